This is an optimization exercise on Yosys and OpenROAD, whose aim is small area, not a production implementation.
RTL that was checked went through simulation tests only; none was proved equivalent to the original.
Order is by start time. A run may have started before the one above it ended, and the first run may already hold edits.
Not every run is shown, and edits may drop behaviour that the tests do not exercise.
For runs 10 and 11, only the layout was checked, not whether the RTL still works.

<file path="flow/run.sh">
#!/bin/bash
# synth_recipe.tcl (not shown) runs the flow's synth.tcl, then flattens the netlist and writes it again
# the make line also repeats each setting of config.mk as NAME=value (left out here)
make -C /OpenROAD-flow-scripts/flow DESIGN_CONFIG=/design/flow/config.mk WORK_HOME=/design/flow/orfs CLKGATE_MAP_FILE= SYNTH_SCRIPT=/design/flow/synth_recipe.tcl finish
</file>
<file path="flow/config.mk">
export PLATFORM = sky130hd
export DESIGN_NAME = nb_engine
export DESIGN_NICKNAME = nb_engine
export VERILOG_FILES = /design/flow/design.v
export SDC_FILE = /design/flow/constraint.sdc
export NUM_CORES = 4
export LEC_CHECK = 0
export CAP_MARGIN = 20
export CORE_MARGIN = 2
export CORE_UTILIZATION = 40
export SLEW_MARGIN = 20
</file>
<file path="flow/constraint.sdc">
create_clock -name core_clock -period 8.0 [get_ports {clk}]
set_input_delay 1.6000 -clock core_clock [delete_from_list [all_inputs] [get_ports {clk}]]
set_output_delay 1.6000 -clock core_clock [all_outputs]
set_load 0.01 [all_outputs]
</file>
<file path="flow/design.v">
module nb_engine (
    input  wire         clk,
    input  wire         rst,
    input  wire         cmd_valid,
    output wire         cmd_ready,
    input  wire [127:0] cmd_desc,
    output wire         busy,
    input  wire         src_valid,
    output wire         src_ready,
    input  wire [31:0]  src_data,
    output wire         dst_valid,
    output wire [31:0]  dst_data,
    input  wire [15:0]  cfg_wait_bound,
    input  wire         cfg_rfin_clk_low,
    output wire         bus_clk,
    output wire         bus_nrd,
    output wire         bus_start,
    output wire         bus_doe,
    output wire [7:0]   bus_dout,
    input  wire [7:0]   bus_din,
    input  wire         bus_nwait,
    output wire         irq_inhibit,
    input  wire [15:0]  owm_in,
    output wire         owm_we,
    output wire [15:0]  owm_wdata,
    output wire [1:0]   status_code,
    output wire [1:0]   status_where,
    output wire [31:0]  status_index,
    output wire [39:0]  status_addr
);
    localparam [15:0] M_BUS = 16'h01FF;
    localparam [7:0] OPC_POKE = 8'h01;
    localparam [7:0] OPC_PEEK = 8'h02;
    localparam [1:0] CODE_OK      = 2'd0;
    localparam [1:0] CODE_TIMEOUT = 2'd1;
    localparam [1:0] CODE_CONTRACT = 2'd2;
    localparam [1:0] WHERE_ADDR  = 2'd0;
    localparam [1:0] WHERE_WDATA = 2'd1;
    localparam [1:0] WHERE_RFIN  = 2'd2;
    localparam [1:0] WHERE_NONE  = 2'd3;
    localparam [5:0]
        S_IDLE    = 6'd0,
        S_END     = 6'd1,
        S_A_NRD   = 6'd2,
        S_A_START = 6'd3,
        S_A_DIR   = 6'd4,
        S_A_WAIT  = 6'd5,
        S_A_CE1   = 6'd6,
        S_A_CE2   = 6'd7,
        S_A_CE3   = 6'd8,
        S_A_DRV   = 6'd9,
        S_A_HI    = 6'd10,
        S_A_LO    = 6'd11,
        S_A_CX1   = 6'd12,
        S_A_CX2   = 6'd13,
        S_W_NRD   = 6'd14,
        S_W_START = 6'd15,
        S_W_DIR   = 6'd16,
        S_W_CE1   = 6'd17,
        S_W_CE2   = 6'd18,
        S_W_CE3   = 6'd19,
        S_W_DRV   = 6'd20,
        S_W_HI    = 6'd21,
        S_W_LO    = 6'd22,
        S_W_CX1   = 6'd23,
        S_W_CX2   = 6'd24,
        S_W_WAIT  = 6'd25,
        S_R_DIR   = 6'd26,
        S_R_NRD   = 6'd27,
        S_R_LO    = 6'd28,
        S_R_HI    = 6'd29,
        S_R_SMP   = 6'd30,
        S_F_CLK   = 6'd31,
        S_F_NRD   = 6'd32,
        S_F_DIR   = 6'd33,
        S_F_WAIT  = 6'd34;
    reg [5:0]  seq;
    reg        busy_r;
    reg        op_peek;        
    reg [39:0] a;              
    reg [31:0] n;              
    reg [31:0] i;              
    reg [31:0] w;              
    reg [2:0]  k;              
    reg [15:0] polls;          
    reg [15:0] owm_saved;
    reg        clk_r, nrd_r, start_r, doe_r;
    reg [7:0]  dout_r;
    reg        irq_r;
    reg        owm_we_r;
    reg [15:0] owm_wdata_r;
    reg        dst_valid_r;
    reg [1:0]  st_code, st_where;
    reg [31:0] st_index;
    reg [39:0] st_addr;
    wire [7:0]  d_opc  = cmd_desc[127:120];
    wire [23:0] d_rsv  = cmd_desc[119:96];
    wire [31:0] d_n    = cmd_desc[95:64];
    wire [39:0] d_addr = cmd_desc[39:0];
    wire        d_ok   = (d_rsv == 24'd0) && (d_opc == OPC_POKE || d_opc == OPC_PEEK);
    wire [39:0] a_inc = a + 40'd1;
    wire [31:0] i_inc = i + 32'd1;
    wire is_wait = (seq == S_A_WAIT) || (seq == S_W_WAIT) || (seq == S_F_WAIT);
    wire [15:0] polls_inc = polls + 16'd1;
    wire timeout = (cfg_wait_bound != 16'd0) && (polls_inc == cfg_wait_bound);
    wire [5:0] rfin_first = cfg_rfin_clk_low ? S_F_CLK : S_F_NRD;
    reg [7:0] a_byte;
    always @(*) begin
        case (k)
            3'd0:    a_byte = a[7:0];
            3'd1:    a_byte = a[15:8];
            3'd2:    a_byte = a[23:16];
            3'd3:    a_byte = a[31:24];
            default: a_byte = a[39:32];
        endcase
    end
    reg [7:0] w_byte;
    always @(*) begin
        case (k[1:0])
            2'd0:    w_byte = w[7:0];
            2'd1:    w_byte = w[15:8];
            2'd2:    w_byte = w[23:16];
            default: w_byte = w[31:24];
        endcase
    end
    assign cmd_ready    = !busy_r;
    assign busy         = busy_r;
    assign src_ready    = (seq == S_W_NRD);
    assign dst_valid    = dst_valid_r;
    assign dst_data     = w;
    assign bus_clk      = clk_r;
    assign bus_nrd      = nrd_r;
    assign bus_start    = start_r;
    assign bus_doe      = doe_r;
    assign bus_dout     = dout_r;
    assign irq_inhibit  = irq_r;
    assign owm_we       = owm_we_r;
    assign owm_wdata    = owm_wdata_r;
    assign status_code  = st_code;
    assign status_where = st_where;
    assign status_index = st_index;
    assign status_addr  = st_addr;
    always @(posedge clk) begin
        if (rst) begin
            seq         <= S_IDLE;
            busy_r      <= 1'b0;
            clk_r       <= 1'b0;
            nrd_r       <= 1'b1;
            start_r     <= 1'b0;
            doe_r       <= 1'b1;
            dout_r      <= 8'd0;
            irq_r       <= 1'b0;
            owm_we_r    <= 1'b0;
            dst_valid_r <= 1'b0;
            st_code     <= CODE_OK;
            st_where    <= WHERE_ADDR;
            st_index    <= 32'd0;
            st_addr     <= 40'd0;
        end else begin
            dst_valid_r <= 1'b0;
            owm_we_r    <= 1'b0;
            if (!is_wait)
                polls <= 16'd0;
            case (seq)
                S_IDLE: begin
                    if (cmd_valid) begin
                        if (d_ok) begin
                            busy_r  <= 1'b1;
                            op_peek <= (d_opc == OPC_PEEK);
                            a       <= d_addr;
                            n       <= d_n;
                            i       <= 32'd0;
                            if (d_opc == OPC_POKE && d_n == 32'd0)
                                seq <= S_END;
                            else
                                seq <= S_A_NRD;
                        end else begin
                            st_code  <= CODE_CONTRACT;
                            st_where <= WHERE_NONE;
                            st_index <= 32'd0;
                            st_addr  <= 40'd0;
                        end
                    end
                end
                S_END: begin
                    busy_r   <= 1'b0;
                    st_code  <= CODE_OK;
                    st_where <= WHERE_ADDR;
                    st_index <= 32'd0;
                    st_addr  <= 40'd0;
                    seq      <= S_IDLE;
                end
                S_A_NRD:   begin nrd_r   <= 1'b1; seq <= S_A_START; end
                S_A_START: begin start_r <= 1'b1; seq <= S_A_DIR;   end
                S_A_DIR:   begin doe_r   <= 1'b1; seq <= S_A_WAIT;  end
                S_A_WAIT: begin
                    if (bus_nwait) begin
                        seq <= S_A_CE1;
                    end else if (timeout) begin
                        st_code  <= CODE_TIMEOUT;
                        st_where <= WHERE_ADDR;
                        st_index <= i;
                        st_addr  <= a;
                        busy_r   <= 1'b0;
                        seq      <= S_IDLE;
                    end else begin
                        polls <= polls_inc;
                    end
                end
                S_A_CE1: begin irq_r <= 1'b1; seq <= S_A_CE2; end
                S_A_CE2: begin owm_saved <= owm_in; seq <= S_A_CE3; end
                S_A_CE3: begin
                    owm_we_r    <= 1'b1;
                    owm_wdata_r <= M_BUS;
                    k           <= 3'd0;
                    seq         <= S_A_DRV;
                end
                S_A_DRV: begin
                    dout_r  <= a_byte;
                    start_r <= (k == 3'd0);
                    seq     <= S_A_HI;
                end
                S_A_HI: begin clk_r <= 1'b1; seq <= S_A_LO; end
                S_A_LO: begin
                    clk_r <= 1'b0;
                    if (k == 3'd4) begin
                        seq <= S_A_CX1;
                    end else begin
                        k   <= k + 3'd1;
                        seq <= S_A_DRV;
                    end
                end
                S_A_CX1: begin
                    owm_we_r    <= 1'b1;
                    owm_wdata_r <= owm_saved;
                    seq         <= S_A_CX2;
                end
                S_A_CX2: begin
                    irq_r <= 1'b0;
                    if (!op_peek)
                        seq <= S_W_NRD;
                    else if (i < n)
                        seq <= S_R_DIR;
                    else
                        seq <= rfin_first;
                end
                S_W_NRD: begin
                    if (src_valid) begin
                        w     <= src_data;
                        nrd_r <= 1'b1;
                        seq   <= S_W_START;
                    end
                end
                S_W_START: begin start_r <= 1'b0; seq <= S_W_DIR; end
                S_W_DIR:   begin doe_r   <= 1'b1; seq <= S_W_CE1; end
                S_W_CE1:   begin irq_r   <= 1'b1; seq <= S_W_CE2; end
                S_W_CE2:   begin owm_saved <= owm_in; seq <= S_W_CE3; end
                S_W_CE3: begin
                    owm_we_r    <= 1'b1;
                    owm_wdata_r <= M_BUS;
                    k           <= 3'd0;
                    seq         <= S_W_DRV;
                end
                S_W_DRV: begin
                    dout_r  <= w_byte;
                    start_r <= 1'b0;
                    seq     <= S_W_HI;
                end
                S_W_HI: begin clk_r <= 1'b1; seq <= S_W_LO; end
                S_W_LO: begin
                    clk_r <= 1'b0;
                    if (k == 3'd3) begin
                        seq <= S_W_CX1;
                    end else begin
                        k   <= k + 3'd1;
                        seq <= S_W_DRV;
                    end
                end
                S_W_CX1: begin
                    owm_we_r    <= 1'b1;
                    owm_wdata_r <= owm_saved;
                    seq         <= S_W_CX2;
                end
                S_W_CX2: begin irq_r <= 1'b0; seq <= S_W_WAIT; end
                S_W_WAIT: begin
                    if (bus_nwait) begin
                        a <= a_inc;
                        i <= i_inc;
                        if (i_inc < n)
                            seq <= (a_inc[7:0] == 8'd0) ? S_A_NRD : S_W_NRD;
                        else
                            seq <= S_END;
                    end else if (timeout) begin
                        st_code  <= CODE_TIMEOUT;
                        st_where <= WHERE_WDATA;
                        st_index <= i;
                        st_addr  <= a;
                        busy_r   <= 1'b0;
                        seq      <= S_IDLE;
                    end else begin
                        polls <= polls_inc;
                    end
                end
                S_R_DIR: begin doe_r <= 1'b0; seq <= S_R_NRD; end
                S_R_NRD: begin nrd_r <= 1'b0; k <= 3'd0; seq <= S_R_LO; end
                S_R_LO:  begin clk_r <= 1'b0; seq <= S_R_HI; end
                S_R_HI:  begin clk_r <= 1'b1; seq <= S_R_SMP; end
                S_R_SMP: begin
                    case (k[1:0])
                        2'd0:    w[7:0]   <= bus_din;
                        2'd1:    w[15:8]  <= bus_din;
                        2'd2:    w[23:16] <= bus_din;
                        default: w[31:24] <= bus_din;
                    endcase
                    if (k == 3'd3) begin
                        dst_valid_r <= 1'b1;
                        a <= a_inc;
                        i <= i_inc;
                        if (i_inc < n && a_inc[7:0] != 8'd0)
                            seq <= S_R_DIR;
                        else
                            seq <= rfin_first;
                    end else begin
                        k   <= k + 3'd1;
                        seq <= S_R_LO;
                    end
                end
                S_F_CLK: begin clk_r <= 1'b0; seq <= S_F_NRD; end
                S_F_NRD: begin nrd_r <= 1'b1; seq <= S_F_DIR; end
                S_F_DIR: begin doe_r <= 1'b1; seq <= S_F_WAIT; end
                S_F_WAIT: begin
                    if (bus_nwait) begin
                        seq <= (i < n) ? S_A_NRD : S_END;
                    end else if (timeout) begin
                        st_code  <= CODE_TIMEOUT;
                        st_where <= WHERE_RFIN;
                        st_index <= i;
                        st_addr  <= a;
                        busy_r   <= 1'b0;
                        seq      <= S_IDLE;
                    end else begin
                        polls <= polls_inc;
                    end
                end
                default: seq <= S_IDLE;
            endcase
        end
    end
endmodule
</file>
==> out/qor.txt, run 1 <==
Status: complete, no violations
Maximum fanout along the worst path: 7
Endpoints failing hold: 0
Post-route ant nets: 0
P&R area growth vs syn: 30.5%
Final setup violation count: 0
Total grt overflow: 0
Crit path cell chain: ha_1 > nand4_1 > nor4_1 > nand4_1 > nor2_1 > nand2_1 > xnor2_1 > ha_1 > nand4_1 > a211oi_1 > o21ai_0 > a31oi_1 > a211o_1 > nor2_1 > or3_1 > a31oi_1
Layout cell share with drive strength beyond 1: 4.66%
Biggest cell delay along the critical path: 0.67 ns
Die area: 39900 µm²
FP Rows: 71
Worst hold path class: flop to flop
CP top delay family: simple AND/OR/NAND/NOR gates
All-layer global routing usage: 23.4%
Main flop type after synthesis: edfxtp_1
Fmax: 0.210 GHz
Input/output buffers: 323
Post-synth ARST share: 0%
Post-CTS setup buffers: 0
Fin crit share: 59.6%
DR WL/cell: 19.4 µm
Critical Path RT: 8.49 ns
Most frequent cells in the layout: clkdlybuf4s50_1 (322), nand2_1 (283), edfxtp_1 (188)
Post-CTS Resized: 0
Commonest non-fill, non-tap cell in the layout: clkdlybuf4s50_1
First-pass GRT wire length: 72900 µm
Max-cap viol count: 0
Via density: 5.50
CTS tree: built
Mapped Cells: 1626
Via count: 13400
Cell variety after synth: 69
I/O pin cnt: 348
Crit path kind: flop to flop
CP Capture Type: flop
CTS Buffer Depth: 3
Final Wtd Congestion: 0.901
Antenna violations before repair: 1
Setup TNS: 0 ns
Post-synthesis sequential area ratio: 49.6%
Number of diodes: 0
Final WL: 47300 µm
Fin nets: 2181
CTS Sinks: 286
Number of CTS-inserted buffers: 31
Largest net degree at the start of global routing: 75
Clock-pin slew on the worst setup and hold paths: 0.06 ns
Tmin final: 4.77 ns
Max Slew Vio Count: 0
Cts hold-fix bufs: 0
RSZ-0062 raised after global routing: false
Htree depth: 1
Final Skew: 0.0162 ns
First DRT Iteration DRCs: 1026
Cell with the largest stage delay on the worst path: nor4_1
Placed wire-length estimate: 35200 µm
Remaining DRCs: 0
Count of warnings emitted by yosys: 1
Worst path arrival time: 5.26 ns
Insertion delay to the later sink of the worst-skew pair: 0.58 ns
CP Launch Type: flop
CP dominant cell by count: nand4_1
Vias in the first global route: 13000
WP buf/inv: 0
Die W: 200 µm
Area of the core: 37700 µm²
Worst-margin pin slew: 1.09 ns
EDFF count, synth: 188
#FFs+latches synth: 286
Relative max-transition margin: 27.6%
Synthesized area: 15300 µm²
Avg Cell Area, Syn: 9.43 µm²
Starting density of the core: 40.7%
DR pass1 iterations: 6
Flop-to-flop setup slack: 3.23 ns
DIE HEIGHT: 200 µm
Root buffer cell: clkbuf_16
[synthesized netlist by cell type (3+ instances only)]
cell,instances,area (µm²)
a211o_1,3,26.3
inv_1,56,210
ha_1,70,876
xnor2_1,52,455
nor2b_1,8,50.1
buf_2,11,55.1
nor4b_1,4,35.0
a221oi_1,11,96.3
nand2b_1,5,31.3
a22oi_1,4,30.0
nor3_1,21,105
nand3_1,124,621
and2_1,45,282
o221ai_1,4,35.0
nor4_1,30,188
or2_2,5,31.3
a21o_1,5,37.5
buf_1,7,26.3
dfxtp_1,98,1960
edfxtp_1,188,5650
nand2_1,285,1070
buf_4,5,37.5
a31oi_1,13,81.3
a21oi_1,107,536
nor2_1,98,368
nor4_2,5,62.6
nor3_2,3,30.0
or3_1,13,81.3
o211ai_1,15,113
and3_1,12,75.1
and4_1,10,87.6
a211oi_1,8,60.1
o21ai_0,80,400
o21a_1,5,37.5
clkbuf_1,68,255
a311oi_1,3,26.3
o22ai_1,4,25.0
nand4_1,28,175
a2111oi_0,4,35.0
a222oi_1,16,160
xor2_1,56,490
[tightest hold or removal path: stages, from the launching register on]
cell and delay (ns):
dfxtp_1 0.31, nand2_1 0.05, a21oi_1 0.05
[flip-flops by register name, indices dropped and copies added, names as in the netlist, 16 cells and up]
register	count
a	40
i	32
w	32
n	32
st_index	32
polls	16
owm_saved	16
st_addr	40
owm_wdata_r	16
[cell families (layout without fill, tap and decap cells)]
kind of cell,count (synthesis),after routing,share of synthesized area (%)
flip-flops,286,286,49.6
XOR/XNOR,108,108,6.17
AO/OA/AOI/OAI,306,306,12.5
AND/OR/NAND/NOR,707,707,22.1
multiplexers,2,2,0.131
adder cells (fa/ha/maj),70,70,5.71
buffers and inverters,147,451,3.81
[metal layers]
metal	share of wire, %	up-vias	global-route usage, %	wire length (µm)
met4	2.3	2	5.43	1070
met5	0.027	-	0	13
met1	45	6462	32.6	21300
met2	44	461	36.7	21000
li1	-	6440	-	-
met3	8.2	67	6.10	3890
[per-stage QoR]
stage          hold WS, ns  instance area (µm²)  utilization, %  setup slack [ns]  std cells
2_1_floorplan        0.476                15300               -             0.596       1626
3_3_place_gp         0.440                19000            50.4              2.71       2383
3_5_place_dp         0.445                19000            50.4              2.68       2383
4_1_cts              0.453                20000            53.1              3.27       2441
5_1_grt              0.468                20000            53.1              2.94       2441
6_report             0.449                20000            53.1              3.23       2441
[layout make-up]
class,count,area [µm²]
clock buffers,42,847
clock inverters,16,161
fillers,3607,17700
inverters,56,210
multi-input cells,1193,7210
flip-flops and latches,286,7610
well taps,511,639
repair buffers,337,3340
[final timing paths]
| path | end | startpoint | cells after the start |
|---|---|---|---|
| worst min register to register | st_index[24]$_SDFFE_PP0P_ | st_index[24]$_SDFFE_PP0P_ | 2 |
| worst max register to register | seq[5]$_SDFFE_PP0P_ | i[0]$_SDFFCE_PP0P_ | 16 |
| worst max-delay path | seq[5]$_SDFFE_PP0P_ | i[0]$_SDFFCE_PP0P_ | 16 |
| worst min-delay path | st_index[24]$_SDFFE_PP0P_ | st_index[24]$_SDFFE_PP0P_ | 2 |
Power of run 1 is not shown: the default activity estimate is doubtful for this run.
==> inputs of run 2 (changes only) <==
==> flow/design.v (replaced) <==
module nb_engine (
    input  wire         clk,
    input  wire         rst,
    input  wire         cmd_valid,
    output wire         cmd_ready,
    input  wire [127:0] cmd_desc,
    output wire         busy,
    input  wire         src_valid,
    output wire         src_ready,
    input  wire [31:0]  src_data,
    output wire         dst_valid,
    output wire [31:0]  dst_data,
    input  wire [15:0]  cfg_wait_bound,
    input  wire         cfg_rfin_clk_low,
    output wire         bus_clk,
    output wire         bus_nrd,
    output wire         bus_start,
    output wire         bus_doe,
    output wire [7:0]   bus_dout,
    input  wire [7:0]   bus_din,
    input  wire         bus_nwait,
    output wire         irq_inhibit,
    input  wire [15:0]  owm_in,
    output wire         owm_we,
    output wire [15:0]  owm_wdata,
    output wire [1:0]   status_code,
    output wire [1:0]   status_where,
    output wire [31:0]  status_index,
    output wire [39:0]  status_addr
);
    localparam [15:0] M_BUS = 16'h01FF;
    localparam [7:0] OPC_POKE = 8'h01;
    localparam [7:0] OPC_PEEK = 8'h02;
    localparam [5:0]
        S_IDLE    = 6'd0,
        S_END     = 6'd1,
        S_A_NRD   = 6'd2,
        S_A_START = 6'd3,
        S_A_DIR   = 6'd4,
        S_A_WAIT  = 6'd5,
        S_A_CE1   = 6'd6,
        S_A_CE2   = 6'd7,
        S_A_CE3   = 6'd8,
        S_A_DRV   = 6'd9,
        S_A_HI    = 6'd10,
        S_A_LO    = 6'd11,
        S_A_CX1   = 6'd12,
        S_A_CX2   = 6'd13,
        S_W_NRD   = 6'd14,
        S_W_START = 6'd15,
        S_W_DIR   = 6'd16,
        S_W_CE1   = 6'd17,
        S_W_CE2   = 6'd18,
        S_W_CE3   = 6'd19,
        S_W_DRV   = 6'd20,
        S_W_HI    = 6'd21,
        S_W_LO    = 6'd22,
        S_W_CX1   = 6'd23,
        S_W_CX2   = 6'd24,
        S_W_WAIT  = 6'd25,
        S_R_DIR   = 6'd26,
        S_R_NRD   = 6'd27,
        S_R_LO    = 6'd28,
        S_R_HI    = 6'd29,
        S_R_SMP   = 6'd30,
        S_F_CLK   = 6'd31,
        S_F_NRD   = 6'd32,
        S_F_DIR   = 6'd33,
        S_F_WAIT  = 6'd34;
    reg [5:0]  seq;
    reg        op_peek;
    reg [39:0] a;              
    reg [31:0] n;              
    reg [31:0] i;              
    reg        fin;            
    reg [31:0] w;              
    reg [15:0] c;              
    reg [15:0] owm_saved;
    reg        clk_r, nrd_r, start_r, doe_r;
    reg [7:0]  dout_r;
    reg        dst_valid_r;
    reg        st_tmo, st_con;
    reg [1:0]  st_wh;
    reg [31:0] st_index;
    reg [39:0] st_addr;
    wire [7:0]  d_opc  = cmd_desc[127:120];
    wire [23:0] d_rsv  = cmd_desc[119:96];
    wire [31:0] d_n    = cmd_desc[95:64];
    wire [39:0] d_addr = cmd_desc[39:0];
    wire        d_ok   = (d_rsv == 24'd0) && (d_opc == OPC_POKE || d_opc == OPC_PEEK);
    wire        d_n0   = (d_n == 32'd0);
    wire [40:0] a_cy;
    wire [32:0] i_cy;
    wire [16:0] c_cy;
    assign a_cy[0] = 1'b1;
    assign i_cy[0] = 1'b1;
    assign c_cy[0] = 1'b1;
    genvar g;
    generate
        for (g = 0; g < 40; g = g + 1) begin : g_a
            assign a_cy[g+1] = a_cy[g] & a[g];
        end
        for (g = 0; g < 32; g = g + 1) begin : g_i
            assign i_cy[g+1] = i_cy[g] & i[g];
        end
        for (g = 0; g < 16; g = g + 1) begin : g_c
            assign c_cy[g+1] = c_cy[g] & c[g];
        end
    endgenerate
    wire [39:0] a_inc = a ^ a_cy[39:0];
    wire [31:0] i_inc = i ^ i_cy[31:0];
    wire        last  = (i_inc == n);
    wire        pg_end = (a[7:0] == 8'hFF);
    wire [15:0] c_inc = c ^ c_cy[15:0];
    wire timeout = (cfg_wait_bound != 16'd0) && (c_inc == cfg_wait_bound);
    wire [5:0] rfin_first = cfg_rfin_clk_low ? S_F_CLK : S_F_NRD;
    wire idle = (seq == S_IDLE);
    wire s_drv = (seq == S_A_DRV) || (seq == S_W_DRV);
    wire s_cx2 = (seq == S_A_CX2) || (seq == S_W_CX2);
    wire in_cs = (seq >= S_A_CE2 && seq <= S_A_CX2) || (seq >= S_W_CE2 && seq <= S_W_CX2);
    reg [7:0] a_byte;
    always @(*) begin
        case (c[2:0])
            3'd0:    a_byte = a[7:0];
            3'd1:    a_byte = a[15:8];
            3'd2:    a_byte = a[23:16];
            3'd3:    a_byte = a[31:24];
            default: a_byte = a[39:32];
        endcase
    end
    wire smp_last = (seq == S_R_SMP) && (c[1:0] == 2'd3);
    wire w_go     = (seq == S_W_WAIT) && bus_nwait;
    wire step     = smp_last || w_go;
    wire tmo_ev = ((seq == S_A_WAIT) || (seq == S_W_WAIT) || (seq == S_F_WAIT)) && !bus_nwait && timeout;
    assign cmd_ready    = idle;
    assign busy         = !idle;
    assign src_ready    = (seq == S_W_NRD);
    assign dst_valid    = dst_valid_r;
    assign dst_data     = w;
    assign bus_clk      = clk_r;
    assign bus_nrd      = nrd_r;
    assign bus_start    = start_r;
    assign bus_doe      = doe_r;
    assign bus_dout     = dout_r;
    assign irq_inhibit  = in_cs;
    assign owm_we       = (s_drv && c[2:0] == 3'd0) || s_cx2;
    assign owm_wdata    = s_cx2 ? owm_saved : M_BUS;
    assign status_code  = {st_con, st_tmo};
    assign status_where = {st_con | (st_tmo & st_wh[1]), st_con | (st_tmo & st_wh[0])};
    assign status_index = st_index & {32{st_tmo}};
    assign status_addr  = st_addr & {40{st_tmo}};
    always @(posedge clk) begin
        if (idle) begin
            a       <= d_addr;
            n       <= d_n;
            i       <= 32'd0;
            fin     <= d_n0;
            op_peek <= (d_opc == OPC_PEEK);
        end else if (step) begin
            a   <= a_inc;
            i   <= i_inc;
            fin <= last;
        end
        case (seq)
            S_A_WAIT, S_W_WAIT, S_F_WAIT, S_A_LO, S_W_LO, S_R_SMP:
                c <= c_inc;
            S_A_DRV, S_A_HI, S_W_DRV, S_W_HI, S_R_LO, S_R_HI:
                c <= c;
            default:
                c <= 16'd0;
        endcase
        if (seq == S_W_NRD && src_valid)
            w <= src_data;
        else if (seq == S_W_DRV || seq == S_R_SMP)
            w <= {bus_din, w[31:8]};
        if (seq == S_A_CE2 || seq == S_W_CE2)
            owm_saved <= owm_in;
        if (tmo_ev) begin
            st_index <= i;
            st_addr  <= a;
        end
    end
    always @(posedge clk) begin
        if (rst) begin
            seq         <= S_IDLE;
            clk_r       <= 1'b0;
            nrd_r       <= 1'b1;
            start_r     <= 1'b0;
            doe_r       <= 1'b1;
            dout_r      <= 8'd0;
            dst_valid_r <= 1'b0;
            st_tmo      <= 1'b0;
            st_con      <= 1'b0;
            st_wh       <= 2'd0;
        end else begin
            dst_valid_r <= smp_last;
            if (tmo_ev) begin
                st_tmo <= 1'b1;
                st_con <= 1'b0;
                st_wh  <= (seq == S_A_WAIT) ? 2'd0 : (seq == S_W_WAIT) ? 2'd1 : 2'd2;
                seq    <= S_IDLE;
            end else begin
                case (seq)
                    S_IDLE: begin
                        if (cmd_valid) begin
                            if (d_ok) begin
                                if (d_opc == OPC_POKE && d_n0)
                                    seq <= S_END;
                                else
                                    seq <= S_A_NRD;
                            end else begin
                                st_tmo <= 1'b0;
                                st_con <= 1'b1;
                            end
                        end
                    end
                    S_END: begin
                        st_tmo <= 1'b0;
                        st_con <= 1'b0;
                        seq    <= S_IDLE;
                    end
                    S_A_NRD:   seq <= S_A_START;
                    S_A_START: begin start_r <= 1'b1; seq <= S_A_DIR; end
                    S_A_DIR:   seq <= S_A_WAIT;
                    S_A_WAIT:  if (bus_nwait) seq <= S_A_CE1;
                    S_A_CE1:   seq <= S_A_CE2;
                    S_A_CE2:   seq <= S_A_CE3;
                    S_A_CE3:   seq <= S_A_DRV;
                    S_A_DRV: begin
                        dout_r  <= a_byte;
                        start_r <= (c[2:0] == 3'd0);
                        seq     <= S_A_HI;
                    end
                    S_A_HI:    begin clk_r <= 1'b1; seq <= S_A_LO; end
                    S_A_LO: begin
                        clk_r <= 1'b0;
                        seq   <= c[2] ? S_A_CX1 : S_A_DRV;
                    end
                    S_A_CX1:   seq <= S_A_CX2;
                    S_A_CX2: begin
                        if (!op_peek)
                            seq <= S_W_NRD;
                        else if (!fin)
                            seq <= S_R_DIR;
                        else
                            seq <= rfin_first;
                    end
                    S_W_NRD:   if (src_valid) seq <= S_W_START;
                    S_W_START: seq <= S_W_DIR;
                    S_W_DIR:   seq <= S_W_CE1;
                    S_W_CE1:   seq <= S_W_CE2;
                    S_W_CE2:   seq <= S_W_CE3;
                    S_W_CE3:   seq <= S_W_DRV;
                    S_W_DRV: begin
                        dout_r <= w[7:0];
                        seq    <= S_W_HI;
                    end
                    S_W_HI:    begin clk_r <= 1'b1; seq <= S_W_LO; end
                    S_W_LO: begin
                        clk_r <= 1'b0;
                        seq   <= (c[1:0] == 2'd3) ? S_W_CX1 : S_W_DRV;
                    end
                    S_W_CX1:   seq <= S_W_CX2;
                    S_W_CX2:   seq <= S_W_WAIT;
                    S_W_WAIT: begin
                        if (bus_nwait) begin
                            if (last)
                                seq <= S_END;
                            else
                                seq <= pg_end ? S_A_NRD : S_W_NRD;
                        end
                    end
                    S_R_DIR:   begin doe_r <= 1'b0; seq <= S_R_NRD; end
                    S_R_NRD:   begin nrd_r <= 1'b0; seq <= S_R_LO; end
                    S_R_LO:    begin clk_r <= 1'b0; seq <= S_R_HI; end
                    S_R_HI:    begin clk_r <= 1'b1; seq <= S_R_SMP; end
                    S_R_SMP: begin
                        if (c[1:0] == 2'd3)
                            seq <= (!last && !pg_end) ? S_R_DIR : rfin_first;
                        else
                            seq <= S_R_LO;
                    end
                    S_F_CLK:   begin clk_r <= 1'b0; seq <= S_F_NRD; end
                    S_F_NRD:   begin nrd_r <= 1'b1; seq <= S_F_DIR; end
                    S_F_DIR:   begin doe_r <= 1'b1; seq <= S_F_WAIT; end
                    S_F_WAIT:  if (bus_nwait) seq <= fin ? S_END : S_A_NRD;
                    default:   seq <= S_IDLE;
                endcase
            end
        end
    end
endmodule
==> flow/flow/run.sh (new file) <==
#!/bin/bash
# Standard layout, with the port buffers made from the smallest buffer cell.
set -euo pipefail
export BUFFER_PORTS_ARGS="-buffer_cell sky130_fd_sc_hd__buf_1"
bash standard.sh > standard.log 2>&1
==> flow/standard.sh (new file) <==
#!/bin/bash
# synth_recipe.tcl (not shown) runs the flow's synth.tcl, then flattens the netlist and writes it again
# the make line also repeats each setting of config.mk as NAME=value (left out here)
make -C /OpenROAD-flow-scripts/flow DESIGN_CONFIG=/design/flow/config.mk WORK_HOME=/design/flow/orfs CLKGATE_MAP_FILE= SYNTH_SCRIPT=/design/flow/synth_recipe.tcl "${@:-finish}"
removed: flow/run.sh
==> run 2 against run 1 <==
Hold slack better by 0.012 ns. Global-route usage is 2.9 points lower. Die area is 15% lower. Final cell count is 23% lower. Count of clock-buffer cells in the layout stayed put. Flip-flop and latch count is 21 lower. Routed wire length is 24% lower. Final area is 22% lower. Critical path depth is 24 higher. Non-clock buffer count is 6 higher. Register-to-register slack worse by 2.9 ns.
==> out/qor.txt, run 2 <==
Worst hold path class: flop to flop
P&R area growth vs syn: 20.5%
Input/output buffers: 323 (unchanged)
Final Wtd Congestion: 0.861 (-4.5%)
CTS tree: built
Final Skew: 0.0295 ns (+0.0133 ns)
Status: complete, no violations
EDFF count, synth: 210 (+12%)
Commonest non-fill, non-tap cell in the layout: buf_1
Core Util, Final: 49.3% (-3.8 points)
Insertion delay to the later sink of the worst-skew pair: 0.57 ns (about the same)
FP Rows: 65 (-8.5%)
Starting density of the core: 40.9% (+0.23 points)
Worst-margin pin slew: 1.08 ns (-0.00201 ns)
Via count: 9798 (-27%)
Flop-to-flop setup slack: 0.36 ns (-2.87 ns)
Hold Path Depth: 0 (-2)
Area of the core: 31700 µm² (-16%)
Endpoints failing hold: 0 (unchanged)
Number of CTS-inserted buffers: 30 (-3.2%)
Total grt overflow: 0 (unchanged)
Cts hold-fix bufs: 0 (unchanged)
Count of warnings emitted by yosys: 1 (unchanged)
Clock-pin slew on the worst setup and hold paths: 0.06 ns (about the same)
Final WL: 36000 µm (-24%)
Maximum fanout along the worst path: 2 (-5)
Largest regs: a (40), st_addr (40)
Synth area leaders: edfxtp_1 (49%), dfxtp_1 (8.5%), ha_1 (8.3%)
Fin nets: 1742 (-20%)
Biggest cell delay along the critical path: 0.39 ns (-0.28 ns)
Origin of the worst setup path: a[1]$_DFFE_PP_
Fmax: 0.131 GHz (-38%)
Number of diodes: 0 (unchanged)
Antenna violations before repair: 1 (unchanged)
#FFs+latches synth: 265 (-7.3%)
R2r worst-path depth: 40 (+24)
Area after DPL: 14600 µm² (-23%)
First DRT Iteration DRCs: 582 (-43%)
Placed wire-length estimate: 26500 µm (-25%)
Main flop type after synthesis: edfxtp_1
Remaining DRCs: 0 (unchanged)
Max-cap viol count: 0 (unchanged)
Root buffer cell: clkbuf_16
Synth area leader: edfxtp_1
I/O pin cnt: 348 (unchanged)
CTS Sinks: 265 (-7.3%)
Setup TNS: 0 ns (unchanged)
R2R Path Start: a[1]$_DFFE_PP_
DR WL/cell: 19.2 µm (-0.88%)
Post-synth ARST share: 0% (unchanged)
Via density: 5.23 (-5.0%)
Die area: 33900 µm² (-15%)
All-layer global routing usage: 20.6% (-2.9 points)
Critical Path RT: 8.29 ns (-0.20 ns)
Most frequent cells in the layout: buf_1 (323), edfxtp_1 (210), nand2_1 (201)
Max Slew Vio Count: 0 (unchanged)
Cell variety after synth: 67 (-2.9%)
CTS Buffer Depth: 3 (unchanged)
Synthesized area: 13000 µm² (-15%)
Cell with the largest stage delay on the worst path: edfxtp_1
Post-synthesis sequential area ratio: 57.1% (+7.4 points)
Largest net degree at the start of global routing: 70 (-6.7%)
Post-route ant nets: 0 (unchanged)
Final setup violation count: 0 (unchanged)
Worst r2r dst: a[39]$_DFFE_PP_
Worst path arrival time: 7.93 ns (+2.67 ns)
Crit path kind: flop to flop
CP Capture Type: flop
Layout cell share with drive strength beyond 1: 8.42% (+3.8 points)
Avg Cell Area, Syn: 11.4 µm² (+21%)
Yosys top cell area share: 48.6% (+12 points)
Most frequent cell after synthesis: edfxtp_1
CP dominant cell by count: ha_1
Vias in the first global route: 9508 (-27%)
DIE HEIGHT: 184 µm (-7.8%)
Htree depth: 1 (unchanged)
Mapped Cells: 1135 (-30%)
Fin crit share: 95.5% (+36 points)
Die W: 184 µm (-7.8%)
Tmin final: 7.64 ns (+2.87 ns)
Commonest cells in the netlist: edfxtp_1 (210), nand2_1 (202), and2_1 (93)
First-pass GRT wire length: 53400 µm (-27%)
CP Launch Type: flop
CP endpoint: a[39]$_DFFE_PP_
Relative max-transition margin: 27.8% (+0.13 points)
Final instance area: 15600 µm² (-22%)
DR pass1 iterations: 5 (-1)
## run 2: layout make-up
type	count	area [µm²]
Clock inverter	13	109
Timing Repair Buffer	343	1380
Fill cell	2991	16100
Clock buffer	42	856
Sequential cell	265	7410
Tap cell	402	503
Multi-Input combinational cell	795	5340
Inverter	15	57.6
## run 2: per-stage QoR
| stage | hold WS [ns] | std cells | setup WS (ns) |
|---|---|---|---|
| floorplan | 0.434 | 1135 | 0.561 |
| global placement | 0.444 | 1816 | 0.195 |
| detailed placement | 0.455 | 1816 | 0.106 |
| CTS | 0.463 | 1871 | 0.0855 |
| global route | 0.479 | 1875 | -0.0847 |
| finish | 0.461 | 1875 | 0.362 |
## run 2: critical path: cells and delay by family, from the launching register on
| family | cells | cell delay, ns |
|---|---|---|
| xor gates and xnor gates | 1 | 0.15 |
| DFF | 1 | 0.39 |
| AOI/OAI and AO/OA | 1 | 0.06 |
| adders and majority gates | 38 | 6.79 |
## run 2: routing by layer
metal | vias to the layer above | wire length (µm) | global-route usage, %
li1 | 4766 | - | -
met1 | 4657 | 15500 | 26.6
met2 | 330 | 17300 | 35.3
met3 | 43 | 2470 | 4.45
met4 | 2 | 758 | 4.86
met5 | - | 14 | 0
## run 2: kinds of logic (layout without fill, tap and decap cells)
group	Yosys count	after routing	synth area share [%]
buffers and inverters	75	413	2.26
XOR/XNOR	55	55	3.71
multiplexers	35	35	3.02
AO/OA/AOI/OAI	155	155	8.02
AND/OR/NAND/NOR	464	464	17.6
adder cells (fa/ha/maj)	86	86	8.29
flip-flops	265	265	57.1
## run 2: how the worst min path moves through the flow
stage	start	end	slack [ns]
4_1_cts	i[1]$_SDFFE_PP0P_	st_index[1]$_DFFE_PP_	0.46
5_1_grt	i[26]$_SDFFE_PP0P_	st_index[26]$_DFFE_PP_	0.48
3_3_place_gp	i[2]$_SDFFE_PP0P_	st_index[2]$_DFFE_PP_	0.44
2_1_floorplan	i[1]$_SDFFE_PP0P_	st_index[1]$_DFFE_PP_	0.43
3_5_place_dp	i[26]$_SDFFE_PP0P_	st_index[26]$_DFFE_PP_	0.45
6_report	i[1]$_SDFFE_PP0P_	st_index[1]$_DFFE_PP_	0.46
## run 2: what timing repair did
item	4_1_cts	5_1_grt
resized for setup	0	13
setup buffers	0	4
hold endpoints to repair	0	0
setup endpoints to repair	0	7
Power of run 2 is not shown: the default activity estimate is doubtful for this run.
==> inputs of run 3 (changes only) <==
==> flow/run.sh (new file) <==
#!/bin/bash
# synth_recipe.tcl (not shown) runs the flow's synth.tcl, then flattens the netlist and writes it again
# the make line also repeats each setting of config.mk as NAME=value (left out here)
make -C /OpenROAD-flow-scripts/flow DESIGN_CONFIG=/design/flow/config.mk WORK_HOME=/design/flow/orfs CLKGATE_MAP_FILE= SYNTH_SCRIPT=/design/flow/synth_recipe.tcl finish
removed: flow/flow/run.sh
removed: flow/standard.sh
==> run 3 against run 2 <==
Register-to-register slack lost 0.05 ns. Setup slack lost 0.051 ns. Non-clock buffer count grew 2. Clock skew shrank 0.013 ns. Via count grew 0.52%. Critical path depth is the same. Flip-flop and latch count is the same. Final area grew 13%. Fmax shrank 0.66%. Critical path type unchanged.
==> out/qor.txt, run 3 <==
Crit path kind: flop to flop
Status: complete, no violations
Fin nets: 1744 (+0.11%)
All-layer global routing usage: 21.7% (+1.1 points)
Adder-cell share of the synthesized area: 8.29% (unchanged)
I/O pin cnt: 348 (unchanged)
Insertion delay to the later sink of the worst-skew pair: 0.57 ns (about the same)
Relative max-transition margin: 34.0% (+6.2 points)
Synth area leaders: edfxtp_1 (49%), dfxtp_1 (8.5%), ha_1 (8.3%)
EDFF count, synth: 210 (unchanged)
Core Util, Final: 55.8% (+6.5 points)
Avg Cell Area, Syn: 11.4 µm² (unchanged)
Final Wtd Congestion: 0.884 (+2.6%)
Root buffer cell: clkbuf_16
P&R area growth vs syn: 36.3%
Final WL: 37400 µm (+3.9%)
CP dominant cell by count: ha_1
Total grt overflow: 0 (unchanged)
CTS tree: built
Worst hold path class: flop to flop
Area of the core: 31700 µm² (unchanged)
Fin crit share: 96.1% (+0.64 points)
XOR/XNOR Fraction of Synth Area: 3.71% (unchanged)
CP top delay family: adder cells
Htree depth: 1 (unchanged)
FP Rows: 65 (unchanged)
Yosys top cell area share: 48.6% (unchanged)
Vias in the first global route: 9781 (+2.9%)
WP buf/inv: 0 (unchanged)
DIE HEIGHT: 184 µm (unchanged)
Largest family of logic cells by synthesized area: simple AND/OR/NAND/NOR gates
Die area: 33900 µm² (unchanged)
Main flop type after synthesis: edfxtp_1
Largest net degree at the start of global routing: 74 (+5.7%)
Post-synthesis mux area share: 3.02% (unchanged)
Remaining DRCs: 0 (unchanged)
DR pass1 iterations: 5 (unchanged)
Hold slack: 0.466 ns (+0.00482 ns)
Max Slew Vio Count: 0 (unchanged)
Post-synthesis simple-gate area fraction: 17.6% (unchanged)
Number of CTS-inserted buffers: 30 (unchanged)
Post-synth ARST share: 0% (unchanged)
Post-synthesis sequential area ratio: 57.1% (unchanged)
Setup TNS: 0 ns (unchanged)
DR WL/cell: 19.9 µm (+3.7%)
Clock-pin slew on the worst setup and hold paths: 0.06 ns (about the same)
Max-cap viol count: 0 (unchanged)
First-pass GRT wire length: 56300 µm (+5.4%)
Worst path arrival time: 7.97 ns (+0.04 ns)
Cell with the largest stage delay on the worst path: edfxtp_1
CTS Sinks: 265 (unchanged)
Post-route ant nets: 0 (unchanged)
Final Skew: 0.0161 ns (-0.0134 ns)
Commonest cells in the netlist: edfxtp_1 (210), nand2_1 (202), and2_1 (93)
Fmax: 0.130 GHz (-0.66%)
Most frequent cell after synthesis: edfxtp_1
CP Launch Type: flop
Biggest cell delay along the critical path: 0.39 ns (about the same)
Via density: 5.24 (+0.36%)
Maximum fanout along the worst path: 2 (unchanged)
Antenna violations before repair: 1 (unchanged)
Cell variety after synth: 67 (unchanged)
Most frequent cells in the layout: clkdlybuf4s50_1 (323), edfxtp_1 (210), nand2_1 (201)
Cts hold-fix bufs: 0 (unchanged)
Compound-gate portion of the synthesized area: 8.02% (unchanged)
Final setup violation count: 0 (unchanged)
CTS Buffer Depth: 3 (unchanged)
#FFs+latches synth: 265 (unchanged)
Synthesized area: 13000 µm² (unchanged)
Tmin final: 7.69 ns (+0.0509 ns)
Starting density of the core: 40.9% (unchanged)
Mapped Cells: 1135 (unchanged)
Via count: 9849 (+0.52%)
Count of warnings emitted by yosys: 1 (unchanged)
Synth area leader: edfxtp_1
Critical Path RT: 8.28 ns (about the same)
Largest regs: a (40), st_addr (40)
Endpoints failing hold: 0 (unchanged)
Die W: 184 µm (unchanged)
Input/output buffers: 323 (unchanged)
Commonest non-fill, non-tap cell in the layout: clkdlybuf4s50_1
CP Capture Type: flop
Placed wire-length estimate: 27600 µm (+3.9%)
Flop-to-flop setup slack: 0.31 ns (-0.05 ns)
Layout cell share with drive strength beyond 1: 8.40% (-0.017 points)
Worst-margin pin slew: 0.981 ns (-0.103 ns)
Number of diodes: 0 (unchanged)
First DRT Iteration DRCs: 515 (-12%)
## run 3: cells by family after synthesis
group | after synthesis
AOI/OAI and AO/OA | 155
xor gates and xnor gates | 55
adders and majority gates | 86
buffers and inverters | 75
DFF | 265
muxes | 35
and+or+nand+nor | 464
## run 3: final cells by class
| type | instances | area, µm² |
|---|---|---|
| Clock buffer | 40 | 818 |
| Clock inverter | 16 | 153 |
| Fill cell | 2772 | 14000 |
| Inverter | 15 | 57.6 |
| Multi-Input combinational cell | 795 | 5350 |
| Sequential cell | 265 | 7410 |
| Tap cell | 402 | 503 |
| Timing Repair Buffer | 345 | 3410 |
## run 3: path summary, 6_finish.rpt
path | from | end | depth (start not counted)
max | a[1]$_DFFE_PP_ | a[39]$_DFFE_PP_ | 40
min | i[22]$_SDFFE_PP0P_ | st_index[22]$_DFFE_PP_ | 0
max reg2reg | a[1]$_DFFE_PP_ | a[39]$_DFFE_PP_ | 40
min reg2reg | i[22]$_SDFFE_PP0P_ | st_index[22]$_DFFE_PP_ | 0
## run 3: through the flow
| step | area (µm²) | std cells | setup slack, ns |
|---|---|---|---|
| floorplan | 13000 | 1135 | 0.561 |
| global placement | 16700 | 1818 | 0.182 |
| detailed placement | 16700 | 1818 | 0.0447 |
| CTS | 17600 | 1874 | 0.0212 |
| global route | 17700 | 1878 | -0.00787 |
| finish | 17700 | 1878 | 0.311 |
## run 3: timing repair
item | 4_1_cts | 5_1_grt
hold endpoints to repair | 0 | 0
setup buffers | 0 | 4
resized for setup | 0 | 13
endpoints found under the setup margin | 0 | 7
## run 3: routing by layer
| metal | part of all wire (%) | GRT usage [%] |
|---|---|---|
| met1 | 43 | 29.2 |
| met2 | 47 | 35.3 |
| met3 | 7.8 | 5.33 |
| met4 | 2.2 | 5.02 |
| met5 | 0.051 | 0 |
Power of run 3 is not shown: the default activity estimate is doubtful for this run.
==> inputs of run 4 (changes only) <==
==> flow/flow/run.sh (new file) <==
#!/bin/bash
# Standard layout, with the port buffers made from the smallest buffer cell.
set -euo pipefail
export BUFFER_PORTS_ARGS="-buffer_cell sky130_fd_sc_hd__buf_1"
bash standard.sh > standard.log 2>&1
==> flow/standard.sh (new file) <==
#!/bin/bash
# synth_recipe.tcl (not shown) runs the flow's synth.tcl, then flattens the netlist and writes it again
# the make line also repeats each setting of config.mk as NAME=value (left out here)
make -C /OpenROAD-flow-scripts/flow DESIGN_CONFIG=/design/flow/config.mk WORK_HOME=/design/flow/orfs CLKGATE_MAP_FILE= SYNTH_SCRIPT=/design/flow/synth_recipe.tcl "${@:-finish}"
--- a/flow/config.mk
+++ b/flow/config.mk
@@ -8,4 +8,5 @@
 export CAP_MARGIN = 20
 export CORE_MARGIN = 2
-export CORE_UTILIZATION = 40
+export CORE_UTILIZATION = 60
+export CTS_BUF_LIST = sky130_fd_sc_hd__clkbuf_8
 export SLEW_MARGIN = 20
removed: flow/run.sh
==> run 4 against run 3 <==
First-iteration DRC count up 74%. Setup slack got worse by 0.088 ns. Area after synthesis is the same. Critical path depth is the same. Via count up 1.6%. Final area is 13% lower. Routed wire length shrank 12%. Non-clock buffer count decreased by 1. Synthesized cell count unchanged. Utilization increased by 17 points. Register-to-register slack worse by 0.09 ns. Fmax decreased by 1.1%. Critical path type unchanged. Highest routed layer is now met4.
==> out/qor.txt, run 4 <==
Flop-to-flop setup slack: 0.22 ns (-0.09 ns)
CP Launch Type: flop
Tmin final: 7.78 ns (+0.0878 ns)
Htree depth: 2 (+1)
Worst min-delay path startpoint: i[1]$_SDFFE_PP0P_
Fmax: 0.129 GHz (-1.1%)
Relative max-transition margin: 29.6% (-4.5 points)
Total grt overflow: 0 (unchanged)
Placed wire-length estimate: 23400 µm (-15%)
Fin crit share: 97.2% (+1.1 points)
All-layer global routing usage: 28.2% (+6.5 points)
R2R Path Start: a[1]$_DFFE_PP_
Area of the core: 21200 µm² (-33%)
Biggest cell delay along the critical path: 0.42 ns (+0.03 ns)
Post-synthesis sequential area ratio: 57.1% (unchanged)
Vias in the first global route: 9461 (-3.3%)
Starting density of the core: 61.4% (+20 points)
Die W: 151 µm (-18%)
Main flop type after synthesis: edfxtp_1
Worst-margin pin slew: 1.06 ns (+0.0760 ns)
Max Slew Vio Count: 0 (unchanged)
First-pass GRT wire length: 49300 µm (-12%)
Cts hold-fix bufs: 0 (unchanged)
Cell count after placement: 1689 (-7.1%)
Hold path endpoint: st_index[1]$_DFFE_PP_
FP Rows: 53 (-18%)
Status: complete, no violations
Post-synth ARST share: 0% (unchanged)
Crit path kind: flop to flop
Antenna violations before repair: 1 (unchanged)
Multi-input logic area: 5350 µm² (about the same)
Via density: 5.63 (+7.4%)
Hold Path Depth: 0 (unchanged)
#FFs+latches synth: 265 (unchanged)
CTS Sinks: 265 (unchanged)
Input/output buffers: 323 (unchanged)
Mapped Cells: 1135 (unchanged)
Insertion delay to the later sink of the worst-skew pair: 0.55 ns (-0.02 ns)
Most frequent cells in the layout: buf_1 (323), edfxtp_1 (210), nand2_1 (201)
Maximum fanout along the worst path: 3 (+1)
Commonest non-fill, non-tap cell in the layout: buf_1
Final setup violation count: 0 (unchanged)
R2r worst-path depth: 40 (unchanged)
Critical Path RT: 8.26 ns (-0.02 ns)
Cell variety after synth: 67 (unchanged)
Layout Cells excl Fill: 1777 (-5.4%)
Count of warnings emitted by yosys: 1 (unchanged)
Largest regs: a (40), st_addr (40)
CP Capture Type: flop
FF/Latch Area: 7410 µm² (unchanged)
Remaining DRCs: 0 (unchanged)
Commonest cells in the netlist: edfxtp_1 (210), nand2_1 (202), and2_1 (93)
DR WL/cell: 18.5 µm (-7.1%)
Post-route ant nets: 0 (unchanged)
Via count: 10000 (+1.6%)
Synthesized area: 13000 µm² (unchanged)
EDFF count, synth: 210 (unchanged)
Fin nets: 1757 (+0.75%)
Yosys top cell area share: 48.6% (unchanged)
Final WL: 32900 µm (-12%)
First DRT Iteration DRCs: 894 (+74%)
CTS tree: built
CTS Buffer Depth: 3 (unchanged)
Die area: 22800 µm² (-33%)
Endpoints failing hold: 0 (unchanged)
Root buffer cell: clkbuf_8
Fill cells: 1608 (-42%)
Avg Cell Area, Syn: 11.4 µm² (unchanged)
I/O pin cnt: 348 (unchanged)
WP buf/inv: 0 (unchanged)
DIE HEIGHT: 151 µm (-18%)
Worst r2r dst: a[39]$_DFFE_PP_
Cell with the largest stage delay on the worst path: edfxtp_1
CP top delay family: adder cells
Layout cell share with drive strength beyond 1: 9.46% (+1.1 points)
Final Skew: 0.0167 ns (+0.000675 ns)
Most frequent cell after synthesis: edfxtp_1
Worst path arrival time: 8.04 ns (+0.07 ns)
Synth area leaders: edfxtp_1 (49%), dfxtp_1 (8.5%), ha_1 (8.3%)
Worst hold path class: flop to flop
P&R area growth vs syn: 19.0%
Synth area leader: edfxtp_1
DR pass1 iterations: 6 (+1)
Max-cap viol count: 0 (unchanged)
Largest net degree at the start of global routing: 77 (+4.1%)
Number of CTS-inserted buffers: 44 (+47%)
Final Wtd Congestion: 0.944 (+6.8%)
Clock-pin slew on the worst setup and hold paths: 0.06 ns (about the same)
CP dominant cell by count: ha_1
## run 4: worst max-delay path by stage
stage | startpoint | cells after the start | to | slack (ns)
floorplan | a[0]$_DFFE_PP_ | 40 | a[39]$_DFFE_PP_ | 0.56
global placement | a[1]$_DFFE_PP_ | 40 | a[39]$_DFFE_PP_ | 0.23
detailed placement | a[0]$_DFFE_PP_ | 40 | a[39]$_DFFE_PP_ | -0.02
CTS | a[0]$_DFFE_PP_ | 40 | a[39]$_DFFE_PP_ | 0.004
global route | a[1]$_DFFE_PP_ | 40 | a[39]$_DFFE_PP_ | -0.04
finish | a[1]$_DFFE_PP_ | 40 | a[39]$_DFFE_PP_ | 0.22
## run 4: repair_timing
action / in CTS / in global routing
gates resized for setup: 1 / 15
setup endpoints to repair: 1 / 6
pin swaps: 0 / 3
setup buffers: 0 / 5
## run 4: cell type report
class	count	share of cell area, %
flip-flops and latches	265	48.0
multi-input cells	795	34.6
repair buffers	344	8.87
clock buffers	54	4.81
well taps	275	2.23
clock inverters	28	1.09
inverters	15	0.373
diodes	1	0.0162
## run 4: worst register-to-register path, delay by kind of cell (launching register included)
family / cells / cell delay (ns)
xor gates and xnor gates: 1 / 0.14
DFF: 1 / 0.42
AOI/OAI and AO/OA: 1 / 0.08
adders and majority gates: 38 / 6.85
## run 4: metrics by stage
step / setup TNS, ns / utilization [%] / instance area (µm²) / worst slack (ns) / hold WS (ns)
after global placement: 0 / 68.3 / 14500 / 0.229 / 0.440
after CTS: 0 / 72.6 / 15400 / 0.00373 / 0.464
after detailed placement: -0.0211 / 68.3 / 14500 / -0.0211 / 0.451
after global routing: -0.0368 / 73.0 / 15400 / -0.0368 / 0.476
final: 0 / 73.0 / 15400 / 0.223 / 0.463
after floorplan: 0 / - / 13000 / 0.561 / 0.434
## run 4: kinds of logic after synthesis
logic type	after synthesis	share of synthesized area (%)
flip-flops	265	57.1
adder cells (fa/ha/maj)	86	8.29
XOR/XNOR	55	3.71
multiplexers	35	3.02
AND/OR/NAND/NOR	464	17.6
buffers and inverters	75	2.26
AO/OA/AOI/OAI	155	8.02
## run 4: layer usage
layer  global-route usage (%)  wire length (µm)
met2                     48.9             16400
met5                        0                 0
met1                     36.1             13300
met4                     7.71               737
met3                     5.90              2460
Power of run 4 is not shown: the default activity estimate is doubtful for this run.
==> inputs of run 5 (changes only) <==
--- a/flow/config.mk
+++ b/flow/config.mk
@@ -9,4 +9,6 @@
 export CORE_MARGIN = 2
 export CORE_UTILIZATION = 60
-export CTS_BUF_LIST = sky130_fd_sc_hd__clkbuf_8
+export CTS_BUF_LIST = sky130_fd_sc_hd__clkbuf_16
+export CTS_CLUSTER_DIAMETER = 100
+export CTS_CLUSTER_SIZE = 30
 export SLEW_MARGIN = 20
==> run 5 against run 4 <==
Global-route usage decreased by 0.85 points. Register-to-register slack about the same. Critical path type unchanged. Flip-flop and latch count unchanged. Utilization down 2.7 points. Die area is the same. Via count fell by 2.1%. Area after synthesis unchanged. Final area down 3.7%.
==> out/qor.txt, run 5 <==
Status: complete, no violations
Final Skew: 0.0143 ns (-0.00247 ns)
Core Util, Final: 70.3% (-2.7 points)
Max Slew Vio Count: 0 (unchanged)
Via count: 9804 (-2.1%)
Synth area leader: edfxtp_1
Hold slack: 0.473 ns (+0.0103 ns)
Crit path kind: flop to flop
Total grt overflow: 0 (unchanged)
Fin crit share: 97.1% (-0.098 points)
Worst-margin pin slew: 1.05 ns (-0.00611 ns)
Cell with the largest stage delay on the worst path: edfxtp_1
Relative max-transition margin: 30.0% (+0.41 points)
Number of CTS-inserted buffers: 12 (-73%)
Yosys top cell area share: 48.6% (unchanged)
Post-synth ARST share: 0% (unchanged)
Largest net degree at the start of global routing: 77 (unchanged)
Post-route ant nets: 0 (unchanged)
All-layer global routing usage: 27.4% (-0.85 points)
Worst path arrival time: 8.00 ns (-0.04 ns)
Via density: 5.72 (+1.5%)
Vias in the first global route: 9069 (-4.1%)
First DRT Iteration DRCs: 775 (-13%)
Avg Cell Area, Syn: 11.4 µm² (unchanged)
#FFs+latches synth: 265 (unchanged)
Antenna violations before repair: 1 (unchanged)
CP dominant cell by count: ha_1
Main flop type after synthesis: edfxtp_1
Placed wire-length estimate: 23400 µm (unchanged)
Most frequent cells in the layout: buf_1 (323), edfxtp_1 (210), nand2_1 (201)
Commonest non-fill, non-tap cell in the layout: buf_1
Max-cap viol count: 0 (unchanged)
Final WL: 32100 µm (-2.4%)
Commonest cells in the netlist: edfxtp_1 (210), nand2_1 (202), and2_1 (93)
Layout cell share with drive strength beyond 1: 6.39% (-3.1 points)
Biggest cell delay along the critical path: 0.44 ns (+0.02 ns)
Count of warnings emitted by yosys: 1 (unchanged)
Tmin final: 7.77 ns (-0.00785 ns)
Maximum fanout along the worst path: 3 (unchanged)
Dpl ws: -0.0211 ns (unchanged)
Area of the core: 21200 µm² (unchanged)
FP Rows: 53 (unchanged)
DR WL/cell: 18.7 µm (+1.1%)
Critical Path RT: 8.23 ns (-0.03 ns)
Remaining DRCs: 0 (unchanged)
Starting density of the core: 61.4% (unchanged)
Fin nets: 1725 (-1.8%)
First-pass GRT wire length: 47800 µm (-2.9%)
Htree depth: 1 (-1)
Input/output buffers: 323 (unchanged)
Synthesized area: 13000 µm² (unchanged)
DIE HEIGHT: 151 µm (unchanged)
I/O pin cnt: 348 (unchanged)
CTS Buffer Depth: 3 (unchanged)
WP buf/inv: 0 (unchanged)
CTS Sinks: 265 (unchanged)
CP Launch Type: flop
CP top delay family: adder cells
Endpoints failing hold: 0 (unchanged)
Setup slack after layout: 0.231 ns (+0.00785 ns)
P&R area growth vs syn: 14.6%
Mapped Cells: 1135 (unchanged)
Cell variety after synth: 67 (unchanged)
Most frequent cell after synthesis: edfxtp_1
Post-synthesis sequential area ratio: 57.1% (unchanged)
CTS tree: built
EDFF count, synth: 210 (unchanged)
Die area: 22800 µm² (unchanged)
Worst hold path class: flop to flop
Fmax: 0.129 GHz (+0.10%)
Final setup violation count: 0 (unchanged)
Largest regs: a (40), st_addr (40)
Clock-pin slew on the worst setup and hold paths: 0.12 ns (+0.06 ns)
DR pass1 iterations: 6 (unchanged)
Die W: 151 µm (unchanged)
RSZ-0062 raised after global routing: true
Final Wtd Congestion: 0.944 (unchanged)
Synth area leaders: edfxtp_1 (49%), dfxtp_1 (8.5%), ha_1 (8.3%)
Insertion delay to the later sink of the worst-skew pair: 0.49 ns (-0.06 ns)
CP Capture Type: flop
Root buffer cell: clkbuf_16
==> run 5: changes by cell type in the layout (fill, tap and decap cells not counted), sizes merged <==
cell / change
clkbuf: -41
inv: -15
clkinv: -3
bufinv: -2
clkinvlp: -1
==> run 5: metrics by stage <==
step           std cells  setup TNS (ns)  instance area [µm²]
2_1_floorplan       1135               0                13000
3_3_place_gp        1689               0                14500
3_5_place_dp        1689         -0.0211                14500
4_1_cts             1709               0                14800
5_1_grt             1715          -0.210                14900
6_report            1715               0                14900
==> run 5: layout make-up <==
class	instances	area [µm²]
flip-flops and latches	265	7410
fillers	1667	6280
multi-input cells	795	5340
repair buffers	344	1370
well taps	275	344
clock buffers	13	325
inverters	15	57.6
clock inverters	7	28.8
diodes	1	2.50
==> run 5: routing by layer <==
metal / global-route usage (%) / share of wire, % / vias to the layer above
met1: 35.8 / 41 / 4646
met4: 7.06 / 2.1 / 0
met5: 0 / 0 / -
met3: 4.49 / 7.2 / 41
li1: - / - / 4707
met2: 47.7 / 50 / 410
==> run 5: worst reg2reg max path, delay by kind of cell, from the launching register on <==
family | cells | cell delay (ns)
DFF | 1 | 0.44
adders and majority gates | 38 | 6.89
xor gates and xnor gates | 1 | 0.12
AOI/OAI and AO/OA | 1 | 0.08
==> run 5: cells by family (layout without fill, tap and decap cells) <==
kind of cell	Yosys count	in the layout	share of synthesized area, %
XOR/XNOR	55	55	3.71
other	0	1	0
buffers and inverters	75	379	2.26
adder cells (fa/ha/maj)	86	86	8.29
AND/OR/NAND/NOR	464	464	17.6
flip-flops	265	265	57.1
AO/OA/AOI/OAI	155	155	8.02
multiplexers	35	35	3.02
==> run 5: worst paths after layout <==
check	startpoint	to	slack, ns	cells past startpoint
max	a[1]$_DFFE_PP_	a[39]$_DFFE_PP_	0.23	40
max reg2reg	a[1]$_DFFE_PP_	a[39]$_DFFE_PP_	0.23	40
min reg2reg	i[2]$_SDFFE_PP0P_	st_index[2]$_DFFE_PP_	0.47	0
min	i[2]$_SDFFE_PP0P_	st_index[2]$_DFFE_PP_	0.47	0
==> run 5: what timing repair did <==
item | 4_1_cts | 5_1_grt
setup buffers | 0 | 5
resized for setup | 1 | 10
pin swaps | 0 | 2
setup endpoints to repair | 1 | 7
hold buffers | 0 | 0
Power of run 5 is not shown: the default activity estimate is doubtful for this run.
==> inputs of run 6 (changes only) <==
==> flow/design.v (replaced) <==
module nb_engine (
    input  wire         clk,
    input  wire         rst,
    input  wire         cmd_valid,
    output wire         cmd_ready,
    input  wire [127:0] cmd_desc,
    output wire         busy,
    input  wire         src_valid,
    output wire         src_ready,
    input  wire [31:0]  src_data,
    output wire         dst_valid,
    output wire [31:0]  dst_data,
    input  wire [15:0]  cfg_wait_bound,
    input  wire         cfg_rfin_clk_low,
    output wire         bus_clk,
    output wire         bus_nrd,
    output wire         bus_start,
    output wire         bus_doe,
    output wire [7:0]   bus_dout,
    input  wire [7:0]   bus_din,
    input  wire         bus_nwait,
    output wire         irq_inhibit,
    input  wire [15:0]  owm_in,
    output wire         owm_we,
    output wire [15:0]  owm_wdata,
    output wire [1:0]   status_code,
    output wire [1:0]   status_where,
    output wire [31:0]  status_index,
    output wire [39:0]  status_addr
);
    localparam [15:0] M_BUS = 16'h01FF;
    localparam [7:0] OPC_POKE = 8'h01;
    localparam [7:0] OPC_PEEK = 8'h02;
    localparam [4:0]
        S_IDLE   = 5'd0,
        S_END    = 5'd1,
        S_NRD    = 5'd2,
        S_START  = 5'd3,
        S_DIR    = 5'd4,
        S_AWAIT  = 5'd5,
        S_CE1    = 5'd6,
        S_CE2    = 5'd7,
        S_CE3    = 5'd8,
        S_DRV    = 5'd9,
        S_HI     = 5'd10,
        S_LO     = 5'd11,
        S_CX1    = 5'd12,
        S_CX2    = 5'd13,
        S_WWAIT  = 5'd14,
        S_R_DIR  = 5'd15,
        S_R_NRD  = 5'd16,
        S_R_LO   = 5'd17,
        S_R_HI   = 5'd18,
        S_R_SMP  = 5'd19,
        S_F_CLK  = 5'd20,
        S_F_NRD  = 5'd21,
        S_F_DIR  = 5'd22,
        S_FWAIT  = 5'd23;
    reg [5-1:0]  seq;
    reg        ph_a;           
    reg        op_peek;
    reg [39:0] a;              
    reg [31:0] rn;             
    reg [31:0] i;              
    reg        step_r;         
    reg [31:0] w;              
    reg [15:0] c;              
    reg [15:0] owm_saved;
    reg        clk_r, nrd_r, start_r, doe_r;
    reg [7:0]  dout_r;
    reg        st_tmo, st_con;
    reg [1:0]  st_wh;
    reg [31:0] st_index;
    reg [39:0] st_addr;
    wire [7:0]  d_opc  = cmd_desc[127:120];
    wire [23:0] d_rsv  = cmd_desc[119:96];
    wire [31:0] d_n    = cmd_desc[95:64];
    wire [39:0] d_addr = cmd_desc[39:0];
    wire        d_ok   = (d_rsv == 24'd0) && (d_opc == OPC_POKE || d_opc == OPC_PEEK);
    wire        d_n0   = (d_n == 32'd0);
    wire c_up;
    wire [40:0] a_cy;
    wire [32:0] i_cy;
    wire [32:0] r_cy;
    wire [16:0] c_cy;
    assign a_cy[0] = step_r;
    assign i_cy[0] = step_r;
    assign r_cy[0] = step_r;
    assign c_cy[0] = c_up;
    genvar g;
    generate
        for (g = 0; g < 40; g = g + 1) begin : g_a
            if (g % 8 == 7)
                assign a_cy[g+1] = a_cy[g-7] & (&a[g:g-7]);
            else
                assign a_cy[g+1] = a_cy[g] & a[g];
        end
        for (g = 0; g < 32; g = g + 1) begin : g_i
            if (g % 8 == 7) begin : g_la
                assign i_cy[g+1] = i_cy[g-7] & (&i[g:g-7]);
                assign r_cy[g+1] = r_cy[g-7] & (&rn[g:g-7]);
            end else begin : g_rp
                assign i_cy[g+1] = i_cy[g] & i[g];
                assign r_cy[g+1] = r_cy[g] & rn[g];
            end
        end
        for (g = 0; g < 16; g = g + 1) begin : g_c
            assign c_cy[g+1] = c_cy[g] & c[g];
        end
    endgenerate
    wire [39:0] a_inc = a ^ a_cy[39:0];
    wire [31:0] i_inc = i ^ i_cy[31:0];
    wire [31:0] rn_inc = rn ^ r_cy[31:0];
    wire [15:0] c_inc = c ^ c_cy[15:0];
    wire        rn_hi  = &rn[31:1];
    wire        last   = rn_hi & !rn[0];    
    wire        fin    = rn_hi & rn[0];     
    wire        pg_end = (a[7:0] == 8'hFF);
    wire timeout = (cfg_wait_bound != 16'd0) && (c_inc == cfg_wait_bound);
    wire [5-1:0] rfin_first = cfg_rfin_clk_low ? S_F_CLK : S_F_NRD;
    wire idle  = (seq == S_IDLE);
    wire s_drv = (seq == S_DRV);
    wire s_cx2 = (seq == S_CX2);
    wire in_cs = (seq == S_CE2) || (seq == S_CE3) || (seq == S_DRV) || (seq == S_HI) || (seq == S_LO) || (seq == S_CX1) || (seq == S_CX2);
    wire s_wait = (seq == S_AWAIT) || (seq == S_WWAIT) || (seq == S_FWAIT);
    reg [7:0] a_byte;
    always @(*) begin
        case (c[2:0])
            3'd0:    a_byte = a[7:0];
            3'd1:    a_byte = a[15:8];
            3'd2:    a_byte = a[23:16];
            3'd3:    a_byte = a[31:24];
            default: a_byte = a[39:32];
        endcase
    end
    wire smp_last = (seq == S_R_SMP) && (c[1:0] == 2'd3);
    wire w_go     = (seq == S_WWAIT) && bus_nwait;
    wire step     = smp_last || w_go;
    wire beat_end = ph_a ? c[2] : (c[1:0] == 2'd3);
    wire tmo_ev = s_wait && !bus_nwait && timeout;
    wire i_clr  = rst || idle || (seq == S_END);
    wire [31:0] i_d = i_clr ? 32'd0 : i_inc;
    wire st_we  = rst || tmo_ev || (seq == S_END) || (idle && cmd_valid && !d_ok);
    assign c_up = s_wait || (seq == S_LO) || (seq == S_R_SMP);
    wire c_clr = !(c_up || (seq == S_DRV) || (seq == S_HI) || (seq == S_R_LO) || (seq == S_R_HI));
    assign cmd_ready    = idle;
    assign busy         = !idle;
    assign src_ready    = (seq == S_NRD) && !ph_a;
    assign dst_valid    = step_r && op_peek;
    assign dst_data     = w;
    assign bus_clk      = clk_r;
    assign bus_nrd      = nrd_r;
    assign bus_start    = start_r;
    assign bus_doe      = doe_r;
    assign bus_dout     = dout_r;
    assign irq_inhibit  = in_cs;
    assign owm_we       = (s_drv && c[2:0] == 3'd0) || s_cx2;
    assign owm_wdata    = s_cx2 ? owm_saved : M_BUS;
    assign status_code  = {st_con, st_tmo};
    assign status_where = {st_con | (st_tmo & st_wh[1]), st_con | (st_tmo & st_wh[0])};
    assign status_index = st_index;
    assign status_addr  = st_addr & {40{st_tmo}};
    always @(posedge clk) begin
        step_r <= step && !rst;
        a <= idle ? d_addr : a_inc;
        rn <= idle ? ~d_n : rn_inc;
        i  <= i_d;
        if (idle)
            op_peek <= (d_opc == OPC_PEEK);
        c <= c_clr ? 16'd0 : c_inc;
        if (seq == S_NRD && !ph_a && src_valid)
            w <= src_data;
        else if ((s_drv && !ph_a) || seq == S_R_SMP)
            w <= {bus_din, w[31:8]};
        if (seq == S_CE2)
            owm_saved <= owm_in;
        if (st_we)
            st_index <= i_d;
        if (tmo_ev) begin
            st_addr  <= a;
        end
    end
    always @(posedge clk) begin
        if (rst) begin
            seq         <= S_IDLE;
            clk_r       <= 1'b0;
            nrd_r       <= 1'b1;
            start_r     <= 1'b0;
            doe_r       <= 1'b1;
            dout_r      <= 8'd0;
            st_tmo      <= 1'b0;
            st_con      <= 1'b0;
            st_wh       <= 2'd0;
        end else begin
            if (tmo_ev) begin
                st_tmo <= 1'b1;
                st_con <= 1'b0;
                st_wh  <= (seq == S_AWAIT) ? 2'd0 : (seq == S_WWAIT) ? 2'd1 : 2'd2;
                seq    <= S_IDLE;
            end else begin
                case (seq)
                    S_IDLE: begin
                        ph_a <= 1'b1;
                        if (cmd_valid) begin
                            if (d_ok) begin
                                if (d_opc == OPC_POKE && d_n0)
                                    seq <= S_END;
                                else
                                    seq <= S_NRD;
                            end else begin
                                st_tmo <= 1'b0;
                                st_con <= 1'b1;
                            end
                        end
                    end
                    S_END: begin
                        st_tmo <= 1'b0;
                        st_con <= 1'b0;
                        seq    <= S_IDLE;
                    end
                    S_NRD:   if (ph_a || src_valid) seq <= S_START;
                    S_START: begin if (ph_a) start_r <= 1'b1; seq <= S_DIR; end
                    S_DIR:   seq <= ph_a ? S_AWAIT : S_CE1;
                    S_AWAIT: if (bus_nwait) seq <= S_CE1;
                    S_CE1:   seq <= S_CE2;
                    S_CE2:   seq <= S_CE3;
                    S_CE3:   seq <= S_DRV;
                    S_DRV: begin
                        if (ph_a) begin
                            dout_r  <= a_byte;
                            start_r <= (c[2:0] == 3'd0);
                        end else begin
                            dout_r  <= w[7:0];
                        end
                        seq <= S_HI;
                    end
                    S_HI:    begin clk_r <= 1'b1; seq <= S_LO; end
                    S_LO: begin
                        clk_r <= 1'b0;
                        seq <= beat_end ? S_CX1 : S_DRV;
                    end
                    S_CX1:   seq <= S_CX2;
                    S_CX2: begin
                        if (ph_a) begin
                            if (!op_peek) begin
                                ph_a <= 1'b0;
                                seq  <= S_NRD;
                            end else if (!fin)
                                seq <= S_R_DIR;
                            else
                                seq <= rfin_first;
                        end else
                            seq <= S_WWAIT;
                    end
                    S_WWAIT: begin
                        if (bus_nwait) begin
                            if (last)
                                seq <= S_END;
                            else begin
                                ph_a <= pg_end;
                                seq  <= S_NRD;
                            end
                        end
                    end
                    S_R_DIR: begin doe_r <= 1'b0; seq <= S_R_NRD; end
                    S_R_NRD: begin nrd_r <= 1'b0; seq <= S_R_LO; end
                    S_R_LO:  begin clk_r <= 1'b0; seq <= S_R_HI; end
                    S_R_HI:  begin clk_r <= 1'b1; seq <= S_R_SMP; end
                    S_R_SMP: begin
                        if (c[1:0] != 2'd3)
                            seq <= S_R_LO;
                        else
                            seq <= (!last && !pg_end) ? S_R_DIR : rfin_first;
                    end
                    S_F_CLK: begin clk_r <= 1'b0; seq <= S_F_NRD; end
                    S_F_NRD: begin nrd_r <= 1'b1; seq <= S_F_DIR; end
                    S_F_DIR: begin doe_r <= 1'b1; seq <= S_FWAIT; end
                    S_FWAIT: if (bus_nwait) seq <= fin ? S_END : S_NRD;
                    default: seq <= S_IDLE;
                endcase
            end
        end
    end
endmodule
--- a/flow/config.mk
+++ b/flow/config.mk
@@ -10,5 +10,5 @@
 export CORE_UTILIZATION = 60
 export CTS_BUF_LIST = sky130_fd_sc_hd__clkbuf_16
-export CTS_CLUSTER_DIAMETER = 100
-export CTS_CLUSTER_SIZE = 30
+export CTS_CLUSTER_DIAMETER = 90
+export CTS_CLUSTER_SIZE = 26
 export SLEW_MARGIN = 20
==> run 6 against run 5 <==
Still clean on timing, DRC and antenna. Die area down 7.1%. Clock skew up 0.0064 ns. Flip-flop and latch count down 1. Fmax up 24%. Critical path type unchanged. Critical endpoint is now st_index[27]$_DFFE_PP_.
==> out/qor.txt, run 6 <==
Cell with the largest stage delay on the worst path: dfxtp_1
RSZ-0062 raised after global routing: false
Largest family of logic cells by synthesized area: simple AND/OR/NAND/NOR gates
Post-synth ARST share: 0% (unchanged)
P&R area growth vs syn: 15.3%
Commonest cells in the netlist: nand2_1 (169), dfxtp_1 (142), edfxtp_1 (122)
Root buffer cell: clkbuf_16
CTS Sinks: 264 (-0.38%)
FP Rows: 51 (-3.8%)
Final setup violation count: 0 (unchanged)
Crit path kind: flop to flop
Vias in the first global route: 8639 (-4.7%)
All-layer global routing usage: 26.7% (-0.62 points)
Avg Cell Area, Syn: 11.3 µm² (-1.6%)
Max Slew Vio Count: 0 (unchanged)
Post-CTS Resized: 0 (-1)
Relative max-transition margin: 38.7% (+8.7 points)
Cell variety after synth: 70 (+4.5%)
Layout Cells excl Fill: 1640 (-4.4%)
Most frequent cell after synthesis: nand2_1
Synthesized area: 12000 µm² (-7.3%)
Die area: 21200 µm² (-7.1%)
Worst path arrival time: 6.40 ns (-1.60 ns)
Layout cell share with drive strength beyond 1: 4.22% (-2.2 points)
Post-synthesis sequential area ratio: 54.0% (-3.0 points)
Largest net degree at the start of global routing: 104 (+35%)
Input/output buffers: 323 (unchanged)
Final Wtd Congestion: 0.914 (-3.1%)
Synth area leaders: edfxtp_1 (30%), dfxtp_1 (24%), ha_1 (11%)
Area after DPL: 13400 µm² (-7.1%)
Compound-gate portion of the synthesized area: 6.51% (-1.5 points)
Met1 capacity usage during global routing: 36.9% (+1.1 points)
Placed wire-length estimate: 21200 µm (-9.6%)
Maximum fanout along the worst path: 32 (+29)
Via count: 8923 (-9.0%)
EDFF count, synth: 122 (-42%)
Htree depth: 1 (unchanged)
CP dominant cell by count: ha_1
Adder-cell share of the synthesized area: 11.0% (+2.7 points)
Yosys top cell area share: 30.4% (-18 points)
CTS tree: built
Insertion delay to the later sink of the worst-skew pair: 0.49 ns (about the same)
Endpoints failing hold: 0 (unchanged)
DR WL/cell: 17.4 µm (-7.0%)
Area of the core: 19600 µm² (-7.4%)
Worst hold path class: flop to flop
Most frequent cells in the layout: buf_1 (323), nand2_1 (169), dfxtp_1 (142)
Levels on crit path: 26 (-35%)
Number of CTS-inserted buffers: 14 (+2)
R2r worst-path depth: 26 (-35%)
Cts hold-fix bufs: 0 (unchanged)
Synth area leader: edfxtp_1
Via density: 5.44 (-4.8%)
Biggest cell delay along the critical path: 0.88 ns (+0.44 ns)
Post-route ant nets: 0 (unchanged)
Antenna violations before repair: 1 (unchanged)
DIE HEIGHT: 146 µm (-3.6%)
Met2 Use GR: 44.4% (-3.3 points)
Clock-pin slew on the worst setup and hold paths: 0.10 ns (-0.02 ns)
CP top delay family: adder cells
First-pass GRT wire length: 45500 µm (-4.9%)
CP endpoint: st_index[27]$_DFFE_PP_
Remaining DRCs: 0 (unchanged)
#FFs+latches synth: 264 (-0.38%)
Main flop type after synthesis: dfxtp_1
I/O pin cnt: 348 (unchanged)
Status: complete, no violations
Count of warnings emitted by yosys: 1 (unchanged)
R2R Path Start: seq[3]$_SDFFE_PP0P_
Fmax: 0.160 GHz (+24%)
Post-CTS setup buffers: 0 (unchanged)
Die W: 146 µm (-3.6%)
Final instance area: 13900 µm² (-6.7%)
Fin crit share: 78.2% (-19 points)
First DRT Iteration DRCs: 719 (-7.2%)
Max-cap viol count: 0 (unchanged)
Worst-margin pin slew: 0.916 ns (-0.135 ns)
Cell count after placement: 1615 (-4.4%)
WP buf/inv: 1 (+1)
CP Capture Type: flop
Largest regs: a (40), st_addr (40)
Flop-to-flop setup slack: 1.75 ns (+1.51 ns)
Post-synthesis mux area share: 5.24% (+2.2 points)
Fill cells: 1567 (-6.0%)
Final WL: 28500 µm (-11%)
Worst r2r dst: st_index[27]$_DFFE_PP_
CTS Buffer Depth: 3 (unchanged)
M3 GR Usage: 4.20% (-0.29 points)
CP Launch Type: flop
Post-synthesis simple-gate area fraction: 18.4% (+0.74 points)
Fin nets: 1679 (-2.7%)
Origin of the worst setup path: seq[3]$_SDFFE_PP0P_
Setup TNS: 0 ns (unchanged)
DR pass1 iterations: 7 (+1)
Gr busiest metal: met2
Commonest non-fill, non-tap cell in the layout: buf_1
Starting density of the core: 61.4% (+0.078 points)
Final Skew: 0.0207 ns (+0.00640 ns)
Critical Path RT: 8.15 ns (-0.08 ns)
XOR/XNOR Fraction of Synth Area: 2.53% (-1.2 points)
Mapped Cells: 1070 (-5.7%)
Tmin final: 6.25 ns (-1.51 ns)
Number of diodes: 0 (-1)
Total grt overflow: 0 (unchanged)
==> run 6: cell types whose count changed after synthesis, moves of 20 or more <==
cell	delta
mux2_1	+29
nand2_1	-33
a21oi_1	-36
mux2_2	-30
o21ai_1	+30
ha_1	+20
dfxtp_1	+87
xnor2_1	-24
edfxtp_1	-88
==> run 6: stage by stage <==
step | setup slack, ns | utilization [%] | hold WS (ns)
finish | 1.75 | 70.8 | 0.482
global route | 1.37 | 70.8 | 0.489
CTS | 1.78 | 70.7 | 0.477
detailed placement | 1.81 | 68.5 | 0.453
global placement | 1.89 | 68.5 | 0.443
floorplan | 0.437 | - | 0.436
==> run 6: kinds of logic after synthesis <==
family | Yosys count
flops | 264
fa+ha+maj | 106
simple gates | 433
xor+xnor | 33
compound gates | 123
mux | 49
buf+inv | 62
==> run 6: how the worst min path moves through the flow <==
stage	to	slack [ns]	depth (start not counted)	start
after CTS	st_addr[37]$_DFFE_PP_	0.48	0	a[37]$_DFF_P_
final	st_addr[37]$_DFFE_PP_	0.48	0	a[37]$_DFF_P_
after detailed placement	st_addr[37]$_DFFE_PP_	0.45	0	a[37]$_DFF_P_
after global routing	st_addr[37]$_DFFE_PP_	0.49	0	a[37]$_DFF_P_
after global placement	st_addr[37]$_DFFE_PP_	0.44	0	a[37]$_DFF_P_
after floorplan	st_addr[32]$_DFFE_PP_	0.44	0	a[32]$_DFF_P_
==> run 6: worst reg2reg max path, stage by stage (launching register included) <==
cell and delay (ns):
dfxtp_1 0.88, nor3_1 0.16, a21o_1 0.20, a32oi_1 0.14, o2bb2ai_1 0.11, ha_1 0.19, ha_1 0.17, ha_1 0.18
ha_1 0.18, ha_1 0.17, ha_1 0.18, ha_1 0.18, ha_1 0.19, ha_1 0.19, ha_1 0.18, ha_1 0.18
ha_1 0.19, ha_1 0.19, ha_1 0.19, ha_1 0.20, xor3_1 0.41, a41oi_1 0.17, nand3_1 0.09, and4bb_2 0.38
nor2_2 0.11, nand3_1 0.09, buf_4 0.38
==> run 6: per-layer routing <==
layer / vias to the layer above / share of wire, %
met5: - / 0.039
met4: 2 / 2.5
met3: 51 / 6.9
met2: 347 / 47
met1: 4106 / 44
li1: 4417 / -
==> run 6: cell type report <==
| cell class | count | area [µm²] | area share, % |
|---|---|---|---|
| Clock inverter | 9 | 51.3 | 0.370 |
| Tap cell | 265 | 332 | 2.39 |
| Sequential cell | 264 | 6510 | 46.9 |
| Timing Repair Buffer | 333 | 1310 | 9.42 |
| Inverter | 10 | 37.5 | 0.270 |
| Multi-Input combinational cell | 744 | 5270 | 38.0 |
| Clock buffer | 15 | 375 | 2.70 |
Power of run 6 is not shown: the default activity estimate is doubtful for this run.
==> inputs of run 7 (changes only) <==
--- a/flow/config.mk
+++ b/flow/config.mk
@@ -8,5 +8,5 @@
 export CAP_MARGIN = 20
 export CORE_MARGIN = 2
-export CORE_UTILIZATION = 60
+export CORE_UTILIZATION = 70
 export CTS_BUF_LIST = sky130_fd_sc_hd__clkbuf_16
 export CTS_CLUSTER_DIAMETER = 90
==> run 7 against run 6 <==
Critical path depth did not move. Flip-flop and latch count stayed put. Count of clock-buffer cells in the layout is the same. Via count is 5.3% higher. Sequential share of layout area increased by 0.26 points. Setup slack worse by 0.052 ns. Fmax decreased by 0.82%. Final cell count is 2.7% lower. Synthesized cell count did not move. Die area fell by 14%. Global-route usage increased by 7.1 points. Final area is 0.55% lower. Critical path type unchanged.
==> out/qor.txt, run 7 <==
RSZ-0062 raised after global routing: false
#FFs+latches synth: 264 (unchanged)
Avg Cell Area, Syn: 11.3 µm² (unchanged)
Area of the core: 16700 µm² (-15%)
FF/Latch Area: 6510 µm² (unchanged)
CP dominant cell by count: ha_1
Post-route ant nets: 0 (unchanged)
Starting density of the core: 72.1% (+11 points)
Mapped Cells: 1070 (unchanged)
First-pass GRT wire length: 47600 µm (+4.7%)
Number of CTS-inserted buffers: 14 (unchanged)
EDFF count, synth: 122 (unchanged)
Setup TNS: 0 ns (unchanged)
Count of warnings emitted by yosys: 1 (unchanged)
All-layer global routing usage: 33.9% (+7.1 points)
Final Wtd Congestion: 0.927 (+1.3%)
Synth area leaders: edfxtp_1 (30%), dfxtp_1 (24%), ha_1 (11%)
Total grt overflow: 0 (unchanged)
Most frequent cell after synthesis: nand2_1
Worst path arrival time: 6.45 ns (+0.05 ns)
DIE HEIGHT: 135 µm (-7.2%)
I/O pin cnt: 348 (unchanged)
Placed wire-length estimate: 23800 µm (+13%)
CP Capture Type: flop
Die area: 18300 µm² (-14%)
Worst hold path class: flop to flop
Post-CTS Resized: 0 (unchanged)
Post-synth ARST share: 0% (unchanged)
Endpoints failing hold: 0 (unchanged)
Post-synthesis sequential area ratio: 54.0% (unchanged)
Most frequent cells in the layout: buf_1 (323), nand2_1 (169), dfxtp_1 (142)
P&R area growth vs syn: 14.7%
Fmax: 0.159 GHz (-0.82%)
DR WL/cell: 19.8 µm (+14%)
Relative max-transition margin: 30.3% (-8.5 points)
Largest net degree at the start of global routing: 103 (-0.96%)
Cell with the largest stage delay on the worst path: dfxtp_1
Input/output buffers: 323 (unchanged)
Post-CTS setup buffers: 0 (unchanged)
Largest regs: a (40), st_addr (40)
Tmin final: 6.31 ns (+0.0516 ns)
Fill cells: 1028 (-34%)
Commonest cells in the netlist: nand2_1 (169), dfxtp_1 (142), edfxtp_1 (122)
Status: complete, no violations
Htree depth: 1 (unchanged)
Fin nets: 1677 (-0.12%)
Final setup violation count: 0 (unchanged)
Worst-margin pin slew: 1.05 ns (+0.130 ns)
Via density: 5.89 (+8.2%)
Antenna violations before repair: 2 (+1)
CTS Sinks: 264 (unchanged)
Max-cap viol count: 0 (unchanged)
Root buffer cell: clkbuf_16
Multi-input logic area: 5270 µm² (about the same)
CTS Buffer Depth: 3 (unchanged)
Crit path kind: flop to flop
Remaining DRCs: 0 (unchanged)
CP Launch Type: flop
Synth area leader: edfxtp_1
Vias in the first global route: 9134 (+5.7%)
Die W: 135 µm (-7.2%)
Cts hold-fix bufs: 0 (unchanged)
Cell variety after synth: 70 (unchanged)
Fin crit share: 78.8% (+0.64 points)
Synthesized area: 12000 µm² (unchanged)
Critical Path RT: 8.14 ns (about the same)
Final Skew: 0.0288 ns (+0.00816 ns)
Yosys top cell area share: 30.4% (unchanged)
Max Slew Vio Count: 0 (unchanged)
Maximum fanout along the worst path: 32 (unchanged)
DR pass1 iterations: 5 (-2)
Main flop type after synthesis: dfxtp_1
Layout cell share with drive strength beyond 1: 3.93% (-0.29 points)
CTS tree: built
Insertion delay to the later sink of the worst-skew pair: 0.49 ns (about the same)
Via count: 9394 (+5.3%)
Clock-pin slew on the worst setup and hold paths: 0.10 ns (about the same)
Commonest non-fill, non-tap cell in the layout: buf_1
Biggest cell delay along the critical path: 0.88 ns (about the same)
Final WL: 31600 µm (+11%)
First DRT Iteration DRCs: 766 (+6.5%)
FP Rows: 47 (-7.8%)
-- run 7: cell types whose count changed in the layout (fill, tap and decap cells not counted), sizes merged --
| cell | before | now |
|---|---|---|
| inv | 16 | 18 |
| clkinvlp | 1 | 0 |
| diode | 0 | 3 |
| buf | 333 | 331 |
| clkinv | 2 | 1 |
-- run 7: final timing paths --
kind                  startpoint                     end  slack [ns]  cells after the start
max          seq[3]$_SDFFE_PP0P_  st_index[21]$_DFFE_PP_        1.69                     26
min                a[37]$_DFF_P_   st_addr[37]$_DFFE_PP_        0.48                      0
max reg2reg  seq[3]$_SDFFE_PP0P_  st_index[21]$_DFFE_PP_        1.69                     26
min reg2reg        a[37]$_DFF_P_   st_addr[37]$_DFFE_PP_        0.48                      0
-- run 7: metal layers --
| layer | part of all wire [%] | track usage, % |
|---|---|---|
| met4 | 4.5 | 13.2 |
| met2 | 50 | 59.8 |
| met1 | 38 | 42.0 |
| met3 | 7.9 | 5.42 |
| met5 | 0 | 0 |
-- run 7: stage by stage --
stage	hold WS, ns	util, %	cells	instance area [µm²]	worst slack (ns)
after global placement	0.440	80.0	1569	13400	1.84
final	0.479	82.6	1596	13800	1.69
after floorplan	0.436	-	1070	12000	0.437
after global routing	0.507	82.6	1595	13800	1.31
after CTS	0.477	82.6	1593	13800	1.73
after detailed placement	0.452	80.0	1569	13400	1.77
-- run 7: logic make-up (layout without fill, tap and decap cells) --
group / Yosys count / after routing / share of synthesized area [%]
muxes: 49 / 49 / 5.24
adders and majority gates: 106 / 106 / 11.0
buffers and inverters: 62 / 365 / 2.28
other: 0 / 3 / 0
xor gates and xnor gates: 33 / 33 / 2.53
DFF: 264 / 264 / 54.0
AOI/OAI and AO/OA: 123 / 123 / 6.51
and+or+nand+nor: 433 / 433 / 18.4
-- run 7: layout make-up --
cell class	count	share of cell area [%]
well taps	220	1.99
diodes	3	0.0544
repair buffers	331	9.22
clock inverters	9	0.435
flip-flops and latches	264	47.1
multi-input cells	744	38.2
inverters	10	0.272
clock buffers	15	2.72
-- run 7: critical path: cells and delay by family, from the launching register on --
kind,cells,cell delay (ns)
buffers and inverters,1,0.41
XOR/XNOR,1,0.40
flip-flops,1,0.88
AND/OR/NAND/NOR,5,0.86
adder cells (fa/ha/maj),15,2.81
AO/OA/AOI/OAI,4,0.62
Power of run 7 is not shown: the default activity estimate is doubtful for this run.
==> inputs of run 8 (changes only) <==
--- a/flow/design.v
+++ b/flow/design.v
@@ -78,5 +78,4 @@
     wire [39:0] d_addr = cmd_desc[39:0];
     wire        d_ok   = (d_rsv == 24'd0) && (d_opc == OPC_POKE || d_opc == OPC_PEEK);
-    wire        d_n0   = (d_n == 32'd0);
     wire c_up;
     wire [40:0] a_cy;
@@ -91,17 +90,13 @@
     generate
         for (g = 0; g < 40; g = g + 1) begin : g_a
-            if (g % 8 == 7)
-                assign a_cy[g+1] = a_cy[g-7] & (&a[g:g-7]);
-            else
+            if (g == 19) begin : g_la
+                assign a_cy[g+1] = a_cy[0] & (&a[19:0]);
+            end else begin : g_rp
                 assign a_cy[g+1] = a_cy[g] & a[g];
+            end
         end
         for (g = 0; g < 32; g = g + 1) begin : g_i
-            if (g % 8 == 7) begin : g_la
-                assign i_cy[g+1] = i_cy[g-7] & (&i[g:g-7]);
-                assign r_cy[g+1] = r_cy[g-7] & (&rn[g:g-7]);
-            end else begin : g_rp
-                assign i_cy[g+1] = i_cy[g] & i[g];
-                assign r_cy[g+1] = r_cy[g] & rn[g];
-            end
+            assign i_cy[g+1] = i_cy[g] & i[g];
+            assign r_cy[g+1] = r_cy[g] & rn[g];
         end
         for (g = 0; g < 16; g = g + 1) begin : g_c
@@ -120,18 +115,18 @@
     wire [5-1:0] rfin_first = cfg_rfin_clk_low ? S_F_CLK : S_F_NRD;
     wire idle  = (seq == S_IDLE);
+    wire s_end = (seq == S_END) || ((seq == S_NRD) && ph_a && !op_peek && fin);
     wire s_drv = (seq == S_DRV);
     wire s_cx2 = (seq == S_CX2);
     wire in_cs = (seq == S_CE2) || (seq == S_CE3) || (seq == S_DRV) || (seq == S_HI) || (seq == S_LO) || (seq == S_CX1) || (seq == S_CX2);
     wire s_wait = (seq == S_AWAIT) || (seq == S_WWAIT) || (seq == S_FWAIT);
-    reg [7:0] a_byte;
-    always @(*) begin
-        case (c[2:0])
-            3'd0:    a_byte = a[7:0];
-            3'd1:    a_byte = a[15:8];
-            3'd2:    a_byte = a[23:16];
-            3'd3:    a_byte = a[31:24];
-            default: a_byte = a[39:32];
-        endcase
-    end
+    wire [4:0] bsel;
+    assign bsel[0] = (c[2:0] == 3'd0);
+    assign bsel[1] = (c[2:0] == 3'd1);
+    assign bsel[2] = (c[2:0] == 3'd2);
+    assign bsel[3] = (c[2:0] == 3'd3);
+    assign bsel[4] = c[2];
+    wire [7:0] a_byte = ({8{bsel[0]}} & a[7:0])   | ({8{bsel[1]}} & a[15:8]) |
+                        ({8{bsel[2]}} & a[23:16]) | ({8{bsel[3]}} & a[31:24]) |
+                        ({8{bsel[4]}} & a[39:32]);
     wire smp_last = (seq == S_R_SMP) && (c[1:0] == 2'd3);
     wire w_go     = (seq == S_WWAIT) && bus_nwait;
@@ -139,7 +134,7 @@
     wire beat_end = ph_a ? c[2] : (c[1:0] == 2'd3);
     wire tmo_ev = s_wait && !bus_nwait && timeout;
-    wire i_clr  = rst || idle || (seq == S_END);
+    wire i_clr  = rst || idle || s_end;
     wire [31:0] i_d = i_clr ? 32'd0 : i_inc;
-    wire st_we  = rst || tmo_ev || (seq == S_END) || (idle && cmd_valid && !d_ok);
+    wire st_we  = rst || tmo_ev || s_end || (idle && cmd_valid && !d_ok);
     assign c_up = s_wait || (seq == S_LO) || (seq == S_R_SMP);
     wire c_clr = !(c_up || (seq == S_DRV) || (seq == S_HI) || (seq == S_R_LO) || (seq == S_R_HI));
@@ -204,8 +199,5 @@
                         if (cmd_valid) begin
                             if (d_ok) begin
-                                if (d_opc == OPC_POKE && d_n0)
-                                    seq <= S_END;
-                                else
-                                    seq <= S_NRD;
+                                seq <= S_NRD;
                             end else begin
                                 st_tmo <= 1'b0;
@@ -219,5 +211,12 @@
                         seq    <= S_IDLE;
                     end
-                    S_NRD:   if (ph_a || src_valid) seq <= S_START;
+                    S_NRD: begin
+                        if (s_end) begin
+                            st_tmo <= 1'b0;
+                            st_con <= 1'b0;
+                            seq    <= S_IDLE;
+                        end else if (ph_a || src_valid)
+                            seq <= S_START;
+                    end
                     S_START: begin if (ph_a) start_r <= 1'b1; seq <= S_DIR; end
                     S_DIR:   seq <= ph_a ? S_AWAIT : S_CE1;
--- a/flow/config.mk
+++ b/flow/config.mk
@@ -8,5 +8,5 @@
 export CAP_MARGIN = 20
 export CORE_MARGIN = 2
-export CORE_UTILIZATION = 70
+export CORE_UTILIZATION = 60
 export CTS_BUF_LIST = sky130_fd_sc_hd__clkbuf_16
 export CTS_CLUSTER_DIAMETER = 90
==> run 8 against run 7 <==
Global-route usage is 8.3 points lower. First-iteration DRC count is 34% lower. Critical path depth stayed put. Critical endpoint is now st_addr[17]$_DFFE_PP_. Largest cell class unchanged.
==> out/qor.txt, run 8 <==
Post-CTS Resized: 0 (unchanged)
All-layer global routing usage: 25.6% (-8.3 points)
Final Skew: 0.0195 ns (-0.00938 ns)
Endpoints failing hold: 0 (unchanged)
Cell count after placement: 1607 (+2.4%)
First DRT Iteration DRCs: 508 (-34%)
Commonest non-fill, non-tap cell in the layout: buf_1
EDFF count, synth: 122 (unchanged)
CTS Sinks: 264 (unchanged)
Starting density of the core: 61.1% (-11 points)
Synth area leaders: edfxtp_1 (31%), dfxtp_1 (24%), ha_1 (12%)
Antenna violations before repair: 0 (-2)
Largest net degree at the start of global routing: 66 (-36%)
WL met3: 2070 µm (-16%)
Cell variety after synth: 63 (-10%)
Synth area leader: edfxtp_1
Layout Cells excl Fill: 1631 (+2.2%)
Die W: 145 µm (+7.1%)
Relative max-transition margin: 32.8% (+2.6 points)
DIE HEIGHT: 145 µm (+7.1%)
Main flop type after synthesis: dfxtp_1
Post-synthesis sequential area ratio: 54.7% (+0.68 points)
Post-synth ARST share: 0% (unchanged)
Placed wire-length estimate: 20900 µm (-12%)
Met2 WL: 13800 µm (-13%)
First-pass GRT wire length: 41600 µm (-13%)
Hold path endpoint: dout_r[1]$_SDFFE_PP0P_
Avg Cell Area, Syn: 11.2 µm² (-0.49%)
Root buffer cell: clkbuf_16
Worst r2r dst: st_addr[17]$_DFFE_PP_
CP Capture Type: flop
Input/output buffers: 323 (unchanged)
Final Wtd Congestion: 0.931 (+0.44%)
Via density: 5.35 (-9.1%)
Insertion delay to the later sink of the worst-skew pair: 0.49 ns (about the same)
Via count: 8724 (-7.1%)
Count of warnings emitted by yosys: 1 (unchanged)
Worst min-delay path startpoint: dout_r[1]$_SDFFE_PP0P_
WL met1: 11100 µm (-6.5%)
Worst path arrival time: 6.83 ns (+0.38 ns)
Vias in the first global route: 8214 (-10%)
Commonest cells in the netlist: nand2_1 (198), dfxtp_1 (142), edfxtp_1 (122)
Area of the core: 19500 µm² (+17%)
Max Slew Vio Count: 0 (unchanged)
Top sig layer: met4
Largest regs: a (40), st_addr (40)
#FFs+latches synth: 264 (unchanged)
Worst-margin pin slew: 1.01 ns (-0.0383 ns)
Post-CTS setup buffers: 0 (unchanged)
Cts hold-fix bufs: 0 (unchanged)
DR pass1 iterations: 5 (unchanged)
R2R Path Start: seq[1]$_SDFFE_PP0P_
Final WL: 27700 µm (-12%)
Remaining DRCs: 0 (unchanged)
Synthesized area: 11900 µm² (-1.2%)
FP Rows: 51 (+8.5%)
Setup slack after layout: 1.36 ns (-0.335 ns)
DR WL/cell: 17.0 µm (-14%)
RSZ-0062 raised after global routing: false
Status: complete, no violations
Fmax: 0.151 GHz (-5.0%)
Worst hold path class: flop to flop
Max-cap viol count: 0 (unchanged)
Fin nets: 1679 (+0.12%)
Most frequent cell after synthesis: nand2_1
Fin crit share: 83.0% (+4.2 points)
Die area: 21000 µm² (+15%)
Final setup violation count: 0 (unchanged)
Yosys top cell area share: 30.8% (+0.38 points)
Crit path kind: flop to flop
Flop-to-flop setup slack: 1.36 ns (-0.33 ns)
Post-route ant nets: 0 (unchanged)
Layout cell share with drive strength beyond 1: 3.37% (-0.57 points)
CTS tree: built
Hold Path Depth: 2 (+2)
Htree depth: 1 (unchanged)
I/O pin cnt: 348 (unchanged)
R2r worst-path depth: 26 (unchanged)
Dpl ws: 1.41 ns (-0.361 ns)
Number of diodes: 0 (-3)
Mapped Cells: 1062 (-0.75%)
Number of CTS-inserted buffers: 14 (unchanged)
Total grt overflow: 0 (unchanged)
Setup TNS: 0 ns (unchanged)
Area after DPL: 13300 µm² (-0.54%)
Tmin final: 6.64 ns (+0.335 ns)
P&R area growth vs syn: 15.4%
CTS Buffer Depth: 3 (unchanged)
Maximum fanout along the worst path: 25 (-22%)
Critical Path RT: 8.19 ns (+0.05 ns)
Most frequent cells in the layout: buf_1 (323), nand2_1 (198), dfxtp_1 (141)
Clock-pin slew on the worst setup and hold paths: 0.10 ns (about the same)
Final instance area: 13700 µm² (-0.59%)
CP Launch Type: flop
[run 8: cell types whose count changed in the layout (fill, tap and decap cells not counted), sizes merged, moves of 7 or more]
cell	delta
nand2	+29
nor2	-21
xor2	-15
nand4	-12
nand2b	+10
ha	+9
nor4	-9
or3	-8
nand3	+7
nor3	-7
[run 8: per-stage QoR]
step,hold slack [ns],utilization [%]
3_5_place_dp,0.448,68.3
5_1_grt,0.485,70.5
2_1_floorplan,0.431,-
6_report,0.463,70.5
3_3_place_gp,0.439,68.2
4_1_cts,0.462,70.5
[run 8: area by class of cell]
cell class,count,area [µm²]
Clock buffer,15,375
Clock inverter,9,58.8
Fill cell,1570,5740
Inverter,8,30.0
Multi-Input combinational cell,736,5120
Sequential cell,264,6510
Tap cell,265,332
Timing Repair Buffer,334,1290
[run 8: how the worst max path moves through the flow]
stage	cells after the start	start	slack, ns	endpoint
after floorplan	26	seq[3]$_SDFFE_PP0P_	1.45	st_addr[0]$_DFFE_PP_
after global placement	33	step_r$_DFF_P_	1.52	st_index[31]$_DFFE_PP_
after detailed placement	33	i[0]$_DFF_P_	1.41	st_index[31]$_DFFE_PP_
after CTS	33	i[0]$_DFF_P_	1.38	st_index[31]$_DFFE_PP_
after global routing	26	seq[1]$_SDFFE_PP0P_	1.01	st_addr[10]$_DFFE_PP_
final	26	seq[1]$_SDFFE_PP0P_	1.36	st_addr[17]$_DFFE_PP_
[run 8: logic make-up after synthesis]
| family | share of synthesized area, % |
|---|---|
| flip-flops | 54.7 |
| XOR/XNOR | 1.69 |
| AND/OR/NAND/NOR | 17.9 |
| AO/OA/AOI/OAI | 6.74 |
| buffers and inverters | 2.33 |
| multiplexers | 4.49 |
| adder cells (fa/ha/maj) | 12.1 |
[run 8: layer usage]
metal	up-vias	global-route usage (%)
met5	-	0
met4	0	6.54
met3	48	5.56
met2	335	45.1
met1	4001	32.0
li1	4340	-
[run 8: worst max-delay path: stages (launching register included)]
cell and delay, ns:
dfxtp_1 0.84, nand2b_1 0.27, o22ai_1 0.10, a32oi_1 0.17, o22ai_1 0.11, ha_1 0.22
ha_1 0.18, ha_1 0.18, ha_1 0.18, ha_1 0.18, ha_1 0.18, ha_1 0.18
ha_1 0.18, ha_1 0.18, ha_1 0.19, ha_1 0.20, ha_1 0.18, ha_1 0.18
ha_1 0.18, ha_1 0.30, xnor2_1 0.24, nand4_1 0.12, nor2_1 0.11, nor4bb_1 0.27
nand3_1 0.18, nor2_4 0.66, buf_4 0.37
Power of run 8 is not shown: the default activity estimate is doubtful for this run.
==> inputs of run 9 (changes only) <==
==> flow/flow/run.sh (replaced) <==
#!/bin/bash
# Standard layout, with the port buffers made from the smallest buffer cell,
# synthesis buffers removed before placement and non-critical cells downsized
# after global routing.
set -euo pipefail
export BUFFER_PORTS_ARGS="-buffer_cell sky130_fd_sc_hd__buf_1"
export REMOVE_ABC_BUFFERS=1
export RECOVER_POWER=100
bash standard.sh > standard.log 2>&1
==> run 9 against run 8 <==
Now fails the layout checks on capacitance limit, slew limit. Hold slack lost 0.0034 ns. Area after synthesis stayed put. Clock skew increased by 0.011 ns. Count of clock-buffer cells in the layout stayed put. Fmax down 2.4%. Flip-flop and latch count is the same.
==> out/qor.txt, run 9 <==
Status: finished with violations
SO Viols: capacitance limit, slew limit
CP endpoint: st_addr[23]$_DFFE_PP_
DR pass1 iterations: 5 (unchanged)
Input/output buffers: 323 (unchanged)
CTS Buffer Depth: 3 (unchanged)
Cell variety after synth: 63 (unchanged)
Die W: 145 µm (unchanged)
Clock-pin slew on the worst setup and hold paths: 0.11 ns (about the same)
Flop-to-flop setup slack: 1.19 ns (-0.17 ns)
Post-CTS Resized: 0 (unchanged)
Setup slack after layout: 1.19 ns (-0.165 ns)
Post-route ant nets: 0 (unchanged)
Crit path kind: flop to flop
Critical Path RT: 8.18 ns (about the same)
Avg Cell Area, Syn: 11.2 µm² (unchanged)
Worst hold path class: flop to flop
Starting density of the core: 61.1% (unchanged)
Insertion delay to the later sink of the worst-skew pair: 0.49 ns (about the same)
CP Capture Type: flop
Fin crit share: 85.1% (+2.1 points)
Worst r2r dst: st_addr[23]$_DFFE_PP_
Most frequent cells in the layout: buf_1 (323), nand2_1 (199), dfxtp_1 (142)
Placed wire-length estimate: 19600 µm (-6.1%)
Root buffer cell: clkbuf_16
Total grt overflow: 0 (unchanged)
Max Slew Vio Count: 173 (+173)
Setup TNS: 0 ns (unchanged)
Origin of the worst setup path: seq[0]$_SDFFE_PP0P_
Final WL: 26300 µm (-5.1%)
DR WL/cell: 16.1 µm (-5.4%)
Cts hold-fix bufs: 0 (unchanged)
Synth area leader: edfxtp_1
Commonest non-fill, non-tap cell in the layout: buf_1
CTS tree: built
#FFs+latches synth: 264 (unchanged)
Post-CTS setup buffers: 0 (unchanged)
Cell with the largest stage delay on the worst path: nor2_2
Via count: 8654 (-0.80%)
Worst-margin pin slew: 2.15 ns (+1.14 ns)
Yosys top cell area share: 30.8% (unchanged)
Multi-input logic area: 5090 µm² (-0.54%)
Fmax: 0.147 GHz (-2.4%)
FP Rows: 51 (unchanged)
Vias in the first global route: 7964 (-3.0%)
CTS Sinks: 264 (unchanged)
EDFF count, synth: 122 (unchanged)
R2R Path Start: seq[0]$_SDFFE_PP0P_
CP dominant cell by count: ha_1
DIE HEIGHT: 145 µm (unchanged)
R2r worst-path depth: 25 (-3.8%)
First-pass GRT wire length: 39900 µm (-4.3%)
Area of the core: 19500 µm² (unchanged)
Mapped Cells: 1062 (unchanged)
Endpoints failing hold: 0 (unchanged)
Htree depth: 1 (unchanged)
Commonest cells in the netlist: nand2_1 (198), dfxtp_1 (142), edfxtp_1 (122)
Fin nets: 1683 (+0.24%)
Layout cell share with drive strength beyond 1: 2.55% (-0.81 points)
Main flop type after synthesis: dfxtp_1
Final setup violation count: 0 (unchanged)
FF/Latch Area: 6510 µm² (about the same)
Dpl ws: 1.39 ns (-0.0151 ns)
Synth area leaders: edfxtp_1 (31%), dfxtp_1 (24%), ha_1 (12%)
RSZ-0062 raised after global routing: false
All-layer global routing usage: 24.3% (-1.4 points)
Synthesized area: 11900 µm² (unchanged)
CP Launch Type: flop
P&R area growth vs syn: 15.2%
Most frequent cell after synthesis: nand2_1
Die area: 21000 µm² (unchanged)
Post-synth ARST share: 0% (unchanged)
Biggest cell delay along the critical path: 1.04 ns (+0.20 ns)
Number of CTS-inserted buffers: 14 (unchanged)
Tmin final: 6.81 ns (+0.165 ns)
Remaining DRCs: 0 (unchanged)
Post-synthesis sequential area ratio: 54.7% (unchanged)
Count of warnings emitted by yosys: 1 (unchanged)
First DRT Iteration DRCs: 468 (-7.9%)
Antenna violations before repair: 1 (+1)
Fill cells: 1570 (unchanged)
Relative max-transition margin: -43.3% (-76 points)
Final Skew: 0.0304 ns (+0.0109 ns)
Final Wtd Congestion: 0.908 (-2.4%)
Worst path arrival time: 6.99 ns (+0.16 ns)
Max-cap viol count: 4 (+4)
Maximum fanout along the worst path: 24 (-4.0%)
Largest regs: a (40), st_addr (40)
Via density: 5.29 (-1.1%)
I/O pin cnt: 348 (unchanged)
Largest net degree at the start of global routing: 60 (-9.1%)
[run 9: cell count changes in the layout (fill, tap and decap cells not counted), moves of 2 or more]
cell	before	now
and2_1	81	14
clkinv_8	2	0
buf_4	11	6
clkbuf_1	0	8
and2_0	0	67
[run 9: cells by family after synthesis]
group / Yosys count / share of synthesized area [%]
AOI/OAI and AO/OA: 130 / 6.74
xor gates and xnor gates: 23 / 1.69
adders and majority gates: 115 / 12.1
buffers and inverters: 62 / 2.33
DFF: 264 / 54.7
muxes: 45 / 4.49
and+or+nand+nor: 423 / 17.9
[run 9: per-stage QoR]
| step | instance area (µm²) | util (%) | hold WS [ns] | std cells |
|---|---|---|---|---|
| floorplan | 11600 | - | 0.431 | 1008 |
| global placement | 13300 | 68.4 | 0.440 | 1611 |
| detailed placement | 13300 | 68.4 | 0.445 | 1611 |
| CTS | 13700 | 70.6 | 0.461 | 1635 |
| global route | 13700 | 70.4 | 0.474 | 1636 |
| finish | 13700 | 70.4 | 0.459 | 1636 |
[run 9: how the worst min path moves through the flow]
stage / startpoint / to / slack [ns] / depth (start not counted)
2_1_floorplan: a[30]$_DFF_P_ / st_addr[30]$_DFFE_PP_ / 0.43 / 0
3_3_place_gp: dout_r[3]$_SDFFE_PP0P_ / dout_r[3]$_SDFFE_PP0P_ / 0.44 / 2
3_5_place_dp: dout_r[7]$_SDFFE_PP0P_ / dout_r[7]$_SDFFE_PP0P_ / 0.45 / 2
4_1_cts: dout_r[7]$_SDFFE_PP0P_ / dout_r[7]$_SDFFE_PP0P_ / 0.46 / 2
5_1_grt: dout_r[7]$_SDFFE_PP0P_ / dout_r[7]$_SDFFE_PP0P_ / 0.47 / 2
6_report: dout_r[4]$_SDFFE_PP0P_ / dout_r[4]$_SDFFE_PP0P_ / 0.46 / 2
[run 9: layer usage]
layer / vias up / share of wire [%] / global-route usage (%)
li1: 4351 / - / -
met5: - / 0 / 0
met4: 0 / 1.9 / 5.47
met3: 34 / 7.7 / 6.58
met1: 4004 / 42 / 31.4
met2: 265 / 48 / 40.9
[run 9: cell type report]
cell class,count,share of cell area [%]
Antenna cell,1,0.0183
Clock buffer,15,2.74
Clock inverter,9,0.439
Inverter,8,0.219
Multi-Input combinational cell,736,37.2
Sequential cell,264,47.5
Tap cell,265,2.42
Timing Repair Buffer,338,9.44
[run 9: worst max-delay path: cells and delay by family (launching register included)]
| kind | cells | cell delay (ns) |
|---|---|---|
| AOI/OAI and AO/OA | 1 | 0.17 |
| xor gates and xnor gates | 1 | 0.22 |
| adders and majority gates | 15 | 2.90 |
| buffers and inverters | 2 | 0.82 |
| DFF | 1 | 0.33 |
| and+or+nand+nor | 6 | 2.03 |
Power of run 9 is not shown: the default activity estimate is doubtful for this run.
==> inputs of run 10 (changes only) <==
--- a/flow/design.v
+++ b/flow/design.v
@@ -32,30 +32,28 @@
     localparam [7:0] OPC_POKE = 8'h01;
     localparam [7:0] OPC_PEEK = 8'h02;
-    localparam [4:0]
-        S_IDLE   = 5'd0,
-        S_END    = 5'd1,
-        S_NRD    = 5'd2,
-        S_START  = 5'd3,
-        S_DIR    = 5'd4,
-        S_AWAIT  = 5'd5,
-        S_CE1    = 5'd6,
-        S_CE2    = 5'd7,
-        S_CE3    = 5'd8,
-        S_DRV    = 5'd9,
-        S_HI     = 5'd10,
-        S_LO     = 5'd11,
-        S_CX1    = 5'd12,
-        S_CX2    = 5'd13,
-        S_WWAIT  = 5'd14,
-        S_R_DIR  = 5'd15,
-        S_R_NRD  = 5'd16,
-        S_R_LO   = 5'd17,
-        S_R_HI   = 5'd18,
-        S_R_SMP  = 5'd19,
-        S_F_CLK  = 5'd20,
-        S_F_NRD  = 5'd21,
-        S_F_DIR  = 5'd22,
-        S_FWAIT  = 5'd23;
-    reg [5-1:0]  seq;
+    localparam [5:0]
+        S_IDLE   = 6'd0,
+        S_END    = 6'd1,
+        S_NRD    = 6'd2,
+        S_START  = 6'd3,
+        S_DIR    = 6'd4,
+        S_AWAIT  = 6'd5,
+        S_CE1    = 6'd6,
+        S_CE2    = 6'd7,
+        S_CE3    = 6'd8,
+        S_CX1    = 6'd9,
+        S_CX2    = 6'd10,
+        S_WWAIT  = 6'd11,
+        S_R_DIR  = 6'd12,
+        S_R_NRD  = 6'd13,
+        S_R_LO   = 6'd14,
+        S_R_HI   = 6'd15,
+        S_R_SMP  = 6'd16,
+        S_F_CLK  = 6'd17,
+        S_F_NRD  = 6'd18,
+        S_F_DIR  = 6'd19,
+        S_FWAIT  = 6'd20,
+        S_BEAT0  = 6'd32;
+    reg [5:0]  seq;
     reg        ph_a;           
     reg        op_peek;
@@ -66,5 +64,4 @@
     reg [31:0] w;              
     reg [15:0] c;              
-    reg [15:0] owm_saved;
     reg        clk_r, nrd_r, start_r, doe_r;
     reg [7:0]  dout_r;
@@ -104,8 +101,8 @@
         end
     endgenerate
-    wire [39:0] a_inc = a ^ a_cy[39:0];
-    wire [31:0] i_inc = i ^ i_cy[31:0];
+    wire [39:0] a_inc  = a ^ a_cy[39:0];
+    wire [31:0] i_inc  = i ^ i_cy[31:0];
     wire [31:0] rn_inc = rn ^ r_cy[31:0];
-    wire [15:0] c_inc = c ^ c_cy[15:0];
+    wire [15:0] c_inc  = c ^ c_cy[15:0];
     wire        rn_hi  = &rn[31:1];
     wire        last   = rn_hi & !rn[0];    
@@ -113,17 +110,22 @@
     wire        pg_end = (a[7:0] == 8'hFF);
     wire timeout = (cfg_wait_bound != 16'd0) && (c_inc == cfg_wait_bound);
-    wire [5-1:0] rfin_first = cfg_rfin_clk_low ? S_F_CLK : S_F_NRD;
+    wire [5:0] rfin_first = cfg_rfin_clk_low ? S_F_CLK : S_F_NRD;
+    wire       s_beat = seq[5];
+    wire [2:0] beat   = seq[4:2];
+    wire s_drv  = s_beat && (seq[1:0] == 2'd0);
+    wire s_hi   = s_beat && (seq[1:0] == 2'd1);
+    wire s_lo   = s_beat && seq[1];
+    wire s_d0   = (seq == S_BEAT0);
     wire idle  = (seq == S_IDLE);
     wire s_end = (seq == S_END) || ((seq == S_NRD) && ph_a && !op_peek && fin);
-    wire s_drv = (seq == S_DRV);
     wire s_cx2 = (seq == S_CX2);
-    wire in_cs = (seq == S_CE2) || (seq == S_CE3) || (seq == S_DRV) || (seq == S_HI) || (seq == S_LO) || (seq == S_CX1) || (seq == S_CX2);
+    wire in_cs = s_beat || (seq == S_CE2) || (seq == S_CE3) || (seq == S_CX1) || s_cx2;
     wire s_wait = (seq == S_AWAIT) || (seq == S_WWAIT) || (seq == S_FWAIT);
     wire [4:0] bsel;
-    assign bsel[0] = (c[2:0] == 3'd0);
-    assign bsel[1] = (c[2:0] == 3'd1);
-    assign bsel[2] = (c[2:0] == 3'd2);
-    assign bsel[3] = (c[2:0] == 3'd3);
-    assign bsel[4] = c[2];
+    assign bsel[0] = (beat == 3'd0);
+    assign bsel[1] = (beat == 3'd1);
+    assign bsel[2] = (beat == 3'd2);
+    assign bsel[3] = (beat == 3'd3);
+    assign bsel[4] = beat[2];
     wire [7:0] a_byte = ({8{bsel[0]}} & a[7:0])   | ({8{bsel[1]}} & a[15:8]) |
                         ({8{bsel[2]}} & a[23:16]) | ({8{bsel[3]}} & a[31:24]) |
@@ -132,11 +134,13 @@
     wire w_go     = (seq == S_WWAIT) && bus_nwait;
     wire step     = smp_last || w_go;
-    wire beat_end = ph_a ? c[2] : (c[1:0] == 2'd3);
+    wire beat_end = ph_a ? beat[2] : (beat[1:0] == 2'd3);
     wire tmo_ev = s_wait && !bus_nwait && timeout;
     wire i_clr  = rst || idle || s_end;
     wire [31:0] i_d = i_clr ? 32'd0 : i_inc;
     wire st_we  = rst || tmo_ev || s_end || (idle && cmd_valid && !d_ok);
-    assign c_up = s_wait || (seq == S_LO) || (seq == S_R_SMP);
-    wire c_clr = !(c_up || (seq == S_DRV) || (seq == S_HI) || (seq == S_R_LO) || (seq == S_R_HI));
+    assign c_up = s_wait || (seq == S_R_SMP);
+    wire c_ld   = (seq == S_CE2);
+    wire c_keep = c_up || (seq == S_R_LO) || (seq == S_R_HI) || (seq == S_CE3) ||
+                  s_beat || (seq == S_CX1);
     assign cmd_ready    = idle;
     assign busy         = !idle;
@@ -150,6 +154,6 @@
     assign bus_dout     = dout_r;
     assign irq_inhibit  = in_cs;
-    assign owm_we       = (s_drv && c[2:0] == 3'd0) || s_cx2;
-    assign owm_wdata    = s_cx2 ? owm_saved : M_BUS;
+    assign owm_we       = s_d0 || s_cx2;
+    assign owm_wdata    = s_cx2 ? c : M_BUS;
     assign status_code  = {st_con, st_tmo};
     assign status_where = {st_con | (st_tmo & st_wh[1]), st_con | (st_tmo & st_wh[0])};
@@ -158,21 +162,18 @@
     always @(posedge clk) begin
         step_r <= step && !rst;
-        a <= idle ? d_addr : a_inc;
+        a  <= idle ? d_addr : a_inc;
         rn <= idle ? ~d_n : rn_inc;
         i  <= i_d;
         if (idle)
             op_peek <= (d_opc == OPC_PEEK);
-        c <= c_clr ? 16'd0 : c_inc;
+        c <= c_ld ? owm_in : (c_keep ? c_inc : 16'd0);
         if (seq == S_NRD && !ph_a && src_valid)
             w <= src_data;
         else if ((s_drv && !ph_a) || seq == S_R_SMP)
             w <= {bus_din, w[31:8]};
-        if (seq == S_CE2)
-            owm_saved <= owm_in;
         if (st_we)
             st_index <= i_d;
-        if (tmo_ev) begin
+        if (tmo_ev)
             st_addr  <= a;
-        end
     end
     always @(posedge clk) begin
@@ -193,4 +194,27 @@
                 st_wh  <= (seq == S_AWAIT) ? 2'd0 : (seq == S_WWAIT) ? 2'd1 : 2'd2;
                 seq    <= S_IDLE;
+            end else if (s_beat) begin
+                case (seq[1:0])
+                    2'd0: begin
+                        if (ph_a) begin
+                            dout_r  <= a_byte;
+                            start_r <= (beat == 3'd0);
+                        end else begin
+                            dout_r  <= w[7:0];
+                        end
+                        seq[1:0] <= 2'd1;
+                    end
+                    2'd1: begin
+                        clk_r    <= 1'b1;
+                        seq[1:0] <= 2'd2;
+                    end
+                    default: begin
+                        clk_r <= 1'b0;
+                        if (beat_end)
+                            seq <= S_CX1;
+                        else
+                            seq <= {1'b1, beat + 3'd1, 2'd0};
+                    end
+                endcase
             end else begin
                 case (seq)
@@ -224,19 +248,5 @@
                     S_CE1:   seq <= S_CE2;
                     S_CE2:   seq <= S_CE3;
-                    S_CE3:   seq <= S_DRV;
-                    S_DRV: begin
-                        if (ph_a) begin
-                            dout_r  <= a_byte;
-                            start_r <= (c[2:0] == 3'd0);
-                        end else begin
-                            dout_r  <= w[7:0];
-                        end
-                        seq <= S_HI;
-                    end
-                    S_HI:    begin clk_r <= 1'b1; seq <= S_LO; end
-                    S_LO: begin
-                        clk_r <= 1'b0;
-                        seq <= beat_end ? S_CX1 : S_DRV;
-                    end
+                    S_CE3:   seq <= S_BEAT0;
                     S_CX1:   seq <= S_CX2;
                     S_CX2: begin
--- a/flow/flow/run.sh
+++ b/flow/flow/run.sh
@@ -6,4 +6,3 @@
 export BUFFER_PORTS_ARGS="-buffer_cell sky130_fd_sc_hd__buf_1"
 export REMOVE_ABC_BUFFERS=1
-export RECOVER_POWER=100
 bash standard.sh > standard.log 2>&1
==> run 10 against run 9 <==
Final cell count is 1.8% lower. Critical path depth up 3. Area after synthesis is 2.0% lower. Utilization rose by 0.54 points. Via count up 1.6%. Flip-flop and latch count is 15 lower. The run now finishes clean. Critical endpoint is now st_index[31]$_DFFE_PP_. Routed wire length is 6.1% higher. First-iteration DRC count is 3.6% higher. Largest cell class unchanged. Final area fell by 2.2%. Register-to-register slack improved by 0.02 ns. Count of clock-buffer cells in the layout shrank 2. Fmax rose by 0.30%.
==> out/qor.txt, run 10 <==
Status: complete, no violations
#FFs+latches synth: 249 (-5.7%)
Top sig layer: met4
Fmax: 0.147 GHz (+0.30%)
Remaining DRCs: 0 (unchanged)
Post-synth ARST share: 0% (unchanged)
Most frequent cells in the layout: buf_1 (323), nand2_1 (170), dfxtp_1 (143)
Largest net degree at the start of global routing: 86 (+43%)
Critical Path RT: 8.13 ns (-0.05 ns)
Cell with the largest stage delay on the worst path: ha_1
Flop-to-flop setup slack: 1.21 ns (+0.02 ns)
Post-CTS Resized: 0 (unchanged)
Final WL: 27900 µm (+6.1%)
Count of warnings emitted by yosys: 1 (unchanged)
Biggest cell delay along the critical path: 0.42 ns (-0.62 ns)
DIE HEIGHT: 143 µm (-0.97%)
Area of the core: 18900 µm² (-2.9%)
P&R area growth vs syn: 14.9%
Commonest non-fill, non-tap cell in the layout: buf_1
CTS Buffer Depth: 3 (unchanged)
DR pass1 iterations: 5 (unchanged)
CTS tree: built
CP Capture Type: flop
WL met3: 2560 µm (+27%)
Crit path kind: flop to flop
Via count: 8796 (+1.6%)
Most frequent cell after synthesis: nand2_1
First-pass GRT wire length: 42200 µm (+5.8%)
EDFF count, synth: 106 (-13%)
Root buffer cell: clkbuf_16
Tmin final: 6.79 ns (-0.0203 ns)
I/O pin cnt: 348 (unchanged)
Input/output buffers: 323 (unchanged)
Post-CTS setup buffers: 0 (unchanged)
RSZ-0062 raised after global routing: false
Final setup violation count: 0 (unchanged)
First DRT Iteration DRCs: 485 (+3.6%)
Setup TNS: 0 ns (unchanged)
Fin crit share: 84.8% (-0.25 points)
Mapped Cells: 1044 (-1.7%)
Largest regs: a (40), st_addr (40)
CP endpoint: st_index[31]$_DFFE_PP_
Clock-pin slew on the worst setup and hold paths: 0.10 ns (about the same)
WL met1: 11000 µm (about the same)
Final Skew: 0.0204 ns (-0.0100 ns)
CTS Sinks: 249 (-5.7%)
Layout cell share with drive strength beyond 1: 6.39% (+3.8 points)
Vias in the first global route: 8256 (+3.7%)
Maximum fanout along the worst path: 32 (+33%)
Htree depth: 1 (unchanged)
R2R Path Start: seq[2]$_SDFFE_PP0P_
Worst path arrival time: 6.92 ns (-0.07 ns)
Final Wtd Congestion: 0.906 (-0.25%)
Commonest cells in the netlist: nand2_1 (170), dfxtp_1 (143), ha_1 (120)
Antenna violations before repair: 0 (-1)
Levels on crit path: 28 (+12%)
Yosys top cell area share: 27.3% (-3.5 points)
FF/Latch Area: 6050 µm² (-7.1%)
Synthesized area: 11700 µm² (-2.0%)
Post-synthesis sequential area ratio: 51.9% (-2.8 points)
Total grt overflow: 0 (unchanged)
Worst hold path class: flop to flop
Worst-margin pin slew: 0.767 ns (-1.38 ns)
Via density: 5.48 (+3.5%)
CP Launch Type: flop
WP buf/inv: 2 (unchanged)
CP top delay family: adder cells
Relative max-transition margin: 48.8% (+92 points)
Placed wire-length estimate: 20800 µm (+6.3%)
Number of CTS-inserted buffers: 13 (-1)
Multi-input logic area: 5310 µm² (+4.2%)
Worst r2r dst: st_index[31]$_DFFE_PP_
Post-route ant nets: 0 (unchanged)
Die W: 143 µm (-0.97%)
Fill cells: 1462 (-6.9%)
Synth area leader: edfxtp_1
Hold Path Depth: 0 (-2)
All-layer global routing usage: 26.1% (+1.8 points)
Max Slew Vio Count: 0 (-100%)
Fin nets: 1665 (-1.1%)
Cts hold-fix bufs: 0 (unchanged)
Cell variety after synth: 72 (+14%)
Synth area leaders: edfxtp_1 (27%), dfxtp_1 (25%), ha_1 (13%)
Max-cap viol count: 0 (-4)
CP dominant cell by count: ha_1
FP Rows: 50 (-2.0%)
Endpoints failing hold: 0 (unchanged)
Starting density of the core: 61.7% (+0.60 points)
DR WL/cell: 17.4 µm (+8.1%)
Met2 WL: 13700 µm (+8.2%)
Insertion delay to the later sink of the worst-skew pair: 0.48 ns (about the same)
Die area: 20600 µm² (-1.9%)
R2r worst-path depth: 28 (+12%)
Main flop type after synthesis: dfxtp_1
Origin of the worst setup path: seq[2]$_SDFFE_PP0P_
Avg Cell Area, Syn: 11.2 µm² (-0.29%)
==> run 10: cell types whose count changed in the layout (fill, tap and decap cells not counted), sizes merged, moves of 8 or more <==
cell,delta
a222oi,+8
a22o,+17
buf,+8
clkbuf,-11
edfxtp,-16
nand2,-29
nor2b,-15
o211ai,+8
xnor2,-14
xor2,+12
==> run 10: kinds of logic (layout without fill, tap and decap cells) <==
logic type / Yosys count / after routing / synth area share [%]
DFF: 249 / 249 / 51.9
adders and majority gates: 120 / 120 / 12.9
AOI/OAI and AO/OA: 156 / 156 / 9.17
xor gates and xnor gates: 21 / 21 / 1.58
buffers and inverters: 65 / 366 / 2.69
and+or+nand+nor: 392 / 392 / 17.9
muxes: 41 / 41 / 3.92
other: 0 / 1 / 0
==> run 10: area by class of cell <==
class / count / share of cell area (%)
multi-input cells: 730 / 39.6
clock inverters: 8 / 0.280
clock buffers: 13 / 2.43
repair buffers: 337 / 9.84
well taps: 260 / 2.43
flip-flops and latches: 249 / 45.1
diodes: 1 / 0.0187
inverters: 8 / 0.224
==> run 10: metrics by stage <==
step                      instances  utilization, %  setup slack, ns  hold slack (ns)  area (µm²)
after floorplan                 987               -           0.0537            0.437       11400
after global placement         1584            68.9             1.33            0.452       13000
after detailed placement       1584            68.9             1.22            0.456       13000
after CTS                      1605            70.8             1.20            0.479       13400
after global routing           1605            70.9            0.812            0.495       13400
final                          1606            70.9             1.21            0.480       13400
==> run 10: worst min path at each step <==
stage,start,to
after global placement,a[28]$_DFF_P_,st_addr[28]$_DFFE_PP_
after global routing,a[22]$_DFF_P_,st_addr[22]$_DFFE_PP_
after CTS,a[31]$_DFF_P_,st_addr[31]$_DFFE_PP_
after floorplan,a[23]$_DFF_P_,st_addr[23]$_DFFE_PP_
final,a[31]$_DFF_P_,st_addr[31]$_DFFE_PP_
after detailed placement,a[31]$_DFF_P_,st_addr[31]$_DFFE_PP_
==> run 10: layer usage <==
metal	vias up	global-route usage [%]
met5	-	0
met4	0	6.24
met3	37	5.56
met2	372	45.5
met1	4037	33.3
li1	4350	-
Power of run 10 is not shown: the default activity estimate is doubtful for this run.
==> inputs of run 11 (changes only) <==
==> flow/flow/run.sh (replaced) <==
#!/bin/bash
# Standard layout, with the port buffers made from the smallest buffer cell.
set -euo pipefail
export BUFFER_PORTS_ARGS="-buffer_cell sky130_fd_sc_hd__buf_1"
bash standard.sh > standard.log 2>&1
--- a/flow/config.mk
+++ b/flow/config.mk
@@ -8,7 +8,7 @@
 export CAP_MARGIN = 20
 export CORE_MARGIN = 2
-export CORE_UTILIZATION = 60
-export CTS_BUF_LIST = sky130_fd_sc_hd__clkbuf_16
-export CTS_CLUSTER_DIAMETER = 90
-export CTS_CLUSTER_SIZE = 26
+export CORE_UTILIZATION = 65
+export CTS_BUF_LIST = sky130_fd_sc_hd__clkbuf_8
+export CTS_CLUSTER_DIAMETER = 60
+export CTS_CLUSTER_SIZE = 16
 export SLEW_MARGIN = 20
==> run 11 against run 10 <==
Clock skew grew 0.0045 ns. Flip-flop and latch count is the same. Fmax shrank 1.1%. Setup slack lost 0.078 ns. Sequential share of layout area grew 0.19 points. Count of clock-buffer cells in the layout grew 9. Hold slack gained 0.0012 ns. Still clean. Critical path depth is the same. Final area shrank 0.40%.
==> out/qor.txt, run 11 <==
Hold slack: 0.481 ns (+0.00117 ns)
First DRT Iteration DRCs: 559 (+15%)
CP Capture Type: flop
First-pass GRT wire length: 42700 µm (+1.4%)
Max-cap viol count: 0 (unchanged)
Post-CTS Resized: 0 (unchanged)
All-layer global routing usage: 29.1% (+3.0 points)
Total grt overflow: 0 (unchanged)
CTS Buffer Depth: 3 (unchanged)
Avg Cell Area, Syn: 11.2 µm² (unchanged)
Htree depth: 1 (unchanged)
Mapped Cells: 1044 (unchanged)
Starting density of the core: 66.9% (+5.2 points)
Fin nets: 1670 (+0.30%)
Relative max-transition margin: 42.2% (-6.7 points)
Worst-margin pin slew: 0.867 ns (+0.0998 ns)
Cell with the largest stage delay on the worst path: dfxtp_1
Via density: 5.66 (+3.3%)
DR pass1 iterations: 8 (+3)
Fin crit share: 85.8% (+0.97 points)
Most frequent cell after synthesis: nand2_1
Die W: 138 µm (-3.8%)
I/O pin cnt: 348 (unchanged)
Cell variety after synth: 72 (unchanged)
Via count: 8955 (+1.8%)
Critical Path RT: 8.18 ns (+0.05 ns)
Post-synthesis sequential area ratio: 51.9% (unchanged)
Synth area leaders: edfxtp_1 (27%), dfxtp_1 (25%), ha_1 (13%)
Final instance area: 13300 µm² (-0.40%)
Vias in the first global route: 8612 (+4.3%)
CTS tree: built
Commonest non-fill, non-tap cell in the layout: buf_1
R2r worst-path depth: 28 (unchanged)
Post-CTS setup buffers: 0 (unchanged)
EDFF count, synth: 106 (unchanged)
RSZ-0062 raised after global routing: false
Final WL: 28000 µm (+0.48%)
Biggest cell delay along the critical path: 0.42 ns (about the same)
Largest regs: a (40), st_addr (40)
Main flop type after synthesis: dfxtp_1
Input/output buffers: 323 (unchanged)
Cts hold-fix bufs: 0 (unchanged)
Post-synth ARST share: 0% (unchanged)
DR WL/cell: 17.7 µm (+1.9%)
CTS Sinks: 249 (unchanged)
Worst path arrival time: 7.04 ns (+0.12 ns)
Final setup violation count: 0 (unchanged)
Crit path kind: flop to flop
Yosys top cell area share: 27.3% (unchanged)
Post-route ant nets: 0 (unchanged)
Worst r2r dst: st_index[22]$_DFFE_PP_
Hold path endpoint: st_addr[34]$_DFFE_PP_
Max Slew Vio Count: 0 (unchanged)
Synthesized area: 11700 µm² (unchanged)
Setup TNS: 0 ns (unchanged)
Placed wire-length estimate: 20900 µm (+0.29%)
Area after DPL: 13000 µm² (-0.38%)
CP Launch Type: flop
CP dominant cell by count: ha_1
Maximum fanout along the worst path: 32 (unchanged)
Endpoints failing hold: 0 (unchanged)
Worst min-delay path startpoint: a[34]$_DFF_P_
Synth area leader: edfxtp_1
Status: complete, no violations
Antenna violations before repair: 0 (unchanged)
DIE HEIGHT: 138 µm (-3.8%)
Commonest cells in the netlist: nand2_1 (170), dfxtp_1 (143), ha_1 (120)
#FFs+latches synth: 249 (unchanged)
Number of CTS-inserted buffers: 20 (+7)
Layout cell share with drive strength beyond 1: 7.07% (+0.68 points)
Worst hold path class: flop to flop
Final Wtd Congestion: 0.967 (+6.7%)
P&R area growth vs syn: 14.5%
Fmax: 0.146 GHz (-1.1%)
Largest net degree at the start of global routing: 99 (+15%)
Most frequent cells in the layout: buf_1 (323), nand2_1 (170), dfxtp_1 (142)
Root buffer cell: clkbuf_8
Final Skew: 0.0249 ns (+0.00452 ns)
Flop-to-flop setup slack: 1.14 ns (-0.08 ns)
Number of diodes: 0 (-1)
Hold Path Depth: 0 (unchanged)
Tmin final: 6.86 ns (+0.0777 ns)
Insertion delay to the later sink of the worst-skew pair: 0.54 ns (+0.06 ns)
R2R Path Start: seq[2]$_SDFFE_PP0P_
Clock-pin slew on the worst setup and hold paths: 0.10 ns (about the same)
Die area: 19000 µm² (-7.5%)
Count of warnings emitted by yosys: 1 (unchanged)
FP Rows: 48 (-4.0%)
Remaining DRCs: 0 (unchanged)
Area of the core: 17400 µm² (-7.8%)
-- run 11: layout make-up --
class,instances,area [µm²]
repair buffers,335,1300
inverters,8,30.0
multi-input cells,730,5310
clock buffers,22,303
well taps,225,282
flip-flops and latches,249,6050
clock inverters,14,66.3
fillers,1281,4080
-- run 11: cell families after synthesis --
family	Yosys count	synth area share [%]
and+or+nand+nor	392	17.9
adders and majority gates	120	12.9
AOI/OAI and AO/OA	156	9.17
buffers and inverters	65	2.69
muxes	41	3.92
DFF	249	51.9
xor gates and xnor gates	21	1.58
-- run 11: how the worst max path moves through the flow --
stage,from,end,slack [ns],cells after the start
final,seq[2]$_SDFFE_PP0P_,st_index[22]$_DFFE_PP_,1.14,28
after global routing,seq[3]$_SDFFE_PP0P_,st_index[22]$_DFFE_PP_,0.72,28
after CTS,seq[2]$_SDFFE_PP0P_,st_index[23]$_DFFE_PP_,1.17,28
after detailed placement,seq[2]$_SDFFE_PP0P_,st_index[16]$_DFFE_PP_,1.22,28
after global placement,seq[2]$_SDFFE_PP0P_,st_index[8]$_DFFE_PP_,1.33,28
after floorplan,seq[2]$_SDFFE_PP0P_,st_index[0]$_DFFE_PP_,0.35,28
-- run 11: per-layer routing --
layer | global-route usage, % | vias to the layer above | routed length (µm)
met2 | 50.7 | 404 | 13800
met1 | 35.8 | 4104 | 11100
li1 | - | 4359 | -
met3 | 5.12 | 88 | 1940
met4 | 11.7 | 0 | 1170
met5 | 0 | - | 0
-- run 11: critical path, delay by kind of cell (launching register included) --
kind	cells	cell delay, ns
buf+inv	2	0.46
simple gates	7	1.62
mux	1	0.39
fa+ha+maj	16	3.29
flops	1	0.42
xor+xnor	1	0.17
compound gates	1	0.11
-- run 11: through the flow --
step | std cells | setup slack (ns) | utilization, %
global route | 1583 | 0.720 | 76.6
global placement | 1547 | 1.33 | 74.4
detailed placement | 1547 | 1.22 | 74.5
CTS | 1583 | 1.17 | 76.6
finish | 1583 | 1.14 | 76.6
floorplan | 1044 | 0.352 | -
Power of run 11 is not shown: the default activity estimate is doubtful for this run.
==> inputs of run 12 (changes only) <==
--- a/flow/design.v
+++ b/flow/design.v
@@ -47,12 +47,10 @@
         S_R_DIR  = 6'd12,
         S_R_NRD  = 6'd13,
-        S_R_LO   = 6'd14,
-        S_R_HI   = 6'd15,
-        S_R_SMP  = 6'd16,
-        S_F_CLK  = 6'd17,
-        S_F_NRD  = 6'd18,
-        S_F_DIR  = 6'd19,
-        S_FWAIT  = 6'd20,
-        S_BEAT0  = 6'd32;
+        S_F_CLK  = 6'd14,
+        S_F_NRD  = 6'd15,
+        S_F_DIR  = 6'd16,
+        S_FWAIT  = 6'd17,
+        S_BEAT0  = 6'd32,
+        S_RBEAT0 = 6'd34;
     reg [5:0]  seq;
     reg        ph_a;           
@@ -63,5 +61,5 @@
     reg        step_r;         
     reg [31:0] w;              
-    reg [15:0] c;              
+    reg [15:0] cn;             
     reg        clk_r, nrd_r, start_r, doe_r;
     reg [7:0]  dout_r;
@@ -98,5 +96,5 @@
         end
         for (g = 0; g < 16; g = g + 1) begin : g_c
-            assign c_cy[g+1] = c_cy[g] & c[g];
+            assign c_cy[g+1] = c_cy[g] & cn[g];
         end
     endgenerate
@@ -104,32 +102,34 @@
     wire [31:0] i_inc  = i ^ i_cy[31:0];
     wire [31:0] rn_inc = rn ^ r_cy[31:0];
-    wire [15:0] c_inc  = c ^ c_cy[15:0];
+    wire [15:0] c_inc  = cn ^ c_cy[15:0];
     wire        rn_hi  = &rn[31:1];
     wire        last   = rn_hi & !rn[0];    
     wire        fin    = rn_hi & rn[0];     
     wire        pg_end = (a[7:0] == 8'hFF);
-    wire timeout = (cfg_wait_bound != 16'd0) && (c_inc == cfg_wait_bound);
+    wire timeout = (cfg_wait_bound != 16'd0) && (cn == 16'hFFFE);
     wire [5:0] rfin_first = cfg_rfin_clk_low ? S_F_CLK : S_F_NRD;
     wire       s_beat = seq[5];
     wire [2:0] beat   = seq[4:2];
     wire s_drv  = s_beat && (seq[1:0] == 2'd0);
-    wire s_hi   = s_beat && (seq[1:0] == 2'd1);
-    wire s_lo   = s_beat && seq[1];
+    wire s_smp  = s_beat && (seq[1:0] == 2'd3);
     wire s_d0   = (seq == S_BEAT0);
+    wire rd     = !ph_a && op_peek;
     wire idle  = (seq == S_IDLE);
     wire s_end = (seq == S_END) || ((seq == S_NRD) && ph_a && !op_peek && fin);
     wire s_cx2 = (seq == S_CX2);
-    wire in_cs = s_beat || (seq == S_CE2) || (seq == S_CE3) || (seq == S_CX1) || s_cx2;
+    wire in_cs = (s_beat && !rd) || (seq == S_CE2) || (seq == S_CE3) || (seq == S_CX1) || s_cx2;
     wire s_wait = (seq == S_AWAIT) || (seq == S_WWAIT) || (seq == S_FWAIT);
-    wire [4:0] bsel;
-    assign bsel[0] = (beat == 3'd0);
-    assign bsel[1] = (beat == 3'd1);
-    assign bsel[2] = (beat == 3'd2);
-    assign bsel[3] = (beat == 3'd3);
-    assign bsel[4] = beat[2];
-    wire [7:0] a_byte = ({8{bsel[0]}} & a[7:0])   | ({8{bsel[1]}} & a[15:8]) |
-                        ({8{bsel[2]}} & a[23:16]) | ({8{bsel[3]}} & a[31:24]) |
-                        ({8{bsel[4]}} & a[39:32]);
-    wire smp_last = (seq == S_R_SMP) && (c[1:0] == 2'd3);
+    wire w_ld   = (seq == S_NRD) && !ph_a && src_valid;
+    wire w_sh   = (s_drv && !ph_a) || s_smp;
+    wire w_hold = !w_ld && !w_sh;
+    wire o_drv  = s_drv && !rst;
+    wire o_a0   = o_drv && ph_a && (beat == 3'd0);
+    wire o_a1   = o_drv && ph_a && (beat == 3'd1);
+    wire o_a2   = o_drv && ph_a && (beat == 3'd2);
+    wire o_a3   = o_drv && ph_a && (beat == 3'd3);
+    wire o_a4   = o_drv && ph_a && beat[2];
+    wire o_w    = o_drv && !ph_a;
+    wire o_hold = !s_drv && !rst;
+    wire smp_last = s_smp && (beat[1:0] == 2'd3);
     wire w_go     = (seq == S_WWAIT) && bus_nwait;
     wire step     = smp_last || w_go;
@@ -139,8 +139,7 @@
     wire [31:0] i_d = i_clr ? 32'd0 : i_inc;
     wire st_we  = rst || tmo_ev || s_end || (idle && cmd_valid && !d_ok);
-    assign c_up = s_wait || (seq == S_R_SMP);
+    assign c_up = s_wait;
     wire c_ld   = (seq == S_CE2);
-    wire c_keep = c_up || (seq == S_R_LO) || (seq == S_R_HI) || (seq == S_CE3) ||
-                  s_beat || (seq == S_CX1);
+    wire c_keep = c_up || (seq == S_CE3) || s_beat || (seq == S_CX1);
     assign cmd_ready    = idle;
     assign busy         = !idle;
@@ -155,5 +154,5 @@
     assign irq_inhibit  = in_cs;
     assign owm_we       = s_d0 || s_cx2;
-    assign owm_wdata    = s_cx2 ? c : M_BUS;
+    assign owm_wdata    = s_cx2 ? ~cn : M_BUS;
     assign status_code  = {st_con, st_tmo};
     assign status_where = {st_con | (st_tmo & st_wh[1]), st_con | (st_tmo & st_wh[0])};
@@ -167,9 +166,9 @@
         if (idle)
             op_peek <= (d_opc == OPC_PEEK);
-        c <= c_ld ? owm_in : (c_keep ? c_inc : 16'd0);
-        if (seq == S_NRD && !ph_a && src_valid)
-            w <= src_data;
-        else if ((s_drv && !ph_a) || seq == S_R_SMP)
-            w <= {bus_din, w[31:8]};
+        cn <= c_ld ? ~owm_in : (c_keep ? c_inc : ~cfg_wait_bound);
+        w <= ({32{w_ld}} & src_data) | ({32{w_sh}} & {bus_din, w[31:8]}) | ({32{w_hold}} & w);
+        dout_r <= ({8{o_a0}} & a[7:0])   | ({8{o_a1}} & a[15:8]) | ({8{o_a2}} & a[23:16]) |
+                  ({8{o_a3}} & a[31:24]) | ({8{o_a4}} & a[39:32]) | ({8{o_w}} & w[7:0]) |
+                  ({8{o_hold}} & dout_r);
         if (st_we)
             st_index <= i_d;
@@ -184,5 +183,4 @@
             start_r     <= 1'b0;
             doe_r       <= 1'b1;
-            dout_r      <= 8'd0;
             st_tmo      <= 1'b0;
             st_con      <= 1'b0;
@@ -197,22 +195,26 @@
                 case (seq[1:0])
                     2'd0: begin
-                        if (ph_a) begin
-                            dout_r  <= a_byte;
+                        if (ph_a)
                             start_r <= (beat == 3'd0);
-                        end else begin
-                            dout_r  <= w[7:0];
-                        end
                         seq[1:0] <= 2'd1;
                     end
                     2'd1: begin
                         clk_r    <= 1'b1;
-                        seq[1:0] <= 2'd2;
-                    end
-                    default: begin
+                        seq[1:0] <= rd ? 2'd3 : 2'd2;
+                    end
+                    2'd2: begin
                         clk_r <= 1'b0;
-                        if (beat_end)
+                        if (rd)
+                            seq[1:0] <= 2'd1;
+                        else if (beat_end)
                             seq <= S_CX1;
                         else
                             seq <= {1'b1, beat + 3'd1, 2'd0};
+                    end
+                    default: begin
+                        if (beat[1:0] != 2'd3)
+                            seq <= {1'b1, beat + 3'd1, 2'd2};
+                        else
+                            seq <= (!last && !pg_end) ? S_R_DIR : rfin_first;
                     end
                 endcase
@@ -255,8 +257,8 @@
                                 ph_a <= 1'b0;
                                 seq  <= S_NRD;
-                            end else if (!fin)
-                                seq <= S_R_DIR;
-                            else
-                                seq <= rfin_first;
+                            end else begin
+                                ph_a <= 1'b0;
+                                seq  <= fin ? rfin_first : S_R_DIR;
+                            end
                         end else
                             seq <= S_WWAIT;
@@ -273,17 +275,14 @@
                     end
                     S_R_DIR: begin doe_r <= 1'b0; seq <= S_R_NRD; end
-                    S_R_NRD: begin nrd_r <= 1'b0; seq <= S_R_LO; end
-                    S_R_LO:  begin clk_r <= 1'b0; seq <= S_R_HI; end
-                    S_R_HI:  begin clk_r <= 1'b1; seq <= S_R_SMP; end
-                    S_R_SMP: begin
-                        if (c[1:0] != 2'd3)
-                            seq <= S_R_LO;
-                        else
-                            seq <= (!last && !pg_end) ? S_R_DIR : rfin_first;
-                    end
+                    S_R_NRD: begin nrd_r <= 1'b0; seq <= S_RBEAT0; end
                     S_F_CLK: begin clk_r <= 1'b0; seq <= S_F_NRD; end
                     S_F_NRD: begin nrd_r <= 1'b1; seq <= S_F_DIR; end
                     S_F_DIR: begin doe_r <= 1'b1; seq <= S_FWAIT; end
-                    S_FWAIT: if (bus_nwait) seq <= fin ? S_END : S_NRD;
+                    S_FWAIT: begin
+                        if (bus_nwait) begin
+                            ph_a <= 1'b1;
+                            seq  <= fin ? S_END : S_NRD;
+                        end
+                    end
                     default: seq <= S_IDLE;
                 endcase
==> flow/flow/run.sh (replaced) <==
#!/bin/bash
# Standard layout, with the port buffers made from the smallest buffer cell
# and the synthesis buffers removed before placement.
set -euo pipefail
export BUFFER_PORTS_ARGS="-buffer_cell sky130_fd_sc_hd__buf_1"
export REMOVE_ABC_BUFFERS=1
bash standard.sh > standard.log 2>&1
--- a/flow/config.mk
+++ b/flow/config.mk
@@ -8,7 +8,7 @@
 export CAP_MARGIN = 20
 export CORE_MARGIN = 2
-export CORE_UTILIZATION = 65
-export CTS_BUF_LIST = sky130_fd_sc_hd__clkbuf_8
-export CTS_CLUSTER_DIAMETER = 60
-export CTS_CLUSTER_SIZE = 16
+export CORE_UTILIZATION = 60
+export CTS_BUF_LIST = sky130_fd_sc_hd__clkbuf_16
+export CTS_CLUSTER_DIAMETER = 90
+export CTS_CLUSTER_SIZE = 26
 export SLEW_MARGIN = 20
==> run 12 against run 11 <==
Sequential share of layout area shrank 1.5 points. Die area grew 5.2%. First-iteration DRC count grew 8.9%. Setup slack gained 0.17 ns. Routed wire length grew 0.29%. Synthesized cell count grew 11%.
==> out/qor.txt, run 12 <==
Status: complete, no violations
Maximum fanout along the worst path: 5 (-84%)
First DRT Iteration DRCs: 609 (+8.9%)
CTS Buffer Depth: 3 (unchanged)
Number of CTS-inserted buffers: 13 (-35%)
Worst-margin pin slew: 1.04 ns (+0.173 ns)
Cell variety after synth: 57 (-21%)
First-pass GRT wire length: 43400 µm (+1.6%)
Setup TNS: 0 ns (unchanged)
Layout cell share with drive strength beyond 1: 2.91% (-4.2 points)
DR pass1 iterations: 8 (unchanged)
Worst path arrival time: 6.92 ns (-0.12 ns)
DIE HEIGHT: 141 µm (+2.6%)
Die W: 141 µm (+2.6%)
Final Skew: 0.0147 ns (-0.0102 ns)
Max Slew Vio Count: 0 (unchanged)
Biggest cell delay along the critical path: 0.42 ns (about the same)
Critical Path RT: 8.23 ns (+0.05 ns)
Synth area leader: dfxtp_1
Tmin final: 6.69 ns (-0.170 ns)
CP dominant cell by count: ha_1
Synthesized area: 11300 µm² (-2.7%)
CP Capture Type: flop
Post-CTS Resized: 0 (unchanged)
Post-synth ARST share: 0% (unchanged)
Htree depth: 1 (unchanged)
FP Rows: 50 (+4.2%)
EDFF count, synth: 74 (-30%)
Starting density of the core: 60.8% (-6.1 points)
Fill cells: 1540 (+20%)
Endpoints failing hold: 0 (unchanged)
Fin crit share: 83.7% (-2.1 points)
CP Launch Type: flop
Count of warnings emitted by yosys: 1 (unchanged)
Worst hold path class: flop to flop
Yosys top cell area share: 30.9% (+3.6 points)
All-layer global routing usage: 27.2% (-1.9 points)
Fmax: 0.149 GHz (+2.5%)
P&R area growth vs syn: 15.2%
Die area: 20000 µm² (+5.2%)
Commonest cells in the netlist: nand2_1 (246), dfxtp_1 (175), ha_1 (121)
Root buffer cell: clkbuf_16
RSZ-0062 raised after global routing: false
Synth area leaders: dfxtp_1 (31%), edfxtp_1 (20%), ha_1 (13%)
Antenna violations before repair: 0 (unchanged)
Total grt overflow: 0 (unchanged)
Cts hold-fix bufs: 0 (unchanged)
I/O pin cnt: 348 (unchanged)
Input/output buffers: 323 (unchanged)
Post-route ant nets: 0 (unchanged)
Placed wire-length estimate: 20700 µm (-0.70%)
Final Wtd Congestion: 0.916 (-5.2%)
Final WL: 28100 µm (+0.29%)
Via density: 5.54 (-2.1%)
Number of diodes: 0 (unchanged)
Via count: 9297 (+3.8%)
Remaining DRCs: 0 (unchanged)
Main flop type after synthesis: dfxtp_1
Largest net degree at the start of global routing: 73 (-26%)
Fin nets: 1766 (+5.7%)
Area of the core: 18600 µm² (+7.0%)
Post-synthesis sequential area ratio: 50.5% (-1.4 points)
Crit path kind: flop to flop
CTS Sinks: 249 (unchanged)
CTS tree: built
Relative max-transition margin: 30.4% (-12 points)
#FFs+latches synth: 249 (unchanged)
Cell with the largest stage delay on the worst path: dfxtp_1
Vias in the first global route: 8377 (-2.7%)
Most frequent cell after synthesis: nand2_1
Max-cap viol count: 0 (unchanged)
Insertion delay to the later sink of the worst-skew pair: 0.48 ns (-0.06 ns)
Clock-pin slew on the worst setup and hold paths: 0.10 ns (about the same)
Most frequent cells in the layout: buf_1 (323), nand2_1 (246), dfxtp_1 (175)
Commonest non-fill, non-tap cell in the layout: buf_1
Final setup violation count: 0 (unchanged)
Post-CTS setup buffers: 0 (unchanged)
DR WL/cell: 16.7 µm (-5.4%)
Mapped Cells: 1160 (+11%)
Avg Cell Area, Syn: 9.77 µm² (-12%)
Largest regs: a (40), st_addr (40)
==> run 12: cell types whose count changed after synthesis, sizes merged, moves of 12 or more <==
cell	change
mux2	-33
nand2	+76
nor2	+18
edfxtp	-32
xor2	-15
dfxtp	+32
clkbuf	+14
o21ai	+30
a22oi	+29
and2	+12
==> run 12: routing by layer <==
metal	vias up	wire (µm)	GRT usage, %
met1	4250	12200	37.2
met4	0	776	7.84
met3	52	1650	3.21
met5	-	0	0
li1	4640	-	-
met2	355	13500	45.9
==> run 12: final timing paths <==
kind                   from                     end  slack, ns  cells after the start
min reg2reg   w[14]$_DFF_P_           w[14]$_DFF_P_       0.46                      2
max reg2reg  step_r$_DFF_P_  st_index[31]$_DFFE_PP_       1.31                     33
max          step_r$_DFF_P_  st_index[31]$_DFFE_PP_       1.31                     33
min           w[14]$_DFF_P_           w[14]$_DFF_P_       0.46                      2
==> run 12: cell type report <==
| cell class | instances | area (µm²) | area share, % |
|---|---|---|---|
| clock buffer | 13 | 325 | 2.49 |
| sequential | 249 | 5730 | 43.8 |
| clock inverter | 8 | 60.1 | 0.460 |
| multi-input combinational | 829 | 5320 | 40.7 |
| inverter | 12 | 45.0 | 0.345 |
| timing repair buffer | 334 | 1290 | 9.92 |
| tap | 234 | 293 | 2.24 |
==> run 12: cell families after synthesis <==
kind of cell	count (synthesis)	synth area share, %
adders and majority gates	121	13.4
xor gates and xnor gates	6	0.464
DFF	249	50.5
muxes	12	1.07
buffers and inverters	82	2.99
and+or+nand+nor	478	19.7
AOI/OAI and AO/OA	212	11.9
==> run 12: critical path: cells and delay by family, from the launching register on <==
family,cells,cell delay [ns]
DFF,1,0.42
xor gates and xnor gates,1,0.15
adders and majority gates,31,5.72
and+or+nand+nor,1,0.16
==> run 12: through the flow <==
| stage | util, % | hold slack, ns | setup slack (ns) | area (µm²) | cells |
|---|---|---|---|---|---|
| final | 70.0 | 0.464 | 1.31 | 13100 | 1679 |
| after global routing | 70.0 | 0.480 | 1.01 | 13100 | 1679 |
| after CTS | 70.0 | 0.463 | 1.27 | 13100 | 1679 |
| after detailed placement | 67.9 | 0.448 | 1.36 | 12700 | 1658 |
| after global placement | 67.9 | 0.445 | 1.45 | 12700 | 1658 |
| after floorplan | - | 0.437 | 1.73 | 11000 | 1090 |
Power of run 12 is not shown: the default activity estimate is doubtful for this run.
==> inputs of run 13 (changes only) <==
==> flow/flow/run.sh (replaced) <==
#!/bin/bash
# Standard layout, with the port buffers made from the smallest buffer cell,
# the synthesis buffers removed before placement, and a clock tree of
# clkbuf_8 leaf clusters without dummy loads.
set -euo pipefail
export BUFFER_PORTS_ARGS="-buffer_cell sky130_fd_sc_hd__buf_1"
export REMOVE_ABC_BUFFERS=1
export CTS_ARGS="-sink_clustering_enable -repair_clock_nets -dont_use_dummy_load -sink_clustering_size 16 -sink_clustering_max_diameter 60 -buf_list sky130_fd_sc_hd__clkbuf_8"
bash standard.sh > standard.log 2>&1
--- a/flow/config.mk
+++ b/flow/config.mk
@@ -8,7 +8,4 @@
 export CAP_MARGIN = 20
 export CORE_MARGIN = 2
-export CORE_UTILIZATION = 60
-export CTS_BUF_LIST = sky130_fd_sc_hd__clkbuf_16
-export CTS_CLUSTER_DIAMETER = 90
-export CTS_CLUSTER_SIZE = 26
+export CORE_UTILIZATION = 65
 export SLEW_MARGIN = 20
==> run 13 against run 12 <==
Still clean. Register-to-register slack better by 0.05 ns. Largest cell class unchanged. Critical path type unchanged. Utilization increased by 5.2 points. Setup slack better by 0.048 ns. Hold slack gained 0.0035 ns. Critical endpoint unchanged. Area after synthesis is the same. First-iteration DRC count increased by 27%. Final area is 0.99% lower. Fmax rose by 0.73%. Synthesized cell count unchanged. Via count is 1.8% higher. Clock skew increased by 0.0082 ns.
==> out/qor.txt, run 13 <==
Commonest non-fill, non-tap cell in the layout: buf_1
Fmax: 0.150 GHz (+0.73%)
Post-synthesis sequential area ratio: 50.5% (unchanged)
Remaining DRCs: 0 (unchanged)
CTS Sinks: 249 (unchanged)
Final setup violation count: 0 (unchanged)
I/O pin cnt: 348 (unchanged)
CTS tree: built
Synth area leaders: dfxtp_1 (31%), edfxtp_1 (20%), ha_1 (13%)
Endpoints failing hold: 0 (unchanged)
Commonest cells in the netlist: nand2_1 (246), dfxtp_1 (175), ha_1 (121)
Final WL: 28100 µm (+0.19%)
Final instance area: 12900 µm² (-0.99%)
DR pass1 iterations: 5 (-3)
XOR/XNOR Fraction of Synth Area: 0.464% (unchanged)
RSZ-0062 raised after global routing: false
Via density: 5.67 (+2.4%)
Largest net degree at the start of global routing: 70 (-4.1%)
Htree depth: 1 (unchanged)
Biggest cell delay along the critical path: 0.41 ns (about the same)
All-layer global routing usage: 29.7% (+2.5 points)
Synth area leader: dfxtp_1
CP top delay family: adder cells
FP Rows: 48 (-4.0%)
Yosys top cell area share: 30.9% (unchanged)
Worst-margin pin slew: 1.06 ns (+0.0187 ns)
Area of the core: 17200 µm² (-7.9%)
Final Skew: 0.0229 ns (+0.00815 ns)
Cell with the largest stage delay on the worst path: dfxtp_1
Compound-gate portion of the synthesized area: 11.9% (unchanged)
Vias in the first global route: 8597 (+2.6%)
Clock-pin slew on the worst setup and hold paths: 0.09 ns (about the same)
DIE HEIGHT: 136 µm (-3.8%)
Relative max-transition margin: 29.1% (-1.2 points)
DR WL/cell: 16.9 µm (+0.79%)
Multi-input logic area: 5310 µm² (-0.16%)
Avg Cell Area, Syn: 9.77 µm² (unchanged)
Input/output buffers: 323 (unchanged)
Post-synthesis simple-gate area fraction: 19.7% (unchanged)
Placed wire-length estimate: 20900 µm (+0.80%)
Count of warnings emitted by yosys: 1 (unchanged)
Total grt overflow: 0 (unchanged)
CP dominant cell by count: ha_1
Die W: 136 µm (-3.8%)
Post-synthesis mux area share: 1.07% (unchanged)
First-pass GRT wire length: 43600 µm (+0.27%)
Cts hold-fix bufs: 0 (unchanged)
P&R area growth vs syn: 14.1%
Setup TNS: 0 ns (unchanged)
CP Launch Type: flop
Final Wtd Congestion: 0.913 (-0.43%)
Largest family of logic cells by synthesized area: simple AND/OR/NAND/NOR gates
Synthesized area: 11300 µm² (unchanged)
Starting density of the core: 66.0% (+5.2 points)
Mapped Cells: 1160 (unchanged)
Area after DPL: 12700 µm² (about the same)
Layout cell share with drive strength beyond 1: 3.19% (+0.28 points)
Number of diodes: 0 (unchanged)
Adder-cell share of the synthesized area: 13.4% (unchanged)
Most frequent cell after synthesis: nand2_1
Post-route ant nets: 0 (unchanged)
Fill cells: 1315 (-15%)
Max Slew Vio Count: 0 (unchanged)
Worst hold path class: flop to flop
Via count: 9460 (+1.8%)
Critical Path RT: 8.28 ns (+0.05 ns)
Status: complete, no violations
Worst path arrival time: 6.92 ns (about the same)
Main flop type after synthesis: dfxtp_1
CTS Buffer Depth: 3 (unchanged)
Largest regs: a (40), st_addr (40)
Root buffer cell: clkbuf_8
Post-CTS Resized: 0 (unchanged)
Maximum fanout along the worst path: 5 (unchanged)
Insertion delay to the later sink of the worst-skew pair: 0.53 ns (+0.05 ns)
Antenna violations before repair: 0 (unchanged)
Post-CTS setup buffers: 0 (unchanged)
EDFF count, synth: 74 (unchanged)
Max-cap viol count: 0 (unchanged)
Tmin final: 6.65 ns (-0.0483 ns)
Die area: 18500 µm² (-7.5%)
#FFs+latches synth: 249 (unchanged)
Most frequent cells in the layout: buf_1 (323), nand2_1 (246), dfxtp_1 (175)
Fin crit share: 83.1% (-0.60 points)
Crit path kind: flop to flop
First DRT Iteration DRCs: 773 (+27%)
Fin nets: 1773 (+0.40%)
FF/Latch Area: 5730 µm² (unchanged)
Post-synth ARST share: 0% (unchanged)
Cell variety after synth: 57 (unchanged)
WP buf/inv: 0 (unchanged)
CP Capture Type: flop
Number of CTS-inserted buffers: 19 (+6)
## run 13: per-layer routing
metal,vias to the layer above,GRT usage (%),wire (µm)
met5,-,0,0
met4,0,7.58,675
met3,54,4.74,2150
met2,419,51.6,13900
met1,4345,38.8,11500
li1,4642,-,-
## run 13: kinds of logic after synthesis
family	count (synthesis)
AO/OA/AOI/OAI	212
XOR/XNOR	6
adder cells (fa/ha/maj)	121
buffers and inverters	82
flip-flops	249
multiplexers	12
AND/OR/NAND/NOR	478
## run 13: area by class of cell
class	instances	share of cell area, %
well taps	225	2.18
inverters	12	0.348
multi-input cells	829	41.0
clock buffers	19	2.02
flip-flops and latches	249	44.3
repair buffers	335	10.1
## run 13: worst paths after layout
path | end | cells past startpoint | slack (ns) | from
min reg2reg | w[9]$_DFF_P_ | 2 | 0.47 | w[9]$_DFF_P_
max | st_index[31]$_DFFE_PP_ | 33 | 1.35 | step_r$_DFF_P_
min | w[9]$_DFF_P_ | 2 | 0.47 | w[9]$_DFF_P_
max reg2reg | st_index[31]$_DFFE_PP_ | 33 | 1.35 | step_r$_DFF_P_
## run 13: metrics by stage
stage	hold slack, ns	util [%]	cells	worst slack [ns]
after global placement	0.444	73.7	1649	1.49
after CTS	0.464	75.2	1668	1.29
after floorplan	0.437	-	1090	1.73
after detailed placement	0.448	73.7	1649	1.32
after global routing	0.484	75.3	1669	1.04
final	0.467	75.3	1669	1.35
## run 13: worst min-delay path, stage by stage (launching register included)
cell,delay [ns]
dfxtp_1,0.33
nand2_1,0.06
nand2_1,0.04
Power of run 13 is not shown: the default activity estimate is doubtful for this run.
==> inputs of run 14 (changes only) <==
--- a/flow/design.v
+++ b/flow/design.v
@@ -34,21 +34,21 @@
     localparam [5:0]
         S_IDLE   = 6'd0,
-        S_END    = 6'd1,
-        S_NRD    = 6'd2,
-        S_START  = 6'd3,
-        S_DIR    = 6'd4,
-        S_AWAIT  = 6'd5,
-        S_CE1    = 6'd6,
+        S_END    = 6'd21,
+        S_NRD    = 6'd9,
+        S_START  = 6'd22,
+        S_DIR    = 6'd8,
+        S_AWAIT  = 6'd10,
+        S_CE1    = 6'd2,
         S_CE2    = 6'd7,
-        S_CE3    = 6'd8,
-        S_CX1    = 6'd9,
-        S_CX2    = 6'd10,
-        S_WWAIT  = 6'd11,
-        S_R_DIR  = 6'd12,
-        S_R_NRD  = 6'd13,
-        S_F_CLK  = 6'd14,
-        S_F_NRD  = 6'd15,
-        S_F_DIR  = 6'd16,
-        S_FWAIT  = 6'd17,
+        S_CE3    = 6'd16,
+        S_CX1    = 6'd26,
+        S_CX2    = 6'd27,
+        S_WWAIT  = 6'd19,
+        S_R_DIR  = 6'd28,
+        S_R_NRD  = 6'd11,
+        S_F_CLK  = 6'd1,
+        S_F_NRD  = 6'd4,
+        S_F_DIR  = 6'd29,
+        S_FWAIT  = 6'd3,
         S_BEAT0  = 6'd32,
         S_RBEAT0 = 6'd34;
==> flow/flow/run.sh (replaced) <==
#!/bin/bash
# Standard layout, with the port buffers made from the smallest buffer cell,
# the synthesis buffers removed before placement, and a clock tree of
# clkbuf_4 leaf clusters without dummy loads.
set -euo pipefail
export BUFFER_PORTS_ARGS="-buffer_cell sky130_fd_sc_hd__buf_1"
export REMOVE_ABC_BUFFERS=1
export CTS_ARGS="-sink_clustering_enable -repair_clock_nets -dont_use_dummy_load -sink_clustering_size 10 -sink_clustering_max_diameter 40 -buf_list sky130_fd_sc_hd__clkbuf_4"
bash standard.sh > standard.log 2>&1
==> run 14 against run 13 <==
Critical endpoint unchanged. Via count is 0.43% lower. Clock skew is 0.048 ns higher. Synthesized cell count is 2.5% lower. Count of clock-buffer cells in the layout is 17 higher. Routed wire length is 0.70% lower. Area after synthesis is 1.0% lower. Setup slack worse by 0.080 ns. Flip-flop and latch count stayed put. Sequential share of layout area is 0.42 points higher. Hold slack worse by 0.015 ns. Register-to-register slack worse by 0.08 ns.
==> out/qor.txt, run 14 <==
Largest family of logic cells by synthesized area: simple AND/OR/NAND/NOR gates
Tmin final: 6.73 ns (+0.0801 ns)
Input/output buffers: 323 (unchanged)
CP Capture Type: flop
Placed wire-length estimate: 20200 µm (-3.0%)
Antenna violations before repair: 1 (+1)
Main flop type after synthesis: dfxtp_1
Cell variety after synth: 67 (+18%)
Worst min-delay path startpoint: a[30]$_DFF_P_
Layout cell share with drive strength beyond 1: 5.00% (+1.8 points)
Root buffer cell: clkbuf_4
CP dominant cell by count: ha_1
Post-synthesis mux area share: 0.379% (-0.69 points)
Post-synthesis sequential area ratio: 51.0% (+0.54 points)
Total grt overflow: 0 (unchanged)
Worst path arrival time: 7.09 ns (+0.17 ns)
Post-CTS setup buffers: 0 (unchanged)
Remaining DRCs: 0 (unchanged)
Clock-pin slew on the worst setup and hold paths: 0.11 ns (+0.02 ns)
P&R area growth vs syn: 14.2%
Fmax: 0.149 GHz (-1.2%)
RSZ-0062 raised after global routing: false
Avg Cell Area, Syn: 9.92 µm² (+1.5%)
Synthesized area: 11200 µm² (-1.0%)
Most frequent cells in the layout: buf_1 (323), nand2_1 (291), dfxtp_1 (175)
Die area: 18300 µm² (-1.0%)
Adder-cell share of the synthesized area: 13.4% (+0.030 points)
Insertion delay to the later sink of the worst-skew pair: 0.63 ns (+0.10 ns)
DIE HEIGHT: 135 µm (-0.51%)
Origin of the worst setup path: step_r$_DFF_P_
FP Rows: 48 (unchanged)
CP Launch Type: flop
R2R Path Start: step_r$_DFF_P_
Worst hold path class: flop to flop
Mapped Cells: 1131 (-2.5%)
Most frequent cell after synthesis: nand2_1
XOR/XNOR Fraction of Synth Area: 0.468% (+0.0049 points)
Largest net degree at the start of global routing: 108 (+54%)
I/O pin cnt: 348 (unchanged)
Critical Path RT: 8.36 ns (+0.08 ns)
Cell with the largest stage delay on the worst path: dfxtp_1
Biggest cell delay along the critical path: 0.38 ns (-0.03 ns)
EDFF count, synth: 74 (unchanged)
Max Slew Vio Count: 0 (unchanged)
Post-synth ARST share: 0% (unchanged)
Relative max-transition margin: 31.1% (+1.9 points)
DR pass1 iterations: 5 (unchanged)
Synth area leader: dfxtp_1
CTS tree: built
Htree depth: 2 (+1)
Largest regs: a (40), st_addr (40)
Compound-gate portion of the synthesized area: 10.8% (-1.1 points)
Commonest cells in the netlist: nand2_1 (292), dfxtp_1 (175), ha_1 (120)
CTS Buffer Depth: 3 (unchanged)
Setup TNS: 0 ns (unchanged)
Status: complete, no violations
Cts hold-fix bufs: 0 (unchanged)
First-pass GRT wire length: 43300 µm (-0.63%)
CTS Sinks: 249 (unchanged)
Die W: 135 µm (-0.51%)
Via count: 9419 (-0.43%)
Synth area leaders: dfxtp_1 (31%), edfxtp_1 (20%), ha_1 (13%)
Post-route ant nets: 0 (unchanged)
DR WL/cell: 16.8 µm (-0.64%)
Starting density of the core: 65.8% (-0.23 points)
Crit path kind: flop to flop
Worst-margin pin slew: 1.03 ns (-0.0252 ns)
Final WL: 27900 µm (-0.70%)
#FFs+latches synth: 249 (unchanged)
Number of CTS-inserted buffers: 36 (+17)
Max-cap viol count: 0 (unchanged)
Final Skew: 0.0707 ns (+0.0479 ns)
Final Wtd Congestion: 0.920 (+0.83%)
Final setup violation count: 0 (unchanged)
Fin crit share: 84.1% (+1.0 points)
Area of the core: 17100 µm² (-0.70%)
All-layer global routing usage: 29.9% (+0.14 points)
Commonest non-fill, non-tap cell in the layout: buf_1
Endpoints failing hold: 0 (unchanged)
Fin nets: 1769 (-0.23%)
First DRT Iteration DRCs: 568 (-27%)
Maximum fanout along the worst path: 5 (unchanged)
Post-synthesis simple-gate area fraction: 21.2% (+1.5 points)
Post-CTS Resized: 0 (unchanged)
Yosys top cell area share: 31.2% (+0.33 points)
Via density: 5.65 (-0.37%)
Count of warnings emitted by yosys: 1 (unchanged)
Vias in the first global route: 8765 (+2.0%)
==> run 14: cell types whose count changed after synthesis, sizes merged, moves of 9 or more <==
| cell | delta |
|---|---|
| nand2 | +46 |
| a21oi | -11 |
| and2 | -14 |
| mux2i | -9 |
| nor2 | -26 |
==> run 14: logic make-up after synthesis <==
logic type / Yosys count
and+or+nand+nor: 496
DFF: 249
AOI/OAI and AO/OA: 186
adders and majority gates: 120
buffers and inverters: 70
xor gates and xnor gates: 6
muxes: 4
==> run 14: worst max-delay path, delay by kind of cell, from the launching register on <==
family | cells | cell delay (ns)
simple gates | 1 | 0.25
flops | 1 | 0.38
xor+xnor | 1 | 0.13
fa+ha+maj | 31 | 5.74
==> run 14: metal layers <==
layer	vias up	track usage, %	wire (µm)	part of all wire, %
li1	4630	-	-	-
met1	4293	39.4	11500	41
met2	423	49.1	13400	48
met3	73	4.75	2020	7.2
met4	0	12.9	986	3.5
met5	-	0	0	0
==> run 14: worst paths after layout <==
kind / slack, ns / endpoint / cells past startpoint
min: 0.45 / st_addr[30]$_DFFE_PP_ / 0
min reg2reg: 0.45 / st_addr[30]$_DFFE_PP_ / 0
max reg2reg: 1.27 / st_index[31]$_DFFE_PP_ / 33
max: 1.27 / st_index[31]$_DFFE_PP_ / 33
==> run 14: cell type report <==
class | instances | area [µm²]
antenna | 2 | 5.00
clock buffer | 36 | 270
fill | 1307 | 4250
inverter | 13 | 48.8
multi-input combinational | 812 | 5210
sequential | 249 | 5730
tap | 225 | 282
timing repair buffer | 331 | 1270
==> run 14: through the flow <==
step | utilization (%) | instance area (µm²) | hold slack, ns | std cells | worst slack, ns
floorplan | - | 11000 | 0.436 | 1074 | 1.81
global placement | 73.4 | 12500 | 0.439 | 1630 | 1.52
detailed placement | 73.4 | 12500 | 0.448 | 1630 | 1.29
CTS | 75.0 | 12800 | 0.454 | 1666 | 1.22
global route | 75.1 | 12800 | 0.477 | 1667 | 0.952
finish | 75.1 | 12800 | 0.453 | 1668 | 1.27
Power of run 14 is not shown: the default activity estimate is doubtful for this run.
==> inputs of run 15 (changes only) <==
==> flow/flow/run.sh (replaced) <==
#!/bin/bash
# Standard layout, with the port buffers made from the smallest buffer cell,
# the synthesis buffers removed before placement, and a clock tree of
# clkbuf_8 leaf clusters without dummy loads.
set -euo pipefail
export BUFFER_PORTS_ARGS="-buffer_cell sky130_fd_sc_hd__buf_1"
export REMOVE_ABC_BUFFERS=1
export CTS_ARGS="-sink_clustering_enable -repair_clock_nets -dont_use_dummy_load -sink_clustering_size 16 -sink_clustering_max_diameter 60 -buf_list sky130_fd_sc_hd__clkbuf_8"
bash standard.sh > standard.log 2>&1
==> run 15 against run 14 <==
Final area stayed put. Critical endpoint unchanged. Fmax is 0.16% higher. Routed wire length is 0.16% higher. Utilization stayed put. Still clean. Largest cell class unchanged. Non-clock buffer count stayed put.
==> out/qor.txt, run 15 <==
Status: complete, no violations
CP dominant cell by count: ha_1
Relative max-transition margin: 31.3% (+0.21 points)
Hold path endpoint: w[24]$_DFF_P_
First-pass GRT wire length: 43200 µm (about the same)
Maximum fanout along the worst path: 5 (unchanged)
Max-cap viol count: 0 (unchanged)
XOR/XNOR Fraction of Synth Area: 0.468% (unchanged)
Critical Path RT: 8.30 ns (-0.06 ns)
Worst hold path class: flop to flop
Count of warnings emitted by yosys: 1 (unchanged)
#FFs+latches synth: 249 (unchanged)
DR WL/cell: 17.0 µm (+1.3%)
Tmin final: 6.72 ns (-0.0107 ns)
Setup TNS: 0 ns (unchanged)
Fin nets: 1753 (-0.90%)
R2R Path Start: step_r$_DFF_P_
Synth area leader: dfxtp_1
Antenna violations before repair: 0 (-1)
Adder-cell share of the synthesized area: 13.4% (unchanged)
Biggest cell delay along the critical path: 0.39 ns (about the same)
Commonest cells in the netlist: nand2_1 (292), dfxtp_1 (175), ha_1 (120)
Cts hold-fix bufs: 0 (unchanged)
CP Launch Type: flop
I/O pin cnt: 348 (unchanged)
Synth area leaders: dfxtp_1 (31%), edfxtp_1 (20%), ha_1 (13%)
Endpoints failing hold: 0 (unchanged)
CTS Buffer Depth: 3 (unchanged)
Final Skew: 0.0225 ns (-0.0482 ns)
Post-synthesis sequential area ratio: 51.0% (unchanged)
Via density: 5.65 (+0.10%)
CTS Sinks: 249 (unchanged)
Yosys top cell area share: 31.2% (unchanged)
Post-CTS Resized: 0 (unchanged)
Worst path arrival time: 7.02 ns (-0.07 ns)
Crit path kind: flop to flop
Worst-margin pin slew: 1.03 ns (-0.00320 ns)
P&R area growth vs syn: 14.2% (unchanged)
Flop-to-flop setup slack: 1.28 ns (about the same)
Commonest non-fill, non-tap cell in the layout: buf_1
CP Capture Type: flop
Largest regs: a (40), st_addr (40)
Vias in the first global route: 8699 (-0.75%)
Root buffer cell: clkbuf_8
Post-CTS setup buffers: 0 (unchanged)
Max Slew Vio Count: 0 (unchanged)
Final setup violation count: 0 (unchanged)
Number of diodes: 0 (-2)
Worst r2r dst: st_index[31]$_DFFE_PP_
Most frequent cell after synthesis: nand2_1
Die area: 18300 µm² (unchanged)
Number of CTS-inserted buffers: 20 (-44%)
Cell with the largest stage delay on the worst path: dfxtp_1
Origin of the worst setup path: step_r$_DFF_P_
Most frequent cells in the layout: buf_1 (323), nand2_1 (291), dfxtp_1 (175)
EDFF count, synth: 74 (unchanged)
Hold Path Depth: 2 (+2)
Starting density of the core: 65.8% (unchanged)
Fmax: 0.149 GHz (+0.16%)
Remaining DRCs: 0 (unchanged)
Post-synth ARST share: 0% (unchanged)
Worst min-delay path startpoint: w[24]$_DFF_P_
All-layer global routing usage: 29.7% (-0.18 points)
RSZ-0062 raised after global routing: false
First DRT Iteration DRCs: 625 (+10%)
Avg Cell Area, Syn: 9.92 µm² (unchanged)
Insertion delay to the later sink of the worst-skew pair: 0.53 ns (-0.10 ns)
Post-route ant nets: 0 (unchanged)
Via count: 9327 (-0.98%)
Htree depth: 1 (-1)
Input/output buffers: 323 (unchanged)
Clock-pin slew on the worst setup and hold paths: 0.10 ns (about the same)
Post-synthesis mux area share: 0.379% (unchanged)
Main flop type after synthesis: dfxtp_1
Final WL: 28000 µm (+0.16%)
Layout cell share with drive strength beyond 1: 3.93% (-1.1 points)
Area of the core: 17100 µm² (unchanged)
Total grt overflow: 0 (unchanged)
Hold slack: 0.464 ns (+0.0115 ns)
DIE HEIGHT: 135 µm (unchanged)
Post-synthesis simple-gate area fraction: 21.2% (unchanged)
Compound-gate portion of the synthesized area: 10.8% (unchanged)
Cell variety after synth: 67 (unchanged)
Synthesized area: 11200 µm² (unchanged)
Die W: 135 µm (unchanged)
Fin crit share: 83.9% (-0.13 points)
Placed wire-length estimate: 20200 µm (unchanged)
DR pass1 iterations: 8 (+3)
Largest net degree at the start of global routing: 108 (unchanged)
FP Rows: 48 (unchanged)
R2r worst-path depth: 33 (unchanged)
Largest family of logic cells by synthesized area: simple AND/OR/NAND/NOR gates
Final Wtd Congestion: 0.920 (unchanged)
CTS tree: built
Mapped Cells: 1131 (unchanged)
## run 15: cell types whose count changed in the layout (fill, tap and decap cells not counted)
cell / previous run / this run
diode_2: 2 / 0
clkbuf_4: 36 / 0
clkbuf_8: 0 / 20
## run 15: layout make-up
| cell class | count | area, µm² |
|---|---|---|
| sequential | 249 | 5730 |
| multi-input combinational | 812 | 5210 |
| fill | 1299 | 4250 |
| timing repair buffer | 331 | 1270 |
| tap | 225 | 282 |
| clock buffer | 20 | 275 |
| inverter | 13 | 48.8 |
## run 15: worst max-delay path, delay by kind of cell (launching register included)
kind	cells	cell delay, ns
adder cells (fa/ha/maj)	31	5.76
XOR/XNOR	1	0.12
flip-flops	1	0.39
AND/OR/NAND/NOR	1	0.24
## run 15: cell families after synthesis
| kind of cell | after synthesis |
|---|---|
| and+or+nand+nor | 496 |
| DFF | 249 |
| AOI/OAI and AO/OA | 186 |
| adders and majority gates | 120 |
| buffers and inverters | 70 |
| xor gates and xnor gates | 6 |
| muxes | 4 |
## run 15: metrics by stage
stage	area [µm²]	utilization (%)	setup slack, ns	instances
floorplan	11000	-	1.81	1074
global placement	12500	73.4	1.52	1630
detailed placement	12500	73.4	1.29	1630
CTS	12800	75.1	1.23	1650
global route	12800	75.1	0.955	1650
finish	12800	75.1	1.28	1650
## run 15: worst max-delay path by stage
| stage | to | depth (start not counted) | slack [ns] |
|---|---|---|---|
| floorplan | rn[31]$_DFF_P_ | 34 | 1.81 |
| finish | st_index[31]$_DFFE_PP_ | 33 | 1.28 |
| detailed placement | st_index[31]$_DFFE_PP_ | 33 | 1.29 |
| CTS | st_index[31]$_DFFE_PP_ | 33 | 1.23 |
| global placement | st_index[31]$_DFFE_PP_ | 33 | 1.52 |
| global route | st_index[31]$_DFFE_PP_ | 33 | 0.96 |
## run 15: routing by layer
| metal | global-route usage (%) | wire length (µm) |
|---|---|---|
| met3 | 4.04 | 2070 |
| met1 | 39.5 | 11500 |
| met5 | 0 | 0 |
| met2 | 49.1 | 13200 |
| met4 | 12.7 | 1160 |
Power of run 15 is not shown: the default activity estimate is doubtful for this run.
==> inputs of run 16 (changes only) <==
--- a/flow/config.mk
+++ b/flow/config.mk
@@ -6,6 +6,6 @@
 export NUM_CORES = 4
 export LEC_CHECK = 0
-export CAP_MARGIN = 20
+export CAP_MARGIN = 10
 export CORE_MARGIN = 2
-export CORE_UTILIZATION = 65
-export SLEW_MARGIN = 20
+export CORE_UTILIZATION = 72
+export SLEW_MARGIN = 10
==> run 16 against run 15 <==
Final cell count fell by 2.2%. Final area fell by 0.35%. Synthesized cell count did not move. Count of clock-buffer cells in the layout fell by 1. Non-clock buffer count rose by 2. Fmax fell by 1.7%. Die area fell by 9.4%. Area after synthesis did not move. Setup slack got worse by 0.12 ns.
==> out/qor.txt, run 16 <==
Cell variety after synth: 67 (unchanged)
Post-synth ARST share: 0% (unchanged)
Fin nets: 1754 (+0.057%)
Cell count after placement: 1594 (-2.2%)
Remaining DRCs: 0 (unchanged)
Layout Cells excl Fill: 1614 (-2.2%)
Fmax: 0.146 GHz (-1.7%)
Status: complete, no violations
CP dominant cell by count: ha_1
Vias in the first global route: 9158 (+5.3%)
Synthesized area: 11200 µm² (unchanged)
Synth area leaders: dfxtp_1 (31%), edfxtp_1 (20%), ha_1 (13%)
Root buffer cell: clkbuf_8
Crit path kind: flop to flop
Worst-margin pin slew: 1.17 ns (+0.141 ns)
Final setup violation count: 0 (unchanged)
Die W: 129 µm (-4.8%)
Setup slack after layout: 1.17 ns (-0.115 ns)
CTS tree: built
Largest regs: a (40), st_addr (40)
DIE HEIGHT: 129 µm (-4.8%)
Clock-pin slew on the worst setup and hold paths: 0.10 ns (about the same)
Cts hold-fix bufs: 0 (unchanged)
FP Rows: 45 (-6.3%)
Final Wtd Congestion: 0.928 (+0.83%)
DR WL/cell: 18.5 µm (+9.0%)
CP top delay family: adder cells
Most frequent cells in the layout: buf_1 (323), nand2_1 (291), dfxtp_1 (175)
Max Slew Vio Count: 0 (unchanged)
Post-synthesis sequential area ratio: 51.0% (unchanged)
Via density: 6.03 (+6.7%)
Via count: 9732 (+4.3%)
CTS Sinks: 249 (unchanged)
Number of diodes: 0 (unchanged)
Maximum fanout along the worst path: 5 (unchanged)
CP Launch Type: flop
Layout cell share with drive strength beyond 1: 3.79% (-0.14 points)
Number of CTS-inserted buffers: 19 (-5.0%)
Tmin final: 6.83 ns (+0.115 ns)
#FFs+latches synth: 249 (unchanged)
Largest net degree at the start of global routing: 107 (-0.93%)
All-layer global routing usage: 35.3% (+5.6 points)
Most frequent cell after synthesis: nand2_1
P&R area growth vs syn: 13.8%
Yosys top cell area share: 31.2% (unchanged)
DR pass1 iterations: 5 (-3)
Final Skew: 0.0350 ns (+0.0125 ns)
Cell with the largest stage delay on the worst path: dfxtp_1
CTS Buffer Depth: 3 (unchanged)
Critical Path RT: 8.31 ns (about the same)
Mapped Cells: 1131 (unchanged)
Fin crit share: 85.4% (+1.4 points)
Worst hold path class: flop to flop
I/O pin cnt: 348 (unchanged)
Post-CTS setup buffers: 0 (unchanged)
Input/output buffers: 323 (unchanged)
Main flop type after synthesis: dfxtp_1
Synth area leader: dfxtp_1
CP Capture Type: flop
Max-cap viol count: 0 (unchanged)
Count of warnings emitted by yosys: 1 (unchanged)
RSZ-0062 raised after global routing: false
Die area: 16600 µm² (-9.4%)
Worst path arrival time: 7.14 ns (+0.12 ns)
Hold slack: 0.467 ns (+0.00227 ns)
Avg Cell Area, Syn: 9.92 µm² (unchanged)
First DRT Iteration DRCs: 854 (+37%)
Htree depth: 1 (unchanged)
Setup TNS: 0 ns (unchanged)
Commonest non-fill, non-tap cell in the layout: buf_1
Area of the core: 15200 µm² (-11%)
Starting density of the core: 73.8% (+8.0 points)
Endpoints failing hold: 0 (unchanged)
Commonest cells in the netlist: nand2_1 (292), dfxtp_1 (175), ha_1 (120)
Antenna violations before repair: 0 (unchanged)
Placed wire-length estimate: 21500 µm (+6.3%)
Post-route ant nets: 0 (unchanged)
Relative max-transition margin: 21.9% (-9.4 points)
Total grt overflow: 0 (unchanged)
Insertion delay to the later sink of the worst-skew pair: 0.53 ns (about the same)
Biggest cell delay along the critical path: 0.39 ns (about the same)
Final WL: 29900 µm (+6.7%)
EDFF count, synth: 74 (unchanged)
Dpl ws: 1.22 ns (-0.0703 ns)
Post-CTS Resized: 0 (unchanged)
WP buf/inv: 0 (unchanged)
First-pass GRT wire length: 46100 µm (+6.6%)
-- run 16: cell counts after synthesis --
Identical to the previous run, type by type.
-- run 16: cell families (layout without fill, tap and decap cells) --
family	Yosys count	after routing	share of synthesized area, %
compound gates	186	186	10.8
xor+xnor	6	6	0.469
fa+ha+maj	120	120	13.4
buf+inv	70	365	2.74
flops	249	249	51.0
mux	4	4	0.379
simple gates	496	496	21.2
-- run 16: area by class of cell --
class                           count  area, µm²
Sequential cell                   249       5730
Clock buffer                       19        262
Tap cell                          188        235
Inverter                           13       48.8
Fill cell                         901       2440
Timing Repair Buffer              333       1290
Multi-Input combinational cell    812       5200
-- run 16: per-layer routing --
layer	track usage, %	up-vias	share of wire [%]
met3	5.53	99	8.5
met2	60.6	556	48
met1	45.3	4490	39
met4	13.0	0	4.1
met5	0	-	0
li1	-	4587	-
-- run 16: path summary, 6_finish.rpt --
check	from	end	slack (ns)	cells past startpoint
min reg2reg	w[9]$_DFF_P_	w[9]$_DFF_P_	0.47	2
min	w[9]$_DFF_P_	w[9]$_DFF_P_	0.47	2
max reg2reg	step_r$_DFF_P_	st_index[31]$_DFFE_PP_	1.17	33
max	step_r$_DFF_P_	st_index[31]$_DFFE_PP_	1.17	33
-- run 16: worst min-delay path, delay by kind of cell, from the launching register on --
family	cells	cell delay (ns)
DFF	1	0.34
and+or+nand+nor	2	0.10
-- run 16: stage by stage --
stage,util (%),instance area (µm²)
after detailed placement,82.1,12500
after global routing,84.0,12800
final,84.0,12800
after global placement,82.1,12500
after CTS,83.9,12700
after floorplan,-,11000
Power of run 16 is not shown: the default activity estimate is doubtful for this run.
==> inputs of run 17 (changes only) <==
==> flow/flow/run.sh (replaced) <==
#!/bin/bash
# Standard layout, with the port buffers made from the smallest buffer cell,
# the synthesis buffers removed before placement, and a clock tree of
# clkbuf_8 leaf clusters without dummy loads.
set -euo pipefail
export BUFFER_PORTS_ARGS="-buffer_cell sky130_fd_sc_hd__buf_1"
export REMOVE_ABC_BUFFERS=1
export CTS_ARGS="-sink_clustering_enable -repair_clock_nets -dont_use_dummy_load -sink_clustering_size 18 -sink_clustering_max_diameter 55 -buf_list sky130_fd_sc_hd__clkbuf_8"
bash standard.sh > standard.log 2>&1
--- a/flow/config.mk
+++ b/flow/config.mk
@@ -6,6 +6,6 @@
 export NUM_CORES = 4
 export LEC_CHECK = 0
-export CAP_MARGIN = 10
+export CAP_MARGIN = 20
 export CORE_MARGIN = 2
-export CORE_UTILIZATION = 72
-export SLEW_MARGIN = 10
+export CORE_UTILIZATION = 65
+export SLEW_MARGIN = 20
==> run 17 against run 16 <==
Die area up 10%. Largest cell class unchanged. Flip-flop and latch count unchanged. Routed wire length down 6.8%. Clock skew up 0.016 ns. Synthesized cell count unchanged. Final cell count up 2.3%. Register-to-register slack better by 0.09 ns.
==> out/qor.txt, run 17 <==
Htree depth: 1 (unchanged)
Die area: 18300 µm² (+10%)
Fin crit share: 84.2% (-1.2 points)
CTS Sinks: 249 (unchanged)
Setup TNS: 0 ns (unchanged)
Starting density of the core: 65.8% (-8.0 points)
DR WL/cell: 16.9 µm (-8.9%)
CP Capture Type: flop
Number of diodes: 0 (unchanged)
Largest regs: a (40), st_addr (40)
Commonest cells in the netlist: nand2_1 (292), dfxtp_1 (175), ha_1 (120)
Flop-to-flop setup slack: 1.26 ns (+0.09 ns)
Avg Cell Area, Syn: 9.92 µm² (unchanged)
Commonest non-fill, non-tap cell in the layout: buf_1
Number of CTS-inserted buffers: 21 (+2)
Hold Path Depth: 2 (unchanged)
First-pass GRT wire length: 42900 µm (-6.9%)
All-layer global routing usage: 29.4% (-5.9 points)
Relative max-transition margin: 32.3% (+10 points)
Worst hold path class: flop to flop
Origin of the worst setup path: step_r$_DFF_P_
R2R Path Start: step_r$_DFF_P_
Fin nets: 1754 (unchanged)
Synth area leader: dfxtp_1
Critical Path RT: 8.29 ns (-0.02 ns)
Cell variety after synth: 67 (unchanged)
FP Rows: 48 (+6.7%)
Placed wire-length estimate: 20200 µm (-5.9%)
Vias in the first global route: 8606 (-6.0%)
Final WL: 27800 µm (-6.8%)
Die W: 135 µm (+5.1%)
Count of warnings emitted by yosys: 1 (unchanged)
#FFs+latches synth: 249 (unchanged)
Fmax: 0.148 GHz (+1.4%)
Synth area leaders: dfxtp_1 (31%), edfxtp_1 (20%), ha_1 (13%)
Most frequent cells in the layout: buf_1 (323), nand2_1 (291), dfxtp_1 (175)
Final setup violation count: 0 (unchanged)
Synthesized area: 11200 µm² (unchanged)
Biggest cell delay along the critical path: 0.39 ns (about the same)
Via count: 9275 (-4.7%)
Mapped Cells: 1131 (unchanged)
Max-cap viol count: 0 (unchanged)
P&R area growth vs syn: 14.3%
Clock-pin slew on the worst setup and hold paths: 0.11 ns (about the same)
Most frequent cell after synthesis: nand2_1
I/O pin cnt: 348 (unchanged)
Worst min-delay path startpoint: w[28]$_DFF_P_
Input/output buffers: 323 (unchanged)
Post-synth ARST share: 0% (unchanged)
Area of the core: 17100 µm² (+12%)
Yosys top cell area share: 31.2% (unchanged)
Insertion delay to the later sink of the worst-skew pair: 0.54 ns (about the same)
Total grt overflow: 0 (unchanged)
Status: complete, no violations
Crit path kind: flop to flop
Worst r2r dst: st_index[31]$_DFFE_PP_
Layout Cells excl Fill: 1651 (+2.3%)
Post-synthesis sequential area ratio: 51.0% (unchanged)
DIE HEIGHT: 135 µm (+5.1%)
CP Launch Type: flop
Max Slew Vio Count: 0 (unchanged)
CP dominant cell by count: ha_1
Final Skew: 0.0513 ns (+0.0164 ns)
RSZ-0062 raised after global routing: false
Worst path arrival time: 7.03 ns (-0.11 ns)
R2r worst-path depth: 33 (unchanged)
Final Wtd Congestion: 0.920 (-0.82%)
Hold path endpoint: w[28]$_DFF_P_
EDFF count, synth: 74 (unchanged)
Via density: 5.62 (-6.8%)
Main flop type after synthesis: dfxtp_1
Tmin final: 6.74 ns (-0.0942 ns)
Endpoints failing hold: 0 (unchanged)
Post-CTS setup buffers: 0 (unchanged)
Worst-margin pin slew: 1.02 ns (-0.155 ns)
Cts hold-fix bufs: 0 (unchanged)
Cell count after placement: 1630 (+2.3%)
Remaining DRCs: 0 (unchanged)
CTS Buffer Depth: 3 (unchanged)
Post-route ant nets: 0 (unchanged)
DR pass1 iterations: 5 (unchanged)
Fill cells: 1295 (+44%)
CTS tree: built
Post-CTS Resized: 0 (unchanged)
Root buffer cell: clkbuf_8
Cell with the largest stage delay on the worst path: dfxtp_1
Antenna violations before repair: 0 (unchanged)
First DRT Iteration DRCs: 654 (-23%)
Maximum fanout along the worst path: 5 (unchanged)
Largest net degree at the start of global routing: 108 (+0.93%)
Layout cell share with drive strength beyond 1: 4.00% (+0.21 points)
run 17: cell counts after synthesis:
No cell type changed its count.
run 17: final cells by class:
class / count / area, µm² / area share (%)
flip-flops and latches: 249 / 5730 / 44.6
multi-input cells: 812 / 5210 / 40.6
repair buffers: 331 / 1270 / 9.92
clock buffers: 21 / 289 / 2.25
well taps: 225 / 282 / 2.20
inverters: 13 / 48.8 / 0.381
run 17: metal layers:
metal,global-route usage (%),share of wire [%],up-vias
met3,3.89,6.3,72
li1,-,-,4592
met2,48.9,47,369
met1,39.6,42,4242
met5,0,0,-
met4,10.7,4.0,0
run 17: worst max path at each step:
stage	endpoint	slack, ns	cells past startpoint
floorplan	rn[31]$_DFF_P_	1.81	34
global placement	st_index[31]$_DFFE_PP_	1.52	33
detailed placement	st_index[31]$_DFFE_PP_	1.29	33
CTS	st_index[31]$_DFFE_PP_	1.21	33
global route	st_index[31]$_DFFE_PP_	0.95	33
finish	st_index[31]$_DFFE_PP_	1.26	33
run 17: kinds of logic after synthesis:
| logic type | after synthesis | synth area share [%] |
|---|---|---|
| AOI/OAI and AO/OA | 186 | 10.8 |
| xor gates and xnor gates | 6 | 0.469 |
| buffers and inverters | 70 | 2.74 |
| and+or+nand+nor | 496 | 21.2 |
| muxes | 4 | 0.379 |
| DFF | 249 | 51.0 |
| adders and majority gates | 120 | 13.4 |
run 17: worst max-delay path, delay by kind of cell, from the launching register on:
family                     cells  cell delay, ns
and+or+nand+nor                1            0.25
xor gates and xnor gates       1            0.13
adders and majority gates     31            5.75
DFF                            1            0.39
run 17: stage by stage:
| step | area [µm²] | hold WS [ns] | setup slack [ns] | utilization [%] |
|---|---|---|---|---|
| after floorplan | 11000 | 0.436 | 1.81 | - |
| after global placement | 12500 | 0.439 | 1.52 | 73.4 |
| after detailed placement | 12500 | 0.448 | 1.29 | 73.4 |
| after global routing | 12800 | 0.484 | 0.947 | 75.2 |
| after CTS | 12800 | 0.464 | 1.21 | 75.1 |
| final | 12800 | 0.463 | 1.26 | 75.2 |
Power of run 17 is not shown: the default activity estimate is doubtful for this run.
==> inputs of run 18 (changes only) <==
--- a/flow/design.v
+++ b/flow/design.v
@@ -34,21 +34,21 @@
     localparam [5:0]
         S_IDLE   = 6'd0,
-        S_END    = 6'd21,
-        S_NRD    = 6'd9,
-        S_START  = 6'd22,
-        S_DIR    = 6'd8,
-        S_AWAIT  = 6'd10,
-        S_CE1    = 6'd2,
-        S_CE2    = 6'd7,
-        S_CE3    = 6'd16,
-        S_CX1    = 6'd26,
-        S_CX2    = 6'd27,
-        S_WWAIT  = 6'd19,
-        S_R_DIR  = 6'd28,
-        S_R_NRD  = 6'd11,
-        S_F_CLK  = 6'd1,
-        S_F_NRD  = 6'd4,
-        S_F_DIR  = 6'd29,
-        S_FWAIT  = 6'd3,
+        S_END    = 6'd12,
+        S_NRD    = 6'd28,
+        S_START  = 6'd23,
+        S_DIR    = 6'd13,
+        S_AWAIT  = 6'd24,
+        S_CE1    = 6'd14,
+        S_CE2    = 6'd31,
+        S_CE3    = 6'd25,
+        S_CX1    = 6'd9,
+        S_CX2    = 6'd17,
+        S_WWAIT  = 6'd8,
+        S_R_DIR  = 6'd26,
+        S_R_NRD  = 6'd20,
+        S_F_CLK  = 6'd4,
+        S_F_NRD  = 6'd18,
+        S_F_DIR  = 6'd2,
+        S_FWAIT  = 6'd16,
         S_BEAT0  = 6'd32,
         S_RBEAT0 = 6'd34;
==> flow/flow/run.sh (replaced) <==
#!/bin/bash
# Standard layout, with the port buffers made from the smallest buffer cell,
# the synthesis buffers removed before placement, and a clock tree of
# clkbuf_8 leaf clusters without dummy loads.
set -euo pipefail
export BUFFER_PORTS_ARGS="-buffer_cell sky130_fd_sc_hd__buf_1"
export REMOVE_ABC_BUFFERS=1
export CTS_ARGS="-sink_clustering_enable -repair_clock_nets -dont_use_dummy_load -sink_clustering_size 16 -sink_clustering_max_diameter 60 -buf_list sky130_fd_sc_hd__clkbuf_8"
bash standard.sh > standard.log 2>&1
==> run 18 against run 17 <==
Routed wire length about the same. Critical endpoint unchanged. Still clean. Sequential share of layout area down 0.36 points. Clock skew up 0.026 ns. Final area up 0.82%. Final cell count up 1.2%. Critical path depth unchanged. Setup slack better by 0.023 ns. Fmax up 0.35%. Die area up 0.44%. Flip-flop and latch count unchanged. Area after synthesis up 0.45%.
==> out/qor.txt, run 18 <==
Placed wire-length estimate: 20400 µm (+0.78%)
R2R Path Start: step_r$_DFF_P_
Worst path arrival time: 7.03 ns (about the same)
R2r worst-path depth: 33 (unchanged)
CTS tree: built
Largest net degree at the start of global routing: 60 (-44%)
Tmin final: 6.71 ns (-0.0233 ns)
First-pass GRT wire length: 42900 µm (unchanged)
Synth area leader: dfxtp_1
Clock-pin slew on the worst setup and hold paths: 0.10 ns (about the same)
Number of diodes: 0 (unchanged)
Remaining DRCs: 0 (unchanged)
RSZ-0062 raised after global routing: false
Vias in the first global route: 8618 (+0.14%)
Via count: 9495 (+2.4%)
Fmax: 0.149 GHz (+0.35%)
First DRT Iteration DRCs: 670 (+2.4%)
Largest regs: a (40), st_addr (40)
Post-synthesis mux area share: 0.278% (-0.10 points)
Most frequent cells in the layout: buf_1 (323), nand2_1 (273), dfxtp_1 (175)
Fin crit share: 83.9% (-0.29 points)
Cell count after placement: 1650 (+1.2%)
Worst-margin pin slew: 0.995 ns (-0.0212 ns)
Cell variety after synth: 62 (-7.5%)
Number of CTS-inserted buffers: 20 (-4.8%)
Post-CTS setup buffers: 0 (unchanged)
Status: complete, no violations
XOR/XNOR Fraction of Synth Area: 0.544% (+0.076 points)
Via density: 5.69 (+1.2%)
#FFs+latches synth: 249 (unchanged)
Layout cell share with drive strength beyond 1: 3.46% (-0.54 points)
P&R area growth vs syn: 14.7%
Antenna violations before repair: 0 (unchanged)
Layout Cells excl Fill: 1670 (+1.2%)
CP Capture Type: flop
Root buffer cell: clkbuf_8
Critical Path RT: 8.32 ns (+0.03 ns)
Cts hold-fix bufs: 0 (unchanged)
Commonest non-fill, non-tap cell in the layout: buf_1
Post-synthesis simple-gate area fraction: 20.8% (-0.41 points)
Yosys top cell area share: 31.1% (-0.14 points)
Main flop type after synthesis: dfxtp_1
Fin nets: 1773 (+1.1%)
Adder-cell share of the synthesized area: 13.3% (-0.059 points)
Most frequent cell after synthesis: nand2_1
CTS Sinks: 249 (unchanged)
DR WL/cell: 16.7 µm (-1.1%)
Final setup violation count: 0 (unchanged)
Die W: 136 µm (+0.22%)
Cell with the largest stage delay on the worst path: dfxtp_1
Post-synthesis sequential area ratio: 50.8% (-0.23 points)
DIE HEIGHT: 136 µm (+0.22%)
Final Skew: 0.0775 ns (+0.0262 ns)
Max Slew Vio Count: 0 (unchanged)
Avg Cell Area, Syn: 9.78 µm² (-1.4%)
CTS Buffer Depth: 3 (unchanged)
Post-route ant nets: 0 (unchanged)
Maximum fanout along the worst path: 5 (unchanged)
Core Util, Final: 75.5% (+0.35 points)
Htree depth: 1 (unchanged)
CP endpoint: st_index[31]$_DFFE_PP_
I/O pin cnt: 348 (unchanged)
Endpoints failing hold: 0 (unchanged)
Total grt overflow: 0 (unchanged)
All-layer global routing usage: 29.2% (-0.15 points)
Synth area leaders: dfxtp_1 (31%), edfxtp_1 (20%), ha_1 (13%)
Crit path kind: flop to flop
CP Launch Type: flop
DR pass1 iterations: 5 (unchanged)
Starting density of the core: 65.8% (about the same)
Final Wtd Congestion: 0.891 (-3.1%)
Final WL: 27800 µm (about the same)
Worst hold path class: flop to flop
Origin of the worst setup path: step_r$_DFF_P_
FP Rows: 48 (unchanged)
Biggest cell delay along the critical path: 0.41 ns (+0.02 ns)
Count of warnings emitted by yosys: 1 (unchanged)
CP dominant cell by count: ha_1
Area of the core: 17100 µm² (+0.35%)
Insertion delay to the later sink of the worst-skew pair: 0.55 ns (about the same)
Setup TNS: 0 ns (unchanged)
Compound-gate portion of the synthesized area: 11.5% (+0.74 points)
Input/output buffers: 323 (unchanged)
Relative max-transition margin: 33.2% (+0.91 points)
EDFF count, synth: 74 (unchanged)
Die area: 18400 µm² (+0.44%)
Max-cap viol count: 0 (unchanged)
Post-synth ARST share: 0% (unchanged)
Commonest cells in the netlist: nand2_1 (273), dfxtp_1 (175), ha_1 (120)
Post-CTS Resized: 0 (unchanged)
Worst r2r dst: st_index[31]$_DFFE_PP_
Mapped Cells: 1152 (+1.9%)
Largest family of logic cells by synthesized area: simple AND/OR/NAND/NOR gates
Flop-to-flop setup slack: 1.29 ns (+0.02 ns)
Synthesized area: 11300 µm² (+0.45%)
[run 18: cell types whose count changed in the layout (fill, tap and decap cells not counted), sizes merged, moves of 4 or more]
| cell | before | now |
|---|---|---|
| nor4 | 18 | 22 |
| nand2b | 3 | 9 |
| nor2 | 26 | 33 |
| nand3 | 16 | 23 |
| buf | 331 | 338 |
| a22oi | 40 | 49 |
| and4 | 5 | 1 |
| nor3 | 7 | 21 |
| nand2 | 292 | 273 |
| nand4 | 26 | 19 |
[run 18: critical path: cells and delay by family, from the launching register on]
family	cells	cell delay, ns
simple gates	1	0.21
xor+xnor	1	0.13
flops	1	0.41
fa+ha+maj	31	5.72
[run 18: final cells by class]
type | instances | area [µm²]
fillers | 1287 | 4190
flip-flops and latches | 249 | 5730
clock buffers | 20 | 275
well taps | 225 | 282
repair buffers | 338 | 1330
multi-input cells | 826 | 5280
inverters | 12 | 45.0
[run 18: kinds of logic after synthesis]
group	count (synthesis)
AO/OA/AOI/OAI	197
flip-flops	249
buffers and inverters	77
adder cells (fa/ha/maj)	120
multiplexers	3
AND/OR/NAND/NOR	499
XOR/XNOR	7
[run 18: stage by stage]
step / hold slack (ns) / area, µm² / setup slack, ns
2_1_floorplan: 0.436 / 11000 / 1.80
3_3_place_gp: 0.444 / 12600 / 1.47
3_5_place_dp: 0.447 / 12600 / 1.31
4_1_cts: 0.462 / 12900 / 1.22
5_1_grt: 0.478 / 12900 / 0.957
6_report: 0.459 / 12900 / 1.29
[run 18: layer usage]
metal,vias up,track usage [%],wire length [µm]
met5,-,0,0
met4,0,6.94,508
met3,43,5.76,2580
met2,378,48.7,13300
met1,4394,39.6,11500
li1,4680,-,-
[run 18: worst min-delay path by stage]
stage	from	end	slack, ns	depth (start not counted)
after global placement	w[14]$_DFF_P_	w[14]$_DFF_P_	0.44	2
after CTS	w[12]$_DFF_P_	w[12]$_DFF_P_	0.46	2
final	w[12]$_DFF_P_	w[12]$_DFF_P_	0.46	2
after global routing	w[27]$_DFF_P_	w[27]$_DFF_P_	0.48	2
after detailed placement	w[12]$_DFF_P_	w[12]$_DFF_P_	0.45	2
after floorplan	a[24]$_DFF_P_	st_addr[24]$_DFFE_PP_	0.44	0
Power of run 18 is not shown: the default activity estimate is doubtful for this run.
==> inputs of run 19 (changes only) <==
--- a/flow/design.v
+++ b/flow/design.v
@@ -34,21 +34,21 @@
     localparam [5:0]
         S_IDLE   = 6'd0,
-        S_END    = 6'd12,
-        S_NRD    = 6'd28,
-        S_START  = 6'd23,
-        S_DIR    = 6'd13,
-        S_AWAIT  = 6'd24,
-        S_CE1    = 6'd14,
-        S_CE2    = 6'd31,
-        S_CE3    = 6'd25,
-        S_CX1    = 6'd9,
-        S_CX2    = 6'd17,
-        S_WWAIT  = 6'd8,
-        S_R_DIR  = 6'd26,
-        S_R_NRD  = 6'd20,
-        S_F_CLK  = 6'd4,
-        S_F_NRD  = 6'd18,
-        S_F_DIR  = 6'd2,
-        S_FWAIT  = 6'd16,
+        S_END    = 6'd21,
+        S_NRD    = 6'd9,
+        S_START  = 6'd22,
+        S_DIR    = 6'd8,
+        S_AWAIT  = 6'd10,
+        S_CE1    = 6'd2,
+        S_CE2    = 6'd7,
+        S_CE3    = 6'd16,
+        S_CX1    = 6'd26,
+        S_CX2    = 6'd27,
+        S_WWAIT  = 6'd19,
+        S_R_DIR  = 6'd28,
+        S_R_NRD  = 6'd11,
+        S_F_CLK  = 6'd1,
+        S_F_NRD  = 6'd4,
+        S_F_DIR  = 6'd29,
+        S_FWAIT  = 6'd3,
         S_BEAT0  = 6'd32,
         S_RBEAT0 = 6'd34;
@@ -158,5 +158,5 @@
     assign status_where = {st_con | (st_tmo & st_wh[1]), st_con | (st_tmo & st_wh[0])};
     assign status_index = st_index;
-    assign status_addr  = st_addr & {40{st_tmo}};
+    assign status_addr  = st_addr;
     always @(posedge clk) begin
         step_r <= step && !rst;
@@ -171,8 +171,6 @@
                   ({8{o_a3}} & a[31:24]) | ({8{o_a4}} & a[39:32]) | ({8{o_w}} & w[7:0]) |
                   ({8{o_hold}} & dout_r);
-        if (st_we)
-            st_index <= i_d;
-        if (tmo_ev)
-            st_addr  <= a;
+        st_index <= ({32{tmo_ev}} & i) | ({32{!st_we}} & st_index);
+        st_addr  <= ({40{tmo_ev}} & a) | ({40{!st_we}} & st_addr);
     end
     always @(posedge clk) begin
==> run 19 against run 18 <==
Critical endpoint is now rn[31]$_DFF_P_. Critical path type unchanged. Non-clock buffer count fell by 1. Die area fell by 1.4%. Count of clock-buffer cells in the layout did not move. Register-to-register slack improved by 0.24 ns. Synthesized cell count rose by 5.0%. Clock skew rose by 0.0052 ns. Setup slack improved by 0.24 ns.
==> out/qor.txt, run 19 <==
R2r worst-path depth: 34 (+3.0%)
Placed wire-length estimate: 20600 µm (+0.75%)
Largest regs: a (40), st_addr (40)
Yosys top cell area share: 44.5% (+13 points)
Number of diodes: 0 (unchanged)
Most frequent cells in the layout: buf_1 (323), nand2_1 (278), dfxtp_1 (247)
Htree depth: 1 (unchanged)
CP Launch Type: flop
EDFF count, synth: 2 (-97%)
Cts hold-fix bufs: 0 (unchanged)
DR pass1 iterations: 5 (unchanged)
Setup TNS: 0 ns (unchanged)
Post-CTS setup buffers: 0 (unchanged)
Fill cells: 1333 (+3.6%)
Final Wtd Congestion: 0.962 (+8.0%)
CP dominant cell by count: ha_1
#FFs+latches synth: 249 (unchanged)
WP buf/inv: 0 (unchanged)
CP endpoint: rn[31]$_DFF_P_
Avg Cell Area, Syn: 9.18 µm² (-6.2%)
Input/output buffers: 323 (unchanged)
Cell count after placement: 1688 (+2.3%)
Count of warnings emitted by yosys: 1 (unchanged)
First-pass GRT wire length: 44800 µm (+4.3%)
Number of CTS-inserted buffers: 20 (unchanged)
Most frequent cell after synthesis: nand2_1
Final Skew: 0.0826 ns (+0.00516 ns)
Final WL: 28500 µm (+2.4%)
Antenna violations before repair: 1 (+1)
Final setup violation count: 0 (unchanged)
Fin crit share: 80.9% (-3.1 points)
Post-synth ARST share: 0% (unchanged)
Total grt overflow: 0 (unchanged)
Worst r2r dst: rn[31]$_DFF_P_
Origin of the worst setup path: step_r$_DFF_P_
Die W: 135 µm (-0.72%)
Cell variety after synth: 64 (+3.2%)
Synth area leaders: dfxtp_1 (45%), ha_1 (14%), nand2_1 (9.4%)
I/O pin cnt: 348 (unchanged)
Cell with the largest stage delay on the worst path: dfxtp_1
Worst hold path class: flop to flop
Worst-margin pin slew: 1.08 ns (+0.0834 ns)
Largest net degree at the start of global routing: 108 (+80%)
FP Rows: 47 (-2.1%)
Vias in the first global route: 9118 (+5.8%)
Synth area leader: dfxtp_1
Status: complete, no violations
Critical Path RT: 8.38 ns (+0.06 ns)
CTS Buffer Depth: 3 (unchanged)
Max-cap viol count: 0 (unchanged)
Mapped Cells: 1210 (+5.0%)
DR WL/cell: 16.7 µm (about the same)
Main flop type after synthesis: dfxtp_1
Via count: 9819 (+3.4%)
P&R area growth vs syn: 13.9%
Die area: 18100 µm² (-1.4%)
RSZ-0062 raised after global routing: false
Root buffer cell: clkbuf_8
Maximum fanout along the worst path: 5 (unchanged)
CP top delay family: adder cells
Starting density of the core: 66.7% (+0.88 points)
Remaining DRCs: 0 (unchanged)
Worst path arrival time: 6.85 ns (-0.18 ns)
Synthesized area: 11100 µm² (-1.5%)
Layout cell share with drive strength beyond 1: 3.43% (-0.035 points)
DIE HEIGHT: 135 µm (-0.72%)
Biggest cell delay along the critical path: 0.42 ns (about the same)
Crit path kind: flop to flop
CP Capture Type: flop
Max Slew Vio Count: 0 (unchanged)
Flop-to-flop setup slack: 1.53 ns (+0.24 ns)
Post-route ant nets: 0 (unchanged)
Levels on crit path: 34 (+3.0%)
Tmin final: 6.47 ns (-0.245 ns)
Fmax: 0.155 GHz (+3.8%)
Clock-pin slew on the worst setup and hold paths: 0.10 ns (about the same)
Post-synthesis sequential area ratio: 45.1% (-5.7 points)
Via density: 5.75 (+1.1%)
Layout Cells excl Fill: 1709 (+2.3%)
First DRT Iteration DRCs: 759 (+13%)
Relative max-transition margin: 27.4% (-5.7 points)
R2R Path Start: step_r$_DFF_P_
Endpoints failing hold: 0 (unchanged)
Area of the core: 16600 µm² (-2.8%)
Commonest non-fill, non-tap cell in the layout: buf_1
CTS tree: built
Commonest cells in the netlist: nand2_1 (279), dfxtp_1 (247), ha_1 (120)
Post-CTS Resized: 0 (unchanged)
Insertion delay to the later sink of the worst-skew pair: 0.56 ns (about the same)
All-layer global routing usage: 30.1% (+0.88 points)
Fin nets: 1817 (+2.5%)
CTS Sinks: 249 (unchanged)
-- run 19: cell count changes in the layout (fill, tap and decap cells not counted), moves of 10 or more --
cell      before  now
dfxtp_1      175  247
a31oi_1        5   15
and2_1        73   38
edfxtp_1      74    2
a22o_1         0   80
o21ai_0       81   19
o21ai_1        0   72
-- run 19: layout make-up --
class	count	area, µm²	share of cell area, %
clock buffers	20	275	2.18
inverters	10	37.5	0.297
multi-input cells	873	5730	45.3
flip-flops and latches	249	5000	39.6
well taps	220	275	2.18
repair buffers	337	1330	10.5
-- run 19: layer usage --
layer | global-route usage (%) | vias to the layer above | wire (µm) | part of all wire [%]
li1 | - | 4868 | - | -
met1 | 39.1 | 4508 | 11800 | 42
met4 | 8.42 | 2 | 800 | 2.8
met2 | 50.5 | 375 | 13500 | 47
met5 | 0.278 | - | 7 | 0.025
met3 | 7.02 | 66 | 2330 | 8.2
-- run 19: stage by stage --
| stage | util (%) | worst slack [ns] | hold WS, ns | area (µm²) |
|---|---|---|---|---|
| floorplan | - | 1.83 | 0.456 | 10700 |
| global placement | 74.2 | 1.57 | 0.444 | 12300 |
| detailed placement | 74.2 | 1.48 | 0.447 | 12300 |
| CTS | 75.8 | 1.49 | 0.463 | 12600 |
| global route | 76.0 | 1.08 | 0.479 | 12600 |
| finish | 76.0 | 1.53 | 0.461 | 12600 |
-- run 19: worst min-delay path: stages, from the launching register on --
cell,delay [ns]
dfxtp_1,0.33
nand2_1,0.05
nand2_1,0.04
-- run 19: cells by family after synthesis --
| kind of cell | share of synthesized area, % |
|---|---|
| AOI/OAI and AO/OA | 18.3 |
| xor gates and xnor gates | 0.473 |
| muxes | 0.485 |
| buffers and inverters | 3.61 |
| and+or+nand+nor | 18.5 |
| DFF | 45.1 |
| adders and majority gates | 13.5 |
-- run 19: worst min-delay path by stage --
stage,end,depth (start not counted),start,slack [ns]
6_report,w[17]$_DFF_P_,2,w[17]$_DFF_P_,0.46
5_1_grt,w[9]$_DFF_P_,2,w[9]$_DFF_P_,0.48
2_1_floorplan,st_index[0]$_DFF_P_,1,i[0]$_SDFF_PP0_,0.46
4_1_cts,w[15]$_DFF_P_,2,w[15]$_DFF_P_,0.46
3_3_place_gp,w[18]$_DFF_P_,2,w[18]$_DFF_P_,0.44
3_5_place_dp,w[15]$_DFF_P_,2,w[15]$_DFF_P_,0.45
Power of run 19 is not shown: the default activity estimate is doubtful for this run.
==> inputs of run 20 (changes only) <==
--- a/flow/design.v
+++ b/flow/design.v
@@ -136,6 +136,4 @@
     wire beat_end = ph_a ? beat[2] : (beat[1:0] == 2'd3);
     wire tmo_ev = s_wait && !bus_nwait && timeout;
-    wire i_clr  = rst || idle || s_end;
-    wire [31:0] i_d = i_clr ? 32'd0 : i_inc;
     wire st_we  = rst || tmo_ev || s_end || (idle && cmd_valid && !d_ok);
     assign c_up = s_wait;
@@ -163,5 +161,5 @@
         a  <= idle ? d_addr : a_inc;
         rn <= idle ? ~d_n : rn_inc;
-        i  <= i_d;
+        i  <= idle ? 32'd0 : i_inc;
         if (idle)
             op_peek <= (d_opc == OPC_PEEK);
==> run 20 against run 19 <==
Still clean on timing, DRC and antenna. Global-route usage rose by 1.5 points. Setup slack worse by 0.13 ns. Sequential share of layout area grew 0.48 points. Final area down 1.2%. Hold slack better by 0.0024 ns. Fmax decreased by 1.9%. Routed wire length increased by 4.0%. Via count rose by 0.39%. Register-to-register slack got worse by 0.13 ns. Area after synthesis fell by 0.83%. Die area down 0.81%.
==> out/qor.txt, run 20 <==
Input/output buffers: 323 (unchanged)
Mapped Cells: 1201 (-0.74%)
Worst path arrival time: 6.97 ns (+0.12 ns)
RSZ-0062 raised after global routing: false
Tmin final: 6.59 ns (+0.127 ns)
Fin nets: 1804 (-0.72%)
Commonest cells in the netlist: nand2_1 (298), dfxtp_1 (247), ha_1 (120)
CTS tree: built
Worst hold path class: flop to flop
Flop-to-flop setup slack: 1.41 ns (-0.13 ns)
DR pass1 iterations: 6 (+1)
Die W: 134 µm (-0.40%)
Synth area leaders: dfxtp_1 (45%), ha_1 (14%), nand2_1 (10%)
Relative max-transition margin: 35.1% (+7.6 points)
CTS Buffer Depth: 3 (unchanged)
Final WL: 29600 µm (+4.0%)
Main flop type after synthesis: dfxtp_1
P&R area growth vs syn: 13.5%
Setup slack after layout: 1.41 ns (-0.127 ns)
Remaining DRCs: 0 (unchanged)
Final Wtd Congestion: 0.932 (-3.2%)
CP Launch Type: flop
Root buffer cell: clkbuf_8
Most frequent cells in the layout: buf_1 (323), nand2_1 (298), dfxtp_1 (247)
Commonest non-fill, non-tap cell in the layout: buf_1
All-layer global routing usage: 31.6% (+1.5 points)
Biggest cell delay along the critical path: 0.44 ns (+0.02 ns)
Yosys top cell area share: 44.9% (+0.37 points)
Largest net degree at the start of global routing: 94 (-13%)
Number of CTS-inserted buffers: 19 (-5.0%)
R2r worst-path depth: 34 (unchanged)
CTS Sinks: 249 (unchanged)
EDFF count, synth: 2 (unchanged)
Final Skew: 0.0155 ns (-0.0671 ns)
Largest regs: a (40), st_addr (40)
Max-cap viol count: 0 (unchanged)
Crit path kind: flop to flop
Post-CTS Resized: 0 (unchanged)
I/O pin cnt: 348 (unchanged)
CP top delay family: adder cells
First DRT Iteration DRCs: 808 (+6.5%)
Layout Cells excl Fill: 1696 (-0.76%)
R2R Path Start: step_r$_DFF_P_
Post-synthesis sequential area ratio: 45.5% (+0.38 points)
Post-synth ARST share: 0% (unchanged)
Synthesized area: 11000 µm² (-0.83%)
Worst-margin pin slew: 0.967 ns (-0.112 ns)
Area of the core: 16600 µm² (-0.35%)
Number of diodes: 0 (unchanged)
Cell variety after synth: 60 (-6.3%)
CP Capture Type: flop
Clock-pin slew on the worst setup and hold paths: 0.10 ns (about the same)
Final instance area: 12500 µm² (-1.2%)
Max Slew Vio Count: 0 (unchanged)
Setup TNS: 0 ns (unchanged)
Htree depth: 1 (unchanged)
Total grt overflow: 0 (unchanged)
Via count: 9857 (+0.39%)
Dpl ws: 1.42 ns (-0.0621 ns)
Post-route ant nets: 0 (unchanged)
Starting density of the core: 66.4% (-0.32 points)
Status: complete, no violations
Final setup violation count: 0 (unchanged)
Count of warnings emitted by yosys: 1 (unchanged)
Post-CTS setup buffers: 0 (unchanged)
DR WL/cell: 17.5 µm (+4.8%)
CP dominant cell by count: ha_1
Fin crit share: 82.4% (+1.6 points)
Insertion delay to the later sink of the worst-skew pair: 0.52 ns (-0.04 ns)
Via density: 5.81 (+1.2%)
Area after DPL: 12200 µm² (-1.0%)
Vias in the first global route: 9186 (+0.75%)
Maximum fanout along the worst path: 5 (unchanged)
WP buf/inv: 0 (unchanged)
Most frequent cell after synthesis: nand2_1
Critical Path RT: 8.38 ns (about the same)
Cell with the largest stage delay on the worst path: dfxtp_1
Synth area leader: dfxtp_1
First-pass GRT wire length: 46000 µm (+2.8%)
Cell count after placement: 1677 (-0.65%)
Hold Path Depth: 2 (unchanged)
#FFs+latches synth: 249 (unchanged)
Worst min-delay path startpoint: w[26]$_DFF_P_
Worst r2r dst: rn[31]$_DFF_P_
FP Rows: 47 (unchanged)
Placed wire-length estimate: 21400 µm (+4.2%)
Hold path endpoint: w[26]$_DFF_P_
Antenna violations before repair: 0 (-1)
Fmax: 0.152 GHz (-1.9%)
Cts hold-fix bufs: 0 (unchanged)
DIE HEIGHT: 134 µm (-0.40%)
Endpoints failing hold: 0 (unchanged)
Avg Cell Area, Syn: 9.17 µm² (about the same)
Layout cell share with drive strength beyond 1: 3.25% (-0.17 points)
Die area: 18000 µm² (-0.81%)
==> run 20: stage by stage <==
stage	hold WS [ns]	utilization (%)
global route	0.488	75.3
floorplan	0.456	-
finish	0.464	75.3
CTS	0.464	75.3
detailed placement	0.449	73.7
global placement	0.444	73.7
==> run 20: worst min-delay path, stage by stage, from the launching register on <==
cell and delay, ns:
dfxtp_1 0.33, nand2_1 0.06, nand2_1 0.04
==> run 20: logic make-up (layout without fill, tap and decap cells) <==
kind of cell / Yosys count / after routing / synth area share (%)
AND/OR/NAND/NOR: 469 / 469 / 19.2
adder cells (fa/ha/maj): 120 / 120 / 13.6
buffers and inverters: 87 / 362 / 3.72
multiplexers: 5 / 5 / 0.477
flip-flops: 249 / 249 / 45.5
AO/OA/AOI/OAI: 264 / 264 / 16.9
XOR/XNOR: 7 / 7 / 0.557
==> run 20: cell type report <==
| cell class | instances | area (µm²) |
|---|---|---|
| fill | 1268 | 4090 |
| sequential | 249 | 5000 |
| tap | 220 | 275 |
| timing repair buffer | 334 | 1290 |
| multi-input combinational | 865 | 5620 |
| inverter | 9 | 33.8 |
| clock buffer | 19 | 262 |
==> run 20: how the worst max path moves through the flow <==
| stage | from | end | slack [ns] | depth (start not counted) |
|---|---|---|---|---|
| 2_1_floorplan | rn[0]$_DFF_P_ | rn[31]$_DFF_P_ | 1.77 | 34 |
| 3_3_place_gp | step_r$_DFF_P_ | rn[31]$_DFF_P_ | 1.58 | 34 |
| 3_5_place_dp | step_r$_DFF_P_ | rn[31]$_DFF_P_ | 1.42 | 34 |
| 4_1_cts | step_r$_DFF_P_ | rn[31]$_DFF_P_ | 1.40 | 34 |
| 5_1_grt | step_r$_DFF_P_ | rn[31]$_DFF_P_ | 1.13 | 34 |
| 6_report | step_r$_DFF_P_ | rn[31]$_DFF_P_ | 1.41 | 34 |
==> run 20: metal layers <==
metal  up-vias  wire length [µm]  track usage [%]
met2       417             14300             54.8
met1      4576             12300             40.6
met4         0               939             10.9
li1       4796                 -                -
met5         -                 0                0
met3        68              2050             4.54
Power of run 20 is not shown: the default activity estimate is doubtful for this run.
==> inputs of run 21 (changes only) <==
--- a/flow/design.v
+++ b/flow/design.v
@@ -137,4 +137,5 @@
     wire tmo_ev = s_wait && !bus_nwait && timeout;
     wire st_we  = rst || tmo_ev || s_end || (idle && cmd_valid && !d_ok);
+    wire tmo_st = tmo_ev && !rst;          
     assign c_up = s_wait;
     wire c_ld   = (seq == S_CE2);
@@ -169,6 +170,6 @@
                   ({8{o_a3}} & a[31:24]) | ({8{o_a4}} & a[39:32]) | ({8{o_w}} & w[7:0]) |
                   ({8{o_hold}} & dout_r);
-        st_index <= ({32{tmo_ev}} & i) | ({32{!st_we}} & st_index);
-        st_addr  <= ({40{tmo_ev}} & a) | ({40{!st_we}} & st_addr);
+        st_index <= ({32{tmo_st}} & i) | ({32{!st_we}} & st_index);
+        st_addr  <= ({40{tmo_st}} & a) | ({40{!st_we}} & st_addr);
     end
     always @(posedge clk) begin
==> run 21 against run 20 <==
Clock skew rose by 0.045 ns. Utilization rose by 0.32 points. Critical endpoint unchanged. Die area rose by 0.56%. Setup slack improved by 0.093 ns. Largest cell class unchanged. Register-to-register slack improved by 0.09 ns. Critical path type unchanged. Non-clock buffer count fell by 3. Still clean.
==> out/qor.txt, run 21 <==
Die W: 135 µm (+0.28%)
Number of CTS-inserted buffers: 20 (+1)
DR pass1 iterations: 5 (-1)
Max Slew Vio Count: 0 (unchanged)
R2R Path Start: step_r$_DFF_P_
CTS Sinks: 249 (unchanged)
Biggest cell delay along the critical path: 0.41 ns (-0.03 ns)
WP buf/inv: 0 (unchanged)
Endpoints failing hold: 0 (unchanged)
CTS Buffer Depth: 3 (unchanged)
Vias in the first global route: 9177 (-0.098%)
CP dominant cell by count: ha_1
Most frequent cells in the layout: buf_1 (323), nand2_1 (288), dfxtp_1 (247)
Cts hold-fix bufs: 0 (unchanged)
Htree depth: 1 (unchanged)
RSZ-0062 raised after global routing: false
Commonest cells in the netlist: nand2_1 (288), dfxtp_1 (247), ha_1 (120)
Mapped Cells: 1205 (+0.33%)
Remaining DRCs: 0 (unchanged)
Commonest non-fill, non-tap cell in the layout: buf_1
Yosys top cell area share: 44.7% (-0.26 points)
CTS tree: built
Most frequent cell after synthesis: nand2_1
Antenna violations before repair: 1 (+1)
Largest regs: a (40), st_addr (40)
Worst hold path class: flop to flop
Layout cell share with drive strength beyond 1: 3.03% (-0.22 points)
Post-synth ARST share: 0% (unchanged)
Crit path kind: flop to flop
Number of diodes: 0 (unchanged)
Insertion delay to the later sink of the worst-skew pair: 0.54 ns (+0.02 ns)
Via density: 5.70 (-1.9%)
Final WL: 28500 µm (-3.9%)
Fin nets: 1813 (+0.50%)
Die area: 18100 µm² (+0.56%)
I/O pin cnt: 348 (unchanged)
Maximum fanout along the worst path: 5 (unchanged)
#FFs+latches synth: 249 (unchanged)
First DRT Iteration DRCs: 559 (-31%)
Worst-margin pin slew: 0.927 ns (-0.0397 ns)
Post-CTS setup buffers: 0 (unchanged)
Relative max-transition margin: 38.2% (+3.1 points)
Cell with the largest stage delay on the worst path: dfxtp_1
Final Skew: 0.0604 ns (+0.0448 ns)
DIE HEIGHT: 135 µm (+0.28%)
Fmax: 0.154 GHz (+1.4%)
Post-CTS Resized: 0 (unchanged)
FP Rows: 47 (unchanged)
First-pass GRT wire length: 45400 µm (-1.3%)
Count of warnings emitted by yosys: 1 (unchanged)
Largest net degree at the start of global routing: 79 (-16%)
Starting density of the core: 66.5% (+0.15 points)
Area of the core: 16600 µm² (+0.35%)
CP top delay family: adder cells
Input/output buffers: 323 (unchanged)
EDFF count, synth: 2 (unchanged)
Final Wtd Congestion: 0.938 (+0.70%)
Status: complete, no violations
Hold slack: 0.460 ns (-0.00373 ns)
Setup TNS: 0 ns (unchanged)
Clock-pin slew on the worst setup and hold paths: 0.10 ns (about the same)
Origin of the worst setup path: step_r$_DFF_P_
Fill cells: 1308 (+3.2%)
Post-route ant nets: 0 (unchanged)
Worst min-delay path startpoint: a[25]$_DFF_P_
CP Launch Type: flop
Fin crit share: 81.3% (-1.2 points)
CP Capture Type: flop
Synthesized area: 11100 µm² (+0.58%)
Tmin final: 6.50 ns (-0.0932 ns)
Root buffer cell: clkbuf_8
Cell variety after synth: 67 (+12%)
Critical Path RT: 8.40 ns (+0.02 ns)
Main flop type after synthesis: dfxtp_1
Via count: 9719 (-1.4%)
All-layer global routing usage: 30.9% (-0.70 points)
Total grt overflow: 0 (unchanged)
Post-synthesis sequential area ratio: 45.2% (-0.26 points)
Synth area leaders: dfxtp_1 (45%), ha_1 (14%), nand2_1 (9.8%)
Avg Cell Area, Syn: 9.19 µm² (+0.25%)
Placed wire-length estimate: 20900 µm (-2.6%)
Max-cap viol count: 0 (unchanged)
Worst path arrival time: 6.90 ns (-0.07 ns)
P&R area growth vs syn: 13.7%
Final setup violation count: 0 (unchanged)
DR WL/cell: 16.7 µm (-4.5%)
Synth area leader: dfxtp_1
-- run 21: cells by family after synthesis --
group / Yosys count / synth area share [%]
xor gates and xnor gates: 6 / 0.475
adders and majority gates: 121 / 13.6
buffers and inverters: 82 / 3.46
AOI/OAI and AO/OA: 266 / 16.8
DFF: 249 / 45.2
muxes: 5 / 0.475
and+or+nand+nor: 476 / 20.0
-- run 21: metal layers --
metal	vias up	GRT usage, %	part of all wire [%]
met1	4432	39.9	43
met5	-	0	0.053
met4	2	8.95	2.7
met3	67	5.89	7.2
li1	4835	-	-
met2	383	53.1	47
-- run 21: layout make-up --
type	count	area, µm²	share of cell area [%]
multi-input combinational	874	5720	45.4
sequential	249	5000	39.7
timing repair buffer	331	1270	10.1
clock buffer	20	275	2.19
tap	220	275	2.19
inverter	11	41.3	0.328
-- run 21: final timing paths --
kind,to,slack [ns],cells after the start
worst max-delay path,rn[31]$_DFF_P_,1.50,34
worst min-delay path,dout_r[1]$_DFF_P_,0.46,2
worst max register to register,rn[31]$_DFF_P_,1.50,34
worst min register to register,dout_r[1]$_DFF_P_,0.46,2
-- run 21: worst min-delay path: cells and delay by family (launching register included) --
family | cells | cell delay [ns]
and+or+nand+nor | 2 | 0.13
DFF | 1 | 0.33
-- run 21: metrics by stage --
stage	instance area, µm²	setup WS [ns]	instances	utilization, %
global route	12600	1.15	1705	75.7
global placement	12300	1.66	1685	73.9
detailed placement	12300	1.50	1685	73.9
floorplan	10700	1.81	1134	-
CTS	12600	1.46	1705	75.6
finish	12600	1.50	1705	75.7
Power of run 21 is not shown: the default activity estimate is doubtful for this run.
==> inputs of run 22 (changes only) <==
--- a/flow/config.mk
+++ b/flow/config.mk
@@ -9,3 +9,5 @@
 export CORE_MARGIN = 2
 export CORE_UTILIZATION = 65
+export GPL_ROUTABILITY_DRIVEN = 0
+export GPL_TIMING_DRIVEN = 0
 export SLEW_MARGIN = 20
==> run 22 against run 21 <==
Still clean. Count of clock-buffer cells in the layout unchanged. Non-clock buffer count up 1. Register-to-register slack improved by 0.02 ns. Die area stayed put. Via count decreased by 0.28%. Fmax is 0.35% higher. Critical path depth is the same. Hold slack got worse by 0.0026 ns. Critical path type unchanged.
==> out/qor.txt, run 22 <==
P&R area growth vs syn: 14.9%
Via count: 9692 (-0.28%)
Number of diodes: 0 (unchanged)
Die W: 135 µm (unchanged)
Most frequent cells in the layout: buf_1 (323), nand2_1 (288), dfxtp_1 (247)
Via density: 5.68 (-0.34%)
CTS Buffer Depth: 3 (unchanged)
CTS Sinks: 249 (unchanged)
Multi-input logic area: 5720 µm² (about the same)
Vias in the first global route: 9334 (+1.7%)
Fill cells: 1271 (-2.8%)
Area of the core: 16600 µm² (unchanged)
Input/output buffers: 323 (unchanged)
CP dominant cell by count: ha_1
Max-cap viol count: 0 (unchanged)
Count of warnings emitted by yosys: 1 (unchanged)
Commonest cells in the netlist: nand2_1 (288), dfxtp_1 (247), ha_1 (120)
Synth area leaders: dfxtp_1 (45%), ha_1 (14%), nand2_1 (9.8%)
FP Rows: 47 (unchanged)
DR WL/cell: 16.5 µm (-1.1%)
Biggest cell delay along the critical path: 0.41 ns (about the same)
Total grt overflow: 0 (unchanged)
Met1 capacity usage during global routing: 38.6% (-1.2 points)
M3 GR Usage: 6.46% (+0.56 points)
Cell with the largest stage delay on the worst path: dfxtp_1
Avg Cell Area, Syn: 9.19 µm² (unchanged)
Synthesized area: 11100 µm² (unchanged)
Maximum fanout along the worst path: 5 (unchanged)
Starting density of the core: 66.5% (unchanged)
Clock-pin slew on the worst setup and hold paths: 0.10 ns (about the same)
Post-CTS setup buffers: 0 (unchanged)
I/O pin cnt: 348 (unchanged)
Crit path kind: flop to flop
Final setup violation count: 0 (unchanged)
Worst hold path class: flop to flop
Post-synth ARST share: 0% (unchanged)
Met2 Use GR: 52.5% (-0.57 points)
Die area: 18100 µm² (unchanged)
Layout cell share with drive strength beyond 1: 3.10% (+0.065 points)
DIE HEIGHT: 135 µm (unchanged)
Relative max-transition margin: 36.3% (-1.9 points)
DR pass1 iterations: 5 (unchanged)
Placed wire-length estimate: 21400 µm (+2.4%)
Tmin final: 6.48 ns (-0.0225 ns)
Antenna violations before repair: 1 (unchanged)
Status: complete, no violations
Area after DPL: 12400 µm² (+1.1%)
CP Capture Type: flop
Htree depth: 1 (unchanged)
Dpl ws: 1.50 ns (+0.00267 ns)
Max Slew Vio Count: 0 (unchanged)
#FFs+latches synth: 249 (unchanged)
FF/Latch Area: 5000 µm² (unchanged)
Mapped Cells: 1205 (unchanged)
Worst path arrival time: 6.87 ns (-0.03 ns)
Post-CTS Resized: 0 (unchanged)
CP Launch Type: flop
Largest regs: a (40), st_addr (40)
Post-route ant nets: 0 (unchanged)
Cell variety after synth: 67 (unchanged)
Fin crit share: 81.0% (-0.28 points)
Remaining DRCs: 0 (unchanged)
RSZ-0062 raised after global routing: false
Critical Path RT: 8.39 ns (about the same)
Commonest non-fill, non-tap cell in the layout: buf_1
Fmax: 0.154 GHz (+0.35%)
CTS tree: built
Most frequent cell after synthesis: nand2_1
EDFF count, synth: 2 (unchanged)
Cts hold-fix bufs: 0 (unchanged)
Synth area leader: dfxtp_1
Gr busiest metal: met2
First-pass GRT wire length: 45100 µm (-0.74%)
Cell count after placement: 1686 (+0.059%)
Root buffer cell: clkbuf_8
Final instance area: 12700 µm² (+1.0%)
First DRT Iteration DRCs: 547 (-2.1%)
Setup TNS: 0 ns (unchanged)
Largest net degree at the start of global routing: 56 (-29%)
Final WL: 28200 µm (-1.1%)
Yosys top cell area share: 44.7% (unchanged)
Post-synthesis sequential area ratio: 45.2% (unchanged)
Fin nets: 1814 (+0.055%)
Main flop type after synthesis: dfxtp_1
All-layer global routing usage: 30.5% (-0.40 points)
Number of CTS-inserted buffers: 20 (unchanged)
Endpoints failing hold: 0 (unchanged)
Final Skew: 0.0375 ns (-0.0228 ns)
Setup slack after layout: 1.52 ns (+0.0225 ns)
Worst-margin pin slew: 0.955 ns (+0.0276 ns)
Insertion delay to the later sink of the worst-skew pair: 0.53 ns (about the same)
Layout Cells excl Fill: 1706 (+0.059%)
run 22: cell counts after synthesis:
No cell type changed its count.
run 22: path summary, 6_finish.rpt:
kind	start	end	slack [ns]	depth (start not counted)
worst max-delay path	step_r$_DFF_P_	rn[31]$_DFF_P_	1.52	34
worst min-delay path	w[23]$_DFF_P_	w[23]$_DFF_P_	0.46	2
worst max register to register	step_r$_DFF_P_	rn[31]$_DFF_P_	1.52	34
worst min register to register	w[23]$_DFF_P_	w[23]$_DFF_P_	0.46	2
run 22: layout make-up:
class | instances | share of cell area, %
timing repair buffer | 332 | 11.0
sequential | 249 | 39.4
inverter | 11 | 0.325
clock buffer | 20 | 2.16
tap | 220 | 2.16
multi-input combinational | 874 | 45.0
run 22: routing by layer:
metal | vias to the layer above | part of all wire (%) | wire length (µm)
met5 | - | 0.053 | 15
met4 | 2 | 3.1 | 860
met3 | 65 | 8.4 | 2350
met2 | 375 | 47 | 13300
met1 | 4412 | 41 | 11600
li1 | 4838 | - | -
run 22: worst max-delay path, delay by kind of cell (launching register included):
kind | cells | cell delay, ns
compound gates | 1 | 0.06
xor+xnor | 1 | 0.13
fa+ha+maj | 31 | 5.69
flops | 1 | 0.41
simple gates | 1 | 0.06
run 22: per-stage QoR:
stage | hold slack, ns | utilization, %
finish | 0.457 | 76.4
detailed placement | 0.447 | 74.7
global placement | 0.442 | 73.4
floorplan | 0.426 | -
CTS | 0.459 | 76.4
global route | 0.483 | 76.4
run 22: kinds of logic (layout without fill, tap and decap cells):
kind of cell / count (synthesis) / in the layout / share of synthesized area, %
compound gates: 266 / 266 / 16.8
xor+xnor: 6 / 6 / 0.475
fa+ha+maj: 121 / 121 / 13.6
buf+inv: 82 / 363 / 3.46
flops: 249 / 249 / 45.2
mux: 5 / 5 / 0.475
simple gates: 476 / 476 / 20.0
Power of run 22 is not shown: the default activity estimate is doubtful for this run.
==> inputs of run 23 (changes only) <==
==> flow/flow/run.sh (replaced) <==
#!/bin/bash
# Standard layout, with the port buffers made from the smallest buffer cell,
# the synthesis buffers removed before placement, and a clock tree of
# clkbuf_8 leaf clusters without dummy loads.
set -euo pipefail
export BUFFER_PORTS_ARGS="-buffer_cell sky130_fd_sc_hd__buf_1"
export REMOVE_ABC_BUFFERS=1
export CTS_ARGS="-sink_clustering_enable -repair_clock_nets -dont_use_dummy_load -sink_clustering_size 18 -sink_clustering_max_diameter 50 -buf_list sky130_fd_sc_hd__clkbuf_8"
bash standard.sh > standard.log 2>&1
--- a/flow/config.mk
+++ b/flow/config.mk
@@ -9,5 +9,3 @@
 export CORE_MARGIN = 2
 export CORE_UTILIZATION = 65
-export GPL_ROUTABILITY_DRIVEN = 0
-export GPL_TIMING_DRIVEN = 0
 export SLEW_MARGIN = 20
==> run 23 against run 22 <==
Via count increased by 0.18%. Routed wire length increased by 1.4%. Fmax decreased by 1.0%. Synthesized cell count unchanged. Flip-flop and latch count unchanged. Final area decreased by 0.45%. Utilization decreased by 0.35 points. First-iteration DRC count decreased by 7.7%. Count of clock-buffer cells in the layout increased by 5. Global-route usage increased by 0.46 points. Critical path type unchanged.
==> out/qor.txt, run 23 <==
Status: complete, no violations
WL met1: 11900 µm (+1.9%)
Final Wtd Congestion: 0.938
I/O pin cnt: 348 (unchanged)
Setup TNS: 0 ns (unchanged)
CP Capture Type: flop
XOR/XNOR Fraction of Synth Area: 0.475% (unchanged)
Largest net degree at the start of global routing: 79 (+41%)
Post-route ant nets: 0 (unchanged)
Synth area leader: dfxtp_1
Total grt overflow: 0 (unchanged)
Cell with the largest stage delay on the worst path: dfxtp_1
Count of warnings emitted by yosys: 1 (unchanged)
DR pass1 iterations: 6 (+1)
Synthesized area: 11100 µm² (unchanged)
Cts hold-fix bufs: 0 (unchanged)
Number of CTS-inserted buffers: 25 (+25%)
Crit path kind: flop to flop
All-layer global routing usage: 31.0% (+0.46 points)
Largest family of logic cells by synthesized area: simple AND/OR/NAND/NOR gates
Starting density of the core: 66.5% (unchanged)
CTS Buffer Depth: 3 (unchanged)
Cell count after placement: 1685 (-0.059%)
Vias in the first global route: 9215 (-1.3%)
Commonest cells in the netlist: nand2_1 (288), dfxtp_1 (247), ha_1 (120)
Mapped Cells: 1205 (unchanged)
Insertion delay to the later sink of the worst-skew pair: 0.55 ns (+0.02 ns)
Max-cap viol count: 0 (unchanged)
Placed wire-length estimate: 20900 µm (-2.4%)
Die W: 135 µm (unchanged)
EDFF count, synth: 2 (unchanged)
Met2 WL: 13700 µm (+2.8%)
Antenna violations before repair: 1 (unchanged)
Final setup violation count: 0 (unchanged)
Biggest cell delay along the critical path: 0.40 ns (about the same)
P&R area growth vs syn: 14.3%
Post-synthesis sequential area ratio: 45.2% (unchanged)
Post-CTS Resized: 0 (unchanged)
Post-CTS setup buffers: 0 (unchanged)
Fin nets: 1818 (+0.22%)
Setup slack after layout: 1.45 ns (-0.0683 ns)
Htree depth: 1 (unchanged)
Final WL: 28500 µm (+1.4%)
Clock-pin slew on the worst setup and hold paths: 0.09 ns (about the same)
CTS tree: built
Number of diodes: 0 (unchanged)
WL met3: 2290 µm (-2.5%)
FP Rows: 47 (unchanged)
CP dominant cell by count: ha_1
Post-synthesis mux area share: 0.475% (unchanged)
Relative max-transition margin: 38.0% (+1.7 points)
RSZ-0062 raised after global routing: false
Fill cells: 1312 (+3.2%)
Post-synth ARST share: 0% (unchanged)
Layout Cells excl Fill: 1710 (+0.23%)
Top sig layer: met5
Adder-cell share of the synthesized area: 13.6% (unchanged)
Worst path arrival time: 6.93 ns (+0.06 ns)
Remaining DRCs: 0 (unchanged)
Main flop type after synthesis: dfxtp_1
Hold slack: 0.447 ns (-0.0103 ns)
Maximum fanout along the worst path: 5 (unchanged)
Critical Path RT: 8.38 ns (about the same)
Worst-margin pin slew: 0.931 ns (-0.0242 ns)
Final Skew: 0.0557 ns (+0.0182 ns)
Commonest non-fill, non-tap cell in the layout: buf_1
DR WL/cell: 16.7 µm (+1.1%)
Via density: 5.68 (about the same)
Area of the core: 16600 µm² (unchanged)
Worst hold path class: flop to flop
Cell variety after synth: 67 (unchanged)
Dpl ws: 1.50 ns (-0.00267 ns)
DIE HEIGHT: 135 µm (unchanged)
Largest regs: a (40), st_addr (40)
Post-synthesis simple-gate area fraction: 20.0% (unchanged)
Layout cell share with drive strength beyond 1: 3.36% (+0.26 points)
Tmin final: 6.55 ns (+0.0683 ns)
CTS Sinks: 249 (unchanged)
Input/output buffers: 323 (unchanged)
Compound-gate portion of the synthesized area: 16.8% (unchanged)
Synth area leaders: dfxtp_1 (45%), ha_1 (14%), nand2_1 (9.8%)
Fmax: 0.153 GHz (-1.0%)
Avg Cell Area, Syn: 9.19 µm² (unchanged)
Via count: 9709 (+0.18%)
Most frequent cells in the layout: buf_1 (323), nand2_1 (288), dfxtp_1 (247)
CP Launch Type: flop
Max Slew Vio Count: 0 (unchanged)
Die area: 18100 µm² (unchanged)
Yosys top cell area share: 44.7% (unchanged)
Endpoints failing hold: 0 (unchanged)
First DRT Iteration DRCs: 505 (-7.7%)
Root buffer cell: clkbuf_8
Fin crit share: 81.8% (+0.85 points)
#FFs+latches synth: 249 (unchanged)
First-pass GRT wire length: 45600 µm (+1.2%)
Most frequent cell after synthesis: nand2_1
==> run 23: routing by layer <==
layer | vias up | global-route usage [%]
li1 | 4850 | -
met1 | 4428 | 39.7
met2 | 371 | 53.2
met3 | 58 | 6.23
met4 | 2 | 8.95
met5 | - | 0
==> run 23: path summary, 6_finish.rpt <==
kind / startpoint / to / slack, ns / depth (start not counted)
max: step_r$_DFF_P_ / rn[31]$_DFF_P_ / 1.45 / 34
min: i[2]$_SDFF_PP0_ / st_index[2]$_DFF_P_ / 0.45 / 1
max reg2reg: step_r$_DFF_P_ / rn[31]$_DFF_P_ / 1.45 / 34
min reg2reg: i[2]$_SDFF_PP0_ / st_index[2]$_DFF_P_ / 0.45 / 1
==> run 23: layout make-up <==
| cell class | count | area, µm² | share of cell area, % |
|---|---|---|---|
| Tap cell | 220 | 275 | 2.17 |
| Clock buffer | 25 | 344 | 2.72 |
| Timing Repair Buffer | 331 | 1270 | 10.1 |
| Sequential cell | 249 | 5000 | 39.5 |
| Inverter | 11 | 41.3 | 0.326 |
| Multi-Input combinational cell | 874 | 5720 | 45.2 |
==> run 23: cell families (layout without fill, tap and decap cells) <==
kind of cell | count (synthesis) | in the layout
AO/OA/AOI/OAI | 266 | 266
adder cells (fa/ha/maj) | 121 | 121
AND/OR/NAND/NOR | 476 | 476
flip-flops | 249 | 249
XOR/XNOR | 6 | 6
multiplexers | 5 | 5
buffers and inverters | 82 | 367
==> run 23: metrics by stage <==
stage / util [%] / cell area, µm²
2_1_floorplan: - / 10700
3_3_place_gp: 73.9 / 12300
3_5_place_dp: 73.9 / 12300
4_1_cts: 76.0 / 12600
5_1_grt: 76.1 / 12700
6_report: 76.1 / 12700
==> run 23: worst max-delay path, delay by kind of cell (launching register included) <==
family	cells	cell delay, ns
DFF	1	0.40
adders and majority gates	31	5.72
xor gates and xnor gates	1	0.14
and+or+nand+nor	1	0.06
AOI/OAI and AO/OA	1	0.07
Power of run 23 is not shown: the default activity estimate is doubtful for this run.
==> inputs of run 24 (changes only) <==
--- a/flow/design.v
+++ b/flow/design.v
@@ -187,5 +187,5 @@
                 st_tmo <= 1'b1;
                 st_con <= 1'b0;
-                st_wh  <= (seq == S_AWAIT) ? 2'd0 : (seq == S_WWAIT) ? 2'd1 : 2'd2;
+                st_wh  <= {!ph_a && op_peek, !ph_a && !op_peek};
                 seq    <= S_IDLE;
             end else if (s_beat) begin
==> flow/flow/run.sh (replaced) <==
#!/bin/bash
# Standard layout, with the port buffers made from the smallest buffer cell,
# the synthesis buffers removed before placement, and a clock tree of
# clkbuf_8 leaf clusters without dummy loads.
set -euo pipefail
export BUFFER_PORTS_ARGS="-buffer_cell sky130_fd_sc_hd__buf_1"
export REMOVE_ABC_BUFFERS=1
export CTS_ARGS="-sink_clustering_enable -repair_clock_nets -dont_use_dummy_load -sink_clustering_size 16 -sink_clustering_max_diameter 60 -buf_list sky130_fd_sc_hd__clkbuf_8"
bash standard.sh > standard.log 2>&1
==> run 24 against run 23 <==
Still clean. Synthesized cell count decreased by 3.3%. Flip-flop and latch count unchanged. Final cell count decreased by 2.5%. Hold slack improved by 0.016 ns. Utilization decreased by 0.74 points. Setup slack got worse by 0.095 ns. Routed wire length decreased by 2.7%. Critical path type unchanged. Largest cell class unchanged. Highest routed layer is now met4.
==> out/qor.txt, run 24 <==
Status: complete, no violations
Multi-input logic area: 5550 µm² (-3.1%)
Worst path arrival time: 7.03 ns (+0.10 ns)
Crit path kind: flop to flop
Die W: 133 µm (-0.79%)
Via density: 5.69 (+0.19%)
Critical Path RT: 8.39 ns (about the same)
Final WL: 27800 µm (-2.7%)
Biggest cell delay along the critical path: 0.41 ns (about the same)
Met1 capacity usage during global routing: 38.7% (-0.99 points)
Relative max-transition margin: 32.5% (-5.5 points)
CTS tree: built
Commonest non-fill, non-tap cell in the layout: buf_1
I/O pin cnt: 348 (unchanged)
Synth area leader: dfxtp_1
Antenna violations before repair: 0 (-1)
Most frequent cell after synthesis: nand2_1
WP buf/inv: 0 (unchanged)
Fmax: 0.151 GHz (-1.4%)
Max Slew Vio Count: 0 (unchanged)
Yosys top cell area share: 45.4% (+0.73 points)
EDFF count, synth: 2 (unchanged)
DR WL/cell: 16.6 µm (-0.22%)
Number of CTS-inserted buffers: 19 (-24%)
Layout Cells excl Fill: 1668 (-2.5%)
Worst-margin pin slew: 1.01 ns (+0.0800 ns)
CP Launch Type: flop
Post-synthesis sequential area ratio: 45.9% (+0.74 points)
First DRT Iteration DRCs: 699 (+38%)
Hold Path Depth: 2 (+1)
Most frequent cells in the layout: buf_1 (323), nand2_1 (275), dfxtp_1 (247)
Endpoints failing hold: 0 (unchanged)
R2r worst-path depth: 34 (unchanged)
Post-CTS Resized: 0 (unchanged)
Remaining DRCs: 0 (unchanged)
Fill cells: 1291 (-1.6%)
Synth area leaders: dfxtp_1 (45%), ha_1 (14%), nand2_1 (9.5%)
#FFs+latches synth: 249 (unchanged)
M3 GR Usage: 7.04% (+0.81 points)
Layout cell share with drive strength beyond 1: 3.11% (-0.25 points)
Avg Cell Area, Syn: 9.35 µm² (+1.8%)
Root buffer cell: clkbuf_8
Main flop type after synthesis: dfxtp_1
Gr busiest metal: met2
RSZ-0062 raised after global routing: false
Number of diodes: 0 (unchanged)
Max-cap viol count: 0 (unchanged)
Hold slack: 0.463 ns (+0.0161 ns)
DR pass1 iterations: 6 (unchanged)
DIE HEIGHT: 133 µm (-0.79%)
Post-route ant nets: 0 (unchanged)
Cell with the largest stage delay on the worst path: dfxtp_1
Cell count after placement: 1649 (-2.1%)
Synthesized area: 10900 µm² (-1.6%)
Final Skew: 0.0311 ns (-0.0246 ns)
CP Capture Type: flop
Cell variety after synth: 65 (-3.0%)
Input/output buffers: 323 (unchanged)
Htree depth: 1 (unchanged)
Largest regs: a (40), st_addr (40)
First-pass GRT wire length: 43900 µm (-3.8%)
Via count: 9489 (-2.3%)
Clock-pin slew on the worst setup and hold paths: 0.10 ns (about the same)
Setup TNS: 0 ns (unchanged)
Placed wire-length estimate: 20200 µm (-3.1%)
CP top delay family: adder cells
Area of the core: 16500 µm² (-1.1%)
Worst hold path class: flop to flop
Fin nets: 1776 (-2.3%)
Total grt overflow: 0 (unchanged)
CTS Buffer Depth: 3 (unchanged)
Vias in the first global route: 9041 (-1.9%)
P&R area growth vs syn: 13.9%
Levels on crit path: 34 (unchanged)
Fin crit share: 83.0% (+1.2 points)
Insertion delay to the later sink of the worst-skew pair: 0.52 ns (-0.03 ns)
FP Rows: 47 (unchanged)
Post-CTS setup buffers: 0 (unchanged)
Post-synth ARST share: 0% (unchanged)
Commonest cells in the netlist: nand2_1 (276), dfxtp_1 (247), ha_1 (120)
Tmin final: 6.64 ns (+0.0949 ns)
Final Wtd Congestion: 0.942 (+0.34%)
All-layer global routing usage: 30.1% (-0.91 points)
Met2 Use GR: 50.0% (-3.2 points)
Largest net degree at the start of global routing: 80 (+1.3%)
FF/Latch Area: 5000 µm² (unchanged)
Count of warnings emitted by yosys: 1 (unchanged)
Mapped Cells: 1165 (-3.3%)
Die area: 17800 µm² (-1.6%)
Final setup violation count: 0 (unchanged)
CP dominant cell by count: ha_1
Starting density of the core: 66.2% (-0.37 points)
Cts hold-fix bufs: 0 (unchanged)
CTS Sinks: 249 (unchanged)
Maximum fanout along the worst path: 9 (+4)
[run 24: logic make-up (layout without fill, tap and decap cells)]
| kind of cell | after synthesis | count (layout) | synth area share, % |
|---|---|---|---|
| AND/OR/NAND/NOR | 440 | 440 | 18.3 |
| AO/OA/AOI/OAI | 265 | 265 | 17.5 |
| flip-flops | 249 | 249 | 45.9 |
| adder cells (fa/ha/maj) | 120 | 120 | 13.8 |
| buffers and inverters | 79 | 362 | 3.42 |
| XOR/XNOR | 7 | 7 | 0.563 |
| multiplexers | 5 | 5 | 0.482 |
[run 24: final cells by class]
cell class              instances  share of cell area (%)
clock buffers                  19                    2.11
repair buffers                331                    10.3
well taps                     220                    2.22
flip-flops and latches        249                    40.3
multi-input cells             837                    44.7
inverters                      12                   0.363
[run 24: final timing paths]
check                      from              to  slack, ns
setup / recovery  rn[0]$_DFF_P_  rn[31]$_DFF_P_       1.36
hold / removal    w[24]$_DFF_P_   w[24]$_DFF_P_       0.46
setup reg to reg  rn[0]$_DFF_P_  rn[31]$_DFF_P_       1.36
hold reg to reg   w[24]$_DFF_P_   w[24]$_DFF_P_       0.46
[run 24: routing by layer]
layer / up-vias / wire, µm
li1: 4725 / -
met1: 4340 / 11800
met2: 364 / 13000
met3: 60 / 2240
met4: 0 / 767
met5: - / 0
[run 24: metrics by stage]
stage | worst slack [ns] | util [%] | area (µm²)
floorplan | -0.486 | - | 10600
finish | 1.36 | 75.3 | 12400
global placement | 1.57 | 73.7 | 12100
detailed placement | 1.40 | 73.7 | 12100
global route | 1.01 | 75.3 | 12400
CTS | 1.34 | 75.3 | 12400
[run 24: worst min-delay path: stages, from the launching register on]
cell and delay, ns:
dfxtp_1 0.33, nand2_1 0.06, nand2_1 0.04
Power of run 24 is not shown: the default activity estimate is doubtful for this run.

## what the ideal ports hide
Ports are ideal in the flow. The routed layouts listed here were re-timed in OpenROAD. Step 1, drivers: a clkbuf_16 drives clk and a buf_2 each remaining input, both assumed. Step 2, shift: input delay + t, output delay - t, t = (earliest + latest rising clock arrival at the registers) / 2. This alone moves slack from input paths to output paths. Slacks: ideal ports / drivers / drivers and shift; pairs: ideal ports / drivers.
| run | shift t [ns] | slack for setup (ns) | latest minus earliest clock arrival (ns) | worst data-port slew with drivers (ns) | pins driven straight from the clock port |
|---|---|---|---|---|---|
| run 1 | 0.627 | 3.233 / 3.233 / 2.946 | 0.018 / 0.018 | 0.08 | 1 |
| run 2 | 0.602 | 0.362 / 0.362 / 0.362 | 0.032 / 0.032 | 0.08 | 1 |
| run 3 | 0.611 | 0.311 / 0.311 / 0.311 | 0.017 / 0.017 | 0.08 | 1 |
| run 4 | 0.585 | 0.223 / 0.223 / 0.223 | 0.018 / 0.019 | 0.10 | 1 |
| run 5 | 0.536 | 0.231 / 0.231 / 0.231 | 0.015 / 0.015 | 0.12 | 1 |
| run 6 | 0.526 | 1.745 / 1.745 / 1.745 | 0.022 / 0.022 | 0.07 | 1 |
| run 7 | 0.520 | 1.694 / 1.693 / 1.693 | 0.029 / 0.030 | 0.09 | 1 |
| run 8 | 0.528 | 1.359 / 1.359 / 1.359 | 0.021 / 0.021 | 0.08 | 1 |
| run 9 | 0.520 | 1.194 / 1.194 / 1.194 | 0.033 / 0.033 | 0.07 | 1 |
| run 10 | 0.519 | 1.214 / 1.214 / 1.214 | 0.020 / 0.020 | 0.08 | 1 |
| run 11 | 0.571 | 1.137 / 1.137 / 1.137 | 0.027 / 0.027 | 0.08 | 1 |
| run 12 | 0.518 | 1.306 / 1.306 / 1.306 | 0.015 / 0.015 | 0.07 | 1 |
| run 13 | 0.559 | 1.354 / 1.354 / 1.354 | 0.023 / 0.023 | 0.07 | 1 |
| run 14 | 0.635 | 1.274 / 1.274 / 1.274 | 0.070 / 0.071 | 0.07 | 1 |
| run 15 | 0.561 | 1.285 / 1.285 / 1.285 | 0.023 / 0.022 | 0.06 | 1 |
| run 16 | 0.551 | 1.170 / 1.170 / 1.170 | 0.036 / 0.035 | 0.06 | 1 |
| run 17 | 0.559 | 1.264 / 1.264 / 1.264 | 0.052 / 0.051 | 0.06 | 1 |
| run 18 | 0.551 | 1.287 / 1.287 / 1.287 | 0.077 / 0.078 | 0.07 | 1 |
| run 19 | 0.558 | 1.532 / 1.532 / 1.532 | 0.083 / 0.083 | 0.08 | 1 |
| run 20 | 0.558 | 1.405 / 1.405 / 1.405 | 0.016 / 0.016 | 0.06 | 1 |
| run 21 | 0.555 | 1.498 / 1.498 / 1.498 | 0.062 / 0.062 | 0.07 | 1 |
| run 22 | 0.549 | 1.521 / 1.521 / 1.521 | 0.038 / 0.038 | 0.07 | 1 |
| run 23 | 0.570 | 1.452 / 1.452 / 1.452 | 0.060 / 0.060 | 0.07 | 1 |
| run 24 | 0.546 | 1.358 / 1.358 / 1.358 | 0.031 / 0.031 | 0.06 | 1 |
For run 1, which loses most, drivers alone change the setup slack by 0.000 ns; drivers and shift together by -0.287 ns.
